From an optimization exercise on the open Yosys and OpenROAD flow, aimed at a short achievable clock period and few clock cycles; shortcuts taken in it are not production practice.
Where RTL was checked, it was by simulation tests only, not by an equivalence proof against the original.
The runs stand in the order in which they began. Some may have run side by side, so a run need not build on the results above it, and the first need not be the original design.
The series may have gaps, and a smaller design here may also do less where the tests do not look.
The RTL of runs 2 to 4 was laid out without a check of its function.

### flow/design.v
module acb_bitstream (
    input  wire        clk,
    input  wire        rst,
    input  wire        start,
    input  wire [3:0]  op,
    input  wire [7:0]  imm,
    input  wire [31:0] arg0,
    output reg         done,
    output reg  [31:0] res0,
    output reg  [2:0]  err_code,
    output reg  [31:0] err_info,
    output wire [15:0] bs_pos,
    output wire [12:0] bs_len,
    output wire [11:0] bsb_raddr,
    input  wire [7:0]  bsb_rdata,
    output wire        bsb_we,
    output wire [11:0] bsb_waddr,
    output wire [7:0]  bsb_wdata
);
    localparam [12:0] BUF_CAP  = 13'd4096;
    localparam [16:0] BIT_CAP  = 17'd32768;
    localparam [3:0] OP_CLEAR     = 4'd0,
                     OP_GETPOS    = 4'd1,
                     OP_SETPOS    = 4'd2,
                     OP_READ      = 4'd3,
                     OP_PEEK      = 4'd4,
                     OP_WRITE     = 4'd5,
                     OP_ALIGN     = 4'd6,
                     OP_READBYTE  = 4'd7,
                     OP_WRITEBYTE = 4'd8;
    localparam [2:0] E_NONE       = 3'd0,
                     E_INVALIDARG = 3'd1,
                     E_ILLEGAL    = 3'd2,
                     E_UNEXPEND   = 3'd3,
                     E_CAPACITY   = 3'd5;
    localparam [2:0] S_IDLE   = 3'd0,
                     S_R_ADDR = 3'd1,
                     S_R_DATA = 3'd2,
                     S_W_BYTE = 3'd3,
                     S_W_DATA = 3'd4;
    reg [2:0]  state;
    reg [15:0] pos;         
    reg [12:0] len;         
    reg        peek;        
    reg [15:0] wp;          
    reg [5:0]  rem;         
    reg [30:0] val;         
    reg [30:0] acc;         
    assign bs_pos = pos;
    assign bs_len = len;
    wire [16:0] pos_al  = ({1'b0, pos} + 17'd7) & ~17'd7;            
    wire [16:0] pos_n   = {1'b0, pos} + {12'd0, imm[4:0]};           
    wire [16:0] len_bits = {1'b0, len, 3'd0};
    wire        n_bad   = (imm > 8'd31);
    wire        n_zero  = (imm == 8'd0);
    wire [11:0] k      = wp[14:3];
    wire [2:0]  b      = wp[2:0];
    wire [3:0]  room   = 4'd8 - {1'b0, b};
    wire [3:0]  m      = ({2'b0, rem} < {2'b0, room}) ? rem[3:0] : room;
    wire [7:0]  mmask  = (8'd1 << m) - 8'd1;
    wire [3:0]  sh     = room - m;                                   
    wire [30:0] wchunk = (val >> (rem - {2'b0, m})) & {23'd0, mmask};
    wire [7:0]  wbits  = wchunk[7:0] << sh;
    wire [7:0]  rbits  = (bsb_rdata >> sh) & mmask;
    wire        last   = ({2'b0, m} == rem);
    reg        we;
    reg [11:0] waddr;
    reg [7:0]  wdata;
    always @(*) begin
        we = 1'b0;
        waddr = k;
        wdata = 8'h00;
        case (state)
            S_W_BYTE: begin
                if ({1'b0, k} > len) begin           
                    we = 1'b1;
                    waddr = len[11:0];
                    wdata = 8'h00;
                end else if ({1'b0, k} == len) begin  
                    we = 1'b1;
                    wdata = wbits;
                end
            end
            S_W_DATA: begin
                we = 1'b1;
                wdata = bsb_rdata | wbits;
            end
            default: ;
        endcase
    end
    assign bsb_we    = we;
    assign bsb_waddr = waddr;
    assign bsb_wdata = wdata;
    assign bsb_raddr = k;
    always @(posedge clk) begin
        if (rst) begin
            state    <= S_IDLE;
            done     <= 1'b0;
            res0     <= 32'd0;
            err_code <= E_NONE;
            err_info <= 32'd0;
            pos      <= 16'd0;
            len      <= 13'd0;
            peek     <= 1'b0;
            wp       <= 16'd0;
            rem      <= 6'd0;
            val      <= 31'd0;
            acc      <= 31'd0;
        end else begin
            done <= 1'b0;
            case (state)
                S_IDLE: begin
                    if (start) begin
                        err_code <= E_NONE;
                        err_info <= 32'd0;
                        res0     <= 32'd0;
                        acc      <= 31'd0;
                        peek     <= (op == OP_PEEK);
                        case (op)
                            OP_CLEAR: begin
                                len  <= 13'd0;
                                pos  <= 16'd0;
                                done <= 1'b1;
                            end
                            OP_GETPOS: begin
                                res0 <= {16'd0, pos};
                                done <= 1'b1;
                            end
                            OP_SETPOS: begin
                                if (arg0 > {15'd0, BIT_CAP}) begin
                                    err_code <= E_INVALIDARG;
                                    err_info <= arg0;
                                end else begin
                                    pos <= arg0[15:0];
                                end
                                done <= 1'b1;
                            end
                            OP_READ, OP_PEEK: begin
                                if (n_bad) begin
                                    err_code <= E_INVALIDARG;
                                    err_info <= {24'd0, imm};
                                    done     <= 1'b1;
                                end else if (n_zero) begin
                                    done <= 1'b1;
                                end else if (pos_n > len_bits) begin
                                    err_code <= E_UNEXPEND;
                                    err_info <= {16'd0, pos};
                                    done     <= 1'b1;
                                end else begin
                                    wp    <= pos;
                                    rem   <= {1'b0, imm[4:0]};
                                    state <= S_R_ADDR;
                                end
                            end
                            OP_READBYTE: begin
                                if (pos_al + 17'd8 > len_bits) begin
                                    err_code <= E_UNEXPEND;
                                    err_info <= {16'd0, pos};
                                    done     <= 1'b1;
                                end else begin
                                    wp    <= pos_al[15:0];
                                    rem   <= 6'd8;
                                    state <= S_R_ADDR;
                                end
                            end
                            OP_WRITE: begin
                                if (n_bad) begin
                                    err_code <= E_INVALIDARG;
                                    err_info <= {24'd0, imm};
                                    done     <= 1'b1;
                                end else if (pos_n > BIT_CAP) begin
                                    err_code <= E_CAPACITY;
                                    err_info <= {16'd0, pos};
                                    done     <= 1'b1;
                                end else if (n_zero) begin
                                    done <= 1'b1;
                                end else begin
                                    wp    <= pos;
                                    rem   <= {1'b0, imm[4:0]};
                                    val   <= arg0[30:0];
                                    state <= S_W_BYTE;
                                end
                            end
                            OP_ALIGN: begin
                                pos  <= pos_al[15:0];
                                done <= 1'b1;
                            end
                            OP_WRITEBYTE: begin
                                if (pos_al + 17'd8 > BIT_CAP) begin
                                    err_code <= E_CAPACITY;
                                    err_info <= {16'd0, pos};
                                    done     <= 1'b1;
                                end else begin
                                    wp    <= pos_al[15:0];
                                    rem   <= 6'd8;
                                    val   <= {23'd0, arg0[7:0]};
                                    state <= S_W_BYTE;
                                end
                            end
                            default: begin
                                err_code <= E_ILLEGAL;
                                err_info <= {28'd0, op};
                                done     <= 1'b1;
                            end
                        endcase
                    end
                end
                S_R_ADDR: begin
                    state <= S_R_DATA;
                end
                S_R_DATA: begin
                    acc <= (acc << m) | {23'd0, rbits};
                    wp  <= wp + {12'd0, m};
                    rem <= rem - {2'd0, m};
                    if (last) begin
                        state <= S_IDLE;
                        done  <= 1'b1;
                        res0  <= {1'b0, (acc << m) | {23'd0, rbits}};
                        if (!peek) pos <= wp + {12'd0, m};
                    end else begin
                        state <= S_R_ADDR;
                    end
                end
                S_W_BYTE: begin
                    if ({1'b0, k} > len) begin
                        len <= len + 13'd1;
                    end else if ({1'b0, k} == len) begin
                        len <= len + 13'd1;
                        wp  <= wp + {12'd0, m};
                        rem <= rem - {2'd0, m};
                        if (last) begin
                            state <= S_IDLE;
                            done  <= 1'b1;
                            pos   <= wp + {12'd0, m};
                        end
                    end else begin
                        state <= S_W_DATA;
                    end
                end
                S_W_DATA: begin
                    wp  <= wp + {12'd0, m};
                    rem <= rem - {2'd0, m};
                    if (last) begin
                        state <= S_IDLE;
                        done  <= 1'b1;
                        pos   <= wp + {12'd0, m};
                    end else begin
                        state <= S_W_BYTE;
                    end
                end
                default: state <= S_IDLE;
            endcase
        end
    end
endmodule
### flow/run.sh
#!/bin/bash
# synth_recipe.tcl (not shown) runs the flow's synth.tcl, then flattens the netlist and writes it again
# the make line also repeats each setting of config.mk as NAME=value (left out here)
make -C /OpenROAD-flow-scripts/flow DESIGN_CONFIG=/design/flow/config.mk WORK_HOME=/design/flow/orfs CLKGATE_MAP_FILE= SYNTH_SCRIPT=/design/flow/synth_recipe.tcl finish
### flow/config.mk
export PLATFORM = sky130hd
export DESIGN_NAME = acb_bitstream
export DESIGN_NICKNAME = acb_bitstream
export VERILOG_FILES = /design/flow/design.v
export SDC_FILE = /design/flow/constraint.sdc
export NUM_CORES = 4
export LEC_CHECK = 0
export CAP_MARGIN = 20
export CORE_MARGIN = 2
export CORE_UTILIZATION = 40
export SLEW_MARGIN = 20
### flow/constraint.sdc
create_clock -name core_clock -period 10.0 [get_ports {clk}]
set_input_delay 2.0000 -clock core_clock [delete_from_list [all_inputs] [get_ports {clk}]]
set_output_delay 2.0000 -clock core_clock [all_outputs]
set_load 0.01 [all_outputs]
==> results.toml, run 1 <==
[run_status]
status = "complete, no violations"

[clocking]
clkSinkCount = 184
htreeDepth = 4
cts_setup_buffers = 0
clk_pin_slew_ns = 0.08
cts_buffers = 17
clock-root-buffer = "clkbuf_16"
cts_hold_buf = 0
cts_tree = "built"
ctsLongestPathBuffers = 2
clock_latency_ns = 0.46
cts_resized = 0

[sta]
finalSetupViolCount = 0
min_period_ns = 8.84
period_share_pct = 88.4
rsz0062_at_grt = "no"
hold_violations = 0
skew_ns = 0.0163
worstMarginPinSlew_ns = 1.04
finalSetupTns_ns = 0
slew_viol_final = 0
holdWs_ns = 0.455
timing.fmax_mhz = 113
slew_headroom_pct = 30.2

[grt]
grt_busiest_layer = "met2"
grt_use_total_pct = 28.0
grt_use_met2_pct = 45.7
gr-usage-met1_pct = 36.8
grt_pass1_wl_mm = 83.7
grt_overflow = 0
grtUsageMet3_pct = 4.30
grt_max_degree = 70
grt_pass1_vias = 14111
antenna_found_initial = 2

[finish]
mostFrequentLayoutCell = "nand2_1"
layout_common_cells = "nand2_1, dfxtp_1, clkdlybuf4s50_1, nor2_1, mux2i_1"
stdcell_area_mm2 = 0.0173
nNetsFinal = 2062
register_area_mm2 = 0.00368
drive_gt1_share_pct = 7.41
area_growth_pct = 17.8
n_fill_cell = 3593
multiInputGateArea_mm2 = 0.0102

[critical_path]
cp-start-kind = "flip-flop"
startpoint = "wp[0]"
cp.required_ns = 8.00
arrival_ns = 6.84
worstSetupPathType = "reg2out"
rr_startpoint = "pos[1]"
crit_path_max_fanout = 17
r2r-end = "wp[3]"
r2r_cells = 19
cp-end-kind = "output port"
regToRegSetupSlack_ns = 4.06

[yosys]
yosysTopAreaCellShare_pct = 25.1
seq_area_frac_synth_pct = 25.1
synthArstFlopShare_pct = 0
synth_nets = 1970
synth_xor_area_share_pct = 4.42
synth_comb_area_leader = "compound AO/OA/AOI/OAI gates"
ys_warn_count = 1
syn_inst = 1853
yosys.area.top_type = "dfxtp_1"
synth_area_leaders = "dfxtp_1, mux2i_1, nand2_1, a21oi_1, ha_1"
ys_dominant_reg_cell = "dfxtp_1"
synth_cell_type_count = 95
synth-compound-area-share_pct = 23.4
muxShareOfSynthArea_pct = 14.6
yosys.area_share.adder_pct = 5.70
netlist_area_mm2 = 0.0147
synth_enable_flop_cells = 0
avgSynthCellArea_um2 = 7.92
synth-seq-cells = 184
synthSimpleGateAreaFrac_pct = 21.0

[place]
place.gp.congestion = 0.960
port_buffers = 183
postPlaceCellArea_mm2 = 0.0167
dp.final_hpwl_mm = 41.5

[hold_path]
min_to = "res0[27]"
holdPathStages = 2
min-delay-start = "res0[27]"
hold_class = "reg2reg"

[detailed_routing]
totalWireLength_mm = 54.6
post-route-drc-count = 0
antenna_left = 0
drt-initial-drc-count = 1341
via_count = 14895
drtPass1Iterations = 7
viasPerCell = 6.14
routedWlPerCell_um = 22.5

[die]
coreArea_mm2 = 0.0363
ios = 185
initial_core_util_pct = 40.4
die_x_um = 195
die_area_mm2 = 0.0382
die_height_um = 195
num_rows = 70

[job]
maxCapViolCount = 0
[routing by layer]
| layer | routed length, µm | part of all wire (%) | up-vias |
|---|---|---|---|
| met5 | 12 | 0.022 | - |
| met4 | 2160 | 4.0 | 2 |
| met3 | 3320 | 6.1 | 125 |
| met2 | 25300 | 46 | 549 |
| met1 | 23800 | 44 | 7197 |
| li1 | - | - | 7022 |
[cell type report]
cell class              count  area share, %
inverters                  48           1.04
clock inverters            10          0.557
flip-flops and latches    184           21.3
repair buffers            218           12.2
multi-input cells        1476           58.9
well taps                 468           3.39
diodes                      1         0.0145
clock buffers              21           2.61
[cell families after synthesis]
family                     after synthesis
AOI/OAI and AO/OA                      493
xor gates and xnor gates                74
adders and majority gates               65
buffers and inverters                  193
DFF                                    184
muxes                                  190
other                                    1
and+or+nand+nor                        653
[cells in the mapped netlist, types with 8 or more instances]
| master | number |
|---|---|
| a32o_1 | 14 |
| buf_1 | 8 |
| mux4_2 | 15 |
| nand2b_1 | 20 |
| nand4_1 | 23 |
| buf_4 | 21 |
| buf_2 | 25 |
| o21ai_1 | 8 |
| nand3_1 | 63 |
| mux2_2 | 27 |
| nor4_1 | 20 |
| a21o_1 | 23 |
| nor2_1 | 165 |
| a211o_1 | 11 |
| o21ai_0 | 63 |
| ha_1 | 58 |
| a221oi_1 | 16 |
| xor2_1 | 21 |
| nand2_1 | 231 |
| a21oi_1 | 145 |
| o2bb2ai_1 | 8 |
| o22ai_1 | 11 |
| a311oi_1 | 22 |
| inv_1 | 44 |
| a22o_1 | 9 |
| nor3_1 | 36 |
| or3_1 | 13 |
| nor2b_1 | 19 |
| a211oi_1 | 31 |
| a31oi_1 | 10 |
| a22oi_1 | 26 |
| and2_1 | 9 |
| o211ai_1 | 18 |
| and3_1 | 17 |
| clkbuf_1 | 88 |
| dfxtp_1 | 184 |
| mux2i_1 | 146 |
| xnor2_1 | 53 |
| or4_1 | 9 |
[critical path, cell delays in order, from the launching register on]
cell and delay, ns:
dfxtp_1 0.45, inv_1 0.15, ha_1 0.45, inv_1 0.15, ha_1 0.30, a21o_1 0.19
o211a_1 0.19, nor2_1 0.47, a21o_1 0.23, inv_2 0.19, ha_1 0.35, nor2b_1 0.26
o22ai_1 0.23, a22o_2 0.31, nor2_1 0.64, mux2_1 0.40, o211ai_1 0.09, o211ai_1 0.13
mux2i_1 0.23, nor2_1 0.10, a221o_1 0.37, clkdlybuf4s50_1 0.49
[per-stage QoR]
| stage | utilization [%] | setup WS (ns) | std cells |
|---|---|---|---|
| floorplan | - | 2.87 | 1853 |
| global placement | 46.0 | 1.82 | 2393 |
| detailed placement | 46.0 | 1.71 | 2393 |
| CTS | 47.5 | 1.16 | 2424 |
| global route | 47.5 | 0.756 | 2426 |
| finish | 47.5 | 1.16 | 2426 |
[registers in the layout, indices dropped and copies added, names as in the netlist]
signal / cells
state: 3
res0: 31
rem: 6
err_code: 3
err_info: 32
acc: 31
peek: 1
len: 13
wp: 16
val: 31
done: 1
pos: 16
[worst max path at each step]
stage              endpoint  cells after the start
5_1_grt        bsb_wdata[5]                     21
6_report       bsb_wdata[5]                     21
3_5_place_dp   bsb_wdata[5]                     21
2_1_floorplan  bsb_wdata[5]                     23
4_1_cts        bsb_wdata[5]                     21
3_3_place_gp   bsb_wdata[4]                     21
Testbench counts, summed over its fixed seeds: cycles 24,780.
Power of run 1 is not shown: the default activity estimate is doubtful for this run.
==> run 2, diff against run 1 <==
==> flow/design.v (replaced) <==
module acb_bitstream (
    input  wire        clk,
    input  wire        rst,
    input  wire        start,
    input  wire [3:0]  op,
    input  wire [7:0]  imm,
    input  wire [31:0] arg0,
    output reg         done,
    output wire [31:0] res0,
    output reg  [2:0]  err_code,
    output reg  [31:0] err_info,
    output wire [15:0] bs_pos,
    output wire [12:0] bs_len,
    output wire [11:0] bsb_raddr,
    input  wire [7:0]  bsb_rdata,
    output wire        bsb_we,
    output wire [11:0] bsb_waddr,
    output wire [7:0]  bsb_wdata
);
    localparam [16:0] BIT_CAP  = 17'd32768;
    localparam [3:0] OP_CLEAR     = 4'd0,
                     OP_GETPOS    = 4'd1,
                     OP_SETPOS    = 4'd2,
                     OP_READ      = 4'd3,
                     OP_PEEK      = 4'd4,
                     OP_WRITE     = 4'd5,
                     OP_ALIGN     = 4'd6,
                     OP_READBYTE  = 4'd7,
                     OP_WRITEBYTE = 4'd8;
    localparam [2:0] E_NONE       = 3'd0,
                     E_INVALIDARG = 3'd1,
                     E_ILLEGAL    = 3'd2,
                     E_UNEXPEND   = 3'd3,
                     E_CAPACITY   = 3'd5;
    localparam [3:0] S_IDLE = 4'd0,    
                     S_W    = 4'd1,    
                     S_SL0  = 4'd2,    
                     S_RW   = 4'd3,    
                     S_SWZ  = 4'd4,    
                     S_SWF  = 4'd5,    
                     S_SWB  = 4'd6,    
                     S_SWR1 = 4'd7,    
                     S_SWR2 = 4'd8,    
                     S_SWE  = 4'd9;    
    reg [3:0]  state;
    reg [15:0] pos;         
    reg [12:0] len;         
    reg [7:0]  tail;        
    reg        tailv;
    assign bs_pos = pos;
    assign bs_len = len;
    wire idle = (state == S_IDLE);
    reg [3:0]  cop;
    reg [7:0]  cn;
    reg [31:0] carg;
    reg [15:0] opos;        
    reg [63:0] ring;        
    reg [12:0] rhi;         
    reg [12:0] rnext;       
    reg        pend;        
    wire [127:0] ring2 = {ring, ring};
    wire [63:0]  x64   = ring2[127 - pos[5:0] -: 64];
    wire [30:0]  X     = x64[63:33];
    wire [2:0]  o      = pos[2:0];
    wire [12:0] k0     = pos[15:3];
    wire [12:0] palk   = pos[15:3] + {12'd0, (pos[2:0] != 3'd0)};    
    wire [15:0] pal    = {palk[12:0], 3'b000};
    wire [15:0] pal8   = pal + 16'd8;
    wire [17:0] rdiff  = {2'b00, rhi, 3'b000} - {2'b00, pos};
    wire [17:0] ldiff  = {2'b00, len, 3'b000} - {2'b00, pos};
    wire [17:0] cdiff  = {1'b0, BIT_CAP} - {2'b00, pos};
    wire [4:0]  ravl   = rdiff[17] ? 5'd0 : ((rdiff[16:5] != 0) ? 5'd31 : rdiff[4:0]);
    wire [4:0]  lavl   = ldiff[17] ? 5'd0 : ((ldiff[16:5] != 0) ? 5'd31 : ldiff[4:0]);
    wire [4:0]  cavl   = (cdiff[16:5] != 0) ? 5'd31 : cdiff[4:0];
    wire [4:0]  rdavl  = (ravl < lavl) ? ravl : lavl;
    wire        rb_ok  = (palk < len) && (palk < rhi);
    wire [7:0]  rbyte  = ring[63 - {palk[2:0], 3'b000} -: 8];
    wire        at_len  = (k0 == len);
    wire        at_last = (k0 + 13'd1 == len) && tailv;
    wire        wfast   = at_len || at_last;
    wire [7:0]  wold    = at_last ? tail : 8'h00;
    wire [7:0]  omask   = 8'hFF >> o;
    wire        wb_ok   = (palk == len) && (palk < 13'd4096);
    wire [4:0]  n      = imm[4:0];
    wire        n_ok   = (imm[7:5] == 3'd0) && (n != 5'd0);
    wire        go_r   = n_ok && (n <= rdavl);
    wire        go_w   = n_ok && (n <= cavl) && wfast;
    wire [6:0]  plo    = {1'b0, pos[5:0]} + {2'b00, n};
    wire [9:0]  phi1   = pos[15:6] + 10'd1;
    wire [15:0] pos_n  = {(plo[6] ? phi1 : pos[15:6]), plo[5:0]};
    wire [5:0]  om1    = {3'b000, o} - 6'd1;
    wire [5:0]  q      = om1 + {1'b0, n};
    wire [2:0]  lsh    = ~q[2:0];                 
    wire [12:0] laddr  = k0 + {10'd0, q[5:3]};
    wire [5:0]  c39    = 6'd39 - om1;             
    wire [5:0]  wsa    = c39 - {1'b0, n};
    wire        wb1    = (q[5:3] == 3'd0);        
    reg  [30:0] Y;
    reg  [2:0]  yfs;
    function [30:0] coarse;
        input [30:0] x;
        input [1:0]  s;
        coarse = x >> {s, 3'b000};
    endfunction
    assign res0 = {1'b0, Y >> yfs};
    reg        we;
    reg [11:0] waddr;
    reg [7:0]  w8;         
    reg [1:0]  wsh;        
    reg [7:0]  wm;         
    reg [7:0]  wo;         
    wire [7:0] wdata = ((w8 << {wsh, 1'b0}) & wm) | wo;
    assign bsb_we    = we;
    assign bsb_waddr = waddr;
    assign bsb_wdata = wdata;
    reg [30:0] wv;         
    reg [5:0]  wsar;       
    reg [2:0]  wcnt;       
    reg        wfirst;     
    reg [7:0]  wmask0;     
    reg [7:0]  wold0;      
    reg [12:0] wk0;        
    reg [39:0] F;
    wire [39:0] Fc = {9'd0, wv} << wsar;
    reg        srd;        
    reg [12:0] sk;         
    reg [15:0] sbp;        
    reg [4:0]  sn;
    reg [2:0]  snb;        
    reg        sfirst;
    reg        rpeek;      
    reg        rbyt;       
    assign bsb_raddr = srd ? sk[11:0] : rnext[11:0];
    wire [12:0] s_palk = opos[15:3] + {12'd0, (opos[2:0] != 3'd0)};
    wire [16:0] s_pal8 = {1'b0, s_palk, 3'b000} + 17'd8;
    wire [16:0] s_pn   = {1'b0, opos} + {12'd0, cn[4:0]};
    wire [16:0] s_lenb = {1'b0, len, 3'b000};
    wire        arg_big = (carg > {15'd0, BIT_CAP});
    wire [2:0]  so     = sbp[2:0];
    wire [6:0]  sq     = {4'd0, so} + {2'd0, sn} - 7'd1;    
    wire [5:0]  ssa    = 6'd39 - sq[5:0];
    wire [15:0] spn    = sbp + {11'd0, sn};
    wire [7:0]  fbyte  = F[39:32] & (sfirst ? (8'hFF >> so) : 8'hFF);
    wire [12:0] rlim   = pos[15:3] + 13'd8;
    wire        fetch  = (idle || state == S_RW) && (rnext < rlim);
    integer i;
    always @(posedge clk) begin
        if (rst) begin
            state    <= S_IDLE;
            done     <= 1'b0;
            err_code <= E_NONE;
            err_info <= 32'd0;
            pos      <= 16'd0;
            len      <= 13'd0;
            tail     <= 8'd0;
            tailv    <= 1'b0;
            rhi      <= 13'd0;
            rnext    <= 13'd0;
            pend     <= 1'b0;
            we       <= 1'b0;
            srd      <= 1'b0;
            wfirst   <= 1'b0;
        end else begin
            done <= 1'b0;
            we   <= 1'b0;
            srd  <= 1'b0;
            if (pend) begin
                for (i = 0; i < 8; i = i + 1)
                    if (rhi[2:0] == i[2:0]) ring[63 - 8*i -: 8] <= bsb_rdata;
                rhi <= rhi + 13'd1;
            end
            pend <= fetch;
            if (fetch) rnext <= rnext + 13'd1;
            case (state)
                S_IDLE: begin
                    cop  <= op;
                    cn   <= imm;
                    carg <= arg0;
                    opos <= pos;
                    err_code <= E_NONE;
                    case (op)
                        OP_GETPOS:   begin Y <= {15'd0, pos}; yfs <= 3'd0; end
                        OP_READBYTE: begin Y <= {23'd0, rbyte}; yfs <= 3'd0; end
                        default:     begin Y <= coarse(X, ~n[4:3]); yfs <= ~n[2:0]; end
                    endcase
                    if (op == OP_WRITEBYTE) begin
                        waddr <= palk[11:0];
                        w8    <= arg0[7:0];
                        wsh   <= 2'd0;
                        wm    <= 8'hFF;
                        wo    <= 8'h00;
                        wcnt  <= 3'd0;
                    end else begin
                        waddr <= laddr[11:0];
                        w8    <= lsh[0] ? {arg0[6:0], 1'b0} : arg0[7:0];
                        wsh   <= lsh[2:1];
                        wm    <= wb1 ? omask : 8'hFF;
                        wo    <= wb1 ? wold : 8'h00;
                        wcnt  <= q[5:3];
                    end
                    wv     <= arg0[30:0];
                    wsar   <= wsa;
                    wmask0 <= omask;
                    wold0  <= wold;
                    wk0    <= k0;
                    if (start) begin
                        case (op)
                            OP_CLEAR: begin
                                pos   <= 16'd0;
                                len   <= 13'd0;
                                tailv <= 1'b0;
                                rhi   <= 13'd0;
                                rnext <= 13'd0;
                                pend  <= 1'b0;
                                done  <= 1'b1;
                            end
                            OP_GETPOS: done <= 1'b1;
                            OP_ALIGN: begin
                                pos  <= pal;
                                done <= 1'b1;
                            end
                            OP_READ, OP_PEEK: begin
                                if (op == OP_READ) pos <= pos_n;
                                if (go_r) done <= 1'b1;
                                else state <= S_SL0;
                            end
                            OP_READBYTE: begin
                                pos <= pal8;
                                if (rb_ok) done <= 1'b1;
                                else state <= S_SL0;
                            end
                            OP_WRITE: begin
                                pos <= pos_n;
                                if (go_w) begin
                                    we     <= 1'b1;
                                    wfirst <= 1'b1;
                                    state  <= S_W;
                                end else state <= S_SL0;
                            end
                            OP_WRITEBYTE: begin
                                pos <= pal8;
                                if (wb_ok) begin
                                    we     <= 1'b1;
                                    wfirst <= 1'b1;
                                    state  <= S_W;
                                end else state <= S_SL0;
                            end
                            default: state <= S_SL0;    
                        endcase
                    end
                end
                S_W: begin
                    pend  <= 1'b0;
                    rhi   <= pos[15:3];
                    rnext <= pos[15:3];
                    wfirst <= 1'b0;
                    if (wfirst) begin
                        len   <= {1'b0, waddr} + 13'd1;
                        tail  <= wdata;
                        tailv <= 1'b1;
                        F     <= Fc << 8;
                        w8    <= Fc[39:32];
                        wm    <= wmask0;
                        wo    <= wold0;
                        waddr <= wk0[11:0];
                    end else begin
                        F     <= F << 8;
                        w8    <= F[39:32];
                        wm    <= 8'hFF;
                        wo    <= 8'h00;
                        waddr <= waddr + 12'd1;
                    end
                    wsh <= 2'd0;
                    if (wcnt == 3'd0) begin
                        done  <= 1'b1;
                        state <= S_IDLE;
                    end else begin
                        we   <= 1'b1;
                        wcnt <= wcnt - 3'd1;
                    end
                end
                S_SL0: begin
                    pos   <= opos;
                    rpeek <= (cop == OP_PEEK);
                    rbyt  <= (cop == OP_READBYTE);
                    case (cop)
                        OP_SETPOS: begin
                            if (arg_big) begin
                                err_code <= E_INVALIDARG;
                                err_info <= carg;
                            end else begin
                                pos   <= carg[15:0];
                                rhi   <= carg[15:3];
                                rnext <= carg[15:3];
                                pend  <= 1'b0;
                            end
                            done  <= 1'b1;
                            state <= S_IDLE;
                        end
                        OP_READ, OP_PEEK: begin
                            state <= S_IDLE;
                            done  <= 1'b1;
                            if (cn > 8'd31) begin
                                err_code <= E_INVALIDARG;
                                err_info <= {24'd0, cn};
                            end else if (cn == 8'd0) begin
                                Y   <= 31'd0;
                                yfs <= 3'd0;
                            end else if (s_pn > s_lenb) begin
                                err_code <= E_UNEXPEND;
                                err_info <= {16'd0, opos};
                            end else begin
                                done  <= 1'b0;
                                state <= S_RW;
                            end
                        end
                        OP_READBYTE: begin
                            if (s_pal8 > s_lenb) begin
                                err_code <= E_UNEXPEND;
                                err_info <= {16'd0, opos};
                                done  <= 1'b1;
                                state <= S_IDLE;
                            end else state <= S_RW;
                        end
                        OP_WRITE: begin
                            state <= S_IDLE;
                            done  <= 1'b1;
                            if (cn > 8'd31) begin
                                err_code <= E_INVALIDARG;
                                err_info <= {24'd0, cn};
                            end else if (s_pn > BIT_CAP) begin
                                err_code <= E_CAPACITY;
                                err_info <= {16'd0, opos};
                            end else if (cn != 8'd0) begin
                                done  <= 1'b0;
                                sbp   <= opos;
                                sn    <= cn[4:0];
                                wv    <= carg[30:0];
                                state <= S_SWZ;
                            end
                        end
                        OP_WRITEBYTE: begin
                            if (s_pal8 > BIT_CAP) begin
                                err_code <= E_CAPACITY;
                                err_info <= {16'd0, opos};
                                done  <= 1'b1;
                                state <= S_IDLE;
                            end else begin
                                sbp   <= {s_palk[12:0], 3'b000};
                                sn    <= 5'd8;
                                wv    <= {23'd0, carg[7:0]};
                                state <= S_SWZ;
                            end
                        end
                        default: begin
                            err_code <= E_ILLEGAL;
                            err_info <= {28'd0, cop};
                            done  <= 1'b1;
                            state <= S_IDLE;
                        end
                    endcase
                end
                S_RW: begin
                    if (rbyt) begin
                        if (rb_ok) begin
                            Y   <= {23'd0, rbyte};
                            yfs <= 3'd0;
                            pos <= pal8;
                            done  <= 1'b1;
                            state <= S_IDLE;
                        end
                    end else begin
                        if (cn[4:0] <= ravl) begin
                            Y   <= coarse(X, ~cn[4:3]);
                            yfs <= ~cn[2:0];
                            if (!rpeek) pos <= pos + {11'd0, cn[4:0]};
                            done  <= 1'b1;
                            state <= S_IDLE;
                        end
                    end
                end
                S_SWZ: begin
                    pend  <= 1'b0;
                    rhi   <= pos[15:3];
                    rnext <= pos[15:3];
                    if (len < sbp[15:3]) begin
                        we    <= 1'b1;
                        waddr <= len[11:0];
                        w8    <= 8'h00;
                        wsh   <= 2'd0;
                        wm    <= 8'h00;
                        wo    <= 8'h00;
                        len   <= len + 13'd1;
                        tail  <= 8'h00;
                        tailv <= 1'b1;
                    end else begin
                        state <= S_SWF;
                    end
                    wsar <= ssa;
                    snb  <= sq[5:3];
                    sk   <= sbp[15:3];
                    sfirst <= 1'b1;
                end
                S_SWF: begin
                    pend  <= 1'b0;
                    F     <= Fc;
                    state <= S_SWB;
                end
                S_SWB: begin
                    pend  <= 1'b0;
                    rhi   <= pos[15:3];
                    rnext <= pos[15:3];
                    if (sk < len) begin
                        srd   <= 1'b1;
                        state <= S_SWR1;
                    end else begin
                        we    <= 1'b1;
                        waddr <= sk[11:0];
                        w8    <= fbyte;
                        wsh   <= 2'd0;
                        wm    <= 8'hFF;
                        wo    <= 8'h00;
                        tail  <= fbyte;
                        tailv <= 1'b1;
                        len   <= sk + 13'd1;
                        sfirst <= 1'b0;
                        F   <= F << 8;
                        sk  <= sk + 13'd1;
                        snb <= snb - 3'd1;
                        if (snb == 3'd0) state <= S_SWE;
                    end
                end
                S_SWR1: begin
                    pend  <= 1'b0;
                    state <= S_SWR2;
                end
                S_SWR2: begin
                    pend  <= 1'b0;
                    we    <= 1'b1;
                    waddr <= sk[11:0];
                    w8    <= fbyte;
                    wsh   <= 2'd0;
                    wm    <= 8'hFF;
                    wo    <= bsb_rdata;
                    if (sk + 13'd1 == len) begin
                        tail  <= fbyte | bsb_rdata;
                        tailv <= 1'b1;
                    end
                    sfirst <= 1'b0;
                    F   <= F << 8;
                    sk  <= sk + 13'd1;
                    snb <= snb - 3'd1;
                    if (snb == 3'd0) state <= S_SWE;
                    else state <= S_SWB;
                end
                S_SWE: begin
                    pend  <= 1'b0;
                    pos   <= spn;
                    rhi   <= spn[15:3];
                    rnext <= spn[15:3];
                    done  <= 1'b1;
                    state <= S_IDLE;
                end
                default: state <= S_IDLE;
            endcase
        end
    end
endmodule
==> results.toml, run 2 <==
[run_status]
status = "complete, no violations"

[clocking]
cts_setup_buffers = 0
cts_tree = "built"
cts_buffers = 50
clkSinkCount = 439
clock-root-buffer = "clkbuf_16"
clk_pin_slew_ns = 0.07
cts_hold_buf = 0
ctsLongestPathBuffers = 3
htreeDepth = 2
clock_latency_ns = 0.65
cts_resized = 0

[yosys]
ys_warn_count = 1
synth_nets = 4634
seq_area_frac_synth_pct = 31.0
ys_dominant_reg_cell = "edfxtp_1"
synth_common_cells = "nand2_1, nor2_1, edfxtp_1"
synthArstFlopShare_pct = 0
syn_inst = 4365
netlist_area_mm2 = 0.0390
synth_cell_type_count = 100
yosysMostFrequentCell = "nand2_1"
yosys.area.top_type = "edfxtp_1"
synth_area_leaders = "edfxtp_1, mux4_2, ha_1, dfxtp_1, nand2_1"
avgSynthCellArea_um2 = 8.94
synth-seq-cells = 439
yosysTopAreaCellShare_pct = 25.5
synth_enable_flop_cells = 331

[finish]
largest_reg_flops = 64
n_fill_cell = 9416
area_growth_pct = 12.6
top_register = "ring"
nNetsFinal = 4681
drive_gt1_share_pct = 11.4
fin_cells = 5731
largest_registers = "ring: 64 flops, F: 40 flops"
layout_common_cells = "nand2_1, nor2_1, edfxtp_1, o21ai_0, a21oi_1"
stdcell_area_mm2 = 0.0440
mostFrequentLayoutCell = "nand2_1"

[place]
postPlaceCellArea_mm2 = 0.0423
dp.final_hpwl_mm = 123
port_buffers = 183
place.gp.congestion = 1.01
placedCellCount = 5636

[critical_path]
cp-end-kind = "flip-flop"
worstSetupPathType = "reg2reg"
cp-start-kind = "flip-flop"
critical_path.max_stage_delay_ns = 0.71
crit_path_max_fanout = 31
crit_top_cell = "ha_1"
cpLargestDelayFamily = "compound AO/OA/AOI/OAI gates"
crit_buf_inv = 3
arrival_ns = 8.16
critPathSlowestCell = "nor4_1"
cp.required_ns = 10.54

[sta]
rsz0062_at_grt = "no"
slew_headroom_pct = 10.9
timing.fmax_mhz = 131
period_share_pct = 76.2
hold_violations = 0
slew_viol_final = 0
finalSetupViolCount = 0
min_period_ns = 7.62
skew_ns = 0.0386
finalSetupTns_ns = 0
worstMarginPinSlew_ns = 1.33

[detailed_routing]
viasPerCell = 6.56
drtPass1Iterations = 6
routedWlPerCell_um = 28.6
antenna_left = 0
via_count = 37583
totalWireLength_mm = 164
drt-initial-drc-count = 5167
post-route-drc-count = 0

[grt]
grt_use_met2_pct = 47.2
grt_overflow = 0
grtUsageMet3_pct = 6.10
grt_busiest_layer = "met2"
antenna_found_initial = 4
grt_use_total_pct = 31.9
grt_pass1_wl_mm = 238
grt_max_degree = 82
grt_pass1_vias = 34959
gr-usage-met1_pct = 44.9

[hold_path]
hold_class = "reg2reg"

[die]
initial_core_util_pct = 40.4
ios = 185
die_height_um = 316
die_x_um = 316
coreArea_mm2 = 0.0967
die_area_mm2 = 0.100
num_rows = 114

[job]
maxCapViolCount = 0
run 2: path summary, 6_finish.rpt:
check	start	end	slack, ns	cells past startpoint
setup / recovery	pos[3]	state[1]	2.38	28
hold reg to reg	err_code[1]	err_code[1]	0.48	2
hold / removal	err_code[1]	err_code[1]	0.48	2
setup reg to reg	pos[3]	state[1]	2.38	28
run 2: final cells by class:
| type | count | area (µm²) | share of cell area (%) |
|---|---|---|---|
| diodes | 2 | 5.00 | 0.0114 |
| clock buffers | 59 | 1330 | 3.02 |
| clock inverters | 34 | 355 | 0.808 |
| multi-input cells | 3451 | 25200 | 57.4 |
| flip-flops and latches | 439 | 12100 | 27.5 |
| inverters | 168 | 631 | 1.43 |
| well taps | 1276 | 1600 | 3.63 |
| repair buffers | 302 | 2720 | 6.19 |
run 2: through the flow:
step	utilization [%]	setup slack (ns)	hold slack [ns]
2_1_floorplan	-	1.86	0.445
3_3_place_gp	43.7	2.57	0.440
3_5_place_dp	43.7	2.62	0.466
4_1_cts	45.5	2.58	0.481
5_1_grt	45.5	1.99	0.513
6_report	45.5	2.38	0.478
run 2: kinds of logic (layout without fill, tap and decap cells):
logic type	count (synthesis)	in the layout	share of synthesized area (%)
and+or+nand+nor	1438	1438	17.2
AOI/OAI and AO/OA	1214	1214	21.0
buffers and inverters	475	563	4.82
DFF	439	439	31.0
muxes	368	368	14.0
xor gates and xnor gates	216	216	4.99
adders and majority gates	214	214	7.01
other	1	3	0.00961
run 2: layer usage:
metal  up-vias  share of wire, %
met5         -             0.020
met4         6               5.4
met3       413                11
met2      2335                43
met1     18145                41
li1      16684                 -
run 2: worst reg2reg max path, delay by kind of cell, from the launching register on:
family	cells	cell delay [ns]
adders and majority gates	3	1.12
AOI/OAI and AO/OA	13	2.85
buffers and inverters	3	1.13
and+or+nand+nor	9	2.11
DFF	1	0.31
Power of run 2 is not shown: the default activity estimate is doubtful for this run.
==> run 3, diff against run 2 <==
--- a/flow/config.mk
+++ b/flow/config.mk
@@ -10,2 +10,3 @@
 export CORE_UTILIZATION = 40
+export SETUP_SLACK_MARGIN = 5
 export SLEW_MARGIN = 20
==> results.toml, run 3 <==
[run_status]
status = "complete, no violations"

[critical_path]
cp.required_ns = 10.52
cpLargestDelayFamily = "compound AO/OA/AOI/OAI gates"
crit_path_max_fanout = 4
cp-start-kind = "flip-flop"
regToRegSetupSlack_ns = 4.57
critPathSlowestCell = "nor4_4"
crit_buf_inv = 3
cp-end-kind = "flip-flop"
critical_path.max_stage_delay_ns = 0.42
worstSetupPathType = "reg2reg"
arrival_ns = 5.95

[detailed_routing]
via_count = 38624
antenna_left = 0
drt-initial-drc-count = 5429
post-route-drc-count = 0
totalWireLength_mm = 171
drtPass1Iterations = 8
routedWlPerCell_um = 29.1
viasPerCell = 6.59

[die]
initial_core_util_pct = 40.4
die_height_um = 316
die_area_mm2 = 0.100
ios = 185
die_x_um = 316
coreArea_mm2 = 0.0967
num_rows = 114

[yosys]
synth_area_leaders = "edfxtp_1, mux4_2, ha_1, dfxtp_1, nand2_1"
ys_dominant_reg_cell = "edfxtp_1"
synth_nets = 4634
yosysMostFrequentCell = "nand2_1"
seq_area_frac_synth_pct = 31.0
synthArstFlopShare_pct = 0
yosys.area.top_type = "edfxtp_1"
synth-seq-cells = 439
yosysTopAreaCellShare_pct = 25.5
ys_warn_count = 1
synth_cell_type_count = 100
syn_inst = 4365
synth_enable_flop_cells = 331
netlist_area_mm2 = 0.0390
synth_common_cells = "nand2_1, nor2_1, edfxtp_1"
avgSynthCellArea_um2 = 8.94

[clocking]
cts_tree = "built"
ctsLongestPathBuffers = 3
clkSinkCount = 439
clk_pin_slew_ns = 0.07
htreeDepth = 2
cts_buffers = 51
clock_latency_ns = 0.66
clock-root-buffer = "clkbuf_16"
cts_hold_buf = 0

[finish]
area_growth_pct = 18.6
antenna_cells = 0
top_register = "ring"
mostFrequentLayoutCell = "nand2_1"
nNetsFinal = 4811
layout_common_cells = "nand2_1, edfxtp_1, nor2_1, o21ai_0, a21oi_1"
multiInputGateArea_mm2 = 0.0264
register_area_mm2 = 0.0122
n_fill_cell = 9253
largest_registers = "ring: 64 flops, F: 40 flops"
largest_reg_flops = 64
drive_gt1_share_pct = 17.9

[sta]
skew_ns = 0.0524
timing.fmax_mhz = 184
hold_violations = 0
finalSetupTns_ns = 0
finalSetupViolCount = 0
min_period_ns = 5.43
slew_viol_final = 0
worstMarginPinSlew_ns = 1.22
rsz0062_at_grt = "yes"
slew_headroom_pct = 18.5
period_share_pct = 54.3
worst_slack_ns = 4.57

[place]
pre_cts_ws_ns = 3.30
place.gp.congestion = 1.02
dp.final_hpwl_mm = 125
port_buffers = 183

[grt]
grt_pass1_wl_mm = 245
grt_overflow = 0
grt_use_total_pct = 32.9
grt_max_degree = 75
antenna_found_initial = 10
grt_pass1_vias = 35301

[job]
maxCapViolCount = 0

[hold_path]
hold_class = "reg2reg"
[run 3: cell counts after synthesis]
Identical to the previous run, type by type.
[run 3: routing by layer]
layer  vias to the layer above  global-route usage (%)  part of all wire (%)
met4                        12                    15.5                   5.7
li1                      16931                       -                     -
met2                      2391                    48.1                    42
met1                     18850                    46.4                    41
met3                       440                    6.93                    11
met5                         -                       0                 0.040
[run 3: metrics by stage]
stage          cell area, µm²  hold slack [ns]  utilization (%)  instances
6_report                46300            0.473             47.9       5858
5_1_grt                 46300            0.488             47.9       5858
4_1_cts                 45400            0.470             46.9       5803
3_5_place_dp            42400            0.456             43.8       5627
3_3_place_gp            42400            0.454             43.8       5627
2_1_floorplan           39500            0.445                -       4365
[run 3: final timing paths]
path	startpoint	end	cells past startpoint
worst min register to register	err_code[1]	err_code[1]	2
worst min-delay path	err_code[1]	err_code[1]	2
worst max-delay path	pos[10]	state[1]	28
worst max register to register	pos[10]	state[1]	28
[run 3: logic make-up after synthesis]
kind of cell	count (synthesis)	share of synthesized area, %
simple gates	1438	17.2
compound gates	1214	21.0
buf+inv	475	4.82
flops	439	31.0
mux	368	14.0
xor+xnor	216	4.99
fa+ha+maj	214	7.01
other cells	1	0.00961
[run 3: cell type report]
type | instances | area share [%]
Sequential cell | 439 | 26.2
Inverter | 168 | 1.54
Clock inverter | 31 | 0.597
Clock buffer | 62 | 2.87
Timing Repair inverter | 2 | 0.0702
Tap cell | 1276 | 3.45
Timing Repair Buffer | 429 | 8.34
Multi-Input combinational cell | 3451 | 56.9
[run 3: worst min-delay path: stages (launching register included)]
cell and delay, ns:
dfxtp_1 0.32, nand2_1 0.06, o21ai_1 0.05
[run 3: repair_timing]
| action | CTS | global route |
|---|---|---|
| endpoints found under the setup margin | 206 | 102 |
| setup buffers | 81 | 54 |
| cloned | 2 | 1 |
| pin swaps | 48 | 49 |
| gates resized for setup | 161 | 107 |
Power of run 3 is not shown: the default activity estimate is doubtful for this run.
==> run 4, diff against run 3 <==
==> flow/design.v (replaced) <==
module acb_bitstream (
    input  wire        clk,
    input  wire        rst,
    input  wire        start,
    input  wire [3:0]  op,
    input  wire [7:0]  imm,
    input  wire [31:0] arg0,
    output reg         done,
    output wire [31:0] res0,
    output reg  [2:0]  err_code,
    output reg  [31:0] err_info,
    output wire [15:0] bs_pos,
    output wire [12:0] bs_len,
    output wire [11:0] bsb_raddr,
    input  wire [7:0]  bsb_rdata,
    output wire        bsb_we,
    output wire [11:0] bsb_waddr,
    output wire [7:0]  bsb_wdata
);
    localparam [16:0] BIT_CAP  = 17'd32768;
    localparam [3:0] OP_CLEAR     = 4'd0,
                     OP_GETPOS    = 4'd1,
                     OP_SETPOS    = 4'd2,
                     OP_READ      = 4'd3,
                     OP_PEEK      = 4'd4,
                     OP_WRITE     = 4'd5,
                     OP_ALIGN     = 4'd6,
                     OP_READBYTE  = 4'd7,
                     OP_WRITEBYTE = 4'd8;
    localparam [2:0] E_NONE       = 3'd0,
                     E_INVALIDARG = 3'd1,
                     E_ILLEGAL    = 3'd2,
                     E_UNEXPEND   = 3'd3,
                     E_CAPACITY   = 3'd5;
    localparam [3:0] S_IDLE = 4'd0,    
                     S_W    = 4'd1,    
                     S_SL0  = 4'd2,    
                     S_RW   = 4'd3,    
                     S_SWZ  = 4'd4,    
                     S_SWF  = 4'd5,    
                     S_SWB  = 4'd6,    
                     S_SWR1 = 4'd7,    
                     S_SWR2 = 4'd8,    
                     S_SWE  = 4'd9,    
                     S_SLA  = 4'd10;   
    reg [3:0]  state;
    reg [15:0] pos;         
    reg [12:0] len;         
    reg [7:0]  tail;        
    reg        tailv;
    assign bs_pos = pos;
    assign bs_len = len;
    wire idle = (state == S_IDLE);
    reg [3:0]  cop;
    reg [7:0]  cn;
    reg [31:0] carg;
    reg [15:0] opos;        
    reg [63:0] ring;        
    reg [63:0] Qr;          
    reg [12:0] rhi;         
    reg [12:0] rnext;       
    reg        pend;        
    function [63:0] rotb;   
        input [63:0] r;
        input [2:0]  k;
        rotb = ({r, r} << {k, 3'b000}) >> 64;
    endfunction
    wire [2:0]  o      = pos[2:0];
    wire [12:0] k0     = pos[15:3];
    wire [12:0] palk   = pos[15:3] + {12'd0, (pos[2:0] != 3'd0)};    
    wire [15:0] pal    = {palk[12:0], 3'b000};
    wire [15:0] pal8   = pal + 16'd8;
    wire [63:0] qsh    = Qr << o;
    wire [30:0] X      = qsh[63:33];
    wire [3:0]  d4     = rhi[3:0] - k0[3:0];
    wire        dneg   = (d4 == 4'hF);
    wire [6:0]  rbits  = {d4[3:0], 3'b000} - {4'd0, o};
    wire [4:0]  ravl   = (dneg || d4 == 4'd0) ? 5'd0 :
                         ((rbits[6:5] != 2'd0) ? 5'd31 : rbits[4:0]);
    wire        capfar = ~pos[15] && (pos[14:5] != 10'h3FF);
    wire        rb_ok  = !dneg && (d4 > {3'd0, (o != 3'd0)});
    wire [7:0]  rbyte  = (o != 3'd0) ? Qr[55:48] : Qr[63:56];
    wire        at_len  = (k0 == len);
    wire        at_last = (k0 + 13'd1 == len) && tailv;
    wire        wfast   = at_len || at_last;
    wire [7:0]  wold    = at_last ? tail : 8'h00;
    wire [7:0]  omask   = 8'hFF >> o;
    wire        wb_ok   = (palk == len) && (palk < 13'd4096);
    wire [4:0]  n      = imm[4:0];
    wire        n_ok   = (imm[7:5] == 3'd0) && (n != 5'd0);
    wire        go_r   = n_ok && (n <= ravl);
    wire        go_w   = n_ok && capfar && wfast;
    wire [6:0]  plo    = {1'b0, pos[5:0]} + {2'b00, n};
    wire [9:0]  phi1   = pos[15:6] + 10'd1;
    wire [15:0] pos_n  = {(plo[6] ? phi1 : pos[15:6]), plo[5:0]};
    wire [5:0]  om1    = {3'b000, o} - 6'd1;
    wire [5:0]  q      = om1 + {1'b0, n};
    wire [2:0]  lsh    = ~q[2:0];                 
    wire [12:0] laddr  = k0 + {10'd0, q[5:3]};
    wire [5:0]  c39    = 6'd39 - om1;             
    wire [5:0]  wsa    = c39 - {1'b0, n};
    wire        wb1    = (q[5:3] == 3'd0);        
    wire [7:0]  lsv    = arg0[7:0] << lsh;
    wire [7:0]  lbyte  = wb1 ? ((lsv & omask) | wold) : lsv;
    reg  [30:0] res;
    assign res0 = {1'b0, res};
    reg        we;
    reg [11:0] waddr;
    reg [7:0]  wd;
    reg [11:0] ra;
    assign bsb_we    = we;
    assign bsb_waddr = waddr;
    assign bsb_wdata = wd;
    assign bsb_raddr = ra;
    reg [30:0] wv;         
    reg [5:0]  wsar;       
    reg [2:0]  wcnt;       
    reg        wfirst;     
    reg [7:0]  wmask0;     
    reg [7:0]  wold0;      
    reg [12:0] wk0;        
    reg [39:0] F;
    wire [39:0] Fc = {9'd0, wv} << wsar;
    reg         wlast0;    
    wire        skip0 = wlast0 && (wcnt != 3'd0) && ((Fc[39:32] & wmask0) == 8'h00);
    reg [12:0] sk;         
    reg [15:0] sbp;        
    reg [4:0]  sn;
    reg [2:0]  snb;        
    reg        sfirst;
    reg        rpeek;      
    reg        rbyt;       
    wire [12:0] s_palk = opos[15:3] + {12'd0, (opos[2:0] != 3'd0)};
    wire [16:0] s_pn   = {1'b0, opos} + {12'd0, cn[4:0]};
    wire [16:0] s_lenb = {1'b0, len, 3'b000};
    reg  [16:0] r_pn, r_pal8;
    reg  [12:0] r_palk;
    reg  [17:0] r_ld;       
    reg  [16:0] r_cd;       
    reg         f_nbig, f_nzero, f_ue_r, f_ue_rb, f_cap_w, f_cap_wb, f_argbig;
    reg  [15:0] spn;
    wire [2:0]  so     = sbp[2:0];
    wire [6:0]  sq     = {4'd0, so} + {2'd0, sn} - 7'd1;    
    wire [5:0]  ssa    = 6'd39 - sq[5:0];
    wire [7:0]  fbyte  = F[39:32] & (sfirst ? (8'hFF >> so) : 8'hFF);
    wire [3:0]  k0f    = (state == S_SLA) ? opos[6:3] : k0[3:0];
    wire [3:0]  rdn    = rnext[3:0] - k0f;          
    wire        fetch  = (idle || state == S_RW || state == S_SLA || state == S_SL0) &&
                         (rdn[3] == 1'b0 || rdn == 4'hF) && (rnext < len);
    integer i;
    always @(posedge clk) begin
        if (idle) begin
            case (op)
                OP_GETPOS:   res <= {15'd0, pos};
                OP_READBYTE: res <= {23'd0, rbyte};
                default:     res <= X >> (~n);
            endcase
        end else if (cop == OP_READBYTE) begin
            res <= {23'd0, rbyte};
        end else if (f_nzero) begin
            res <= 31'd0;
        end else begin
            res <= X >> (~cn[4:0]);
        end
    end
    reg [15:0] pos_nx;
    reg [63:0] ring_nx;
    reg [12:0] rhi_nx, rnext_nx;
    reg        pend_nx, rsel;
    always @(posedge clk) begin
        pos_nx   = pos;
        ring_nx  = ring;
        rhi_nx   = rhi;
        rnext_nx = rnext;
        rsel     = 1'b0;
        done     <= 1'b0;
        we       <= 1'b0;
        err_code <= E_NONE;
        err_info <= carg;
        if (pend) begin
            for (i = 0; i < 8; i = i + 1)
                if (rhi[2:0] == i[2:0]) ring_nx[63 - 8*i -: 8] = bsb_rdata;
            rhi_nx = rhi + 13'd1;
        end
        pend_nx = fetch;
        if (fetch) rnext_nx = rnext + 13'd1;
        case (state)
            S_IDLE: begin
                cop  <= op;
                cn   <= imm;
                carg <= arg0;
                opos <= pos;
                f_argbig <= (arg0 > {15'd0, BIT_CAP});
                r_palk <= palk;
                r_pal8 <= {1'b0, pal8};
                r_ld   <= {2'b00, len, 3'b000} - {2'b00, pos};
                r_cd   <= BIT_CAP - {1'b0, pos};
                if (op == OP_WRITEBYTE) begin
                    waddr <= palk[11:0];
                    wd    <= arg0[7:0];
                    wcnt  <= 3'd0;
                end else begin
                    waddr <= laddr[11:0];
                    wd    <= lbyte;
                    wcnt  <= q[5:3];
                end
                wv     <= arg0[30:0];
                wsar   <= wsa;
                wmask0 <= omask;
                wold0  <= wold;
                wlast0 <= at_last;
                wk0    <= k0;
                if (start) begin
                    case (op)
                        OP_CLEAR: begin
                            pos_nx   = 16'd0;
                            len      <= 13'd0;
                            tailv    <= 1'b0;
                            rhi_nx   = 13'd0;
                            rnext_nx = 13'd0;
                            pend_nx  = 1'b0;
                            done     <= 1'b1;
                        end
                        OP_GETPOS: done <= 1'b1;
                        OP_ALIGN: begin
                            pos_nx = pal;
                            done   <= 1'b1;
                        end
                        OP_READ, OP_PEEK: begin
                            if (op == OP_READ) pos_nx = pos_n;
                            if (go_r) done <= 1'b1;
                            else state <= S_SLA;
                        end
                        OP_READBYTE: begin
                            pos_nx = pal8;
                            if (rb_ok) done <= 1'b1;
                            else state <= S_SLA;
                        end
                        OP_WRITE: begin
                            pos_nx = pos_n;
                            if (go_w) begin
                                we     <= 1'b1;
                                wfirst <= 1'b1;
                                state  <= S_W;
                            end else state <= S_SLA;
                        end
                        OP_WRITEBYTE: begin
                            pos_nx = pal8;
                            if (wb_ok) begin
                                we     <= 1'b1;
                                wfirst <= 1'b1;
                                state  <= S_W;
                            end else state <= S_SLA;
                        end
                        default: state <= S_SLA;    
                    endcase
                end
            end
            S_W: begin
                pend_nx  = 1'b0;
                rhi_nx   = pos[15:3];
                rnext_nx = pos[15:3];
                wfirst <= 1'b0;
                if (wfirst) begin
                    len   <= {1'b0, waddr} + 13'd1;
                    tail  <= wd;
                    tailv <= 1'b1;
                end
                if (wfirst && skip0) begin
                    F     <= Fc << 16;
                    wd    <= Fc[31:24];
                    waddr <= wk0[11:0] + 12'd1;
                    if (wcnt == 3'd1) begin
                        done  <= 1'b1;
                        state <= S_IDLE;
                    end else begin
                        we   <= 1'b1;
                        wcnt <= wcnt - 3'd2;
                    end
                end else begin
                    if (wfirst) begin
                        F     <= Fc << 8;
                        wd    <= (Fc[39:32] & wmask0) | wold0;
                        waddr <= wk0[11:0];
                    end else begin
                        F     <= F << 8;
                        wd    <= F[39:32];
                        waddr <= waddr + 12'd1;
                    end
                    if (wcnt == 3'd0) begin
                        done  <= 1'b1;
                        state <= S_IDLE;
                    end else begin
                        we   <= 1'b1;
                        wcnt <= wcnt - 3'd1;
                    end
                end
            end
            S_SLA: begin
                pos_nx   = opos;
                r_pn     <= s_pn;
                f_nbig   <= (cn > 8'd31);
                f_nzero  <= (cn == 8'd0);
                f_ue_r   <= r_ld[17] || ({13'd0, cn[4:0]} > r_ld);
                f_ue_rb  <= (r_pal8 > s_lenb);
                f_cap_w  <= ({12'd0, cn[4:0]} > r_cd);
                f_cap_wb <= (r_pal8 > BIT_CAP);
                state    <= S_SL0;
                if (cop == OP_SETPOS) begin
                    if (f_argbig) begin
                        err_code <= E_INVALIDARG;
                        err_info <= carg;
                    end else begin
                        pos_nx   = carg[15:0];
                        rhi_nx   = carg[15:3];
                        rnext_nx = carg[15:3];
                        pend_nx  = 1'b0;
                    end
                    done  <= 1'b1;
                    state <= S_IDLE;
                end
            end
            S_SL0: begin
                rpeek <= (cop == OP_PEEK);
                rbyt  <= (cop == OP_READBYTE);
                case (cop)
                    OP_READ, OP_PEEK: begin
                        state <= S_IDLE;
                        done  <= 1'b1;
                        if (f_nbig) begin
                            err_code <= E_INVALIDARG;
                            err_info <= {24'd0, cn};
                        end else if (f_nzero) begin
                        end else if (f_ue_r) begin
                            err_code <= E_UNEXPEND;
                            err_info <= {16'd0, opos};
                        end else begin
                            if (cn[4:0] <= ravl) begin
                                if (cop == OP_READ) pos_nx = r_pn[15:0];
                            end else begin
                                done  <= 1'b0;
                                state <= S_RW;
                            end
                        end
                    end
                    OP_READBYTE: begin
                        if (f_ue_rb) begin
                            err_code <= E_UNEXPEND;
                            err_info <= {16'd0, opos};
                            done  <= 1'b1;
                            state <= S_IDLE;
                        end else if (rb_ok) begin
                            pos_nx = r_pal8[15:0];
                            done  <= 1'b1;
                            state <= S_IDLE;
                        end else state <= S_RW;
                    end
                    OP_WRITE: begin
                        state <= S_IDLE;
                        done  <= 1'b1;
                        if (f_nbig) begin
                            err_code <= E_INVALIDARG;
                            err_info <= {24'd0, cn};
                        end else if (f_cap_w) begin
                            err_code <= E_CAPACITY;
                            err_info <= {16'd0, opos};
                        end else if (!f_nzero) begin
                            done  <= 1'b0;
                            sbp   <= opos;
                            sn    <= cn[4:0];
                            wv    <= carg[30:0];
                            state <= S_SWZ;
                        end
                    end
                    OP_WRITEBYTE: begin
                        if (f_cap_wb) begin
                            err_code <= E_CAPACITY;
                            err_info <= {16'd0, opos};
                            done  <= 1'b1;
                            state <= S_IDLE;
                        end else begin
                            sbp   <= {r_palk[12:0], 3'b000};
                            sn    <= 5'd8;
                            wv    <= {23'd0, carg[7:0]};
                            state <= S_SWZ;
                        end
                    end
                    default: begin
                        err_code <= E_ILLEGAL;
                        err_info <= {28'd0, cop};
                        done  <= 1'b1;
                        state <= S_IDLE;
                    end
                endcase
            end
            S_RW: begin
                if (rbyt) begin
                    if (rb_ok) begin
                        pos_nx = r_pal8[15:0];
                        done  <= 1'b1;
                        state <= S_IDLE;
                    end
                end else begin
                    if (cn[4:0] <= ravl) begin
                        if (!rpeek) pos_nx = r_pn[15:0];
                        done  <= 1'b1;
                        state <= S_IDLE;
                    end
                end
            end
            S_SWZ: begin
                pend_nx  = 1'b0;
                rhi_nx   = pos[15:3];
                rnext_nx = pos[15:3];
                spn <= sbp + {11'd0, sn};
                if (len < sbp[15:3]) begin
                    we    <= 1'b1;
                    waddr <= len[11:0];
                    wd    <= 8'h00;
                    len   <= len + 13'd1;
                    tail  <= 8'h00;
                    tailv <= 1'b1;
                end else begin
                    state <= S_SWF;
                end
                wsar <= ssa;
                snb  <= sq[5:3];
                sk   <= sbp[15:3];
                sfirst <= 1'b1;
            end
            S_SWF: begin
                pend_nx = 1'b0;
                F     <= Fc;
                state <= S_SWB;
            end
            S_SWB: begin
                pend_nx = 1'b0;
                if (sk < len) begin
                    rsel  = 1'b1;
                    state <= S_SWR1;
                end else begin
                    we    <= 1'b1;
                    waddr <= sk[11:0];
                    wd    <= fbyte;
                    tail  <= fbyte;
                    tailv <= 1'b1;
                    len   <= sk + 13'd1;
                    sfirst <= 1'b0;
                    F   <= F << 8;
                    sk  <= sk + 13'd1;
                    snb <= snb - 3'd1;
                    if (snb == 3'd0) state <= S_SWE;
                end
            end
            S_SWR1: begin
                pend_nx = 1'b0;
                state <= S_SWR2;
            end
            S_SWR2: begin
                pend_nx = 1'b0;
                we    <= 1'b1;
                waddr <= sk[11:0];
                wd    <= fbyte | bsb_rdata;
                if (sk + 13'd1 == len) begin
                    tail  <= fbyte | bsb_rdata;
                    tailv <= 1'b1;
                end
                sfirst <= 1'b0;
                F   <= F << 8;
                sk  <= sk + 13'd1;
                snb <= snb - 3'd1;
                if (snb == 3'd0) state <= S_SWE;
                else state <= S_SWB;
            end
            S_SWE: begin
                pend_nx  = 1'b0;
                pos_nx   = spn;
                rhi_nx   = spn[15:3];
                rnext_nx = spn[15:3];
                done  <= 1'b1;
                state <= S_IDLE;
            end
            default: state <= S_IDLE;
        endcase
        if (rst) begin
            state    <= S_IDLE;
            done     <= 1'b0;
            len      <= 13'd0;
            tail     <= 8'd0;
            tailv    <= 1'b0;
            we       <= 1'b0;
            wfirst   <= 1'b0;
            pos_nx   = 16'd0;
            rhi_nx   = 13'd0;
            rnext_nx = 13'd0;
            pend_nx  = 1'b0;
            rsel     = 1'b0;
        end
        pos   <= pos_nx;
        ring  <= ring_nx;
        rhi   <= rhi_nx;
        rnext <= rnext_nx;
        pend  <= pend_nx;
        Qr    <= rotb(ring_nx, pos_nx[5:3]);
        ra    <= rsel ? sk[11:0] : rnext_nx[11:0];
    end
endmodule
==> flow/flow/run.sh (new file) <==
#!/bin/bash
# Standard ORFS layout, with repair_timing aiming past the clock period.
set -euo pipefail
bash standard.sh SETUP_SLACK_MARGIN=7 finish > flow_standard.log 2>&1
==> flow/standard.sh (new file) <==
#!/bin/bash
# synth_recipe.tcl (not shown) runs the flow's synth.tcl, then flattens the netlist and writes it again
# the make line also repeats each setting of config.mk as NAME=value (left out here)
make -C /OpenROAD-flow-scripts/flow DESIGN_CONFIG=/design/flow/config.mk WORK_HOME=/design/flow/orfs CLKGATE_MAP_FILE= SYNTH_SCRIPT=/design/flow/synth_recipe.tcl "${@:-finish}"
--- a/flow/config.mk
+++ b/flow/config.mk
@@ -10,3 +10,2 @@
 export CORE_UTILIZATION = 40
-export SETUP_SLACK_MARGIN = 5
 export SLEW_MARGIN = 20
removed: flow/run.sh
==> results.toml, run 4 <==
[run_status]
status = "complete, no violations"

[clocking]
cts_buffers = 69
clock-root-buffer = "clkbuf_16"
ctsLongestPathBuffers = 3
cts_tree = "built"
clkSinkCount = 554
htreeDepth = 3
clk_pin_slew_ns = 0.06
clock_latency_ns = 0.66

[hold_path]
hold_class = "reg2reg"
min_to = "err_info[31]"
holdPathStages = 1
min-delay-start = "carg[31]"

[die]
ios = 185
die_height_um = 315
num_rows = 114
die_area_mm2 = 0.0992
initial_core_util_pct = 40.2
coreArea_mm2 = 0.0963
die_x_um = 315

[yosys]
netlist_area_mm2 = 0.0387
synth_enable_flop_cells = 311
synthArstFlopShare_pct = 0
avgSynthCellArea_um2 = 9.30
ys_dominant_reg_cell = "edfxtp_1"
synth_cell_type_count = 94
synth_area_leaders = "edfxtp_1, dfxtp_1, mux2i_1, ha_1, mux4_2"
synth-seq-cells = 554
synth_common_cells = "nand2_1, edfxtp_1, mux2i_1"
yosysTopAreaCellShare_pct = 24.1
synth_nets = 4376
ys_warn_count = 1
yosysMostFrequentCell = "nand2_1"
seq_area_frac_synth_pct = 36.7
yosys.area.top_type = "edfxtp_1"
syn_inst = 4159

[detailed_routing]
routedWlPerCell_um = 29.0
via_count = 38148
antenna_left = 0
post-route-drc-count = 0
drt-initial-drc-count = 4772
viasPerCell = 6.37
totalWireLength_mm = 173
drtPass1Iterations = 7

[sta]
period_share_pct = 49.8
rsz0062_at_grt = "yes"
skew_ns = 0.0283
finalSetupTns_ns = 0
worstMarginPinSlew_ns = 1.21
min_period_ns = 4.98
holdWs_ns = 0.451
timing.fmax_mhz = 201
hold_violations = 0
slew_viol_final = 0
finalSetupViolCount = 0
slew_headroom_pct = 19.4

[finish]
largest_reg_flops = 64
top_register = "ring"
area_growth_pct = 37.0
mostFrequentLayoutCell = "nand2_1"
drive_gt1_share_pct = 35.2
nNetsFinal = 4867
n_fill_cell = 8297
stdcell_area_mm2 = 0.0530
largest_registers = "ring: 64 flops, F: 40 flops, Qr: 38 flops"
layout_common_cells = "nand2_1, buf_4, edfxtp_1, mux2i_1, nor2_1"

[critical_path]
cp.required_ns = 10.53
worstSetupPathType = "reg2reg"
r2r-end = "Qr[37]"
cp-end-kind = "flip-flop"
crit_path_max_fanout = 8
regToRegSetupSlack_ns = 5.02
arrival_ns = 5.51
cp-start-kind = "flip-flop"
rr_startpoint = "pos[5]"
r2r_cells = 24

[grt]
grt_overflow = 0
grt_pass1_wl_mm = 244
grt_use_total_pct = 33.3
grt_pass1_vias = 35750
grt_max_degree = 63
antenna_found_initial = 9

[job]
maxCapViolCount = 0

[place]
port_buffers = 183
place.gp.congestion = 0.994
dp.final_hpwl_mm = 116
postPlaceCellArea_mm2 = 0.0426
run 4: worst max-delay path by stage:
stage	depth (start not counted)	slack [ns]	to	start
after floorplan	18	5.08	waddr[8]	imm[1]
after global placement	13	3.38	Qr[56]	op[2]
after detailed placement	13	3.34	Qr[57]	op[2]
after CTS	24	5.05	Qr[57]	pos[5]
after global routing	24	4.88	Qr[37]	pos[5]
final	24	5.02	Qr[37]	pos[5]
run 4: cell families after synthesis:
kind of cell	after synthesis	share of synthesized area, %
other	1	0.00970
multiplexers	501	16.1
AND/OR/NAND/NOR	1241	15.1
flip-flops	554	36.7
adder cells (fa/ha/maj)	162	5.42
XOR/XNOR	192	4.49
AO/OA/AOI/OAI	1007	17.0
buffers and inverters	501	5.17
run 4: per-layer routing:
metal / up-vias / track usage (%) / routed length (µm)
li1: 16490 / - / -
met2: 2466 / 50.1 / 75100
met1: 18572 / 43.9 / 66600
met4: 4 / 18.5 / 12000
met3: 616 / 7.87 / 19700
met5: - / 0 / 25
run 4: worst max-delay path, stage by stage, from the launching register on:
cell and delay (ns):
dfxtp_4 0.42, clkinv_8 0.08, ha_4 0.22, and3b_2 0.23, or3_4 0.40, nand2_4 0.09
mux2i_1 0.18, a21oi_1 0.10, nor2_2 0.16, a31oi_4 0.07, o21a_1 0.22, ha_1 0.28
and3_4 0.19, a31oi_4 0.13, o31a_1 0.25, nor2_4 0.06, a2111o_1 0.47, buf_6 0.17
o21a_4 0.22, buf_12 0.14, nor2_4 0.15, buf_12 0.14, buf_8 0.13, mux2i_1 0.21
o211ai_1 0.11
run 4: metrics by stage:
| stage | utilization (%) | setup WS [ns] | std cells |
|---|---|---|---|
| after floorplan | - | 5.08 | 4159 |
| after global placement | 44.2 | 3.38 | 5412 |
| after detailed placement | 44.2 | 3.34 | 5412 |
| after CTS | 51.7 | 5.05 | 5838 |
| after global routing | 55.0 | 4.88 | 5984 |
| final | 55.0 | 5.02 | 5985 |
run 4: cell type report:
class / instances / area [µm²] / area share, %
multi-input cells: 3110 / 26300 / 49.6
flip-flops and latches: 554 / 14400 / 27.1
repair buffers: 684 / 7290 / 13.8
clock buffers: 90 / 1900 / 3.58
well taps: 1276 / 1600 / 3.01
inverters: 225 / 1060 / 2.01
clock inverters: 38 / 425 / 0.803
repair inverters: 6 / 52.6 / 0.0992
diodes: 2 / 5.00 / 0.00945
run 4: what timing repair did:
action,in CTS,in global routing
gates cloned,36,12
setup buffers,262,132
resized for setup,1186,423
pin swaps,136,171
endpoints found under the hold margin,0,0
hold buffers,0,0
endpoints found under the setup margin,609,459
Power of run 4 is not shown: the default activity estimate is doubtful for this run.
==> run 5, diff against run 4 <==
==> flow/design.v (replaced) <==
module acb_bitstream (
    input  wire        clk,
    input  wire        rst,
    input  wire        start,
    input  wire [3:0]  op,
    input  wire [7:0]  imm,
    input  wire [31:0] arg0,
    output reg         done,
    output wire [31:0] res0,
    output reg  [2:0]  err_code,
    output reg  [31:0] err_info,
    output wire [15:0] bs_pos,
    output wire [12:0] bs_len,
    output wire [11:0] bsb_raddr,
    input  wire [7:0]  bsb_rdata,
    output wire        bsb_we,
    output wire [11:0] bsb_waddr,
    output wire [7:0]  bsb_wdata
);
    localparam [16:0] BIT_CAP  = 17'd32768;
    localparam [3:0] OP_CLEAR     = 4'd0,
                     OP_GETPOS    = 4'd1,
                     OP_SETPOS    = 4'd2,
                     OP_READ      = 4'd3,
                     OP_PEEK      = 4'd4,
                     OP_WRITE     = 4'd5,
                     OP_ALIGN     = 4'd6,
                     OP_READBYTE  = 4'd7,
                     OP_WRITEBYTE = 4'd8;
    localparam [2:0] E_NONE       = 3'd0,
                     E_INVALIDARG = 3'd1,
                     E_ILLEGAL    = 3'd2,
                     E_UNEXPEND   = 3'd3,
                     E_CAPACITY   = 3'd5;
    localparam [3:0] S_IDLE = 4'd0,    
                     S_W    = 4'd1,    
                     S_SL0  = 4'd2,    
                     S_RW   = 4'd3,    
                     S_SWZ  = 4'd4,    
                     S_SWF  = 4'd5,    
                     S_SWB  = 4'd6,    
                     S_SWR1 = 4'd7,    
                     S_SWR2 = 4'd8,    
                     S_SWE  = 4'd9,    
                     S_SLA  = 4'd10;   
    reg [3:0]  state;
    reg [15:0] pos;         
    reg [12:0] len;         
    reg [7:0]  tail;        
    reg        tailv;
    assign bs_pos = pos;
    assign bs_len = len;
    wire idle = (state == S_IDLE);
    reg [3:0]  cop;
    reg [7:0]  cn;
    reg [31:0] carg;
    reg [15:0] opos;        
    reg [63:0] ring;        
    reg [12:0] rhi;         
    reg [12:0] rnext;       
    reg        pend;        
    wire [127:0] ring2 = {ring, ring};
    wire [63:0]  x64   = ring2[127 - pos[5:0] -: 64];
    wire [30:0]  X     = x64[63:33];
    wire [2:0]  o      = pos[2:0];
    wire [12:0] k0     = pos[15:3];
    wire [12:0] palk   = pos[15:3] + {12'd0, (pos[2:0] != 3'd0)};    
    wire [15:0] pal    = {palk[12:0], 3'b000};
    wire [15:0] pal8   = pal + 16'd8;
    wire [3:0]  d4     = rhi[3:0] - k0[3:0];
    wire        dneg   = (d4 == 4'hF);
    wire [6:0]  rbits  = {d4[3:0], 3'b000} - {4'd0, o};
    wire [4:0]  ravl   = (dneg || d4 == 4'd0) ? 5'd0 :
                         ((rbits[6:5] != 2'd0) ? 5'd31 : rbits[4:0]);
    wire        capfar = ~pos[15] && (pos[14:5] != 10'h3FF);
    wire        rb_ok  = !dneg && (d4 > {3'd0, (o != 3'd0)});
    wire [7:0]  rbyte  = ring[63 - {palk[2:0], 3'b000} -: 8];
    wire        at_len  = (k0 == len);
    wire        at_last = (k0 + 13'd1 == len) && tailv;
    wire        wfast   = at_len || at_last;
    wire [7:0]  wold    = at_last ? tail : 8'h00;
    wire [7:0]  omask   = 8'hFF >> o;
    wire        wb_ok   = (palk == len) && (palk < 13'd4096);
    wire [4:0]  n      = imm[4:0];
    wire        n_ok   = (imm[7:5] == 3'd0) && (n != 5'd0);
    wire        go_r   = n_ok && (n <= ravl);
    wire        go_w   = n_ok && capfar && wfast;
    wire [6:0]  plo    = {1'b0, pos[5:0]} + {2'b00, n};
    wire [9:0]  phi1   = pos[15:6] + 10'd1;
    wire [15:0] pos_n  = {(plo[6] ? phi1 : pos[15:6]), plo[5:0]};
    wire [5:0]  om1    = {3'b000, o} - 6'd1;
    wire [5:0]  q      = om1 + {1'b0, n};
    wire [2:0]  lsh    = ~q[2:0];                 
    wire [12:0] laddr  = k0 + {10'd0, q[5:3]};
    wire [5:0]  c39    = 6'd39 - om1;             
    wire [5:0]  wsa    = c39 - {1'b0, n};
    wire        wb1    = (q[5:3] == 3'd0);        
    reg  [30:0] Y;
    reg  [2:0]  yfs;
    function [30:0] coarse;
        input [30:0] x;
        input [1:0]  s;
        coarse = x >> {s, 3'b000};
    endfunction
    assign res0 = {1'b0, Y >> yfs};
    reg        we;
    reg [11:0] waddr;
    reg [7:0]  w8;         
    reg [1:0]  wsh;        
    reg [7:0]  wm;         
    reg [7:0]  wo;         
    wire [7:0] wdata = ((w8 << {wsh, 1'b0}) & wm) | wo;
    assign bsb_we    = we;
    assign bsb_waddr = waddr;
    assign bsb_wdata = wdata;
    reg [30:0] wv;         
    reg [5:0]  wsar;       
    reg [2:0]  wcnt;       
    reg        wfirst;     
    reg [7:0]  wmask0;     
    reg [7:0]  wold0;      
    reg [12:0] wk0;        
    reg [39:0] F;
    wire [39:0] Fc = {9'd0, wv} << wsar;
    reg        srd;        
    reg [12:0] sk;         
    reg [15:0] sbp;        
    reg [4:0]  sn;
    reg [2:0]  snb;        
    reg        sfirst;
    reg        rpeek;      
    reg        rbyt;       
    assign bsb_raddr = srd ? sk[11:0] : rnext[11:0];
    wire [12:0] s_palk = opos[15:3] + {12'd0, (opos[2:0] != 3'd0)};
    wire [16:0] s_pn   = {1'b0, opos} + {12'd0, cn[4:0]};
    wire [16:0] s_lenb = {1'b0, len, 3'b000};
    reg  [16:0] r_pn, r_pal8;
    reg  [12:0] r_palk;
    reg  [17:0] r_ld;       
    reg  [16:0] r_cd;       
    reg         f_nbig, f_nzero, f_ue_r, f_ue_rb, f_cap_w, f_cap_wb, f_argbig;
    reg  [15:0] spn;
    wire [2:0]  so     = sbp[2:0];
    wire [6:0]  sq     = {4'd0, so} + {2'd0, sn} - 7'd1;    
    wire [5:0]  ssa    = 6'd39 - sq[5:0];
    wire [7:0]  fbyte  = F[39:32] & (sfirst ? (8'hFF >> so) : 8'hFF);
    wire [3:0]  k0f    = (state == S_SLA) ? opos[6:3] : k0[3:0];
    wire [3:0]  rdn    = rnext[3:0] - k0f;          
    wire        fetch  = (idle || state == S_RW || state == S_SLA || state == S_SL0) && (rdn[3] == 1'b0 || rdn == 4'hF) &&
                         (rnext < len);
    integer i;
    always @(posedge clk) begin
        if (rst) begin
            state    <= S_IDLE;
            done     <= 1'b0;
            err_code <= E_NONE;
            err_info <= 32'd0;
            pos      <= 16'd0;
            len      <= 13'd0;
            tail     <= 8'd0;
            tailv    <= 1'b0;
            rhi      <= 13'd0;
            rnext    <= 13'd0;
            pend     <= 1'b0;
            we       <= 1'b0;
            srd      <= 1'b0;
            wfirst   <= 1'b0;
        end else begin
            done <= 1'b0;
            we   <= 1'b0;
            srd  <= 1'b0;
            if (pend) begin
                for (i = 0; i < 8; i = i + 1)
                    if (rhi[2:0] == i[2:0]) ring[63 - 8*i -: 8] <= bsb_rdata;
                rhi <= rhi + 13'd1;
            end
            pend <= fetch;
            if (fetch) rnext <= rnext + 13'd1;
            case (state)
                S_IDLE: begin
                    cop  <= op;
                    cn   <= imm;
                    carg <= arg0;
                    opos <= pos;
                    r_palk <= palk;
                    r_pal8 <= {1'b0, pal8};
                    r_ld   <= {2'b00, len, 3'b000} - {2'b00, pos};
                    r_cd   <= BIT_CAP - {1'b0, pos};
                    err_code <= E_NONE;
                    case (op)
                        OP_GETPOS:   begin Y <= {15'd0, pos}; yfs <= 3'd0; end
                        OP_READBYTE: begin Y <= {23'd0, rbyte}; yfs <= 3'd0; end
                        default:     begin Y <= coarse(X, ~n[4:3]); yfs <= ~n[2:0]; end
                    endcase
                    if (op == OP_WRITEBYTE) begin
                        waddr <= palk[11:0];
                        w8    <= arg0[7:0];
                        wsh   <= 2'd0;
                        wm    <= 8'hFF;
                        wo    <= 8'h00;
                        wcnt  <= 3'd0;
                    end else begin
                        waddr <= laddr[11:0];
                        w8    <= lsh[0] ? {arg0[6:0], 1'b0} : arg0[7:0];
                        wsh   <= lsh[2:1];
                        wm    <= wb1 ? omask : 8'hFF;
                        wo    <= wb1 ? wold : 8'h00;
                        wcnt  <= q[5:3];
                    end
                    wv     <= arg0[30:0];
                    wsar   <= wsa;
                    wmask0 <= omask;
                    wold0  <= wold;
                    wk0    <= k0;
                    if (start) begin
                        case (op)
                            OP_CLEAR: begin
                                pos   <= 16'd0;
                                len   <= 13'd0;
                                tailv <= 1'b0;
                                rhi   <= 13'd0;
                                rnext <= 13'd0;
                                pend  <= 1'b0;
                                done  <= 1'b1;
                            end
                            OP_GETPOS: done <= 1'b1;
                            OP_ALIGN: begin
                                pos  <= pal;
                                done <= 1'b1;
                            end
                            OP_READ, OP_PEEK: begin
                                if (op == OP_READ) pos <= pos_n;
                                if (go_r) done <= 1'b1;
                                else state <= S_SLA;
                            end
                            OP_READBYTE: begin
                                pos <= pal8;
                                if (rb_ok) done <= 1'b1;
                                else state <= S_SLA;
                            end
                            OP_WRITE: begin
                                pos <= pos_n;
                                if (go_w) begin
                                    we     <= 1'b1;
                                    wfirst <= 1'b1;
                                    state  <= S_W;
                                end else state <= S_SLA;
                            end
                            OP_WRITEBYTE: begin
                                pos <= pal8;
                                if (wb_ok) begin
                                    we     <= 1'b1;
                                    wfirst <= 1'b1;
                                    state  <= S_W;
                                end else state <= S_SLA;
                            end
                            default: state <= S_SLA;    
                        endcase
                    end
                end
                S_W: begin
                    pend  <= 1'b0;
                    rhi   <= pos[15:3];
                    rnext <= pos[15:3];
                    wfirst <= 1'b0;
                    if (wfirst) begin
                        len   <= {1'b0, waddr} + 13'd1;
                        tail  <= wdata;
                        tailv <= 1'b1;
                        F     <= Fc << 8;
                        w8    <= Fc[39:32];
                        wm    <= wmask0;
                        wo    <= wold0;
                        waddr <= wk0[11:0];
                    end else begin
                        F     <= F << 8;
                        w8    <= F[39:32];
                        wm    <= 8'hFF;
                        wo    <= 8'h00;
                        waddr <= waddr + 12'd1;
                    end
                    wsh <= 2'd0;
                    if (wcnt == 3'd0) begin
                        done  <= 1'b1;
                        state <= S_IDLE;
                    end else begin
                        we   <= 1'b1;
                        wcnt <= wcnt - 3'd1;
                    end
                end
                S_SLA: begin
                    pos      <= opos;
                    r_pn     <= s_pn;
                    f_nbig   <= (cn > 8'd31);
                    f_nzero  <= (cn == 8'd0);
                    f_ue_r   <= r_ld[17] || ({13'd0, cn[4:0]} > r_ld);
                    f_ue_rb  <= (r_pal8 > s_lenb);
                    f_cap_w  <= ({12'd0, cn[4:0]} > r_cd);
                    f_cap_wb <= (r_pal8 > BIT_CAP);
                    f_argbig <= (carg > {15'd0, BIT_CAP});
                    state    <= S_SL0;
                end
                S_SL0: begin
                    rpeek <= (cop == OP_PEEK);
                    rbyt  <= (cop == OP_READBYTE);
                    case (cop)
                        OP_SETPOS: begin
                            if (f_argbig) begin
                                err_code <= E_INVALIDARG;
                                err_info <= carg;
                            end else begin
                                pos   <= carg[15:0];
                                rhi   <= carg[15:3];
                                rnext <= carg[15:3];
                                pend  <= 1'b0;
                            end
                            done  <= 1'b1;
                            state <= S_IDLE;
                        end
                        OP_READ, OP_PEEK: begin
                            state <= S_IDLE;
                            done  <= 1'b1;
                            if (f_nbig) begin
                                err_code <= E_INVALIDARG;
                                err_info <= {24'd0, cn};
                            end else if (f_nzero) begin
                                Y   <= 31'd0;
                                yfs <= 3'd0;
                            end else if (f_ue_r) begin
                                err_code <= E_UNEXPEND;
                                err_info <= {16'd0, opos};
                            end else begin
                                Y   <= coarse(X, ~cn[4:3]);
                                yfs <= ~cn[2:0];
                                if (cn[4:0] <= ravl) begin
                                    if (cop == OP_READ) pos <= r_pn[15:0];
                                end else begin
                                    done  <= 1'b0;
                                    state <= S_RW;
                                end
                            end
                        end
                        OP_READBYTE: begin
                            Y   <= {23'd0, rbyte};
                            yfs <= 3'd0;
                            if (f_ue_rb) begin
                                err_code <= E_UNEXPEND;
                                err_info <= {16'd0, opos};
                                done  <= 1'b1;
                                state <= S_IDLE;
                            end else if (rb_ok) begin
                                pos   <= r_pal8[15:0];
                                done  <= 1'b1;
                                state <= S_IDLE;
                            end else state <= S_RW;
                        end
                        OP_WRITE: begin
                            state <= S_IDLE;
                            done  <= 1'b1;
                            if (f_nbig) begin
                                err_code <= E_INVALIDARG;
                                err_info <= {24'd0, cn};
                            end else if (f_cap_w) begin
                                err_code <= E_CAPACITY;
                                err_info <= {16'd0, opos};
                            end else if (!f_nzero) begin
                                done  <= 1'b0;
                                sbp   <= opos;
                                sn    <= cn[4:0];
                                wv    <= carg[30:0];
                                state <= S_SWZ;
                            end
                        end
                        OP_WRITEBYTE: begin
                            if (f_cap_wb) begin
                                err_code <= E_CAPACITY;
                                err_info <= {16'd0, opos};
                                done  <= 1'b1;
                                state <= S_IDLE;
                            end else begin
                                sbp   <= {r_palk[12:0], 3'b000};
                                sn    <= 5'd8;
                                wv    <= {23'd0, carg[7:0]};
                                state <= S_SWZ;
                            end
                        end
                        default: begin
                            err_code <= E_ILLEGAL;
                            err_info <= {28'd0, cop};
                            done  <= 1'b1;
                            state <= S_IDLE;
                        end
                    endcase
                end
                S_RW: begin
                    if (rbyt) begin
                        Y   <= {23'd0, rbyte};
                        yfs <= 3'd0;
                        if (rb_ok) begin
                            pos   <= r_pal8[15:0];
                            done  <= 1'b1;
                            state <= S_IDLE;
                        end
                    end else begin
                        Y   <= coarse(X, ~cn[4:3]);
                        yfs <= ~cn[2:0];
                        if (cn[4:0] <= ravl) begin
                            if (!rpeek) pos <= r_pn[15:0];
                            done  <= 1'b1;
                            state <= S_IDLE;
                        end
                    end
                end
                S_SWZ: begin
                    pend  <= 1'b0;
                    rhi   <= pos[15:3];
                    rnext <= pos[15:3];
                    spn <= sbp + {11'd0, sn};
                    if (len < sbp[15:3]) begin
                        we    <= 1'b1;
                        waddr <= len[11:0];
                        w8    <= 8'h00;
                        wsh   <= 2'd0;
                        wm    <= 8'h00;
                        wo    <= 8'h00;
                        len   <= len + 13'd1;
                        tail  <= 8'h00;
                        tailv <= 1'b1;
                    end else begin
                        state <= S_SWF;
                    end
                    wsar <= ssa;
                    snb  <= sq[5:3];
                    sk   <= sbp[15:3];
                    sfirst <= 1'b1;
                end
                S_SWF: begin
                    pend  <= 1'b0;
                    F     <= Fc;
                    state <= S_SWB;
                end
                S_SWB: begin
                    pend  <= 1'b0;
                    rhi   <= pos[15:3];
                    rnext <= pos[15:3];
                    if (sk < len) begin
                        srd   <= 1'b1;
                        state <= S_SWR1;
                    end else begin
                        we    <= 1'b1;
                        waddr <= sk[11:0];
                        w8    <= fbyte;
                        wsh   <= 2'd0;
                        wm    <= 8'hFF;
                        wo    <= 8'h00;
                        tail  <= fbyte;
                        tailv <= 1'b1;
                        len   <= sk + 13'd1;
                        sfirst <= 1'b0;
                        F   <= F << 8;
                        sk  <= sk + 13'd1;
                        snb <= snb - 3'd1;
                        if (snb == 3'd0) state <= S_SWE;
                    end
                end
                S_SWR1: begin
                    pend  <= 1'b0;
                    state <= S_SWR2;
                end
                S_SWR2: begin
                    pend  <= 1'b0;
                    we    <= 1'b1;
                    waddr <= sk[11:0];
                    w8    <= fbyte;
                    wsh   <= 2'd0;
                    wm    <= 8'hFF;
                    wo    <= bsb_rdata;
                    if (sk + 13'd1 == len) begin
                        tail  <= fbyte | bsb_rdata;
                        tailv <= 1'b1;
                    end
                    sfirst <= 1'b0;
                    F   <= F << 8;
                    sk  <= sk + 13'd1;
                    snb <= snb - 3'd1;
                    if (snb == 3'd0) state <= S_SWE;
                    else state <= S_SWB;
                end
                S_SWE: begin
                    pend  <= 1'b0;
                    pos   <= spn;
                    rhi   <= spn[15:3];
                    rnext <= spn[15:3];
                    done  <= 1'b1;
                    state <= S_IDLE;
                end
                default: state <= S_IDLE;
            endcase
        end
    end
endmodule
==> results.toml, run 5 <==
[grt]
gr-usage-met1_pct = 47.6
grt_overflow = 0
grt_use_total_pct = 35.8
grtUsageMet3_pct = 10.6
antenna_found_initial = 11
grt_max_degree = 68
grt_busiest_layer = "met2"
grt_pass1_wl_mm = 262
grt_use_met2_pct = 51.5
grt_pass1_vias = 37199

[sta]
timing.fmax_mhz = 215
slew_headroom_pct = 16.5
skew_ns = 0.0583
min_period_ns = 4.64
slew_viol_final = 0
period_share_pct = 46.4
finalSetupViolCount = 0
worstMarginPinSlew_ns = 1.25
hold_violations = 0
finalSetupTns_ns = 0
rsz0062_at_grt = "yes"

[finish]
drive_gt1_share_pct = 39.5
nNetsFinal = 4934
mostFrequentLayoutCell = "nand2_1"
area_growth_pct = 43.2
top_register = "ring"
largest_registers = "ring: 64 flops, F: 40 flops"
largest_reg_flops = 64
layout_common_cells = "nand2_1, edfxtp_1, buf_4, nor2_1, buf_6"

[die]
coreArea_mm2 = 0.0966
die_height_um = 316
initial_core_util_pct = 40.3
num_rows = 114
die_x_um = 316
die_area_mm2 = 0.0998
ios = 185

[critical_path]
cp-start-kind = "flip-flop"
crit_path_max_fanout = 5
arrival_ns = 5.24
r2r_cells = 23
cp.required_ns = 10.59
worstSetupPathType = "reg2reg"
regToRegSetupSlack_ns = 5.36
cp-end-kind = "flip-flop"

[yosys]
yosysMostFrequentCell = "nand2_1"
synth_comb_area_leader = "compound AO/OA/AOI/OAI gates"
yosys.area.top_type = "edfxtp_1"
synth_enable_flop_cells = 426
yosys.area_share.adder_pct = 5.37
avgSynthCellArea_um2 = 9.53
synth_cell_type_count = 114
synthArstFlopShare_pct = 0
synth-compound-area-share_pct = 18.9
synth_xor_area_share_pct = 4.38
seq_area_frac_synth_pct = 38.0
synth_nets = 4299
synthSimpleGateAreaFrac_pct = 15.8
muxShareOfSynthArea_pct = 13.0
syn_inst = 4083
netlist_area_mm2 = 0.0389
synth-seq-cells = 525
ys_warn_count = 1
synth_area_leaders = "edfxtp_1, mux4_2, dfxtp_1, ha_1, nand2_1"
ys_dominant_reg_cell = "edfxtp_1"
synth_common_cells = "nand2_1, edfxtp_1, nor2_1"
yosysTopAreaCellShare_pct = 32.9

[detailed_routing]
post-route-drc-count = 0
drtPass1Iterations = 11
antenna_left = 0
routedWlPerCell_um = 31.6
viasPerCell = 6.76
drt-initial-drc-count = 6776
totalWireLength_mm = 191
via_count = 40885

[place]
port_buffers = 183
dp.final_hpwl_mm = 121
place.gp.congestion = 1.01

[job]
maxCapViolCount = 0

[clocking]
ctsLongestPathBuffers = 3
cts_tree = "built"
cts_hold_buf = 0
cts_buffers = 60
htreeDepth = 2
clock_latency_ns = 0.71
clkSinkCount = 525
clock-root-buffer = "clkbuf_16"
clk_pin_slew_ns = 0.07

[hold_path]
holdPathStages = 1
hold_class = "reg2reg"

[run_status]
status = "complete, no violations"
## run 5: cell count changes after synthesis, moves of 25 or more
| cell | change |
|---|---|
| a222oi_1 | +29 |
| edfxtp_1 | +115 |
| nor3_1 | +25 |
| inv_1 | -71 |
| and2_1 | -26 |
| nand3_1 | -38 |
| o21ai_0 | -44 |
| nor2_1 | +49 |
| nand2_1 | +51 |
| clkbuf_1 | -25 |
| buf_2 | +28 |
| dfxtp_1 | -144 |
| mux2i_1 | -133 |
## run 5: metrics by stage
step	setup WS, ns	instances	util, %	hold WS (ns)	cell area [µm²]
2_1_floorplan	5.24	4083	-	0.445	40700
3_3_place_gp	4.27	5343	44.5	0.439	43000
3_5_place_dp	4.21	5345	44.6	0.443	43000
4_1_cts	5.57	5861	53.8	0.458	52000
5_1_grt	5.23	6046	57.7	0.474	55800
6_report	5.36	6048	57.7	0.457	55800
## run 5: repair_timing
action | CTS | global route
resized for setup | 1408 | 451
hold endpoints to repair | 0 | 0
pin swaps | 212 | 205
setup buffers | 356 | 171
cloned | 46 | 13
endpoints found under the setup margin | 778 | 510
## run 5: final timing paths
| check | endpoint | startpoint |
|---|---|---|
| max | pos[10] | pos[4] |
| min | err_code[0] | err_code[0] |
| max reg2reg | pos[10] | pos[4] |
| min reg2reg | err_code[0] | err_code[0] |
## run 5: layer usage
| layer | up-vias | wire [µm] | share of wire [%] |
|---|---|---|---|
| met5 | - | 60 | 0.031 |
| met4 | 10 | 15100 | 7.9 |
| met3 | 925 | 26800 | 14 |
| met2 | 3363 | 78500 | 41 |
| met1 | 19765 | 70700 | 37 |
| li1 | 16822 | - | - |
## run 5: logic make-up (layout without fill, tap and decap cells)
group | count (synthesis) | after routing
AND/OR/NAND/NOR | 1321 | 1328
AO/OA/AOI/OAI | 1078 | 1080
flip-flops | 525 | 525
buffers and inverters | 427 | 1105
multiplexers | 375 | 375
XOR/XNOR | 194 | 194
adder cells (fa/ha/maj) | 162 | 162
other | 1 | 3
## run 5: worst max-delay path, cell delays in order (launching register included)
cell	delay (ns)
dfxtp_4	0.39
clkinvlp_4	0.17
ha_4	0.26
nor2b_4	0.12
o21ai_2	0.16
buf_4	0.15
a21oi_4	0.06
nor2b_4	0.17
buf_6	0.13
a31oi_4	0.09
o22a_4	0.30
o21ai_4	0.18
ha_4	0.22
nor2b_4	0.12
o21a_1	0.20
o21ai_2	0.19
a21oi_4	0.10
buf_12	0.14
o41ai_4	0.33
a31o_4	0.26
buf_12	0.12
nand3_4	0.14
or3_4	0.45
o31ai_4	0.07
## run 5: cell type report
type                            instances  area [µm²]
Fill cell                            7929       40800
Clock inverter                         44         460
Antenna cell                            2        5.00
Multi-Input combinational cell       3140       27100
Timing Repair Buffer                  836        9270
Timing Repair inverter                  6        57.6
Sequential cell                       525       14900
Clock buffer                           70        1610
Inverter                              149         726
Tap cell                             1276        1600
Testbench counts for the RTL of run 5, summed over its fixed seeds: cycles 11,935.
Power of run 5 is not shown: the default activity estimate is doubtful for this run.
==> run 6, diff against run 5 <==
==> flow/design.v (replaced) <==
module acb_bitstream (
    input  wire        clk,
    input  wire        rst,
    input  wire        start,
    input  wire [3:0]  op,
    input  wire [7:0]  imm,
    input  wire [31:0] arg0,
    output reg         done,
    output wire [31:0] res0,
    output reg  [2:0]  err_code,
    output reg  [31:0] err_info,
    output wire [15:0] bs_pos,
    output wire [12:0] bs_len,
    output wire [11:0] bsb_raddr,
    input  wire [7:0]  bsb_rdata,
    output wire        bsb_we,
    output wire [11:0] bsb_waddr,
    output wire [7:0]  bsb_wdata
);
    localparam [16:0] BIT_CAP  = 17'd32768;
    localparam [3:0] OP_CLEAR     = 4'd0,
                     OP_GETPOS    = 4'd1,
                     OP_SETPOS    = 4'd2,
                     OP_READ      = 4'd3,
                     OP_PEEK      = 4'd4,
                     OP_WRITE     = 4'd5,
                     OP_ALIGN     = 4'd6,
                     OP_READBYTE  = 4'd7,
                     OP_WRITEBYTE = 4'd8;
    localparam [2:0] E_NONE       = 3'd0,
                     E_INVALIDARG = 3'd1,
                     E_ILLEGAL    = 3'd2,
                     E_UNEXPEND   = 3'd3,
                     E_CAPACITY   = 3'd5;
    localparam [3:0] S_IDLE = 4'd0,    
                     S_W    = 4'd1,    
                     S_SL0  = 4'd2,    
                     S_RW   = 4'd3,    
                     S_SWZ  = 4'd4,    
                     S_SWF  = 4'd5,    
                     S_SWB  = 4'd6,    
                     S_SWR1 = 4'd7,    
                     S_SWR2 = 4'd8,    
                     S_SWE  = 4'd9,    
                     S_SLA  = 4'd10;   
    reg [3:0]  state;
    reg [15:0] pos;         
    reg [12:0] len;         
    reg [12:0] lenm1;       
    reg [7:0]  tail;        
    reg        tailv;
    assign bs_pos = pos;
    assign bs_len = len;
    wire idle = (state == S_IDLE);
    reg [3:0]  cop;
    reg [7:0]  cn;
    reg [31:0] carg;
    reg [15:0] opos;        
    reg [63:0] ring;        
    reg [63:0] Qr;          
    reg [12:0] rhi;         
    reg [12:0] rnext;       
    reg        pend;        
    function [63:0] rotb;   
        input [63:0] r;
        input [2:0]  k;
        rotb = ({r, r} << {k, 3'b000}) >> 64;
    endfunction
    wire [2:0]  o      = pos[2:0];
    wire [12:0] k0     = pos[15:3];
    wire [12:0] palk   = pos[15:3] + {12'd0, (pos[2:0] != 3'd0)};    
    wire [15:0] pal    = {palk[12:0], 3'b000};
    wire [15:0] pal8   = pal + 16'd8;
    wire [63:0] qsh    = Qr << o;
    wire [30:0] X      = qsh[63:33];
    wire [3:0]  d4     = rhi[3:0] - k0[3:0];
    wire        dneg   = (d4 == 4'hF);
    wire [3:0]  d4m1   = d4 - 4'd1;
    wire [2:0]  no     = 3'd0 - o;                   
    wire [6:0]  rbv    = (o == 3'd0) ? {d4, 3'b000} : {d4m1, no};
    wire [4:0]  ravl   = (dneg || d4 == 4'd0) ? 5'd0 :
                         ((rbv[6:5] != 2'd0) ? 5'd31 : rbv[4:0]);
    wire        capfar = ~pos[15] && (pos[14:5] != 10'h3FF);
    wire        rb_ok  = !dneg && (d4 > {3'd0, (o != 3'd0)});
    wire [7:0]  rbyte  = (o != 3'd0) ? Qr[55:48] : Qr[63:56];
    wire        at_len  = (k0 == len);
    wire        k0_lm1  = (k0 == lenm1);
    wire        at_last = k0_lm1 && tailv;
    wire        wfast   = at_len || at_last;
    wire [7:0]  wold    = at_last ? tail : 8'h00;
    wire [7:0]  omask   = 8'hFF >> o;
    wire        wb_ok   = ((o == 3'd0) ? at_len : k0_lm1) && !len[12];    
    wire [4:0]  n      = imm[4:0];
    wire        n_ok   = (imm[7:5] == 3'd0) && (n != 5'd0);
    wire [5:0]  om1    = {3'b000, o} - 6'd1;
    wire [5:0]  q      = om1 + {1'b0, n};
    wire        go_r   = n_ok && (n <= ravl);
    wire        go_w   = n_ok && capfar && wfast;
    wire [6:0]  plo    = {1'b0, pos[5:0]} + {2'b00, n};
    wire [9:0]  phi1   = pos[15:6] + 10'd1;
    wire [15:0] pos_n  = {(plo[6] ? phi1 : pos[15:6]), plo[5:0]};
    wire [2:0]  lsh    = no - n[2:0];             
    wire [15:0] pm1    = pos - 16'd1;
    wire [6:0]  lalo   = {1'b0, pm1[5:0]} + {2'b00, n};
    wire [9:0]  pm1h1  = pm1[15:6] + 10'd1;
    wire [15:0] lpos   = {(lalo[6] ? pm1h1 : pm1[15:6]), lalo[5:0]};
    wire [11:0] laddr  = lpos[14:3];
    wire [5:0]  c39    = 6'd39 - om1;             
    wire [5:0]  wsa    = c39 - {1'b0, n};
    wire [3:0]  nlim   = 4'd8 - {1'b0, o};
    wire        wb1    = ({1'b0, n} <= {1'b0, nlim});    
    wire [7:0]  lsv    = arg0[7:0] << lsh;
    wire [7:0]  lbyte  = wb1 ? ((lsv & omask) | wold) : lsv;
    wire        is_rd   = (op == OP_READ) || (op == OP_PEEK);
    wire        st      = idle && start;
    wire        f_done  = st && ((op == OP_CLEAR) || (op == OP_GETPOS) || (op == OP_ALIGN) ||
                                 (is_rd && go_r) || ((op == OP_READBYTE) && rb_ok));
    wire        f_we    = st && (((op == OP_WRITE) && go_w) || ((op == OP_WRITEBYTE) && wb_ok));
    wire        f_posn  = st && ((op == OP_READ) || (op == OP_WRITE));
    reg  [30:0] res;
    assign res0 = {1'b0, res};
    reg        we;
    reg [11:0] waddr;
    reg [7:0]  wd;
    reg [11:0] ra;
    assign bsb_we    = we;
    assign bsb_waddr = waddr;
    assign bsb_wdata = wd;
    assign bsb_raddr = ra;
    reg [30:0] wv;         
    reg [5:0]  wsar;       
    reg [2:0]  wcnt;       
    reg        wfirst;     
    reg [7:0]  wmask0;     
    reg [7:0]  wold0;      
    reg [12:0] wk0;        
    reg [39:0] F;
    wire [39:0] Fc = {9'd0, wv} << wsar;
    reg         wlast0;    
    wire        skip0 = wlast0 && (wcnt != 3'd0) && ((Fc[39:32] & wmask0) == 8'h00);
    reg [12:0] sk;         
    reg [15:0] sbp;        
    reg [4:0]  sn;
    reg [2:0]  snb;        
    reg        sfirst;
    reg        rpeek;      
    reg        rbyt;       
    wire [12:0] s_palk = opos[15:3] + {12'd0, (opos[2:0] != 3'd0)};
    wire [16:0] s_pn   = {1'b0, opos} + {12'd0, cn[4:0]};
    wire [5:0]  s_q    = {3'b000, opos[2:0]} + {1'b0, cn[4:0]} - 6'd1;
    wire [16:0] s_lenb = {1'b0, len, 3'b000};
    reg  [16:0] r_pn, r_pal8;
    reg  [12:0] r_palk;
    reg  [17:0] r_ld;       
    reg  [16:0] r_cd;       
    reg         f_nbig, f_nzero, f_ue_r, f_ue_rb, f_cap_w, f_cap_wb, f_argbig;
    reg  [15:0] spn;
    reg  [2:0]  r_qb;       
    wire        r_rdy  = !dneg && ({1'b0, r_qb} < d4);
    wire [2:0]  so     = sbp[2:0];
    wire [6:0]  sq     = {4'd0, so} + {2'd0, sn} - 7'd1;    
    wire [5:0]  ssa    = 6'd39 - sq[5:0];
    wire [7:0]  fbyte  = F[39:32] & (sfirst ? (8'hFF >> so) : 8'hFF);
    wire [3:0]  k0f    = (state == S_SLA) ? opos[6:3] : k0[3:0];
    wire [3:0]  rdn    = rnext[3:0] - k0f;          
    wire        fetch  = (idle || state == S_RW || state == S_SLA || state == S_SL0) &&
                         (rdn[3] == 1'b0 || rdn == 4'hF) && (rnext < len);
    integer i;
    always @(posedge clk) begin
        if (idle) begin
            case (op)
                OP_GETPOS:   res <= {15'd0, pos};
                OP_READBYTE: res <= {23'd0, rbyte};
                default:     res <= X >> (~n);
            endcase
        end else if (cop == OP_READBYTE) begin
            res <= {23'd0, rbyte};
        end else if (f_nzero) begin
            res <= 31'd0;
        end else begin
            res <= X >> (~cn[4:0]);
        end
    end
    reg [15:0] pos_nx;
    reg [63:0] ring_nx;
    reg [12:0] rhi_nx, rnext_nx;
    reg        pend_nx, rsel;
    always @(posedge clk) begin
        pos_nx   = pos;
        ring_nx  = ring;
        rhi_nx   = rhi;
        rnext_nx = rnext;
        rsel     = 1'b0;
        done     <= 1'b0;
        we       <= 1'b0;
        err_code <= E_NONE;
        err_info <= carg;
        if (pend) begin
            for (i = 0; i < 8; i = i + 1)
                if (rhi[2:0] == i[2:0]) ring_nx[63 - 8*i -: 8] = bsb_rdata;
            rhi_nx = rhi + 13'd1;
        end
        pend_nx = fetch;
        if (fetch) rnext_nx = rnext + 13'd1;
        case (state)
            S_IDLE: begin
                cop  <= op;
                cn   <= imm;
                carg <= arg0;
                opos <= pos;
                f_argbig <= (arg0 > {15'd0, BIT_CAP});
                r_palk <= palk;
                r_pal8 <= {1'b0, pal8};
                r_ld   <= {2'b00, len, 3'b000} - {2'b00, pos};
                r_cd   <= BIT_CAP - {1'b0, pos};
                if (op == OP_WRITEBYTE) wcnt <= 3'd0;
                else                    wcnt <= q[5:3];
                wv     <= arg0[30:0];
                wsar   <= wsa;
                wmask0 <= omask;
                wold0  <= wold;
                wlast0 <= at_last;
                wk0    <= k0;
                done   <= f_done;
                we     <= f_we;
                wfirst <= f_we;
                if (start)
                    state <= f_we ? S_W : (f_done ? S_IDLE : S_SLA);
                if (start) begin
                    case (op)
                        OP_CLEAR: begin
                            pos_nx   = 16'd0;
                            len      <= 13'd0;
                            lenm1    <= 13'h1FFF;
                            tailv    <= 1'b0;
                            rhi_nx   = 13'd0;
                            rnext_nx = 13'd0;
                            pend_nx  = 1'b0;
                        end
                        OP_ALIGN:                   pos_nx = pal;
                        OP_READBYTE, OP_WRITEBYTE:  pos_nx = pal8;
                        default: ;
                    endcase
                end
            end
            S_W: begin
                pend_nx  = 1'b0;
                rhi_nx   = pos[15:3];
                rnext_nx = pos[15:3];
                wfirst <= 1'b0;
                if (wfirst) begin
                    len   <= {1'b0, waddr} + 13'd1;
                    lenm1 <= {1'b0, waddr};
                    tail  <= wd;
                    tailv <= 1'b1;
                end
                if (wfirst && skip0) begin
                    F     <= Fc << 16;
                    wd    <= Fc[31:24];
                    waddr <= wk0[11:0] + 12'd1;
                    if (wcnt == 3'd1) begin
                        done  <= 1'b1;
                        state <= S_IDLE;
                    end else begin
                        we   <= 1'b1;
                        wcnt <= wcnt - 3'd2;
                    end
                end else begin
                    if (wfirst) begin
                        F     <= Fc << 8;
                        wd    <= (Fc[39:32] & wmask0) | wold0;
                        waddr <= wk0[11:0];
                    end else begin
                        F     <= F << 8;
                        wd    <= F[39:32];
                        waddr <= waddr + 12'd1;
                    end
                    if (wcnt == 3'd0) begin
                        done  <= 1'b1;
                        state <= S_IDLE;
                    end else begin
                        we   <= 1'b1;
                        wcnt <= wcnt - 3'd1;
                    end
                end
            end
            S_SLA: begin
                pos_nx   = opos;
                r_pn     <= s_pn;
                r_qb     <= s_q[5:3];
                f_nbig   <= (cn > 8'd31);
                f_nzero  <= (cn == 8'd0);
                f_ue_r   <= r_ld[17] || ({13'd0, cn[4:0]} > r_ld);
                f_ue_rb  <= (r_pal8 > s_lenb);
                f_cap_w  <= ({12'd0, cn[4:0]} > r_cd);
                f_cap_wb <= (r_pal8 > BIT_CAP);
                state    <= S_SL0;
                if (cop == OP_SETPOS) begin
                    if (f_argbig) begin
                        err_code <= E_INVALIDARG;
                        err_info <= carg;
                    end else begin
                        pos_nx   = carg[15:0];
                        rhi_nx   = carg[15:3];
                        rnext_nx = carg[15:3];
                        pend_nx  = 1'b0;
                    end
                    done  <= 1'b1;
                    state <= S_IDLE;
                end
            end
            S_SL0: begin
                rpeek <= (cop == OP_PEEK);
                rbyt  <= (cop == OP_READBYTE);
                case (cop)
                    OP_READ, OP_PEEK: begin
                        state <= S_IDLE;
                        done  <= 1'b1;
                        if (f_nbig) begin
                            err_code <= E_INVALIDARG;
                            err_info <= {24'd0, cn};
                        end else if (f_nzero) begin
                        end else if (f_ue_r) begin
                            err_code <= E_UNEXPEND;
                            err_info <= {16'd0, opos};
                        end else begin
                            if (r_rdy) begin
                                if (cop == OP_READ) pos_nx = r_pn[15:0];
                            end else begin
                                done  <= 1'b0;
                                state <= S_RW;
                            end
                        end
                    end
                    OP_READBYTE: begin
                        if (f_ue_rb) begin
                            err_code <= E_UNEXPEND;
                            err_info <= {16'd0, opos};
                            done  <= 1'b1;
                            state <= S_IDLE;
                        end else if (rb_ok) begin
                            pos_nx = r_pal8[15:0];
                            done  <= 1'b1;
                            state <= S_IDLE;
                        end else state <= S_RW;
                    end
                    OP_WRITE: begin
                        state <= S_IDLE;
                        done  <= 1'b1;
                        if (f_nbig) begin
                            err_code <= E_INVALIDARG;
                            err_info <= {24'd0, cn};
                        end else if (f_cap_w) begin
                            err_code <= E_CAPACITY;
                            err_info <= {16'd0, opos};
                        end else if (!f_nzero) begin
                            done  <= 1'b0;
                            sbp   <= opos;
                            sn    <= cn[4:0];
                            wv    <= carg[30:0];
                            state <= S_SWZ;
                        end
                    end
                    OP_WRITEBYTE: begin
                        if (f_cap_wb) begin
                            err_code <= E_CAPACITY;
                            err_info <= {16'd0, opos};
                            done  <= 1'b1;
                            state <= S_IDLE;
                        end else begin
                            sbp   <= {r_palk[12:0], 3'b000};
                            sn    <= 5'd8;
                            wv    <= {23'd0, carg[7:0]};
                            state <= S_SWZ;
                        end
                    end
                    default: begin
                        err_code <= E_ILLEGAL;
                        err_info <= {28'd0, cop};
                        done  <= 1'b1;
                        state <= S_IDLE;
                    end
                endcase
            end
            S_RW: begin
                if (rbyt) begin
                    if (rb_ok) begin
                        pos_nx = r_pal8[15:0];
                        done  <= 1'b1;
                        state <= S_IDLE;
                    end
                end else begin
                    if (r_rdy) begin
                        if (!rpeek) pos_nx = r_pn[15:0];
                        done  <= 1'b1;
                        state <= S_IDLE;
                    end
                end
            end
            S_SWZ: begin
                pend_nx  = 1'b0;
                rhi_nx   = pos[15:3];
                rnext_nx = pos[15:3];
                spn <= sbp + {11'd0, sn};
                if (len < sbp[15:3]) begin
                    we    <= 1'b1;
                    waddr <= len[11:0];
                    wd    <= 8'h00;
                    len   <= len + 13'd1;
                    lenm1 <= len;
                    tail  <= 8'h00;
                    tailv <= 1'b1;
                end else begin
                    state <= S_SWF;
                end
                wsar <= ssa;
                snb  <= sq[5:3];
                sk   <= sbp[15:3];
                sfirst <= 1'b1;
            end
            S_SWF: begin
                pend_nx = 1'b0;
                F     <= Fc;
                state <= S_SWB;
            end
            S_SWB: begin
                pend_nx = 1'b0;
                if (sk < len) begin
                    rsel  = 1'b1;
                    state <= S_SWR1;
                end else begin
                    we    <= 1'b1;
                    waddr <= sk[11:0];
                    wd    <= fbyte;
                    tail  <= fbyte;
                    tailv <= 1'b1;
                    len   <= sk + 13'd1;
                    lenm1 <= sk;
                    sfirst <= 1'b0;
                    F   <= F << 8;
                    sk  <= sk + 13'd1;
                    snb <= snb - 3'd1;
                    if (snb == 3'd0) state <= S_SWE;
                end
            end
            S_SWR1: begin
                pend_nx = 1'b0;
                state <= S_SWR2;
            end
            S_SWR2: begin
                pend_nx = 1'b0;
                we    <= 1'b1;
                waddr <= sk[11:0];
                wd    <= fbyte | bsb_rdata;
                if (sk + 13'd1 == len) begin
                    tail  <= fbyte | bsb_rdata;
                    tailv <= 1'b1;
                end
                sfirst <= 1'b0;
                F   <= F << 8;
                sk  <= sk + 13'd1;
                snb <= snb - 3'd1;
                if (snb == 3'd0) state <= S_SWE;
                else state <= S_SWB;
            end
            S_SWE: begin
                pend_nx  = 1'b0;
                pos_nx   = spn;
                rhi_nx   = spn[15:3];
                rnext_nx = spn[15:3];
                done  <= 1'b1;
                state <= S_IDLE;
            end
            default: state <= S_IDLE;
        endcase
        if (f_posn) pos_nx = pos_n;
        if (idle) begin
            if (op == OP_WRITEBYTE) begin
                waddr <= palk[11:0];
                wd    <= arg0[7:0];
            end else begin
                waddr <= laddr[11:0];
                wd    <= lbyte;
            end
        end
        if (rst) begin
            state    <= S_IDLE;
            done     <= 1'b0;
            len      <= 13'd0;
            lenm1    <= 13'h1FFF;
            tail     <= 8'd0;
            tailv    <= 1'b0;
            we       <= 1'b0;
            wfirst   <= 1'b0;
            pos_nx   = 16'd0;
            rhi_nx   = 13'd0;
            rnext_nx = 13'd0;
            pend_nx  = 1'b0;
            rsel     = 1'b0;
        end
        pos   <= pos_nx;
        ring  <= ring_nx;
        rhi   <= rhi_nx;
        rnext <= rnext_nx;
        pend  <= pend_nx;
        Qr    <= f_posn ? rotb(ring_nx, plo[5:3]) : rotb(ring_nx, pos_nx[5:3]);
        ra    <= rsel ? sk[11:0] : rnext_nx[11:0];
    end
endmodule
==> results.toml, run 6 <==
[run_status]
status = "complete, no violations"

[yosys]
netlist_area_mm2 = 0.0392
synth_nets = 4422
avgSynthCellArea_um2 = 9.34
synth_cell_type_count = 93
synth_enable_flop_cells = 314
seq_area_frac_synth_pct = 37.1
syn_inst = 4197
synthArstFlopShare_pct = 0
yosysMostFrequentCell = "nand2_1"
yosysTopAreaCellShare_pct = 24.1
synth_common_cells = "nand2_1, mux2i_1, edfxtp_1"
synth-seq-cells = 570
yosys.area.top_type = "edfxtp_1"
synth_area_leaders = "edfxtp_1, dfxtp_1, mux2i_1, ha_1, mux4_2"
ys_warn_count = 1
ys_dominant_reg_cell = "edfxtp_1"

[finish]
layout_common_cells = "nand2_1, buf_4, edfxtp_1, mux2i_1, nor2_1"
nNetsFinal = 4968
n_fill_cell = 8114
largest_reg_flops = 64
largest_registers = "ring: 64 flops, F: 40 flops, Qr: 38 flops"
area_growth_pct = 40.2
drive_gt1_share_pct = 35.2
top_register = "ring"
mostFrequentLayoutCell = "nand2_1"

[die]
num_rows = 114
initial_core_util_pct = 40.5
ios = 185
die_area_mm2 = 0.100
coreArea_mm2 = 0.0969
die_height_um = 317
die_x_um = 317

[detailed_routing]
drt-initial-drc-count = 5721
viasPerCell = 6.44
drtPass1Iterations = 7
via_count = 39169
antenna_left = 0
totalWireLength_mm = 180
routedWlPerCell_um = 29.6
post-route-drc-count = 0

[place]
place.gp.congestion = 1.01
dp.final_hpwl_mm = 116
port_buffers = 183

[critical_path]
startpoint = "imm[0]"
cpLargestDelayFamily = "buffers and inverters"
crit_buf_inv = 9
arrival_ns = 4.88
cp.required_ns = 10.57
worstSetupPathType = "in2reg"
r2r_cells = 15
crit_path_max_fanout = 6
cp_cell_sequence = "buf_12 -> buf_12 -> buf_6 -> buf_6 -> ha_4 -> buf_6 -> inv_2 -> fa_2 -> nor2b_2 -> o21ai_2 -> nand2b_1 -> xor2_1 -> nand2_1 -> o31ai_4 -> buf_12 -> buf_12 -> clkbuf_16 -> mux2i_1 -> a22oi_2 -> o221ai_2"
rr_startpoint = "rhi[1]"
regToRegSetupSlack_ns = 5.69
r2r-end = "state[1]"
critical_path.max_stage_delay_ns = 0.36
crit_top_cell = "buf_12"
cp-start-kind = "input port"
cp-end-kind = "flip-flop"
critPathSlowestCell = "fa_2"

[hold_path]
min_to = "err_info[31]"
holdPathStages = 1
min-delay-start = "carg[31]"
hold_class = "reg2reg"

[clocking]
clock_latency_ns = 0.66
htreeDepth = 3
cts_tree = "built"
clock-root-buffer = "clkbuf_16"
cts_hold_buf = 0
ctsLongestPathBuffers = 3
clk_pin_slew_ns = 0.07
clkSinkCount = 570
cts_buffers = 72

[grt]
gr-usage-met1_pct = 46.4
grt_busiest_layer = "met2"
grt_use_total_pct = 34.1
grt_use_met2_pct = 51.4
grtUsageMet3_pct = 8.00
grt_max_degree = 67
antenna_found_initial = 6
grt_pass1_vias = 36312
grt_pass1_wl_mm = 252
grt_overflow = 0

[sta]
timing.fmax_mhz = 232
slew_headroom_pct = 22.8
slew_viol_final = 0
finalSetupViolCount = 0
hold_violations = 0
period_share_pct = 43.1
min_period_ns = 4.31
rsz0062_at_grt = "yes"
worstMarginPinSlew_ns = 1.15
finalSetupTns_ns = 0
skew_ns = 0.0430

[job]
maxCapViolCount = 0
==> run 6: changes by cell type after synthesis, moves of 25 or more <==
cell | before | now
a222oi_1 | 43 | 17
a22oi_1 | 29 | 64
buf_2 | 56 | 21
clkbuf_1 | 170 | 211
dfxtp_1 | 99 | 256
edfxtp_1 | 426 | 314
inv_1 | 138 | 223
mux2_2 | 114 | 62
mux2i_1 | 169 | 383
nand2_1 | 463 | 416
nor2_1 | 342 | 311
nor3_1 | 102 | 77
o21ai_0 | 210 | 246
==> run 6: layout make-up <==
| class | count | area (µm²) | area share (%) |
|---|---|---|---|
| Timing Repair inverter | 2 | 17.5 | 0.0319 |
| Antenna cell | 2 | 5.00 | 0.00911 |
| Timing Repair Buffer | 754 | 8360 | 15.2 |
| Clock buffer | 97 | 2110 | 3.84 |
| Sequential cell | 570 | 14700 | 26.8 |
| Inverter | 236 | 1050 | 1.91 |
| Tap cell | 1276 | 1600 | 2.91 |
| Multi-Input combinational cell | 3107 | 26700 | 48.7 |
| Clock inverter | 36 | 348 | 0.633 |
==> run 6: how the worst max path moves through the flow <==
| stage | end | cells after the start | slack (ns) |
|---|---|---|---|
| final | Qr[43] | 20 | 5.69 |
| after global routing | state[1] | 19 | 5.61 |
| after CTS | done | 17 | 5.80 |
| after detailed placement | Qr[33] | 11 | 3.58 |
| after global placement | Qr[48] | 11 | 3.77 |
| after floorplan | waddr[8] | 13 | 5.64 |
==> run 6: cells by family (layout without fill, tap and decap cells) <==
group / after synthesis / after routing / share of synthesized area (%)
and+or+nand+nor: 1199 / 1201 / 14.3
AOI/OAI and AO/OA: 1010 / 1012 / 16.9
DFF: 570 / 570 / 37.1
muxes: 528 / 528 / 16.3
buffers and inverters: 524 / 1125 / 5.34
xor gates and xnor gates: 195 / 195 / 4.36
adders and majority gates: 170 / 170 / 5.60
other: 1 / 3 / 0.00957
==> run 6: repair_timing <==
item                                    in CTS  in global routing
pin swaps                                  210                172
setup buffers                              302                127
endpoints found under the setup margin     569                486
resized for setup                         1360                404
gates cloned                                49                 15
==> run 6: routing by layer <==
metal / vias to the layer above / part of all wire [%]
met2: 2824 / 43
met1: 19079 / 39
met4: 8 / 5.8
li1: 16648 / -
met5: - / 0.062
met3: 610 / 12
==> run 6: worst register-to-register path, delay by kind of cell (launching register included) <==
family | cells | cell delay, ns
AO/OA/AOI/OAI | 8 | 2.04
AND/OR/NAND/NOR | 4 | 0.94
buffers and inverters | 1 | 0.18
adder cells (fa/ha/maj) | 2 | 0.60
flip-flops | 1 | 0.49
==> run 6: per-stage QoR <==
step	util [%]	cells	cell area [µm²]	setup WS, ns	hold slack [ns]
2_1_floorplan	-	4197	40500	5.64	0.420
3_3_place_gp	44.3	5452	42900	3.77	0.423
3_5_place_dp	44.3	5452	42900	3.58	0.430
4_1_cts	53.4	5936	51800	5.80	0.434
5_1_grt	56.7	6078	54900	5.61	0.446
6_report	56.7	6080	54900	5.69	0.435
Testbench counts for the RTL of run 6, summed over its fixed seeds: cycles 11,695.
Power of run 6 is not shown: the default activity estimate is doubtful for this run.
==> run 7, diff against run 6 <==
--- a/flow/design.v
+++ b/flow/design.v
@@ -60,2 +60,3 @@
     reg [63:0] Qr;          
+    reg [63:0] head;        
     reg [12:0] rhi;         
@@ -303,5 +304,11 @@
                         pos_nx   = carg[15:0];
-                        rhi_nx   = carg[15:3];
-                        rnext_nx = carg[15:3];
                         pend_nx  = 1'b0;
+                        if (carg[15:6] == 10'd0 && len >= 13'd8) begin
+                            ring_nx  = head;
+                            rhi_nx   = 13'd8;
+                            rnext_nx = 13'd8;
+                        end else begin
+                            rhi_nx   = carg[15:3];
+                            rnext_nx = carg[15:3];
+                        end
                     end
@@ -502,2 +509,5 @@
         ring  <= ring_nx;
+        if (we && !rst && waddr[11:3] == 9'd0)
+            for (i = 0; i < 8; i = i + 1)
+                if (waddr[2:0] == i[2:0]) head[63 - 8*i -: 8] <= wd;
         rhi   <= rhi_nx;
==> flow/flow/run.sh (replaced) <==
#!/bin/bash
# Standard ORFS layout at a higher core utilisation, with repair_timing aiming
# past the clock period.
set -euo pipefail
bash standard.sh SETUP_SLACK_MARGIN=7 CORE_UTILIZATION=50 finish > flow_standard.log 2>&1
==> results.toml, run 7 <==
[sta]
hold_violations = 0
timing.fmax_mhz = 225
rsz0062_at_grt = "yes"
finalSetupTns_ns = 0
period_share_pct = 44.5
slew_headroom_pct = 7.39
worstMarginPinSlew_ns = 1.37
slew_viol_final = 0
worst_slack_ns = 5.55
skew_ns = 0.0574
min_period_ns = 4.45
finalSetupViolCount = 0

[yosys]
yosysMostFrequentCell = "nand2_1"
yosys.area.top_type = "edfxtp_1"
yosysTopAreaCellShare_pct = 26.7
yosys.area_share.adder_pct = 5.33
synth_nets = 4876
ys_warn_count = 1
synthArstFlopShare_pct = 0
synthSimpleGateAreaFrac_pct = 15.0
synth_comb_area_leader = "compound AO/OA/AOI/OAI gates"
synth_xor_area_share_pct = 3.81
synth-compound-area-share_pct = 18.0
synth_cell_type_count = 100
synth_common_cells = "nand2_1, nor2_1, edfxtp_1, o21ai_0, mux2i_1"
avgSynthCellArea_um2 = 9.15
synth_area_leaders = "edfxtp_1, dfxtp_1, mux2i_1, ha_1, nand2_1"
synth_enable_flop_cells = 378
seq_area_frac_synth_pct = 38.7
ys_dominant_reg_cell = "edfxtp_1"
synth-seq-cells = 634
netlist_area_mm2 = 0.0425
syn_inst = 4646
muxShareOfSynthArea_pct = 13.8

[grt]
grt_use_total_pct = 44.3
grt_overflow = 0
antenna_found_initial = 12
grt_pass1_vias = 40489
grt_pass1_wl_mm = 283
grt_max_degree = 69

[detailed_routing]
totalWireLength_mm = 204
viasPerCell = 6.86
drtPass1Iterations = 9
via_count = 44170
antenna_left = 0
drt-initial-drc-count = 6906
routedWlPerCell_um = 31.7
post-route-drc-count = 0

[critical_path]
crit_path_max_fanout = 6
cp_cell_sequence = "inv_6 -> ha_4 -> inv_2 -> fa_2 -> inv_4 -> buf_6 -> ha_4 -> o21a_4 -> nor3_4 -> a211oi_4 -> buf_4 -> buf_6 -> o31ai_4 -> o221ai_2 -> buf_4 -> o211ai_1 -> buf_4 -> nand3_4 -> buf_6 -> buf_16 -> mux2i_1 -> mux2i_1 -> mux2i_1"
cp-end-kind = "flip-flop"
cp.required_ns = 10.59
critical_path.max_stage_delay_ns = 0.56
arrival_ns = 5.04
worstSetupPathType = "reg2reg"
critPathSlowestCell = "fa_2"
cp-start-kind = "flip-flop"

[die]
initial_core_util_pct = 50.7
ios = 185
die_area_mm2 = 0.0874
die_x_um = 296
coreArea_mm2 = 0.0840
num_rows = 106
die_height_um = 296

[clocking]
clock_latency_ns = 0.68
ctsLongestPathBuffers = 3
htreeDepth = 3
clk_pin_slew_ns = 0.06
cts_buffers = 74
clkSinkCount = 634
cts_tree = "built"
clock-root-buffer = "clkbuf_16"
cts_hold_buf = 0

[place]
place.gp.congestion = 0.993
pre_cts_ws_ns = 3.29
port_buffers = 183
dp.final_hpwl_mm = 124

[finish]
n_fill_cell = 6257
layout_common_cells = "nand2_1, buf_4, edfxtp_1, nor2_1, mux2i_1"
nNetsFinal = 5468
area_growth_pct = 40.6
drive_gt1_share_pct = 35.8
largest_registers = "head: 64 flops, ring: 64 flops, F: 40 flops"
mostFrequentLayoutCell = "nand2_1"

[job]
maxCapViolCount = 0

[hold_path]
hold_class = "reg2reg"

[run_status]
status = "complete, no violations"
## run 7: timing repair
item | CTS | global route
setup endpoints to repair | 807 | 686
cloned | 66 | 12
pin swaps | 225 | 162
setup buffers | 375 | 120
resized for setup | 1519 | 388
## run 7: routing by layer
metal	global-route usage, %	wire (µm)	vias to the layer above
met5	0	65	-
met4	29.8	18300	10
met3	10.8	26600	1008
met2	66.0	85800	3688
met1	57.1	73200	21124
li1	-	-	18340
## run 7: path summary, 6_finish.rpt
| path | start | endpoint | slack (ns) | cells past startpoint |
|---|---|---|---|---|
| setup / recovery | rhi[0] | Qr[26] | 5.55 | 23 |
| hold / removal | carg[31] | err_info[31] | 0.47 | 1 |
| setup reg to reg | rhi[0] | Qr[26] | 5.55 | 23 |
| hold reg to reg | carg[31] | err_info[31] | 0.47 | 1 |
## run 7: stage by stage
stage	instance area (µm²)	hold WS [ns]	util [%]	std cells
2_1_floorplan	44400	0.420	-	4646
3_3_place_gp	46300	0.451	55.2	5722
3_5_place_dp	46300	0.450	55.2	5723
4_1_cts	56900	0.471	67.8	6302
6_report	59800	0.469	71.2	6441
5_1_grt	59800	0.488	71.2	6438
## run 7: critical path: cells and delay by family, from the launching register on
kind | cells | cell delay, ns
flops | 1 | 0.37
fa+ha+maj | 3 | 0.92
compound gates | 5 | 0.81
mux | 3 | 0.74
simple gates | 2 | 0.28
buf+inv | 10 | 1.24
## run 7: final cells by class
| class | instances | area, µm² | area share (%) |
|---|---|---|---|
| antenna | 7 | 17.5 | 0.0293 |
| tap | 1134 | 1420 | 2.37 |
| clock buffer | 99 | 2130 | 3.56 |
| clock inverter | 39 | 527 | 0.881 |
| inverter | 247 | 1120 | 1.88 |
| timing repair buffer | 808 | 9180 | 15.3 |
| sequential | 634 | 16700 | 27.9 |
| multi-input combinational | 3469 | 28700 | 48.0 |
| timing repair inverter | 4 | 35.0 | 0.0586 |
## run 7: logic make-up after synthesis
group / Yosys count
multiplexers: 486
XOR/XNOR: 185
buffers and inverters: 562
AO/OA/AOI/OAI: 1208
flip-flops: 634
AND/OR/NAND/NOR: 1394
other: 1
adder cells (fa/ha/maj): 176
Testbench counts for the RTL of run 7, summed over its fixed seeds: cycles 11,606.
Power of run 7 is not shown: the default activity estimate is doubtful for this run.
==> run 8, diff against run 7 <==
--- a/flow/design.v
+++ b/flow/design.v
@@ -97,3 +97,15 @@
     wire [5:0]  q      = om1 + {1'b0, n};
-    wire        go_r   = n_ok && (n <= ravl);
+    wire [3:0]  th8o   = 4'd8 - {1'b0, o};
+    wire        e2     = ({1'b0, n[2:0]} > th8o);
+    wire        e0     = (o == 3'd0) && (n[2:0] == 3'd0);
+    wire [6:0]  le;
+    genvar gm;
+    generate for (gm = 0; gm < 7; gm = gm + 1) begin : g_le
+        assign le[gm] = !dneg && (gm <= d4);
+    end endgenerate
+    wire [1:0]  n43    = n[4:3];
+    wire        le_a   = le[{1'b0, n43}];
+    wire        le_b   = le[{1'b0, n43} + 3'd1];
+    wire        le_c   = le[{1'b0, n43} + 3'd2];
+    wire        go_r   = n_ok && (e2 ? le_c : (e0 ? le_a : le_b));
     wire        go_w   = n_ok && capfar && wfast;
@@ -120,2 +132,20 @@
     wire        f_posn  = st && ((op == OP_READ) || (op == OP_WRITE));
+    wire [3:0]  s3     = {1'b0, o} + {1'b0, n[2:0]};
+    wire [2:0]  cb     = {1'b0, n[4:3]} + {2'b00, s3[3]};
+    wire [63:0] qf1    = s3[3] ? rotb(Qr, 3'd1) : Qr;
+    wire [63:0] qf2    = rotb(qf1, {1'b0, n[4:3]});
+    reg  [63:0] Qfast;
+    reg  [2:0]  tq0, tq1;
+    integer qi;
+    always @(*) begin
+        Qfast = qf2;
+        tq0   = 3'd0;
+        tq1   = 3'd0;
+        for (qi = 0; qi < 8; qi = qi + 1) begin
+            tq0 = d4[2:0] - qi[2:0];
+            tq1 = d4[2:0] - qi[2:0] - 3'd1;
+            if (pend && (s3[3] ? (tq1 == {1'b0, n[4:3]}) : (tq0 == {1'b0, n[4:3]})))
+                Qfast[63 - 8*qi -: 8] = bsb_rdata;
+        end
+    end
     reg  [30:0] res;
@@ -188,4 +218,8 @@
     reg        pend_nx, rsel;
+    reg        sdone;
+    reg [15:0] stgt, pos_base;
     always @(posedge clk) begin
         pos_nx   = pos;
+        sdone    = 1'b0;        
+        stgt     = pos;
         ring_nx  = ring;
@@ -334,3 +368,3 @@
                             if (r_rdy) begin
-                                if (cop == OP_READ) pos_nx = r_pn[15:0];
+                                begin sdone = 1'b1; if (cop == OP_READ) stgt = r_pn[15:0]; end
                             end else begin
@@ -348,3 +382,4 @@
                         end else if (rb_ok) begin
-                            pos_nx = r_pal8[15:0];
+                            sdone = 1'b1;
+                            stgt  = r_pal8[15:0];
                             done  <= 1'b1;
@@ -394,3 +429,4 @@
                     if (rb_ok) begin
-                        pos_nx = r_pal8[15:0];
+                        sdone = 1'b1;
+                        stgt  = r_pal8[15:0];
                         done  <= 1'b1;
@@ -400,3 +436,3 @@
                     if (r_rdy) begin
-                        if (!rpeek) pos_nx = r_pn[15:0];
+                        begin sdone = 1'b1; if (!rpeek) stgt = r_pn[15:0]; end
                         done  <= 1'b1;
@@ -482,2 +518,4 @@
         endcase
+        pos_base = pos_nx;
+        if (sdone) pos_nx = stgt;
         if (f_posn) pos_nx = pos_n;
@@ -502,2 +540,4 @@
             pos_nx   = 16'd0;
+            pos_base = 16'd0;
+            sdone    = 1'b0;
             rhi_nx   = 13'd0;
@@ -515,3 +555,4 @@
         pend  <= pend_nx;
-        Qr    <= f_posn ? rotb(ring_nx, plo[5:3]) : rotb(ring_nx, pos_nx[5:3]);
+        Qr    <= (f_posn && !rst) ? Qfast :
+                 sdone ? rotb(ring_nx, stgt[5:3]) : rotb(ring_nx, pos_base[5:3]);
         ra    <= rsel ? sk[11:0] : rnext_nx[11:0];
==> flow/flow/run.sh (replaced) <==
#!/bin/bash
# Standard ORFS layout, with repair_timing aiming past the clock period.
set -euo pipefail
bash standard.sh SETUP_SLACK_MARGIN=7 finish > flow_standard.log 2>&1
==> results.toml, run 8 <==
[run_status]
status = "complete, no violations"

[detailed_routing]
drt-initial-drc-count = 6055
post-route-drc-count = 0
routedWlPerCell_um = 30.3
antenna_left = 0
totalWireLength_mm = 220
viasPerCell = 6.49
via_count = 47186
drtPass1Iterations = 9

[grt]
grt_use_met2_pct = 54.0
grt_overflow = 0
grt_pass1_vias = 44518
grt_max_degree = 99
grt_use_total_pct = 35.6
grtUsageMet3_pct = 9.07
antenna_found_initial = 7
gr-usage-met1_pct = 44.6
grt_pass1_wl_mm = 309
grt_busiest_layer = "met2"

[yosys]
yosysTopAreaCellShare_pct = 24.6
yosysMostFrequentCell = "nand2_1"
ys_warn_count = 1
avgSynthCellArea_um2 = 9.10
synth-seq-cells = 660
synth_area_leaders = "edfxtp_1, dfxtp_1, mux2i_1, nand2_1, ha_1"
ys_dominant_reg_cell = "edfxtp_1"
synth_cell_type_count = 98
synthArstFlopShare_pct = 0
synth_nets = 5307
seq_area_frac_synth_pct = 36.8
yosys.area.top_type = "edfxtp_1"
synth_enable_flop_cells = 378
syn_inst = 5076
synth_common_cells = "nand2_1, mux2i_1, nor2_1"
netlist_area_mm2 = 0.0462

[sta]
worst_slack_ns = 5.62
holdWs_ns = 0.445
finalSetupTns_ns = 0
slew_viol_final = 0
hold_violations = 0
rsz0062_at_grt = "yes"
timing.fmax_mhz = 228
min_period_ns = 4.38
slew_headroom_pct = 5.41
skew_ns = 0.0464
period_share_pct = 43.8
worstMarginPinSlew_ns = 1.40
finalSetupViolCount = 0

[critical_path]
arrival_ns = 4.79
cp-start-kind = "input port"
worstSetupPathType = "in2reg"
crit_path_max_fanout = 4
cp-end-kind = "flip-flop"
regToRegSetupSlack_ns = 5.67
cp.required_ns = 10.41

[die]
ios = 185
die_x_um = 344
die_area_mm2 = 0.118
num_rows = 124
initial_core_util_pct = 40.3
coreArea_mm2 = 0.115
die_height_um = 344

[clocking]
cts_tree = "built"
clock_latency_ns = 0.70
clkSinkCount = 660
cts_buffers = 79
clk_pin_slew_ns = 0.06
htreeDepth = 3
clock-root-buffer = "clkbuf_16"
cts_hold_buf = 0
ctsLongestPathBuffers = 3

[place]
port_buffers = 183
dp.final_hpwl_mm = 140
pre_cts_ws_ns = 3.14
place.gp.congestion = 0.986

[hold_path]
hold_class = "reg2reg"

[finish]
layout_common_cells = "nand2_1, mux2i_1, buf_4, nor2_1, edfxtp_1"
area_growth_pct = 41.7
mostFrequentLayoutCell = "nand2_1"
largest_registers = "Qr: 64 flops, head: 64 flops, ring: 64 flops"
nNetsFinal = 5915
drive_gt1_share_pct = 36.5

[job]
maxCapViolCount = 0
==> run 8: changes by cell type in the layout (fill, tap and decap cells not counted), sizes merged, moves of 12 or more <==
cell / before / now
nor3: 65 / 78
a211oi: 60 / 114
o21ai: 386 / 311
o22ai: 84 / 71
a31oi: 45 / 33
nor2: 395 / 481
dfxtp: 256 / 282
a21oi: 253 / 332
mux2i: 330 / 551
clkbuf: 106 / 125
buf: 734 / 821
nand2: 521 / 567
inv: 234 / 160
==> run 8: cell type report <==
cell class / count / area (µm²)
diodes: 4 / 10.0
clock buffers: 117 / 2290
clock inverters: 31 / 302
fillers: 9576 / 49100
inverters: 181 / 851
multi-input cells: 3876 / 33000
flip-flops and latches: 660 / 17200
well taps: 1512 / 1890
repair buffers: 886 / 9910
==> run 8: what timing repair did <==
action	in CTS	in global routing
endpoints found under the setup margin	724	605
pin swaps	250	205
setup buffers	401	153
gates cloned	58	9
gates resized for setup	1650	530
==> run 8: layer usage <==
layer / part of all wire, % / up-vias
met5: 0.023 / -
met4: 8.9 / 8
met3: 11 / 978
met2: 43 / 3218
met1: 37 / 22946
li1: - / 20036
==> run 8: cells by family (layout without fill, tap and decap cells) <==
kind of cell             count (synthesis)  in the layout  synth area share (%)
other                                    1              5               0.00812
AND/OR/NAND/NOR                       1520           1527                  14.7
multiplexers                           704            704                  17.4
XOR/XNOR                               192            192                  3.66
AO/OA/AOI/OAI                         1271           1276                  17.8
flip-flops                             660            660                  36.8
buffers and inverters                  552           1215                  4.78
adder cells (fa/ha/maj)                176            176                  4.91
==> run 8: path summary, 6_finish.rpt <==
| check | from | depth (start not counted) | to |
|---|---|---|---|
| setup / recovery | imm[0] | 16 | waddr[7] |
| hold / removal | carg[31] | 1 | err_info[31] |
| setup reg to reg | rhi[0] | 21 | Qr[14] |
| hold reg to reg | carg[31] | 1 | err_info[31] |
==> run 8: critical path, stage by stage <==
cell and delay, ns:
buf_8 0.08, buf_12 0.11, ha_4 0.13, inv_2 0.04, fa_2 0.35, nor2b_4 0.13
o21a_1 0.22, o21a_1 0.20, o21bai_4 0.08, or2_4 0.27, mux2_4 0.30, a22oi_2 0.13
xnor2_1 0.14, nor2_1 0.10, o21ai_4 0.32, nand4_1 0.18
==> run 8: metrics by stage <==
step,util [%],instance area (µm²),instances
2_1_floorplan,-,48100,5076
3_3_place_gp,43.9,50300,6494
3_5_place_dp,43.9,50300,6494
4_1_cts,53.8,61500,7101
5_1_grt,57.2,65400,7263
6_report,57.2,65400,7267
Testbench counts for the RTL of run 8, summed over its fixed seeds: cycles 11,606.
Power of run 8 is not shown: the default activity estimate is doubtful for this run.
==> run 9, diff against run 8 <==
--- a/flow/design.v
+++ b/flow/design.v
@@ -136,4 +136,4 @@
     wire [63:0] qf2    = rotb(qf1, {1'b0, n[4:3]});
+    wire [2:0]  rpos   = d4[2:0] - cb;
     reg  [63:0] Qfast;
-    reg  [2:0]  tq0, tq1;
     integer qi;
@@ -141,10 +141,4 @@
         Qfast = qf2;
-        tq0   = 3'd0;
-        tq1   = 3'd0;
-        for (qi = 0; qi < 8; qi = qi + 1) begin
-            tq0 = d4[2:0] - qi[2:0];
-            tq1 = d4[2:0] - qi[2:0] - 3'd1;
-            if (pend && (s3[3] ? (tq1 == {1'b0, n[4:3]}) : (tq0 == {1'b0, n[4:3]})))
-                Qfast[63 - 8*qi -: 8] = bsb_rdata;
-        end
+        for (qi = 0; qi < 8; qi = qi + 1)
+            if (pend && rpos == qi[2:0]) Qfast[63 - 8*qi -: 8] = bsb_rdata;
     end
@@ -218,8 +212,4 @@
     reg        pend_nx, rsel;
-    reg        sdone;
-    reg [15:0] stgt, pos_base;
     always @(posedge clk) begin
         pos_nx   = pos;
-        sdone    = 1'b0;        
-        stgt     = pos;
         ring_nx  = ring;
@@ -368,3 +358,3 @@
                             if (r_rdy) begin
-                                begin sdone = 1'b1; if (cop == OP_READ) stgt = r_pn[15:0]; end
+                                if (cop == OP_READ) pos_nx = r_pn[15:0];
                             end else begin
@@ -382,4 +372,3 @@
                         end else if (rb_ok) begin
-                            sdone = 1'b1;
-                            stgt  = r_pal8[15:0];
+                            pos_nx = r_pal8[15:0];
                             done  <= 1'b1;
@@ -429,4 +418,3 @@
                     if (rb_ok) begin
-                        sdone = 1'b1;
-                        stgt  = r_pal8[15:0];
+                        pos_nx = r_pal8[15:0];
                         done  <= 1'b1;
@@ -436,3 +424,3 @@
                     if (r_rdy) begin
-                        begin sdone = 1'b1; if (!rpeek) stgt = r_pn[15:0]; end
+                        if (!rpeek) pos_nx = r_pn[15:0];
                         done  <= 1'b1;
@@ -518,4 +506,2 @@
         endcase
-        pos_base = pos_nx;
-        if (sdone) pos_nx = stgt;
         if (f_posn) pos_nx = pos_n;
@@ -540,4 +526,2 @@
             pos_nx   = 16'd0;
-            pos_base = 16'd0;
-            sdone    = 1'b0;
             rhi_nx   = 13'd0;
@@ -555,4 +539,3 @@
         pend  <= pend_nx;
-        Qr    <= (f_posn && !rst) ? Qfast :
-                 sdone ? rotb(ring_nx, stgt[5:3]) : rotb(ring_nx, pos_base[5:3]);
+        Qr    <= (f_posn && !rst) ? Qfast : rotb(ring_nx, pos_nx[5:3]);
         ra    <= rsel ? sk[11:0] : rnext_nx[11:0];
==> results.toml, run 9 <==
[run_status]
status = "complete, no violations"

[die]
ios = 185
initial_core_util_pct = 40.2
die_height_um = 343
die_x_um = 343
die_area_mm2 = 0.117
num_rows = 124
coreArea_mm2 = 0.114

[yosys]
synth_cell_type_count = 95
ys_warn_count = 1
synth_nets = 5240
seq_area_frac_synth_pct = 37.1
yosysMostFrequentCell = "nand2_1"
syn_inst = 5014
synth-seq-cells = 660
synthArstFlopShare_pct = 0
synth_enable_flop_cells = 378
synth_common_cells = "nand2_1, nor2_1, mux2i_1"
avgSynthCellArea_um2 = 9.15
yosys.area.top_type = "edfxtp_1"
ys_dominant_reg_cell = "edfxtp_1"
yosysTopAreaCellShare_pct = 24.7
synth_area_leaders = "edfxtp_1, dfxtp_1, mux2i_1, nand2_1, ha_1"
netlist_area_mm2 = 0.0459

[grt]
antenna_found_initial = 17
grt_pass1_vias = 44944
grt_pass1_wl_mm = 324
grt_use_total_pct = 38.0
grt_overflow = 0
grt_max_degree = 129

[sta]
hold_violations = 0
worstMarginPinSlew_ns = 1.00
timing.fmax_mhz = 226
min_period_ns = 4.42
rsz0062_at_grt = "yes"
finalSetupViolCount = 0
period_share_pct = 44.2
finalSetupTns_ns = 0
slew_viol_final = 0
slew_headroom_pct = 32.7
skew_ns = 0.0494

[finish]
fin_util_pct = 56.2
register_area_mm2 = 0.0172
largest_registers = "Qr: 64 flops, head: 64 flops, ring: 64 flops"
mostFrequentLayoutCell = "nand2_1"
n_fill_cell = 9738
area_growth_pct = 39.8
multiInputGateArea_mm2 = 0.0316
drive_gt1_share_pct = 34.3
layout_common_cells = "nand2_1, edfxtp_1, mux2i_1, buf_4, nor2_1"
nNetsFinal = 5819

[critical_path]
regToRegSetupSlack_ns = 5.71
r2r-end = "Qr[57]"
crit_buf_inv = 5
cp.required_ns = 10.61
crit_path_max_fanout = 8
arrival_ns = 5.03
worstSetupPathType = "in2reg"
cp-start-kind = "input port"
critical_path.max_stage_delay_ns = 0.47
cp-end-kind = "flip-flop"
cpLargestDelayFamily = "adder cells"
critPathSlowestCell = "fa_2"
rr_startpoint = "rhi[0]"
cp_cell_sequence = "buf_12 -> buf_12 -> ha_4 -> fa_2 -> a31oi_4 -> buf_12 -> clkinv_16 -> fa_2 -> fa_2 -> xnor2_4 -> nor2_4 -> buf_6 -> nand2_4 -> nand2_1 -> o211ai_1 -> o31ai_1"
r2r_cells = 19

[place]
dp.final_hpwl_mm = 143
place.gp.congestion = 1.00
port_buffers = 183

[detailed_routing]
antenna_left = 0
drt-initial-drc-count = 7083
drtPass1Iterations = 13
totalWireLength_mm = 233
via_count = 47899
post-route-drc-count = 0
viasPerCell = 6.67
routedWlPerCell_um = 32.4

[clocking]
ctsLongestPathBuffers = 3
htreeDepth = 3
cts_buffers = 81
clk_pin_slew_ns = 0.06
clock-root-buffer = "clkbuf_16"
clock_latency_ns = 0.72
clkSinkCount = 660
cts_tree = "built"
cts_hold_buf = 0

[hold_path]
hold_class = "reg2reg"
min-delay-start = "carg[31]"
holdPathStages = 1
min_to = "err_info[31]"

[job]
maxCapViolCount = 0
[run 9: changes by cell type in the layout (fill, tap and decap cells not counted), sizes merged, moves of 24 or more]
cell	delta
buf	-33
mux2i	-139
a21oi	-34
mux2	+24
o21ai	-46
o22ai	+109
o211ai	+47
o31ai	+64
nor2	-55
a211oi	-58
[run 9: worst max path at each step]
stage / from / to / slack [ns] / depth (start not counted)
after global routing: imm[1] / Qr[3] / 5.51 / 15
final: imm[1] / Qr[3] / 5.58 / 16
after floorplan: imm[1] / Qr[62] / 5.12 / 13
after global placement: imm[1] / Qr[61] / 3.18 / 13
after CTS: imm[1] / Qr[13] / 5.67 / 15
after detailed placement: imm[1] / Qr[17] / 3.16 / 15
[run 9: metal layers]
| layer | up-vias | GRT usage, % | share of wire, % |
|---|---|---|---|
| li1 | 19945 | - | - |
| met1 | 23058 | 45.3 | 35 |
| met5 | - | 0 | 0.055 |
| met3 | 1166 | 12.1 | 13 |
| met4 | 14 | 30.4 | 10 |
| met2 | 3716 | 56.4 | 42 |
[run 9: what timing repair did]
item | in CTS | in global routing
setup buffers | 417 | 92
setup endpoints to repair | 747 | 580
cloned | 65 | 5
endpoints found under the hold margin | 0 | 0
resized for setup | 1608 | 375
pin swaps | 239 | 202
[run 9: worst register-to-register path: cells and delay by family, from the launching register on]
family                   cells  cell delay, ns
AO/OA/AOI/OAI                6            1.20
buffers and inverters        7            0.97
AND/OR/NAND/NOR              3            0.61
adder cells (fa/ha/maj)      2            0.56
XOR/XNOR                     1            0.43
flip-flops                   1            0.35
[run 9: kinds of logic after synthesis]
logic type	after synthesis	share of synthesized area, %
AOI/OAI and AO/OA	1327	18.8
other	1	0.00818
adders and majority gates	173	4.89
DFF	660	37.1
and+or+nand+nor	1481	14.6
buffers and inverters	572	4.99
xor gates and xnor gates	197	3.85
muxes	603	15.8
[run 9: stage by stage]
step / setup slack, ns / hold slack (ns) / instances / cell area (µm²)
2_1_floorplan: 5.12 / 0.420 / 5014 / 47800
3_3_place_gp: 3.18 / 0.430 / 6443 / 50100
6_report: 5.58 / 0.462 / 7181 / 64100
4_1_cts: 5.67 / 0.465 / 7076 / 61600
3_5_place_dp: 3.16 / 0.437 / 6443 / 50100
5_1_grt: 5.51 / 0.487 / 7175 / 64100
[run 9: cell type report]
cell class	instances	share of cell area (%)
inverter	194	1.48
timing repair inverter	6	0.152
tap	1512	2.95
clock inverter	50	0.915
sequential	660	26.8
multi-input combinational	3803	49.3
clock buffer	101	3.45
timing repair buffer	847	15.0
antenna	8	0.0312
Testbench counts for the RTL of run 9, summed over its fixed seeds: cycles 11,606.
Power of run 9 is not shown: the default activity estimate is doubtful for this run.

==> afterwards: timing with drivers on the ports <==
The flow's constraints put no driver on any port. The routed layouts listed below were extracted and timed again, unchanged, in two steps.
Step 1: set_driving_cell puts a clkbuf_16 on clk and a buf_2 on each other input, an assumption about the parent block.
Step 2 moves the port delays by t, midway between the first and last clock arrival at a register: inputs arrive t later, outputs are due t later. That takes back most of the time a late clock gives input paths.
a / b / c = ideal / step 1 / step 2; a / b = the first two.
run | shift t [ns] | slack for setup (ns) | worst slew at a driven data input, ns
run 1 | 0.507 | 1.163 / 1.111 / 1.618 | 0.07
run 2 | 0.701 | 2.375 / 2.375 / 2.375 | 0.11
run 3 | 0.718 | 4.573 / 4.573 / 4.317 | 0.12
run 4 | 0.722 | 5.023 / 5.023 / 4.606 | 0.11
run 5 | 0.763 | 5.356 / 5.356 / 4.966 | 0.22
run 6 | 0.722 | 5.687 / 5.690 / 4.981 | 0.18
run 7 | 0.721 | 5.552 / 5.552 / 4.908 | 0.12
run 8 | 0.758 | 5.618 / 5.645 / 4.887 | 0.28
run 9 | 0.770 | 5.580 / 5.609 / 4.838 | 0.09
After both steps setup and hold are still met in every run listed. For run 9, which loses most, drivers alone change the setup slack by +0.029 ns; drivers and shift together by -0.742 ns.
